This is an optimization exercise on Yosys and OpenROAD, whose aim is small area and a short achievable clock period, not a production implementation. Where RTL was checked, it was by simulation tests only, not by an equivalence proof against the original. Runs are listed by start time; runs that overlapped did not see each other's results, and the first one shown may already differ from the original design. Some runs may be left out. An edit can pass the tests and still lose a function that they never use. No functional check of the RTL was part of runs 3 to 10, 13, 17, 18, 24, 29, 30 and 33. The clock cells of runs 12 to 24 and 26 to 33 come from the design's own scripts or RTL, not from TritonCTS. No driver is modelled on the clock port, so clock power and skew are understated where the tree is cut down; a real chip needs a root buffer or a tree.

==> design/flow/design.v <==
module jtag_pdi_sniffer (
    input  wire       clk,
    input  wire       rst,         
    input  wire       smp_valid,   
    input  wire       tms,
    input  wire       tdi,
    input  wire       tdo,
    output wire       out_valid,
    output wire [7:0] out_data,
    output reg        pdi_err
);
    localparam [3:0] IR_IDCODE = 4'h3;
    localparam [3:0] IR_PDICOM = 4'h7;
    localparam [3:0] S_RESET      = 4'd0,
                     S_IDLE       = 4'd1,
                     S_SELECT_DR  = 4'd2,
                     S_CAPTURE_DR = 4'd3,
                     S_SHIFT_DR   = 4'd4,
                     S_EXIT1_DR   = 4'd5,
                     S_PAUSE_DR   = 4'd6,
                     S_EXIT2_DR   = 4'd7,
                     S_UPDATE_DR  = 4'd8,
                     S_SELECT_IR  = 4'd9,
                     S_CAPTURE_IR = 4'd10,
                     S_SHIFT_IR   = 4'd11,
                     S_EXIT1_IR   = 4'd12,
                     S_PAUSE_IR   = 4'd13,
                     S_EXIT2_IR   = 4'd14,
                     S_UPDATE_IR  = 4'd15;
    localparam [3:0] OP_LDS    = 4'h0,
                     OP_LD     = 4'h1,
                     OP_STS    = 4'h2,
                     OP_ST     = 4'h3,
                     OP_LDCS   = 4'h4,
                     OP_REPEAT = 4'h5,
                     OP_STCS   = 4'h6,
                     OP_KEY    = 4'h7,
                     OP_IDLE   = 4'hF;
    reg [3:0]  tap;
    reg [3:0]  ir;
    reg [3:0]  irs;
    reg [31:0] dri;
    reg [31:0] dro;
    reg [31:0] idcode;
    reg        id_evt;
    reg [8:0]  pdi_w;
    reg [8:0]  pdi_r;
    reg        pdi_evt;
    reg [3:0] tap_next;
    always @(*) begin
        case (tap)
            S_RESET:      tap_next = tms ? S_RESET     : S_IDLE;
            S_IDLE:       tap_next = tms ? S_SELECT_DR : S_IDLE;
            S_SELECT_DR:  tap_next = tms ? S_SELECT_IR : S_CAPTURE_DR;
            S_CAPTURE_DR: tap_next = tms ? S_EXIT1_DR  : S_SHIFT_DR;
            S_SHIFT_DR:   tap_next = tms ? S_EXIT1_DR  : S_SHIFT_DR;
            S_EXIT1_DR:   tap_next = tms ? S_UPDATE_DR : S_PAUSE_DR;
            S_PAUSE_DR:   tap_next = tms ? S_EXIT2_DR  : S_PAUSE_DR;
            S_EXIT2_DR:   tap_next = tms ? S_UPDATE_DR : S_SHIFT_DR;
            S_UPDATE_DR:  tap_next = tms ? S_SELECT_DR : S_IDLE;
            S_SELECT_IR:  tap_next = tms ? S_RESET     : S_CAPTURE_IR;
            S_CAPTURE_IR: tap_next = tms ? S_EXIT1_IR  : S_SHIFT_IR;
            S_SHIFT_IR:   tap_next = tms ? S_EXIT1_IR  : S_SHIFT_IR;
            S_EXIT1_IR:   tap_next = tms ? S_UPDATE_IR : S_PAUSE_IR;
            S_PAUSE_IR:   tap_next = tms ? S_EXIT2_IR  : S_PAUSE_IR;
            S_EXIT2_IR:   tap_next = tms ? S_UPDATE_IR : S_SHIFT_IR;
            default:      tap_next = tms ? S_SELECT_DR : S_IDLE;  
        endcase
    end
    always @(posedge clk) begin
        if (rst) begin
            tap     <= S_RESET;
            ir      <= IR_IDCODE;
            irs     <= 4'h0;
            dri     <= 32'h0;
            dro     <= 32'h0;
            idcode  <= 32'h0;
            id_evt  <= 1'b0;
            pdi_w   <= 9'h0;
            pdi_r   <= 9'h0;
            pdi_evt <= 1'b0;
        end else begin
            id_evt  <= 1'b0;
            pdi_evt <= 1'b0;
            if (smp_valid) begin
                case (tap)
                    S_RESET:     ir  <= IR_IDCODE;
                    S_SHIFT_DR: begin
                        dri <= {tdi, dri[31:1]};
                        dro <= {tdo, dro[31:1]};
                    end
                    S_UPDATE_DR: begin
                        if (ir == IR_IDCODE) begin
                            idcode <= dri;
                            id_evt <= 1'b1;
                        end else if (ir == IR_PDICOM) begin
                            pdi_w   <= dri[30:22];
                            pdi_r   <= dro[30:22];
                            pdi_evt <= 1'b1;
                        end
                    end
                    S_SHIFT_IR:  irs <= {tdi, irs[3:1]};
                    S_UPDATE_IR: ir  <= irs;
                    default: ;
                endcase
                tap <= tap_next;
            end
        end
    end
    reg [3:0]  opcode;
    reg [3:0]  arg;
    reg [7:0]  data;
    reg [34:0] wcnt;
    reg [34:0] rcnt;
    reg [31:0] rep;
    reg [31:0] acc;
    reg        cap_rep;    
    reg        byte_rdy;
    wire       wr     = (opcode == OP_IDLE) || (wcnt != 35'd0);
    wire [8:0] frame  = wr ? pdi_w : pdi_r;
    wire       par_bad = ^frame;
    wire [7:0] b      = frame[7:0];
    wire [2:0] size_a = {1'b0, b[3:2]} + 3'd1;
    wire [2:0] size_b = {1'b0, b[1:0]} + 3'd1;
    wire [32:0] rep_p1   = {1'b0, rep} + 33'd1;
    wire [34:0] rep_cnt  = {2'b00, rep_p1} * {32'd0, size_b};
    wire [34:0] wcnt_dec = wcnt - 35'd1;
    wire [34:0] rcnt_dec = (rcnt == 35'd0) ? 35'd0 : rcnt - 35'd1;
    wire [31:0] acc_next = {acc[23:0], b};
    reg [31:0] rep_new;
    always @(*) begin
        case (arg[1:0])
            2'd0:    rep_new = {24'd0, acc_next[7:0]};
            2'd1:    rep_new = {16'd0, acc_next[15:0]};
            2'd2:    rep_new = {8'd0,  acc_next[23:0]};
            default: rep_new = acc_next;
        endcase
    end
    always @(posedge clk) begin
        if (rst) begin
            opcode   <= OP_IDLE;
            arg      <= 4'h0;
            data     <= 8'h0;
            wcnt     <= 35'd0;
            rcnt     <= 35'd0;
            rep      <= 32'd0;
            acc      <= 32'd0;
            cap_rep  <= 1'b0;
            byte_rdy <= 1'b0;
            pdi_err  <= 1'b0;
        end else begin
            byte_rdy <= 1'b0;
            pdi_err  <= 1'b0;
            if (pdi_evt) begin
                if (par_bad) begin
                    pdi_err <= 1'b1;
                    opcode  <= OP_IDLE;
                    wcnt    <= 35'd0;
                    rcnt    <= 35'd0;
                    cap_rep <= 1'b0;
                end else if (wr && opcode == OP_IDLE) begin
                    data   <= b;
                    opcode <= b[7:4];
                    arg    <= b[3:0];
                    case (b[7:4])
                        OP_LDS: begin
                            wcnt <= {32'd0, size_a};
                            rcnt <= {32'd0, size_b};
                        end
                        OP_LD: begin
                            wcnt <= 35'd0;
                            rcnt <= rep_cnt;
                            rep  <= 32'd0;
                        end
                        OP_STS: begin
                            wcnt <= {32'd0, size_a} + {32'd0, size_b};
                            rcnt <= 35'd0;
                        end
                        OP_ST: begin
                            wcnt <= rep_cnt;
                            rcnt <= 35'd0;
                            rep  <= 32'd0;
                        end
                        OP_LDCS: begin
                            wcnt <= 35'd0;
                            rcnt <= 35'd1;
                        end
                        OP_REPEAT: begin
                            wcnt    <= {32'd0, size_b};
                            rcnt    <= 35'd0;
                            cap_rep <= 1'b1;
                        end
                        OP_STCS: begin
                            wcnt <= 35'd1;
                            rcnt <= 35'd0;
                        end
                        OP_KEY: begin
                            wcnt <= 35'd8;
                            rcnt <= 35'd0;
                        end
                        OP_IDLE: ;
                        default: begin
                            wcnt    <= 35'd0;
                            rcnt    <= 35'd0;
                            cap_rep <= 1'b0;
                        end
                    endcase
                end else if (wr) begin
                    data     <= b;
                    wcnt     <= wcnt_dec;
                    byte_rdy <= 1'b1;
                    if (cap_rep) begin
                        acc <= acc_next;
                        if (wcnt_dec == 35'd0) begin
                            rep     <= rep_new;
                            cap_rep <= 1'b0;
                        end
                    end
                    if (wcnt_dec == 35'd0 && rcnt == 35'd0)
                        opcode <= OP_IDLE;
                end else begin
                    data     <= b;
                    rcnt     <= rcnt_dec;
                    byte_rdy <= 1'b1;
                    if (rcnt_dec == 35'd0)
                        opcode <= OP_IDLE;
                end
            end
        end
    end
    reg [39:0] obuf;
    reg [2:0]  ocnt;
    always @(posedge clk) begin
        if (rst) begin
            obuf <= 40'd0;
            ocnt <= 3'd0;
        end else if (id_evt) begin
            obuf <= {8'h10, idcode};
            ocnt <= 3'd5;
        end else if (byte_rdy) begin
            obuf <= {8'h11, data, 24'd0};
            ocnt <= 3'd2;
        end else if (ocnt != 3'd0) begin
            obuf <= {obuf[31:0], 8'd0};
            ocnt <= ocnt - 3'd1;
        end
    end
    assign out_valid = (ocnt != 3'd0);
    assign out_data  = obuf[39:32];
endmodule
==> design/flow/run.sh <==
#!/bin/bash
# synth_recipe.tcl (not shown) runs the flow's synth.tcl, then flattens the netlist and writes it again
# the make line also repeats each setting of config.mk as NAME=value (left out here)
make -C /OpenROAD-flow-scripts/flow DESIGN_CONFIG=/design/flow/config.mk WORK_HOME=/design/flow/orfs CLKGATE_MAP_FILE= SYNTH_SCRIPT=/design/flow/synth_recipe.tcl finish
==> design/flow/config.mk <==
export PLATFORM = sky130hd
export DESIGN_NAME = jtag_pdi_sniffer
export DESIGN_NICKNAME = jtag_pdi_sniffer
export VERILOG_FILES = /design/flow/design.v
export SDC_FILE = /design/flow/constraint.sdc
export NUM_CORES = 4
export LEC_CHECK = 0
export CAP_MARGIN = 20
export CORE_MARGIN = 2
export CORE_UTILIZATION = 40
export SLEW_MARGIN = 20
==> design/flow/constraint.sdc <==
create_clock -name core_clock -period 6.5 [get_ports {clk}]
set_input_delay 1.3000 -clock core_clock [delete_from_list [all_inputs] [get_ports {clk}]]
set_output_delay 1.3000 -clock core_clock [all_outputs]
set_load 0.01 [all_outputs]
==> results of run 1 <==
cell families (layout without fill, tap and decap cells):
| family | count (synthesis) | after routing | share of synthesized area [%] |
|---|---|---|---|
| mux | 29 | 29 | 1.67 |
| xor+xnor | 94 | 94 | 4.72 |
| buf+inv | 265 | 247 | 5.80 |
| flops | 292 | 292 | 33.0 |
| fa+ha+maj | 84 | 84 | 7.32 |
| simple gates | 1057 | 1057 | 26.9 |
| compound gates | 590 | 590 | 20.6 |
per-layer routing:
metal	up-vias	wire length, um
met5	-	0
met4	0	1830
met3	100	2420
met2	383	26200
met1	8105	24300
li1	8287	-
metrics by stage:
stage	setup TNS, ns	hold slack (ns)	utilization, %	area (um^2)
6_report	0	0.454	44.9	19800
5_1_grt	-0.00569	0.470	44.9	19800
4_1_cts	0	0.455	44.9	19800
3_5_place_dp	0	0.446	42.1	18600
3_3_place_gp	0	0.444	42.1	18600
2_1_floorplan	0	0.432	-	17700
registers in the layout (all words and copies together), names as in the netlist, 4 cells and up:
register	flops
dri	32
wcnt	35
idcode	32
dro	10
rcnt	35
rep	32
opcode	4
obuf	40
tap	4
irs	4
pdi_w	9
pdi_r	9
ir	4
acc	24
data	8
placed cells by master (no fill, tap or decap), types with 8 or more instances in the layout:
cell type / instances
and2_1: 11
o21a_1: 8
buf_4: 63
clkdlybuf4s50_1: 14
a211oi_1: 34
nor2_1: 253
nor3_1: 64
fa_1: 33
nand2_1: 463
mux2i_1: 24
a21o_1: 25
nor2b_1: 12
inv_1: 106
nand2b_1: 17
clkbuf_8: 10
and3_1: 12
or2_2: 12
ha_1: 51
o32ai_1: 11
xnor2_1: 52
a31oi_1: 14
o211ai_1: 10
or4_1: 8
clkbuf_16: 35
nand4_1: 39
nor4_1: 26
dfxtp_1: 292
a21oi_1: 264
nand3_1: 51
o22ai_1: 23
a22oi_1: 34
and4_1: 8
or3_1: 30
o21ai_0: 76
xor2_1: 39
or2_0: 21
a221oi_1: 8
timing repair:
action	in CTS	in global routing
setup endpoints to repair	0	10
setup buffers	0	0
gates resized for setup	0	7
worst max-delay path, delay by kind of cell, from the launching register on:
kind	cells	cell delay, ns
AOI/OAI and AO/OA	8	1.90
xor gates and xnor gates	1	0.41
adders and majority gates	2	0.99
buffers and inverters	2	0.29
DFF	1	0.36
and+or+nand+nor	6	2.18
final cells by class:
cell class                 count  area, um^2  share of cell area (%)
multi-input combinational   1854       10900                    55.3
timing repair buffer          80         658                    3.33
tap                          592         741                    3.74
sequential                   292        5850                    29.5
clock inverter                13         188                   0.949
inverter                     107         402                    2.03
clock buffer                  47        1010                    5.11
worst min-delay path by stage:
| stage | start | end | slack [ns] |
|---|---|---|---|
| floorplan | rep[28]$_SDFFE_PP0P_ | rep[28]$_SDFFE_PP0P_ | 0.43 |
| global placement | idcode[9]$_SDFFE_PP0P_ | idcode[9]$_SDFFE_PP0P_ | 0.44 |
| detailed placement | pdi_w[3]$_SDFFE_PP0P_ | pdi_w[3]$_SDFFE_PP0P_ | 0.45 |
| CTS | pdi_w[3]$_SDFFE_PP0P_ | pdi_w[3]$_SDFFE_PP0P_ | 0.45 |
| global route | pdi_r[7]$_SDFFE_PP0P_ | pdi_r[7]$_SDFFE_PP0P_ | 0.47 |
| finish | pdi_w[7]$_SDFFE_PP0P_ | pdi_w[7]$_SDFFE_PP0P_ | 0.45 |
==> impl_metrics.json, run 1 <==
{
  "worst_pin_slew_ns": 0.999,
  "syn_nets": 2501,
  "criticalPathCategory": "register to register",
  "nets": 2460,
  "drv_slew": 0,
  "routabilityCongestion": 0.952,
  "n_fill_cell": 4554,
  "grt_pass1_wl_mm": 88.1,
  "cts_hold_buffers": 0,
  "min_period_over_period_pct": 96.0,
  "io_pins": 16,
  "synth_most_common_cell": "nand2_1",
  "die_h_um": 215,
  "skew_ns": 0.0245,
  "area_growth_pct": 11.6,
  "met1_usage_pct": 30.2,
  "antenna_found_initial": 0,
  "holdPathStages": 2,
  "outcome": "no timing/DRC/antenna violations",
  "final_cells": 2985,
  "crit_arrival_ns": 6.67,
  "path_cells": "or3_1, or4_1, or4_1, or3_1, o21ai_2, buf_4, nand2_1, fa_1, inv_1, fa_1, a21oi_1, o21ai_0, o21a_1, a221o_1, a31oi_1, xor2_2, o22ai_1, a22oi_1, nor2_1",
  "wl_mm": 54.8,
  "fmax_ghz": 0.160,
  "cpPeakStageDelay_ns": 0.60,
  "synth_top_area_cell": "dfxtp_1",
  "core-area_um2": 44000,
  "synthFlopType": "dfxtp_1",
  "reg2reg_from": "wcnt[12]$_SDFFE_PP0P_",
  "cap_violations": 0,
  "ys_seq_area_share_pct": 33.0,
  "grt_max_degree": 81,
  "synth.area.top_cells": "dfxtp_1 (33%), nand2_1 (9.8%), a21oi_1 (7.5%), nor2_1 (5.4%), fa_1 (3.7%)",
  "place_ws_ns": 0.0873,
  "ff2ff_path_depth": 19,
  "drive_gt1_share_pct": 6.85,
  "globalRouteMet2Util_pct": 40.2,
  "antenna_left": 0,
  "reg2reg_slack_ns": 0.26,
  "crit_path_end_kind": "register",
  "rsz0062_at_grt": "true",
  "rows": 77,
  "n_antenna_cell": 0,
  "syn-cell-area_um2": 17700,
  "grt_pass1_vias": 16000,
  "crit_start": "wcnt[12]$_SDFFE_PP0P_",
  "io_buffers": 15,
  "drc": 0,
  "vias": 16900,
  "crit_required_ns": 6.93,
  "initial_core_util_pct": 40.3,
  "start_kind": "register",
  "synth_common_cells": "nand2_1 (463), dfxtp_1 (292), a21oi_1 (265)",
  "synth_edf_count": 0,
  "setup_slack_ns": 0.260,
  "syn_inst": 2411,
  "clkTransAtPathRegs_ns": 0.06,
  "grt_busiest_layer": "met2",
  "overflow": 0,
  "min_period_ns": 6.24,
  "ys_warn_count": 1,
  "gr-usage-all-layers_pct": 23.4,
  "min_path_type": "register to register",
  "endpoint": "rcnt[16]$_SDFFE_PP0P_",
  "synthArstFlopShare_pct": 0,
  "root_buffer": "clkbuf_16",
  "cts_buffers": 35,
  "relSlewSlack_pct": 33.1,
  "use_met3_pct": 3.36,
  "wl_per_cell_um": 18.4,
  "drt_first_pass_iters": 5,
  "yosysTopAreaCellShare_pct": 33.0,
  "insertion_delay_ns": 0.56,
  "avgSynthCellArea_um2": 7.36,
  "ys_seq_elements": 292,
  "via_per_inst": 5.65,
  "cts_max_path_buffers": 3,
  "hpwl_mm": 40.1,
  "die_x_um": 215,
  "rr_endpoint": "rcnt[16]$_SDFFE_PP0P_",
  "dieArea_um2": 46000,
  "setup-violations-final": 0,
  "cts_tree": "done",
  "dp_cells": 2925,
  "final-hold-violation-count": 0,
  "initialDrtViolationCount": 1458,
  "crit_slowest_cell": "or4_1",
  "clock-sinks": 292,
  "yosysUniqueCellTypes": 75,
  "htree_levels": 2,
  "cp_max_fo": 13
}
Power of run 1 is not shown: the default activity estimate is doubtful for this run.
==> run 2, diff against run 1 <==
==> design/flow/design.v (replaced) <==
module jtag_pdi_sniffer (
    input  wire       clk,
    input  wire       rst,         
    input  wire       smp_valid,   
    input  wire       tms,
    input  wire       tdi,
    input  wire       tdo,
    output wire       out_valid,
    output wire [7:0] out_data,
    output wire       pdi_err
);
    localparam [3:0] S_RESET      = 4'd0,
                     S_IDLE       = 4'd1,
                     S_SELECT_DR  = 4'd2,
                     S_CAPTURE_DR = 4'd3,
                     S_SHIFT_DR   = 4'd4,
                     S_EXIT1_DR   = 4'd5,
                     S_PAUSE_DR   = 4'd6,
                     S_EXIT2_DR   = 4'd7,
                     S_UPDATE_DR  = 4'd8,
                     S_SELECT_IR  = 4'd9,
                     S_CAPTURE_IR = 4'd10,
                     S_SHIFT_IR   = 4'd11,
                     S_EXIT1_IR   = 4'd12,
                     S_PAUSE_IR   = 4'd13,
                     S_EXIT2_IR   = 4'd14,
                     S_UPDATE_IR  = 4'd15;
    reg sv, st, si, so, rr;
    always @(posedge clk) begin
        sv <= smp_valid;
        st <= tms;
        si <= tdi;
        so <= tdo;
        rr <= rst;
    end
    reg [3:0]  tap;
    reg        ir_id;      
    reg        ir_pdi;     
    reg [3:0]  irs;
    reg [31:0] dri;
    reg [31:22] dro;
    reg        par_w;      
    reg        par_r;      
    reg [3:0] tap_next;
    always @(*) begin
        case (tap)
            S_RESET:      tap_next = st ? S_RESET     : S_IDLE;
            S_IDLE:       tap_next = st ? S_SELECT_DR : S_IDLE;
            S_SELECT_DR:  tap_next = st ? S_SELECT_IR : S_CAPTURE_DR;
            S_CAPTURE_DR: tap_next = st ? S_EXIT1_DR  : S_SHIFT_DR;
            S_SHIFT_DR:   tap_next = st ? S_EXIT1_DR  : S_SHIFT_DR;
            S_EXIT1_DR:   tap_next = st ? S_UPDATE_DR : S_PAUSE_DR;
            S_PAUSE_DR:   tap_next = st ? S_EXIT2_DR  : S_PAUSE_DR;
            S_EXIT2_DR:   tap_next = st ? S_UPDATE_DR : S_SHIFT_DR;
            S_UPDATE_DR:  tap_next = st ? S_SELECT_DR : S_IDLE;
            S_SELECT_IR:  tap_next = st ? S_RESET     : S_CAPTURE_IR;
            S_CAPTURE_IR: tap_next = st ? S_EXIT1_IR  : S_SHIFT_IR;
            S_SHIFT_IR:   tap_next = st ? S_EXIT1_IR  : S_SHIFT_IR;
            S_EXIT1_IR:   tap_next = st ? S_UPDATE_IR : S_PAUSE_IR;
            S_PAUSE_IR:   tap_next = st ? S_EXIT2_IR  : S_PAUSE_IR;
            S_EXIT2_IR:   tap_next = st ? S_UPDATE_IR : S_SHIFT_IR;
            default:      tap_next = st ? S_SELECT_DR : S_IDLE;  
        endcase
    end
    wire commit = sv && (tap == S_UPDATE_DR);
    reg  iev;              
    reg  pev;              
    always @(posedge clk) begin
        iev <= commit && ir_id;
        pev <= commit && ir_pdi;
        if (rr) begin
            tap    <= S_RESET;
            ir_id  <= 1'b1;
            ir_pdi <= 1'b0;
            irs    <= 4'h0;
            dri    <= 32'h0;
            dro    <= 10'h0;
            par_w  <= 1'b0;
            par_r  <= 1'b0;
        end else if (sv) begin
            case (tap)
                S_RESET: begin
                    ir_id  <= 1'b1;
                    ir_pdi <= 1'b0;
                end
                S_SHIFT_DR: begin
                    dri   <= {si, dri[31:1]};
                    dro   <= {so, dro[31:23]};
                    par_w <= par_w ^ dri[31] ^ dri[22];
                    par_r <= par_r ^ dro[31] ^ dro[22];
                end
                S_SHIFT_IR:  irs <= {si, irs[3:1]};
                S_UPDATE_IR: begin
                    ir_id  <= (irs == 4'h3);
                    ir_pdi <= (irs == 4'h7);
                end
                default: ;
            endcase
            tap <= tap_next;
        end
    end
    reg        idl;        
    reg        rd;         
    reg        big;        
    reg        lds;        
    reg        cap;        
    reg [1:0]  arg;        
    reg [2:0]  kc;         
    reg [31:0] rep;
    reg [23:0] acc;
    reg        enz;        
    wire       bad = rd ? par_r : par_w;
    wire [7:0] b   = rd ? dro[29:22] : dri[29:22];
    reg [31:0] rep_new;
    always @(*) begin
        case (arg)
            2'd0:    rep_new = {24'd0, b};
            2'd1:    rep_new = {16'd0, acc[7:0], b};
            2'd2:    rep_new = {8'd0, acc[15:0], b};
            default: rep_new = {acc, b};
        endcase
    end
    always @(posedge clk) begin
        enz <= |rep;
        if (rr) begin
            idl <= 1'b1;
            rd  <= 1'b0;
            big <= 1'b0;
            lds <= 1'b0;
            cap <= 1'b0;
            rep <= 32'd0;
        end else if (pev) begin
            if (bad) begin
                idl <= 1'b1;
                rd  <= 1'b0;
                big <= 1'b0;
                lds <= 1'b0;
                cap <= 1'b0;
                if (big) rep <= 32'd0;
            end else if (idl) begin
                arg <= b[1:0];
                case (b[7:4])
                    4'h0: begin idl <= 1'b0; kc <= {1'b0, b[3:2]}; lds <= 1'b1; end   
                    4'h1: begin idl <= 1'b0; rd <= 1'b1; kc <= {1'b0, b[1:0]}; big <= 1'b1; end  
                    4'h2: begin idl <= 1'b0; kc <= {1'b0, b[3:2]} + {1'b0, b[1:0]} + 3'd1; end  
                    4'h3: begin idl <= 1'b0; kc <= {1'b0, b[1:0]}; big <= 1'b1; end  
                    4'h4: begin idl <= 1'b0; rd <= 1'b1; kc <= 3'd0; end  
                    4'h5: begin idl <= 1'b0; kc <= {1'b0, b[1:0]}; cap <= 1'b1; end  
                    4'h6: begin idl <= 1'b0; kc <= 3'd0; end  
                    4'h7: begin idl <= 1'b0; kc <= 3'd7; end  
                    4'hF: ;                                    
                    default: begin idl <= 1'b0; rd <= 1'b1; kc <= 3'd0; end  
                endcase
            end else begin
                if (cap) acc <= {acc[15:0], b};
                if (kc != 3'd0) begin
                    kc <= kc - 3'd1;
                end else if (big && enz) begin
                    rep <= rep - 32'd1;
                    kc  <= {1'b0, arg};
                end else begin
                    if (cap) begin
                        rep <= rep_new;
                        cap <= 1'b0;
                    end
                    if (lds) begin
                        rd  <= 1'b1;
                        kc  <= {1'b0, arg};
                        lds <= 1'b0;
                    end else begin
                        idl <= 1'b1;
                        rd  <= 1'b0;
                        big <= 1'b0;
                    end
                end
            end
        end
    end
    wire pdi_byte = pev && !bad && !idl;
    reg [2:0] es;          
    reg       pd;          
    reg       pdr;         
    reg       ov;
    reg       perr;
    reg [7:0] od;
    always @(posedge clk) begin
        if (rr) begin
            es <= 3'd0;
        end else if (iev) begin
            es <= 3'd4;
            pd <= 1'b0;
        end else if (pdi_byte) begin
            es  <= 3'd1;
            pd  <= 1'b1;
            pdr <= rd;
        end else if (es != 3'd0) begin
            es <= es - 3'd1;
        end
        ov   <= !rst && !rr && (iev || pdi_byte || es != 3'd0);
        perr <= !rst && !rr && pev && bad;
        if (iev)
            od <= 8'h10;
        else if (pdi_byte)
            od <= 8'h11;
        else case (es)
            3'd4:    od <= dri[31:24];
            3'd3:    od <= dri[23:16];
            3'd2:    od <= dri[15:8];
            default: od <= pd ? (pdr ? dro[29:22] : dri[29:22]) : dri[7:0];
        endcase
    end
    assign out_valid = ov;
    assign out_data  = od;
    assign pdi_err   = perr;
endmodule
==> impl_metrics.json, run 2 <==
{
  "synth_top_area_cell": "dfxtp_1",
  "min_period_ns": 2.76,
  "outcome": "no timing/DRC/antenna violations",
  "worst_pin_slew_ns": 0.920,
  "hpwl_mm": 11.8,
  "yosysTopAreaCellShare_pct": 32.2,
  "via_per_inst": 5.74,
  "nets": 807,
  "synthFlopType": "dfxtp_1",
  "drt_first_pass_iters": 5,
  "overflow": 0,
  "start_kind": "register",
  "crit_arrival_ns": 3.02,
  "area_growth_pct": 11.1,
  "avgSynthCellArea_um2": 8.58,
  "multi_input_area_um2": 3460,
  "grt_pass1_vias": 5479,
  "ys_seq_area_share_pct": 45.6,
  "min_period_over_period_pct": 42.5,
  "drc": 0,
  "antenna_left": 0,
  "skew_ns": 0.0126,
  "drv_slew": 0,
  "cap_violations": 0,
  "final-hold-violation-count": 0,
  "gr-usage-all-layers_pct": 19.9,
  "synthArstFlopShare_pct": 0,
  "initialDrtViolationCount": 593,
  "grt_pass1_wl_mm": 28.8,
  "antenna_found_initial": 0,
  "cts_hold_buffers": 0,
  "drive_gt1_share_pct": 6.47,
  "yosysUniqueCellTypes": 76,
  "final.setup.tns_ns": 0,
  "ff2ff_path_depth": 5,
  "final_cell_mix": "nand2_1 (125), dfxtp_1 (111), a21oi_1 (82), nor2_1 (74), o21ai_0 (34)",
  "criticalPathCategory": "register to register",
  "min_path_type": "register to register",
  "synth_common_cells": "nand2_1 (125), dfxtp_1 (112), a21oi_1 (82)",
  "clock-sinks": 143,
  "n_fill_cell": 1689,
  "n_antenna_cell": 0,
  "cp_max_fo": 17,
  "cts_buffers": 17,
  "synth.area.top_cells": "dfxtp_1 (32%), edfxtp_1 (13%), nand2_1 (6.7%), a21oi_1 (5.9%), nor2_1 (4.0%)",
  "seq_area_um2": 3170,
  "cts_setup_buffers": 0,
  "ys_warn_count": 1,
  "holdPathStages": 2,
  "syn_nets": 827,
  "crit_required_ns": 6.77,
  "clkTransAtPathRegs_ns": 0.06,
  "initial_core_util_pct": 40.5,
  "io_pins": 16,
  "rows": 48,
  "cts_max_path_buffers": 2,
  "die_x_um": 136,
  "synth_most_common_cell": "nand2_1",
  "wl_per_cell_um": 17.2,
  "syn-cell-area_um2": 6960,
  "syn_inst": 811,
  "setup-violations-final": 0,
  "io_buffers": 15,
  "vias": 5903,
  "routabilityCongestion": 0.813,
  "relSlewSlack_pct": 38.6,
  "grt_max_degree": 82,
  "insertion_delay_ns": 0.43,
  "ys_seq_elements": 143,
  "ctsResizeCount": 0,
  "dieArea_um2": 18500,
  "cts_tree": "done",
  "root_buffer": "clkbuf_16",
  "core-area_um2": 17200,
  "synth_edf_count": 31,
  "rsz0062_at_grt": "false",
  "wl_mm": 17.7,
  "die_h_um": 136,
  "reg_top3": "dri (32), rep (32), acc (24)",
  "htree_levels": 4,
  "crit_path_end_kind": "register",
  "mostFrequentLayoutCell": "nand2_1",
  "fmax_ghz": 0.362
}
==> run 2: cell types whose count changed after synthesis, sizes merged, moves of 31 or more <==
cell,delta
xor2,-39
nor3,-38
nand3,-41
nand2,-338
o21ai,-41
edfxtp,+31
ha,-42
dfxtp,-180
inv,-82
clkbuf,-89
nor2,-179
xnor2,-43
a21oi,-183
fa,-32
==> run 2: path summary, 6_finish.rpt <==
check	start	slack [ns]	to
setup / recovery	rd$_SDFFE_PP0P_	3.74	rep[8]$_SDFFE_PP0P_
hold / removal	so$_DFF_P_	0.43	dro[31]$_SDFFE_PP0P_
setup reg to reg	rd$_SDFFE_PP0P_	3.74	rep[8]$_SDFFE_PP0P_
hold reg to reg	so$_DFF_P_	0.43	dro[31]$_SDFFE_PP0P_
==> run 2: cell type report <==
class	instances	area share, %
clock inverters	10	1.02
repair buffers	18	2.24
flip-flops and latches	143	41.1
clock buffers	22	6.01
well taps	225	3.64
multi-input cells	587	44.8
inverters	24	1.17
==> run 2: worst max-delay path, cell delays in order (launching register included) <==
cell      delay (ns)
dfxtp_1         0.76
mux2i_2         0.57
nand3_1         0.26
and2_1          0.48
a222oi_1        0.44
nor3_1          0.08
==> run 2: logic make-up (layout without fill, tap and decap cells) <==
logic type	Yosys count	count (layout)	synth area share, %
xor+xnor	11	11	1.39
compound gates	222	222	20.3
mux	26	26	3.85
buf+inv	81	74	4.64
flops	143	143	45.6
simple gates	318	318	22.3
fa+ha+maj	10	10	1.91
==> run 2: metal layers <==
| layer | vias to the layer above | global-route usage, % | wire, um |
|---|---|---|---|
| met5 | - | 0 | 0 |
| met4 | 0 | 7.58 | 404 |
| met3 | 33 | 4.03 | 864 |
| met2 | 159 | 30.0 | 8020 |
| met1 | 2787 | 28.0 | 8360 |
| li1 | 2924 | - | - |
==> run 2: metrics by stage <==
step	hold slack [ns]	cell area (um^2)	worst slack, ns	utilization, %	instances
2_1_floorplan	0.403	6960	4.14	-	811
3_3_place_gp	0.422	7180	3.65	41.8	997
3_5_place_dp	0.429	7180	3.52	41.8	997
4_1_cts	0.437	7720	3.52	45.0	1029
5_1_grt	0.466	7720	3.46	45.0	1029
6_report	0.434	7720	3.74	45.0	1029
Power of run 2 is not shown: the default activity estimate is doubtful for this run.
==> run 3, diff against run 2 <==
--- a/design/flow/design.v
+++ b/design/flow/design.v
@@ -10,20 +10,20 @@
     output wire       pdi_err
 );
-    localparam [3:0] S_RESET      = 4'd0,
-                     S_IDLE       = 4'd1,
-                     S_SELECT_DR  = 4'd2,
-                     S_CAPTURE_DR = 4'd3,
-                     S_SHIFT_DR   = 4'd4,
-                     S_EXIT1_DR   = 4'd5,
-                     S_PAUSE_DR   = 4'd6,
-                     S_EXIT2_DR   = 4'd7,
-                     S_UPDATE_DR  = 4'd8,
-                     S_SELECT_IR  = 4'd9,
-                     S_CAPTURE_IR = 4'd10,
-                     S_SHIFT_IR   = 4'd11,
-                     S_EXIT1_IR   = 4'd12,
-                     S_PAUSE_IR   = 4'd13,
-                     S_EXIT2_IR   = 4'd14,
-                     S_UPDATE_IR  = 4'd15;
+    localparam [3:0] S_RESET      = 4'hF,
+                     S_IDLE       = 4'hC,
+                     S_SELECT_DR  = 4'h7,
+                     S_CAPTURE_DR = 4'h6,
+                     S_SHIFT_DR   = 4'h2,
+                     S_EXIT1_DR   = 4'h1,
+                     S_PAUSE_DR   = 4'h3,
+                     S_EXIT2_DR   = 4'h0,
+                     S_UPDATE_DR  = 4'h5,
+                     S_SELECT_IR  = 4'h4,
+                     S_CAPTURE_IR = 4'hE,
+                     S_SHIFT_IR   = 4'hA,
+                     S_EXIT1_IR   = 4'h9,
+                     S_PAUSE_IR   = 4'hB,
+                     S_EXIT2_IR   = 4'h8,
+                     S_UPDATE_IR  = 4'hD;
     reg sv, st, si, so, rr;
     always @(posedge clk) begin
@@ -60,5 +60,6 @@
             S_PAUSE_IR:   tap_next = st ? S_EXIT2_IR  : S_PAUSE_IR;
             S_EXIT2_IR:   tap_next = st ? S_UPDATE_IR : S_SHIFT_IR;
-            default:      tap_next = st ? S_SELECT_DR : S_IDLE;  
+            S_UPDATE_IR:  tap_next = st ? S_SELECT_DR : S_IDLE;
+            default:      tap_next = st ? S_SELECT_DR : S_IDLE;
         endcase
     end
--- a/design/flow/config.mk
+++ b/design/flow/config.mk
@@ -9,3 +9,4 @@
 export CORE_MARGIN = 2
 export CORE_UTILIZATION = 40
+export SETUP_SLACK_MARGIN = 4.3
 export SLEW_MARGIN = 20
==> impl_metrics.json, run 3 <==
{
  "outcome": "no timing/DRC/antenna violations",
  "n_antenna_cell": 0,
  "yosysUniqueCellTypes": 60,
  "insertion_delay_ns": 0.43,
  "cpMostUsedCell": "or4_4",
  "syn_nets": 809,
  "grt_pass1_wl_mm": 29.3,
  "synthFlopType": "dfxtp_1",
  "crit_path_end_kind": "register",
  "n_fill_cell": 1544,
  "reg_top3": "dri (32), rep (32), acc (24)",
  "antenna_found_initial": 0,
  "gr-usage-all-layers_pct": 20.9,
  "io_pins": 16,
  "start_kind": "register",
  "synth_edf_count": 31,
  "avgSynthCellArea_um2": 8.48,
  "rr_endpoint": "rep[17]$_SDFFE_PP0P_",
  "grt_max_degree": 89,
  "nets": 804,
  "cp_max_fo": 6,
  "fin_util_pct": 47.5,
  "cap_violations": 0,
  "reg2reg_slack_ns": 4.32,
  "cpPeakStageDelay_ns": 0.54,
  "skew_ns": 0.00798,
  "setup-violations-final": 0,
  "cts_hold_buffers": 0,
  "endpoint": "rep[17]$_SDFFE_PP0P_",
  "min_path_type": "register to register",
  "wl_mm": 18.3,
  "syn-cell-area_um2": 6730,
  "fmax_ghz": 0.458,
  "crit_slowest_cell": "or4_4",
  "drt_first_pass_iters": 5,
  "min_period_ns": 2.18,
  "syn_inst": 793,
  "final_cells": 1021,
  "rsz0062_at_grt": "true",
  "overflow": 0,
  "worstHoldStart": "so$_DFF_P_",
  "dieArea_um2": 17900,
  "clkTransAtPathRegs_ns": 0.06,
  "cts_tree": "done",
  "setup_slack_ns": 4.32,
  "initial_core_util_pct": 40.7,
  "cts_max_path_buffers": 2,
  "routabilityCongestion": 0.894,
  "io_buffers": 15,
  "crit_arrival_ns": 2.53,
  "final-hold-violation-count": 0,
  "core-area_um2": 16500,
  "root_buffer": "clkbuf_16",
  "wl_per_cell_um": 17.9,
  "initialDrtViolationCount": 518,
  "synth_most_common_cell": "nand2_1",
  "rows": 47,
  "final_cell_mix": "nand2_1 (131), dfxtp_1 (105), a21oi_1 (88), nor2_1 (52), o21ai_0 (38)",
  "vias": 5929,
  "grt_pass1_vias": 5684,
  "ys_warn_count": 1,
  "synth_top_area_cell": "dfxtp_1",
  "mostFrequentLayoutCell": "nand2_1",
  "via_per_inst": 5.81,
  "criticalPathCategory": "register to register",
  "synthArstFlopShare_pct": 0,
  "htree_levels": 4,
  "place_ws_ns": 3.85,
  "cts_buffers": 17,
  "synth_common_cells": "nand2_1 (133), dfxtp_1 (112), a21oi_1 (88)",
  "ys_seq_area_share_pct": 47.2,
  "ff2ff_path_depth": 5,
  "antenna_left": 0,
  "final.setup.tns_ns": 0,
  "yosysTopAreaCellShare_pct": 33.3,
  "drc": 0,
  "relSlewSlack_pct": 52.6,
  "ys_seq_elements": 143,
  "crit_required_ns": 6.85,
  "area_growth_pct": 16.6,
  "synth.area.top_cells": "dfxtp_1 (33%), edfxtp_1 (14%), nand2_1 (7.4%), a21oi_1 (6.5%), mux2i_1 (3.6%)",
  "crit_start": "rep[3]$_SDFFE_PP0P_",
  "min_period_over_period_pct": 33.6,
  "clock-sinks": 143,
  "drive_gt1_share_pct": 13.0,
  "die_x_um": 134,
  "dp_cells": 981,
  "die_h_um": 134,
  "hpwl_mm": 12.2,
  "path_cells": "or4_4, or4_4, or3_4, o31a_1, o22ai_1",
  "worst_pin_slew_ns": 0.711,
  "drv_slew": 0,
  "reg2reg_from": "rep[3]$_SDFFE_PP0P_"
}
==> run 3: changes by cell type after synthesis, sizes merged, moves of 7 or more <==
| cell | delta |
|---|---|
| nor2 | -23 |
| or3 | +8 |
| nand3 | +7 |
| nand2 | +8 |
| a211oi | -9 |
==> run 3: final cells by class <==
class                      instances  area [um^2]  share of cell area (%)
clock inverter                    13          123                    1.56
clock buffer                      19          475                    6.06
tap                              220          275                    3.51
timing repair buffer              28          211                    2.70
multi-input combinational        572         3470                    44.3
inverter                          26         97.6                    1.24
sequential                       143         3180                    40.6
==> run 3: worst max-delay path, delay by kind of cell, from the launching register on <==
| family | cells | cell delay [ns] |
|---|---|---|
| and+or+nand+nor | 3 | 1.39 |
| AOI/OAI and AO/OA | 2 | 0.38 |
| DFF | 1 | 0.34 |
==> run 3: cells by family after synthesis <==
logic type                 count (synthesis)  synth area share, %
AOI/OAI and AO/OA                        215                 19.4
xor gates and xnor gates                   7                0.911
adders and majority gates                 10                 1.97
buffers and inverters                     78                 4.37
DFF                                      143                 47.2
muxes                                     27                 4.07
and+or+nand+nor                          313                 22.1
==> run 3: worst min-delay path by stage <==
stage,to,slack [ns],cells past startpoint
final,dro[31]$_SDFFE_PP0P_,0.45,2
after global routing,ir_id$_SDFFE_PP1P_,0.47,1
after CTS,dro[31]$_SDFFE_PP0P_,0.45,2
after detailed placement,dro[31]$_SDFFE_PP0P_,0.44,2
after global placement,dro[31]$_SDFFE_PP0P_,0.44,2
after floorplan,dro[31]$_SDFFE_PP0P_,0.42,2
==> run 3: routing by layer <==
| metal | wire length [um] | track usage, % | vias to the layer above |
|---|---|---|---|
| met5 | 0 | 0 | - |
| met4 | 561 | 10.5 | 0 |
| met3 | 1050 | 4.53 | 45 |
| met2 | 9010 | 34.5 | 246 |
| met1 | 7660 | 25.8 | 2787 |
| li1 | - | - | 2851 |
==> run 3: what timing repair did <==
item                                    CTS  global route
setup buffers                             4             4
pin swaps                                 3             6
endpoints found under the setup margin   47            41
resized for setup                        61            29
==> run 3: per-stage QoR <==
stage	area, um^2	hold WS (ns)
after floorplan	6770	0.417
after detailed placement	7030	0.441
after CTS	7690	0.450
after global routing	7840	0.474
final	7840	0.447
after global placement	7030	0.438
Power of run 3 is not shown: the default activity estimate is doubtful for this run.
==> run 4, diff against run 3 <==
--- a/design/flow/config.mk
+++ b/design/flow/config.mk
@@ -9,4 +9,3 @@
 export CORE_MARGIN = 2
 export CORE_UTILIZATION = 40
-export SETUP_SLACK_MARGIN = 4.3
 export SLEW_MARGIN = 20
==> impl_metrics.json, run 4 <==
{
  "outcome": "no timing/DRC/antenna violations",
  "root_buffer": "clkbuf_16",
  "start_kind": "register",
  "area_growth_pct": 12.7,
  "min_period_over_period_pct": 44.1,
  "grt_max_degree": 74,
  "overflow": 0,
  "insertion_delay_ns": 0.43,
  "final-hold-violation-count": 0,
  "initial_core_util_pct": 40.7,
  "io_pins": 16,
  "n_fill_cell": 1594,
  "synth_top_area_cell": "dfxtp_1",
  "n_antenna_cell": 0,
  "ys_seq_elements": 143,
  "cts_buffers": 17,
  "ctsResizeCount": 0,
  "crit_arrival_ns": 2.92,
  "synth_common_cells": "nand2_1 (133), dfxtp_1 (112), a21oi_1 (88)",
  "vias": 5901,
  "cts_setup_buffers": 0,
  "worstHoldStart": "so$_DFF_P_",
  "cp_max_fo": 12,
  "cpPeakStageDelay_ns": 0.80,
  "grt_pass1_wl_mm": 28.6,
  "initialDrtViolationCount": 584,
  "crit_required_ns": 6.55,
  "crit_path_end_kind": "register",
  "drc": 0,
  "crit_slowest_cell": "mux2i_1",
  "path_buf_inv": 0,
  "grt_busiest_layer": "met2",
  "cts_max_path_buffers": 2,
  "syn_inst": 793,
  "setup_slack_ns": 3.63,
  "synth_edf_count": 31,
  "hold-path-endpoint": "dro[31]$_SDFFE_PP0P_",
  "grt_pass1_vias": 5483,
  "dieArea_um2": 17900,
  "met1_usage_pct": 25.8,
  "setup-violations-final": 0,
  "synthArstFlopShare_pct": 0,
  "ys_warn_count": 1,
  "avgSynthCellArea_um2": 8.48,
  "synth_most_common_cell": "nand2_1",
  "min_path_type": "register to register",
  "fmax_ghz": 0.349,
  "die_h_um": 134,
  "worst_pin_slew_ns": 0.929,
  "relSlewSlack_pct": 37.6,
  "rsz0062_at_grt": "false",
  "synthMuxAreaShare_pct": 4.07,
  "antenna_found_initial": 0,
  "cap_violations": 0,
  "nets": 795,
  "synth_comb_area_leader": "simple AND/OR/NAND/NOR gates",
  "synth-xor-area-share_pct": 0.911,
  "drt_first_pass_iters": 5,
  "criticalPathCategory": "register to register",
  "die_x_um": 134,
  "wl_per_cell_um": 17.8,
  "hpwl_mm": 12.1,
  "io_buffers": 15,
  "final_cell_mix": "nand2_1 (133), dfxtp_1 (111), a21oi_1 (88), nor2_1 (52), o21ai_0 (39)",
  "min_period_ns": 2.87,
  "cts_tree": "done",
  "wl_mm": 18.0,
  "synth-adder-area-share_pct": 1.97,
  "reg2reg_slack_ns": 3.63,
  "ff2ff_path_depth": 3,
  "crit_start": "rd$_SDFFE_PP0P_",
  "synth.area.top_cells": "dfxtp_1 (33%), edfxtp_1 (14%), nand2_1 (7.4%), a21oi_1 (6.5%), mux2i_1 (3.6%)",
  "antenna_left": 0,
  "drv_slew": 0,
  "syn_nets": 809,
  "path_cells": "mux2i_1, nand2_1, nor4_1",
  "clock-sinks": 143,
  "yosys.area_share.simple_pct": 22.1,
  "skew_ns": 0.0101,
  "critPathTopFamily": "simple AND/OR/NAND/NOR gates",
  "ys_seq_area_share_pct": 47.2,
  "reg2reg_from": "rd$_SDFFE_PP0P_",
  "synthFlopType": "dfxtp_1",
  "routabilityCongestion": 0.894,
  "mostFrequentLayoutCell": "nand2_1",
  "rows": 47,
  "place_ws_ns": 3.73,
  "yosysUniqueCellTypes": 60,
  "yosysTopAreaCellShare_pct": 33.3,
  "core-area_um2": 16500,
  "syn-cell-area_um2": 6730,
  "final.setup.tns_ns": 0,
  "clkTransAtPathRegs_ns": 0.06,
  "drive_gt1_share_pct": 5.56,
  "reg_top3": "dri (32), rep (32), acc (24)",
  "use_met3_pct": 4.57,
  "cts_hold_buffers": 0,
  "rr_endpoint": "kc[1]$_DFFE_PP_",
  "via_per_inst": 5.84,
  "gr-usage-all-layers_pct": 20.3,
  "holdPathStages": 2,
  "htree_levels": 4,
  "synth_compound_area_share_pct": 19.4,
  "globalRouteMet2Util_pct": 32.4
}
run 4: cell counts after synthesis:
Identical to the previous run, type by type.
run 4: cell type report:
type | count | area (um^2) | area share, %
clock buffers | 22 | 497 | 6.55
flip-flops and latches | 143 | 3170 | 41.9
multi-input cells | 572 | 3280 | 43.2
repair buffers | 19 | 180 | 2.38
inverters | 26 | 97.6 | 1.29
clock inverters | 9 | 81.3 | 1.07
well taps | 220 | 275 | 3.63
run 4: how the worst max path moves through the flow:
stage                                      end  slack [ns]  cells after the start
final                          kc[1]$_DFFE_PP_        3.63                      3
after global routing           kc[1]$_DFFE_PP_        3.53                      3
after CTS                      kc[1]$_DFFE_PP_        3.70                      3
after detailed placement       kc[2]$_DFFE_PP_        3.73                      3
after global placement    rep[14]$_SDFFE_PP0P_        3.69                      5
after floorplan               acc[0]$_DFFE_PP_        2.01                      4
run 4: cell families after synthesis:
kind of cell | Yosys count
buffers and inverters | 78
AND/OR/NAND/NOR | 313
adder cells (fa/ha/maj) | 10
multiplexers | 27
flip-flops | 143
AO/OA/AOI/OAI | 215
XOR/XNOR | 7
run 4: routing by layer:
metal	routed length, um	vias up
li1	-	2833
met1	7840	2816
met5	0	-
met4	667	0
met3	973	43
met2	8470	209
run 4: worst min-delay path: stages, from the launching register on:
cell	delay, ns
dfxtp_1	0.30
nand2_1	0.05
a21oi_1	0.05
run 4: stage by stage:
step	utilization (%)	instance area (um^2)	instances	hold slack (ns)
global route	45.9	7580	1011	0.451
floorplan	-	6730	793	0.417
CTS	45.9	7580	1011	0.441
global placement	42.3	7000	980	0.426
detailed placement	42.4	7000	980	0.432
finish	45.9	7580	1011	0.439
Power of run 4 is not shown: the default activity estimate is doubtful for this run.
==> run 5, diff against run 4 <==
--- a/design/flow/design.v
+++ b/design/flow/design.v
@@ -108,20 +108,46 @@
     reg [1:0]  arg;        
     reg [2:0]  kc;         
-    reg [31:0] rep;
-    reg [23:0] acc;
+    reg [23:0] acc;        
+    localparam [1:0] P_NONE = 2'd0, P_DEC = 2'd1, P_LD = 2'd2, P_CLR = 2'd3;
+    reg [31:0] rg;
+    reg [1:0]  ph;
+    reg [1:0]  pop;        
+    reg        pa;         
+    reg        bw;         
+    reg        zacc;       
     reg        enz;        
     wire       bad = rd ? par_r : par_w;
     wire [7:0] b   = rd ? dro[29:22] : dri[29:22];
-    reg [31:0] rep_new;
+    wire       act = (pop != P_NONE) && (pa || ph == 2'd0);
+    wire       bin = (ph == 2'd0) || bw;
+    reg  [7:0] ldb;
     always @(*) begin
-        case (arg)
-            2'd0:    rep_new = {24'd0, b};
-            2'd1:    rep_new = {16'd0, acc[7:0], b};
-            2'd2:    rep_new = {8'd0, acc[15:0], b};
-            default: rep_new = {acc, b};
-        endcase
-    end
-    always @(posedge clk) begin
-        enz <= |rep;
+        case (ph)
+            2'd0:    ldb = dri[29:22];
+            2'd1:    ldb = acc[7:0];
+            2'd2:    ldb = acc[15:8];
+            default: ldb = acc[23:16];
+        endcase
+    end
+    reg  [7:0] nb;
+    always @(*) begin
+        if (!act)
+            nb = rg[7:0];
+        else case (pop)
+            P_DEC:   nb = rg[7:0] - {7'd0, bin};
+            P_LD:    nb = (ph <= arg) ? ldb : 8'd0;
+            default: nb = 8'd0;
+        endcase
+    end
+    always @(posedge clk) begin
+        rg   <= {nb, rg[31:8]};
+        ph   <= ph + 2'd1;
+        bw   <= bin && (rg[7:0] == 8'd0);
+        zacc <= (zacc && ph != 2'd0) || (nb != 8'd0);
+        if (ph == 2'd3)
+            enz <= zacc || (nb != 8'd0);
+        pa   <= act && ph != 2'd3;
+        if (act && ph == 2'd3)
+            pop <= P_NONE;
         if (rr) begin
             idl <= 1'b1;
@@ -130,5 +156,6 @@
             lds <= 1'b0;
             cap <= 1'b0;
-            rep <= 32'd0;
+            pop <= P_CLR;
+            pa  <= 1'b0;
         end else if (pev) begin
             if (bad) begin
@@ -138,5 +165,5 @@
                 lds <= 1'b0;
                 cap <= 1'b0;
-                if (big) rep <= 32'd0;
+                if (big) pop <= P_CLR;
             end else if (idl) begin
                 arg <= b[1:0];
@@ -154,13 +181,13 @@
                 endcase
             end else begin
-                if (cap) acc <= {acc[15:0], b};
                 if (kc != 3'd0) begin
                     kc <= kc - 3'd1;
+                    if (cap) acc <= {acc[15:0], b};
                 end else if (big && enz) begin
-                    rep <= rep - 32'd1;
+                    pop <= P_DEC;
                     kc  <= {1'b0, arg};
                 end else begin
                     if (cap) begin
-                        rep <= rep_new;
+                        pop <= P_LD;
                         cap <= 1'b0;
                     end
--- a/design/flow/config.mk
+++ b/design/flow/config.mk
@@ -9,3 +9,4 @@
 export CORE_MARGIN = 2
 export CORE_UTILIZATION = 40
+export SETUP_SLACK_MARGIN = 4.25
 export SLEW_MARGIN = 20
==> impl_metrics.json, run 5 <==
{
  "cp_max_fo": 7,
  "overflow": 0,
  "ys_seq_area_share_pct": 53.5,
  "crit_required_ns": 6.66,
  "synth_most_common_cell": "nand2_1",
  "clock-sinks": 150,
  "synth_common_cells": "nand2_1 (127), dfxtp_1 (118), a21oi_1 (79)",
  "drt-met1-wl_mm": 6.24,
  "htree_levels": 4,
  "relSlewSlack_pct": 51.2,
  "routabilityCongestion": 0.799,
  "setup-violations-final": 0,
  "syn-cell-area_um2": 6220,
  "io_buffers": 15,
  "min_period_over_period_pct": 35.2,
  "criticalPathCategory": "register to register",
  "drv_slew": 0,
  "worst_pin_slew_ns": 0.731,
  "endpoint": "enz$_DFFE_PP_",
  "ys_seq_elements": 150,
  "io_pins": 16,
  "path_depth": 9,
  "crit_arrival_ns": 2.45,
  "mostFrequentLayoutCell": "nand2_1",
  "core-area_um2": 15200,
  "reg_top3": "dri (32), rg (32), acc (24)",
  "synthArstFlopShare_pct": 0,
  "synth_top_area_cell": "dfxtp_1",
  "holdPathStages": 0,
  "n_antenna_cell": 0,
  "syn_nets": 691,
  "crit_path_end_kind": "register",
  "n_fill_cell": 1415,
  "grt_pass1_vias": 4483,
  "min_period_ns": 2.29,
  "reg2reg_from": "ph[0]$_DFF_P_",
  "final-hold-violation-count": 0,
  "cap_violations": 0,
  "rows": 45,
  "antenna_found_initial": 0,
  "critPathTopFamily": "compound AO/OA/AOI/OAI gates",
  "rsz0062_at_grt": "true",
  "ff2ff_path_depth": 9,
  "cts_tree": "done",
  "final_cell_mix": "nand2_1 (126), dfxtp_1 (114), a21oi_1 (78), nor2_1 (38), edfxtp_1 (32)",
  "area_growth_pct": 17.2,
  "drc": 0,
  "outcome": "no timing/DRC/antenna violations",
  "initial_core_util_pct": 40.9,
  "via_per_inst": 5.41,
  "initialDrtViolationCount": 342,
  "yosysUniqueCellTypes": 57,
  "path_cells": "inv_4, ha_4, buf_6, a222oi_1, nand3_2, o31ai_2, o221ai_2, nor4_2, nand4_1",
  "gr-usage-all-layers_pct": 17.2,
  "seq_area_um2": 3330,
  "crit_start": "ph[0]$_DFF_P_",
  "grt_pass1_wl_mm": 22.1,
  "nets": 704,
  "ys_warn_count": 1,
  "rr_endpoint": "enz$_DFFE_PP_",
  "dieArea_um2": 16600,
  "highest_layer": "met4",
  "skew_ns": 0.0184,
  "root_buffer": "clkbuf_16",
  "start_kind": "register",
  "avgSynthCellArea_um2": 9.34,
  "cts_max_path_buffers": 2,
  "vias": 4759,
  "yosysTopAreaCellShare_pct": 38.0,
  "worstHoldStart": "rg[22]$_DFF_P_",
  "fmax_ghz": 0.437,
  "multi_input_area_um2": 2780,
  "syn_inst": 666,
  "reg2reg_slack_ns": 4.21,
  "die_h_um": 129,
  "wl_per_cell_um": 15.7,
  "path_buf_inv": 2,
  "wl_mm": 13.8,
  "wl_met2_mm": 6.85,
  "hpwl_mm": 8.72,
  "route.met3.wl_um": 524,
  "final.setup.tns_ns": 0,
  "drt_first_pass_iters": 5,
  "cts_buffers": 17,
  "synthFlopType": "dfxtp_1",
  "drive_gt1_share_pct": 14.0,
  "clkTransAtPathRegs_ns": 0.06,
  "min_path_type": "register to register",
  "crit_slowest_cell": "a222oi_1",
  "cpPeakStageDelay_ns": 0.43,
  "antenna_left": 0,
  "insertion_delay_ns": 0.44,
  "grt_max_degree": 70,
  "synth.area.top_cells": "dfxtp_1 (38%), edfxtp_1 (15%), nand2_1 (7.7%), a21oi_1 (6.4%), ha_1 (3.6%)",
  "synth_edf_count": 32,
  "die_x_um": 129
}
run 5: cell count changes after synthesis, moves of 8 or more:
cell	previous run	this run
nand4_1	10	2
o21ai_0	39	28
a21oi_1	88	79
nor3_1	26	8
or3_1	19	2
clkbuf_1	50	31
nor2_1	52	38
nor4_1	19	2
ha_1	9	18
mux2i_1	24	16
run 5: layout make-up:
cell class	count	area share, %
clock buffer	20	6.57
clock inverter	12	1.34
inverter	25	1.36
multi-input combinational	452	38.2
sequential	150	45.7
tap	188	3.23
timing repair buffer	33	3.62
run 5: per-stage QoR:
step                      setup slack [ns]  utilization (%)  instance area [um^2]  cells  hold slack [ns]
after CTS                             4.26             47.1                  7170    872            0.325
final                                 4.21             48.0                  7290    880            0.325
after floorplan                       4.32                -                  6280    666            0.310
after global routing                  4.07             48.0                  7290    880            0.330
after detailed placement              3.78             42.7                  6490    830            0.312
after global placement                3.86             42.7                  6490    830            0.311
run 5: routing by layer:
metal,track usage (%),vias to the layer above
met1,21.2,2254
met5,0,-
met3,4.91,21
li1,-,2382
met2,28.4,102
met4,7.03,0
run 5: kinds of logic (layout without fill, tap and decap cells):
| family | count (synthesis) | after routing | share of synthesized area (%) |
|---|---|---|---|
| AND/OR/NAND/NOR | 226 | 228 | 16.1 |
| XOR/XNOR | 4 | 4 | 0.563 |
| buffers and inverters | 66 | 90 | 4.47 |
| flip-flops | 150 | 150 | 53.5 |
| multiplexers | 20 | 20 | 3.48 |
| adder cells (fa/ha/maj) | 19 | 19 | 3.94 |
| AO/OA/AOI/OAI | 181 | 181 | 18.0 |
run 5: worst min-delay path by stage:
| stage | endpoint | slack, ns |
|---|---|---|
| 3_5_place_dp | rg[14]$_DFF_P_ | 0.31 |
| 2_1_floorplan | rg[0]$_DFF_P_ | 0.31 |
| 4_1_cts | rg[14]$_DFF_P_ | 0.33 |
| 3_3_place_gp | rg[10]$_DFF_P_ | 0.31 |
| 6_report | rg[14]$_DFF_P_ | 0.32 |
| 5_1_grt | rg[10]$_DFF_P_ | 0.33 |
run 5: repair_timing:
action,CTS,global route
hold buffers,0,0
setup endpoints to repair,43,5
gates cloned,1,1
pin swaps,10,9
resized for setup,52,15
setup buffers,9,7
Power of run 5 is not shown: the default activity estimate is doubtful for this run.
==> run 6, diff against run 5 <==
--- a/design/flow/config.mk
+++ b/design/flow/config.mk
@@ -9,4 +9,4 @@
 export CORE_MARGIN = 2
 export CORE_UTILIZATION = 40
-export SETUP_SLACK_MARGIN = 4.25
+export SETUP_SLACK_MARGIN = 4.35
 export SLEW_MARGIN = 20
==> impl_metrics.json, run 6 <==
{
  "outcome": "no timing/DRC/antenna violations",
  "antenna_left": 0,
  "ys_seq_elements": 150,
  "relSlewSlack_pct": 52.1,
  "hold_slack_ns": 0.324,
  "synthArstFlopShare_pct": 0,
  "drv_slew": 0,
  "synthMuxAreaShare_pct": 3.48,
  "synthFlopType": "dfxtp_1",
  "syn_inst": 666,
  "grt_pass1_vias": 4486,
  "n_antenna_cell": 0,
  "cts_buffers": 17,
  "io_buffers": 15,
  "io_pins": 16,
  "worst_pin_slew_ns": 0.719,
  "critPathTopFamily": "simple AND/OR/NAND/NOR gates",
  "final-hold-violation-count": 0,
  "ys_warn_count": 1,
  "grt_max_degree": 70,
  "avgSynthCellArea_um2": 9.34,
  "synth_common_cells": "nand2_1 (127), dfxtp_1 (118), a21oi_1 (79)",
  "mostFrequentLayoutCell": "nand2_1",
  "synth-adder-area-share_pct": 3.94,
  "criticalPathCategory": "register to register",
  "rows": 45,
  "die_h_um": 129,
  "crit_arrival_ns": 2.34,
  "yosysTopAreaCellShare_pct": 38.0,
  "initialDrtViolationCount": 421,
  "vias": 4798,
  "die_x_um": 129,
  "min_path_type": "register to register",
  "path_buf_inv": 1,
  "cts_hold_buffers": 0,
  "synth_most_common_cell": "nand2_1",
  "insertion_delay_ns": 0.42,
  "reg_top3": "dri (32), rg (32), acc (24)",
  "rsz0062_at_grt": "true",
  "syn_nets": 691,
  "cpMostUsedCell": "ha_4",
  "initial_core_util_pct": 40.9,
  "syn-cell-area_um2": 6220,
  "drt_first_pass_iters": 6,
  "crit_path_end_kind": "register",
  "clock-sinks": 150,
  "fmax_ghz": 0.457,
  "cpPeakStageDelay_ns": 0.39,
  "wl_mm": 13.8,
  "dieArea_um2": 16600,
  "synth_top_area_cell": "dfxtp_1",
  "synth.area.top_cells": "dfxtp_1 (38%), edfxtp_1 (15%), nand2_1 (7.7%), a21oi_1 (6.4%), ha_1 (3.6%)",
  "synth_compound_area_share_pct": 18.0,
  "gr-usage-all-layers_pct": 16.8,
  "antenna_found_initial": 0,
  "synth_edf_count": 32,
  "cap_violations": 0,
  "setup-violations-final": 0,
  "fin_area_um2": 7400,
  "crit_required_ns": 6.65,
  "dp_cells": 830,
  "core-area_um2": 15200,
  "cts_tree": "done",
  "ys_seq_area_share_pct": 53.5,
  "wl_per_cell_um": 15.7,
  "overflow": 0,
  "via_per_inst": 5.44,
  "clkTransAtPathRegs_ns": 0.06,
  "min_period_over_period_pct": 33.7,
  "path_cells": "inv_4, ha_4, or2_4, ha_4, ha_4, nand2_4, xnor2_2, a2bb2oi_2, nor4_2, nand4_1",
  "nets": 706,
  "yosys.area_share.simple_pct": 16.1,
  "grt_pass1_wl_mm": 21.8,
  "cp_max_fo": 7,
  "hpwl_mm": 8.66,
  "drc": 0,
  "htree_levels": 4,
  "area_growth_pct": 19.0,
  "root_buffer": "clkbuf_16",
  "final_cells": 882,
  "synth_comb_area_leader": "compound AO/OA/AOI/OAI gates",
  "synth-xor-area-share_pct": 0.563,
  "yosysUniqueCellTypes": 57,
  "crit_slowest_cell": "dfxtp_4",
  "final.setup.tns_ns": 0,
  "min_period_ns": 2.19,
  "placed_cell_area_um2": 6500,
  "skew_ns": 0.00727,
  "cts_max_path_buffers": 2,
  "routabilityCongestion": 0.810,
  "start_kind": "register",
  "drive_gt1_share_pct": 15.4,
  "final_cell_mix": "nand2_1 (125), dfxtp_1 (111), a21oi_1 (79), nor2_1 (38), edfxtp_1 (32)"
}
-- run 6: logic make-up after synthesis --
| logic type | after synthesis |
|---|---|
| AOI/OAI and AO/OA | 181 |
| DFF | 150 |
| xor gates and xnor gates | 4 |
| and+or+nand+nor | 226 |
| muxes | 20 |
| adders and majority gates | 19 |
| buffers and inverters | 66 |
-- run 6: final cells by class --
cell class | instances | area, um^2
clock buffers | 21 | 482
clock inverters | 11 | 119
fillers | 1413 | 7800
inverters | 25 | 101
multi-input cells | 452 | 2820
flip-flops and latches | 150 | 3340
well taps | 188 | 235
repair buffers | 35 | 300
-- run 6: what timing repair did --
action	in CTS	in global routing
setup endpoints to repair	50	63
pin swaps	11	6
resized for setup	63	15
gates cloned	1	1
setup buffers	11	7
-- run 6: final timing paths --
| kind | startpoint | endpoint | slack, ns | cells past startpoint |
|---|---|---|---|---|
| setup / recovery | ph[1]$_DFF_P_ | enz$_DFFE_PP_ | 4.31 | 10 |
| hold reg to reg | rg[12]$_DFF_P_ | rg[4]$_DFF_P_ | 0.32 | 0 |
| hold / removal | rg[12]$_DFF_P_ | rg[4]$_DFF_P_ | 0.32 | 0 |
| setup reg to reg | ph[1]$_DFF_P_ | enz$_DFFE_PP_ | 4.31 | 10 |
-- run 6: metrics by stage --
stage,setup slack [ns],utilization (%)
3_3_place_gp,3.85,42.8
4_1_cts,4.29,47.7
2_1_floorplan,4.35,-
5_1_grt,4.20,48.7
6_report,4.31,48.7
3_5_place_dp,3.72,42.8
-- run 6: per-layer routing --
layer	vias to the layer above	global-route usage, %	routed length (um)
met5	-	0	0
met4	0	5.05	145
met3	16	5.45	683
met1	2280	21.5	6120
met2	117	27.4	6850
li1	2385	-	-
Power of run 6 is not shown: the default activity estimate is doubtful for this run.
==> run 7, diff against run 6 <==
--- a/design/flow/design.v
+++ b/design/flow/design.v
@@ -115,6 +115,5 @@
     reg        pa;         
     reg        bw;         
-    reg        zacc;       
-    reg        enz;        
+    wire       enz = |rg;  
     wire       bad = rd ? par_r : par_w;
     wire [7:0] b   = rd ? dro[29:22] : dri[29:22];
@@ -144,7 +143,4 @@
         ph   <= ph + 2'd1;
         bw   <= bin && (rg[7:0] == 8'd0);
-        zacc <= (zacc && ph != 2'd0) || (nb != 8'd0);
-        if (ph == 2'd3)
-            enz <= zacc || (nb != 8'd0);
         pa   <= act && ph != 2'd3;
         if (act && ph == 2'd3)
--- a/design/flow/config.mk
+++ b/design/flow/config.mk
@@ -8,5 +8,7 @@
 export CAP_MARGIN = 20
 export CORE_MARGIN = 2
-export CORE_UTILIZATION = 40
+export CORE_UTILIZATION = 65
+export CTS_BUF_LIST = sky130_fd_sc_hd__clkbuf_8
+export PLACE_DENSITY = 0.75
 export SETUP_SLACK_MARGIN = 4.35
 export SLEW_MARGIN = 20
==> impl_metrics.json, run 7 <==
{
  "outcome": "no timing/DRC/antenna violations",
  "final_cells": 803,
  "min_period_over_period_pct": 33.4,
  "path_buf_inv": 1,
  "relSlewSlack_pct": 51.2,
  "criticalPathCategory": "register to primary output",
  "hpwl_mm": 9.10,
  "vias": 4825,
  "syn_nets": 687,
  "setup-violations-final": 0,
  "antenna_left": 0,
  "overflow": 0,
  "start_kind": "register",
  "root_buffer": "clkbuf_8",
  "gr-usage-all-layers_pct": 28.3,
  "crit_required_ns": 5.20,
  "nets": 688,
  "hold_slack_ns": 0.349,
  "crit_path_end_kind": "primary output",
  "ys_seq_area_share_pct": 53.0,
  "htree_levels": 4,
  "avgSynthCellArea_um2": 9.35,
  "ys_seq_elements": 148,
  "final_cell_mix": "nand2_1 (120), dfxtp_1 (109), a21oi_1 (81), nor2_1 (50), edfxtp_1 (31)",
  "synth.area.top_cells": "dfxtp_1 (38%), edfxtp_1 (15%), nand2_1 (7.3%), a21oi_1 (6.6%), ha_1 (3.8%)",
  "yosysTopAreaCellShare_pct": 37.9,
  "drt_first_pass_iters": 5,
  "initialDrtViolationCount": 332,
  "wl_per_cell_um": 17.2,
  "synth_common_cells": "nand2_1 (120), dfxtp_1 (117), a21oi_1 (82)",
  "mostFrequentLayoutCell": "nand2_1",
  "drc": 0,
  "rows": 35,
  "core-area_um2": 9240,
  "initial_core_util_pct": 66.9,
  "min_period_ns": 2.17,
  "fin_util_pct": 73.7,
  "insertion_delay_ns": 0.44,
  "grt_max_degree": 69,
  "syn_inst": 661,
  "drv_slew": 0,
  "rsz0062_at_grt": "true",
  "synthArstFlopShare_pct": 0,
  "die_h_um": 102,
  "reg_top3": "dri (32), rg (32), acc (24)",
  "n_fill_cell": 663,
  "path_cells": "buf_2",
  "drive_gt1_share_pct": 11.6,
  "crit_arrival_ns": 0.87,
  "synthFlopType": "dfxtp_1",
  "ys_warn_count": 1,
  "area_growth_pct": 10.2,
  "antenna_found_initial": 0,
  "die_x_um": 102,
  "clkTransAtPathRegs_ns": 0.08,
  "io_buffers": 15,
  "cpPeakStageDelay_ns": 0.31,
  "critPathTopFamily": "flip-flops",
  "cts_buffers": 17,
  "routabilityCongestion": 0.862,
  "synth_most_common_cell": "nand2_1",
  "dieArea_um2": 10300,
  "final-hold-violation-count": 0,
  "yosysUniqueCellTypes": 56,
  "cts_tree": "done",
  "n_antenna_cell": 0,
  "dp_cells": 769,
  "cp_max_fo": 1,
  "fmax_ghz": 0.460,
  "worst_pin_slew_ns": 0.731,
  "grt_pass1_wl_mm": 22.5,
  "synth_edf_count": 31,
  "skew_ns": 0.0126,
  "cap_violations": 0,
  "syn-cell-area_um2": 6180,
  "crit_slowest_cell": "dfxtp_1",
  "cts_hold_buffers": 0,
  "wl_mm": 13.8,
  "via_per_inst": 6.01,
  "cts_max_path_buffers": 2,
  "io_pins": 16,
  "clock-sinks": 148,
  "min_path_type": "register to register",
  "synth_top_area_cell": "dfxtp_1",
  "grt_pass1_vias": 4531,
  "final.setup.tns_ns": 0
}
[run 7: changes by cell type after synthesis, moves of 4 or more]
cell and delta:
nor2_1 +13, nand2_1 -7, o21ai_0 -15, o31ai_1 -4, o22ai_1 +4, o21ai_1 +5, buf_4 -5
[run 7: worst paths after layout]
path              slack [ns]  cells after the start              from               end
hold / removal          0.35                      0    rg[11]$_DFF_P_     rg[3]$_DFF_P_
setup reg to reg        4.44                      6   rd$_SDFFE_PP0P_  big$_SDFFE_PP0P_
setup / recovery        4.33                      1  od[7]$_SDFF_PP0_       out_data[7]
hold reg to reg         0.35                      0    rg[11]$_DFF_P_     rg[3]$_DFF_P_
[run 7: cells by family after synthesis]
family	count (synthesis)	synth area share (%)
AND/OR/NAND/NOR	232	17.0
AO/OA/AOI/OAI	171	17.3
flip-flops	148	53.0
buffers and inverters	64	4.13
multiplexers	23	4.03
adder cells (fa/ha/maj)	20	4.17
XOR/XNOR	3	0.425
[run 7: area by class of cell]
type | count | area, um^2 | share of cell area [%]
clock buffer | 19 | 262 | 3.84
clock inverter | 12 | 140 | 2.06
inverter | 25 | 93.8 | 1.38
multi-input combinational | 450 | 2710 | 39.8
sequential | 148 | 3290 | 48.3
tap | 129 | 161 | 2.37
timing repair buffer | 20 | 156 | 2.30
[run 7: timing repair]
action / in CTS / in global routing
cloned: 1 / 0
endpoints found under the hold margin: 0 / 0
resized for setup: 53 / 11
setup buffers: 0 / 2
pin swaps: 1 / 1
setup endpoints to repair: 56 / 40
[run 7: routing by layer]
layer  up-vias  GRT usage (%)  part of all wire [%]
met3        36           5.80                   5.4
met1      2279           37.2                    43
li1       2348              -                     -
met2       162           45.3                    49
met4         0           13.0                   2.8
met5         -              0                     0
[run 7: metrics by stage]
step	instance area, um^2	worst slack [ns]
CTS	6760	4.31
detailed placement	6360	3.79
global route	6810	4.29
global placement	6360	3.85
floorplan	6180	4.38
finish	6810	4.33
Power of run 7 is not shown: the default activity estimate is doubtful for this run.
==> run 8, diff against run 7 <==
--- a/design/flow/config.mk
+++ b/design/flow/config.mk
@@ -8,7 +8,5 @@
 export CAP_MARGIN = 20
 export CORE_MARGIN = 2
-export CORE_UTILIZATION = 65
-export CTS_BUF_LIST = sky130_fd_sc_hd__clkbuf_8
-export PLACE_DENSITY = 0.75
+export CORE_UTILIZATION = 40
 export SETUP_SLACK_MARGIN = 4.35
 export SLEW_MARGIN = 20
==> impl_metrics.json, run 8 <==
{
  "outcome": "no timing/DRC/antenna violations",
  "holdPathStages": 0,
  "cpPeakStageDelay_ns": 0.32,
  "reg_top3": "dri (32), rg (32), acc (24)",
  "syn-cell-area_um2": 6180,
  "yosysUniqueCellTypes": 56,
  "crit_slowest_cell": "dfxtp_2",
  "path_buf_inv": 1,
  "ys_seq_elements": 148,
  "drive_gt1_share_pct": 11.7,
  "worst_pin_slew_ns": 0.719,
  "rows": 45,
  "initialDrtViolationCount": 437,
  "syn_inst": 661,
  "cts_max_path_buffers": 2,
  "io_pins": 16,
  "avgSynthCellArea_um2": 9.35,
  "criticalPathCategory": "register to primary output",
  "via_per_inst": 5.49,
  "final.setup.tns_ns": 0,
  "cts_hold_buffers": 0,
  "reg2reg_from": "ph[1]$_DFF_P_",
  "rsz0062_at_grt": "true",
  "rr_endpoint": "rg[28]$_DFF_P_",
  "n_fill_cell": 1440,
  "synth.area.top_cells": "dfxtp_1 (38%), edfxtp_1 (15%), nand2_1 (7.3%), a21oi_1 (6.6%), ha_1 (3.8%)",
  "drv_slew": 0,
  "crit_arrival_ns": 0.86,
  "antenna_found_initial": 0,
  "cap_violations": 0,
  "yosysTopAreaCellShare_pct": 37.9,
  "drc": 0,
  "synth_edf_count": 31,
  "mostFrequentLayoutCell": "nand2_1",
  "overflow": 0,
  "die_x_um": 128,
  "fmax_ghz": 0.464,
  "grt_pass1_wl_mm": 22.1,
  "crit_required_ns": 5.20,
  "syn_nets": 687,
  "relSlewSlack_pct": 52.0,
  "grt_max_degree": 69,
  "synthArstFlopShare_pct": 0,
  "synthFlopType": "dfxtp_1",
  "hpwl_mm": 9.06,
  "synth_common_cells": "nand2_1 (120), dfxtp_1 (117), a21oi_1 (82)",
  "min_path_type": "register to register",
  "skew_ns": 0.00978,
  "final-hold-violation-count": 0,
  "gr-usage-all-layers_pct": 17.2,
  "routabilityCongestion": 0.873,
  "nets": 686,
  "insertion_delay_ns": 0.43,
  "hold-path-endpoint": "rg[19]$_DFF_P_",
  "wl_mm": 13.4,
  "ff2ff_path_depth": 8,
  "io_buffers": 15,
  "start_kind": "register",
  "synth_most_common_cell": "nand2_1",
  "core-area_um2": 15100,
  "die_h_um": 128,
  "synth_top_area_cell": "dfxtp_1",
  "setup-violations-final": 0,
  "cts_tree": "done",
  "worstHoldStart": "rg[27]$_DFF_P_",
  "clkTransAtPathRegs_ns": 0.06,
  "cts_buffers": 17,
  "cp_max_fo": 1,
  "min_period_over_period_pct": 33.2,
  "n_antenna_cell": 0,
  "grt_pass1_vias": 4487,
  "critPathTopFamily": "flip-flops",
  "drt_first_pass_iters": 5,
  "htree_levels": 4,
  "initial_core_util_pct": 40.8,
  "clock-sinks": 148,
  "wl_per_cell_um": 15.5,
  "dieArea_um2": 16500,
  "reg2reg_slack_ns": 4.41,
  "vias": 4731,
  "ys_seq_area_share_pct": 53.0,
  "path_cells": "buf_6",
  "antenna_left": 0,
  "area_growth_pct": 13.7,
  "root_buffer": "clkbuf_16",
  "ys_warn_count": 1,
  "crit_path_end_kind": "primary output",
  "final_cell_mix": "nand2_1 (120), dfxtp_1 (107), a21oi_1 (81), nor2_1 (50), edfxtp_1 (31)",
  "min_period_ns": 2.16
}
[run 8: cell counts after synthesis]
No cell type changed its count.
[run 8: final cells by class]
| type | instances | area, um^2 | area share, % |
|---|---|---|---|
| clock buffers | 18 | 429 | 6.11 |
| clock inverters | 14 | 136 | 1.94 |
| inverters | 25 | 93.8 | 1.34 |
| multi-input cells | 449 | 2680 | 38.2 |
| flip-flops and latches | 148 | 3290 | 46.8 |
| well taps | 188 | 235 | 3.35 |
| repair buffers | 19 | 161 | 2.30 |
[run 8: cells by family (layout without fill, tap and decap cells)]
family	after synthesis	in the layout	share of synthesized area [%]
compound gates	171	171	17.3
xor+xnor	3	3	0.425
fa+ha+maj	20	20	4.17
buf+inv	64	76	4.13
flops	148	148	53.0
mux	23	23	4.03
simple gates	232	232	17.0
[run 8: layer usage]
layer / vias up / part of all wire, % / GRT usage, %
li1: 2348 / - / -
met1: 2248 / 45 / 22.5
met2: 108 / 48 / 26.7
met3: 27 / 4.7 / 4.17
met4: 0 / 2.8 / 8.53
met5: - / 0 / 0
[run 8: timing repair]
action / in CTS / in global routing
endpoints found under the setup margin: 48 / 19
hold endpoints to repair: 0 / 0
gates resized for setup: 51 / 12
setup buffers: 0 / 1
gates cloned: 0 / 0
pin swaps: 0 / 2
[run 8: worst max-delay path by stage]
stage | from | to | slack, ns | cells after the start
finish | od[0]$_SDFF_PP0_ | out_data[0] | 4.34 | 1
global route | od[5]$_SDFF_PP0_ | out_data[5] | 4.29 | 1
CTS | od[5]$_SDFF_PP0_ | out_data[5] | 4.32 | 1
detailed placement | rd$_SDFFE_PP0P_ | kc[0]$_DFFE_PP_ | 3.67 | 3
global placement | rd$_SDFFE_PP0P_ | kc[0]$_DFFE_PP_ | 3.81 | 3
floorplan | ph[0]$_DFF_P_ | rg[28]$_DFF_P_ | 4.38 | 9
[run 8: stage by stage]
| stage | cells | utilization, % | hold WS, ns | setup slack, ns | area [um^2] |
|---|---|---|---|---|---|
| after CTS | 860 | 46.1 | 0.351 | 4.32 | 6980 |
| after global routing | 861 | 46.4 | 0.355 | 4.29 | 7030 |
| after floorplan | 661 | - | 0.323 | 4.38 | 6180 |
| final | 861 | 46.4 | 0.351 | 4.34 | 7030 |
| after detailed placement | 828 | 42.5 | 0.339 | 3.67 | 6430 |
| after global placement | 828 | 42.5 | 0.335 | 3.81 | 6430 |
Power of run 8 is not shown: the default activity estimate is doubtful for this run.
==> run 9, diff against run 8 <==
--- a/design/flow/design.v
+++ b/design/flow/design.v
@@ -26,12 +26,9 @@
                      S_EXIT2_IR   = 4'h8,
                      S_UPDATE_IR  = 4'hD;
-    reg sv, st, si, so, rr;
-    always @(posedge clk) begin
-        sv <= smp_valid;
-        st <= tms;
-        si <= tdi;
-        so <= tdo;
-        rr <= rst;
-    end
+    wire sv = smp_valid;
+    wire st = tms;
+    wire si = tdi;
+    wire so = tdo;
+    wire rr = rst;
     reg [3:0]  tap;
     reg        ir_id;      
@@ -221,6 +218,6 @@
             es <= es - 3'd1;
         end
-        ov   <= !rst && !rr && (iev || pdi_byte || es != 3'd0);
-        perr <= !rst && !rr && pev && bad;
+        ov   <= !rr && (iev || pdi_byte || es != 3'd0);
+        perr <= !rr && pev && bad;
         if (iev)
             od <= 8'h10;
==> impl_metrics.json, run 9 <==
{
  "ys_seq_area_share_pct": 52.3,
  "use_met3_pct": 4.23,
  "relSlewSlack_pct": 54.7,
  "gr-usage-all-layers_pct": 18.1,
  "worst_pin_slew_ns": 0.679,
  "via_per_inst": 5.54,
  "setup-violations-final": 0,
  "root_buffer": "clkbuf_16",
  "cpMostUsedCell": "buf_6",
  "mostFrequentLayoutCell": "nand2_1",
  "skew_ns": 0.0104,
  "syn_inst": 656,
  "nets": 701,
  "criticalPathCategory": "input pin to register",
  "wl_per_cell_um": 16.5,
  "ys_seq_elements": 143,
  "avgSynthCellArea_um2": 9.25,
  "n_antenna_cell": 0,
  "synth.area.top_cells": "dfxtp_1 (37%), edfxtp_1 (15%), nand2_1 (7.8%), a21oi_1 (6.8%), ha_1 (3.9%)",
  "min_period_ns": 2.28,
  "fin_area_um2": 7320,
  "routabilityCongestion": 0.821,
  "syn_nets": 682,
  "hpwl_mm": 8.68,
  "globalRouteMet2Util_pct": 29.1,
  "fmax_ghz": 0.439,
  "final_cell_mix": "nand2_1 (125), dfxtp_1 (103), a21oi_1 (83), nor2_1 (41), edfxtp_1 (31)",
  "yosysUniqueCellTypes": 60,
  "io_pins": 16,
  "drive_gt1_share_pct": 14.4,
  "cts_max_path_buffers": 2,
  "grt_pass1_wl_mm": 23.3,
  "overflow": 0,
  "min_path_type": "register to register",
  "grt_pass1_vias": 4619,
  "cap_violations": 0,
  "ys_warn_count": 1,
  "htree_levels": 4,
  "min_period_over_period_pct": 35.0,
  "initial_core_util_pct": 40.4,
  "cts_buffers": 17,
  "crit_required_ns": 6.63,
  "final.setup.tns_ns": 0,
  "cpPeakStageDelay_ns": 0.29,
  "reg_top3": "dri (32), rg (32), acc (24)",
  "wl_mm": 14.4,
  "drt_first_pass_iters": 5,
  "rsz0062_at_grt": "true",
  "start_kind": "input pin",
  "grt_max_degree": 43,
  "die_h_um": 127,
  "antenna_left": 0,
  "antenna_found_initial": 0,
  "critPathTopFamily": "buffers and inverters",
  "dieArea_um2": 16200,
  "cp_max_fo": 6,
  "outcome": "no timing/DRC/antenna violations",
  "synth_most_common_cell": "nand2_1",
  "final-hold-violation-count": 0,
  "placed_cell_area_um2": 6320,
  "grt_busiest_layer": "met2",
  "drc": 0,
  "area_growth_pct": 20.7,
  "clkTransAtPathRegs_ns": 0.06,
  "crit_path_end_kind": "register",
  "synthFlopType": "dfxtp_1",
  "yosysTopAreaCellShare_pct": 36.9,
  "io_buffers": 15,
  "synth_common_cells": "nand2_1 (126), dfxtp_1 (112), a21oi_1 (83)",
  "rows": 45,
  "cts_tree": "done",
  "initialDrtViolationCount": 461,
  "cts_hold_buffers": 0,
  "crit_arrival_ns": 2.41,
  "synthArstFlopShare_pct": 0,
  "core-area_um2": 15000,
  "synth_top_area_cell": "dfxtp_1",
  "clock-sinks": 143,
  "vias": 4855,
  "die_x_um": 127,
  "insertion_delay_ns": 0.42,
  "path_cells": "buf_8, buf_12, nor2b_4, nand2_2, nor4b_4, buf_4, buf_6, buf_6",
  "syn-cell-area_um2": 6070,
  "path_buf_inv": 5,
  "crit_slowest_cell": "nor4b_4",
  "synth_edf_count": 31,
  "drv_slew": 0,
  "met1_usage_pct": 24.4
}
## run 9: cell types whose count changed after synthesis, sizes merged, moves of 3 or more
cell	before	now
o21ai	19	30
nor2	51	42
nand2	120	126
dfxtp	117	112
nand3	15	10
buf	7	11
clkbuf	32	28
a211oi	4	1
a22o	3	0
inv	25	22
nor2b	4	7
o22ai	7	4
## run 9: layout make-up
class	count	area, um^2
Multi-Input combinational cell	451	2680
Clock inverter	12	120
Inverter	22	82.6
Sequential cell	143	3190
Tap cell	188	235
Fill cell	1355	7710
Timing Repair Buffer	40	554
Clock buffer	20	468
## run 9: worst paths after layout
check | startpoint | endpoint | slack [ns] | cells past startpoint
hold reg to reg | rg[16]$_DFF_P_ | rg[8]$_DFF_P_ | 0.34 | 0
setup reg to reg | ph[1]$_DFF_P_ | rg[26]$_DFF_P_ | 4.43 | 7
setup / recovery | rst | acc[7]$_DFFE_PP_ | 4.22 | 8
hold / removal | rg[16]$_DFF_P_ | rg[8]$_DFF_P_ | 0.34 | 0
## run 9: cells by family (layout without fill, tap and decap cells)
group	after synthesis	count (layout)	share of synthesized area, %
buf+inv	62	94	4.43
flops	143	143	52.3
simple gates	230	230	17.2
fa+ha+maj	20	20	4.25
compound gates	178	178	18.1
xor+xnor	3	3	0.433
mux	20	20	3.38
## run 9: through the flow
| step | utilization (%) | setup slack (ns) | instances | hold WS, ns |
|---|---|---|---|---|
| 6_report | 48.7 | 4.22 | 876 | 0.339 |
| 5_1_grt | 48.7 | 4.17 | 876 | 0.343 |
| 2_1_floorplan | - | 3.65 | 656 | 0.323 |
| 3_5_place_dp | 42.0 | 3.28 | 823 | 0.333 |
| 4_1_cts | 47.8 | 4.23 | 871 | 0.346 |
| 3_3_place_gp | 42.0 | 3.33 | 823 | 0.329 |
## run 9: routing by layer
metal	part of all wire, %	vias to the layer above
met5	0	-
met4	1.1	0
met3	4.6	14
met2	47	153
met1	47	2315
li1	-	2373
## run 9: timing repair
| action | in CTS | in global routing |
|---|---|---|
| setup buffers | 10 | 3 |
| setup endpoints to repair | 96 | 89 |
| pin swaps | 2 | 1 |
| cloned | 6 | 2 |
| hold endpoints to repair | 0 | 0 |
| resized for setup | 69 | 17 |
Power of run 9 is not shown: the default activity estimate is doubtful for this run.
==> run 10, diff against run 9 <==
--- a/design/flow/config.mk
+++ b/design/flow/config.mk
@@ -8,5 +8,9 @@
 export CAP_MARGIN = 20
 export CORE_MARGIN = 2
-export CORE_UTILIZATION = 40
+export CORE_UTILIZATION = 65
+export CTS_BUF_LIST = sky130_fd_sc_hd__clkbuf_8
+export CTS_CLUSTER_DIAMETER = 100
+export CTS_CLUSTER_SIZE = 30
+export PLACE_DENSITY = 0.75
 export SETUP_SLACK_MARGIN = 4.35
 export SLEW_MARGIN = 20
==> impl_metrics.json, run 10 <==
{
  "outcome": "no timing/DRC/antenna violations",
  "drive_gt1_share_pct": 14.5,
  "io_buffers": 15,
  "gr-usage-all-layers_pct": 28.8,
  "routabilityCongestion": 0.929,
  "relSlewSlack_pct": 55.7,
  "final.setup.tns_ns": 0,
  "yosys.area_share.simple_pct": 17.2,
  "crit_slowest_cell": "dfxtp_1",
  "synth_compound_area_share_pct": 18.1,
  "min_period_ns": 2.20,
  "worst_pin_slew_ns": 0.664,
  "clkTransAtPathRegs_ns": 0.09,
  "area_growth_pct": 15.0,
  "initialDrtViolationCount": 307,
  "synth_comb_area_leader": "compound AO/OA/AOI/OAI gates",
  "synth_most_common_cell": "nand2_1",
  "synthArstFlopShare_pct": 0,
  "die_h_um": 101,
  "min_path_type": "register to register",
  "criticalPathCategory": "register to primary output",
  "ys_seq_area_share_pct": 52.3,
  "reg2reg_slack_ns": 4.43,
  "synth_edf_count": 31,
  "crit_path_end_kind": "primary output",
  "vias": 4887,
  "overflow": 0,
  "ff2ff_path_depth": 7,
  "n_antenna_cell": 0,
  "drv_slew": 0,
  "rr_endpoint": "rg[28]$_DFF_P_",
  "mostFrequentLayoutCell": "nand2_1",
  "ys_warn_count": 1,
  "io_pins": 16,
  "cp_max_fo": 1,
  "skew_ns": 0.0192,
  "start_kind": "register",
  "syn_nets": 682,
  "cts_max_path_buffers": 2,
  "critPathTopFamily": "flip-flops",
  "synth-xor-area-share_pct": 0.433,
  "grt_pass1_wl_mm": 22.6,
  "antenna_left": 0,
  "wl_per_cell_um": 17.9,
  "hpwl_mm": 8.65,
  "synthFlopType": "dfxtp_1",
  "cts_tree": "done",
  "holdPathStages": 0,
  "path_cells": "buf_2",
  "insertion_delay_ns": 0.46,
  "rsz0062_at_grt": "true",
  "ys_seq_elements": 143,
  "synth_common_cells": "nand2_1 (126), dfxtp_1 (112), a21oi_1 (83)",
  "grt_pass1_vias": 4656,
  "hold-path-endpoint": "rg[13]$_DFF_P_",
  "min_period_over_period_pct": 33.8,
  "path_buf_inv": 1,
  "root_buffer": "clkbuf_8",
  "syn_inst": 656,
  "syn-cell-area_um2": 6070,
  "worstHoldStart": "rg[21]$_DFF_P_",
  "dieArea_um2": 10100,
  "drc": 0,
  "crit_required_ns": 5.20,
  "drt_first_pass_iters": 7,
  "htree_levels": 4,
  "setup-violations-final": 0,
  "die_x_um": 101,
  "nets": 698,
  "core-area_um2": 9150,
  "hold_slack_ns": 0.350,
  "initial_core_util_pct": 66.3,
  "synthMuxAreaShare_pct": 3.38,
  "synth_top_area_cell": "dfxtp_1",
  "cpPeakStageDelay_ns": 0.32,
  "via_per_inst": 6.14,
  "antenna_found_initial": 0,
  "wl_mm": 14.2,
  "clock-sinks": 143,
  "avgSynthCellArea_um2": 9.25,
  "reg_top3": "dri (32), rg (32), acc (24)",
  "yosysUniqueCellTypes": 60,
  "crit_arrival_ns": 0.90,
  "final_cell_mix": "nand2_1 (125), dfxtp_1 (106), a21oi_1 (81), nor2_1 (41), edfxtp_1 (31)",
  "cts_buffers": 17,
  "rows": 35,
  "fmax_ghz": 0.455,
  "reg2reg_from": "ph[0]$_DFF_P_",
  "cap_violations": 0,
  "final-hold-violation-count": 0,
  "yosysTopAreaCellShare_pct": 36.9,
  "synth-adder-area-share_pct": 4.25,
  "synth.area.top_cells": "dfxtp_1 (37%), edfxtp_1 (15%), nand2_1 (7.8%), a21oi_1 (6.8%), ha_1 (3.9%)",
  "grt_max_degree": 43
}
-- run 10: metrics by stage --
step                area [um^2]  setup WS (ns)  std cells  util, %
floorplan                  6150           3.65        656        -
global placement           6220           3.33        746     68.0
CTS                        6820           4.29        791     74.5
finish                     6980           4.30        796     76.2
global route               6980           4.26        796     76.2
detailed placement         6220           3.30        746     68.0
-- run 10: layout make-up --
class	count	area [um^2]
clock buffers	18	248
clock inverters	14	119
fillers	628	2170
inverters	22	82.6
multi-input cells	451	2690
flip-flops and latches	143	3180
well taps	111	139
repair buffers	37	517
-- run 10: worst reg2reg max path: cells and delay by family, from the launching register on --
family	cells	cell delay (ns)
buffers and inverters	1	0.11
adders and majority gates	3	0.73
and+or+nand+nor	1	0.33
AOI/OAI and AO/OA	2	0.40
DFF	1	0.39
-- run 10: logic make-up after synthesis --
group	count (synthesis)
mux	20
fa+ha+maj	20
xor+xnor	3
compound gates	178
flops	143
buf+inv	62
simple gates	230
-- run 10: worst max path at each step --
stage | start | to | slack (ns) | cells past startpoint
2_1_floorplan | rst | acc[0]$_DFFE_PP_ | 3.65 | 3
5_1_grt | rst | acc[18]$_DFFE_PP_ | 4.26 | 7
6_report | od[3]$_SDFF_PP0_ | out_data[3] | 4.30 | 1
4_1_cts | od[7]$_SDFF_PP0_ | out_data[7] | 4.29 | 1
3_5_place_dp | smp_valid | par_w$_SDFFE_PP0P_ | 3.30 | 6
3_3_place_gp | smp_valid | par_r$_SDFFE_PP0P_ | 3.33 | 6
-- run 10: per-layer routing --
metal | vias to the layer above | GRT usage [%] | part of all wire, %
li1 | 2362 | - | -
met1 | 2335 | 35.6 | 42
met2 | 155 | 48.8 | 50
met3 | 35 | 6.52 | 5.2
met4 | 0 | 11.7 | 2.2
met5 | - | 0 | 0
-- run 10: what timing repair did --
item	CTS	global route
resized for setup	66	22
setup buffers	8	2
pin swaps	2	1
gates cloned	5	3
hold buffers	0	0
endpoints found under the setup margin	94	86
Power of run 10 is not shown: the default activity estimate is doubtful for this run.
==> run 11, diff against run 10 <==
--- a/design/flow/design.v
+++ b/design/flow/design.v
@@ -26,9 +26,12 @@
                      S_EXIT2_IR   = 4'h8,
                      S_UPDATE_IR  = 4'hD;
-    wire sv = smp_valid;
-    wire st = tms;
-    wire si = tdi;
-    wire so = tdo;
-    wire rr = rst;
+    reg sv, st, si, so, rr;
+    always @(posedge clk) begin
+        sv <= smp_valid;
+        st <= tms;
+        si <= tdi;
+        so <= tdo;
+        rr <= rst;
+    end
     reg [3:0]  tap;
     reg        ir_id;      
@@ -160,24 +163,20 @@
                 if (big) pop <= P_CLR;
             end else if (idl) begin
-                arg <= b[1:0];
                 case (b[7:4])
-                    4'h0: begin idl <= 1'b0; kc <= {1'b0, b[3:2]}; lds <= 1'b1; end   
-                    4'h1: begin idl <= 1'b0; rd <= 1'b1; kc <= {1'b0, b[1:0]}; big <= 1'b1; end  
-                    4'h2: begin idl <= 1'b0; kc <= {1'b0, b[3:2]} + {1'b0, b[1:0]} + 3'd1; end  
-                    4'h3: begin idl <= 1'b0; kc <= {1'b0, b[1:0]}; big <= 1'b1; end  
-                    4'h4: begin idl <= 1'b0; rd <= 1'b1; kc <= 3'd0; end  
-                    4'h5: begin idl <= 1'b0; kc <= {1'b0, b[1:0]}; cap <= 1'b1; end  
-                    4'h6: begin idl <= 1'b0; kc <= 3'd0; end  
-                    4'h7: begin idl <= 1'b0; kc <= 3'd7; end  
+                    4'h0: begin idl <= 1'b0; lds <= 1'b1; end   
+                    4'h1: begin idl <= 1'b0; rd <= 1'b1; big <= 1'b1; end  
+                    4'h2: begin idl <= 1'b0; end  
+                    4'h3: begin idl <= 1'b0; big <= 1'b1; end  
+                    4'h4: begin idl <= 1'b0; rd <= 1'b1; end  
+                    4'h5: begin idl <= 1'b0; cap <= 1'b1; end  
+                    4'h6: begin idl <= 1'b0; end  
+                    4'h7: begin idl <= 1'b0; end  
                     4'hF: ;                                    
-                    default: begin idl <= 1'b0; rd <= 1'b1; kc <= 3'd0; end  
+                    default: begin idl <= 1'b0; rd <= 1'b1; end  
                 endcase
             end else begin
                 if (kc != 3'd0) begin
-                    kc <= kc - 3'd1;
-                    if (cap) acc <= {acc[15:0], b};
                 end else if (big && enz) begin
                     pop <= P_DEC;
-                    kc  <= {1'b0, arg};
                 end else begin
                     if (cap) begin
@@ -187,5 +186,4 @@
                     if (lds) begin
                         rd  <= 1'b1;
-                        kc  <= {1'b0, arg};
                         lds <= 1'b0;
                     end else begin
@@ -195,4 +193,28 @@
                     end
                 end
+            end
+        end
+    end
+    reg [2:0] kc_cmd;
+    always @(*) begin
+        case (b[7:4])
+            4'h0:    kc_cmd = {1'b0, b[3:2]};                            
+            4'h2:    kc_cmd = {1'b0, b[3:2]} + {1'b0, b[1:0]} + 3'd1;    
+            4'h1, 4'h3, 4'h5:
+                     kc_cmd = {1'b0, b[1:0]};                            
+            4'h7:    kc_cmd = 3'd7;                                      
+            default: kc_cmd = 3'd0;
+        endcase
+    end
+    always @(posedge clk) begin
+        if (pev && !bad) begin
+            if (idl) begin
+                arg <= b[1:0];
+                kc  <= kc_cmd;
+            end else if (kc != 3'd0) begin
+                kc <= kc - 3'd1;
+                if (cap) acc <= {acc[15:0], b};
+            end else begin
+                kc <= {1'b0, arg};
             end
         end
@@ -206,18 +228,20 @@
     reg [7:0] od;
     always @(posedge clk) begin
-        if (rr) begin
+        if (rr)
             es <= 3'd0;
-        end else if (iev) begin
+        else if (iev)
             es <= 3'd4;
+        else if (pdi_byte)
+            es <= 3'd1;
+        else if (es != 3'd0)
+            es <= es - 3'd1;
+        if (iev) begin
             pd <= 1'b0;
         end else if (pdi_byte) begin
-            es  <= 3'd1;
             pd  <= 1'b1;
             pdr <= rd;
-        end else if (es != 3'd0) begin
-            es <= es - 3'd1;
-        end
-        ov   <= !rr && (iev || pdi_byte || es != 3'd0);
-        perr <= !rr && pev && bad;
+        end
+        ov   <= !rst && !rr && (iev || pdi_byte || es != 3'd0);
+        perr <= !rst && !rr && pev && bad;
         if (iev)
             od <= 8'h10;
==> impl_metrics.json, run 11 <==
{
  "syn_nets": 688,
  "grt_max_degree": 47,
  "met1_usage_pct": 39.6,
  "gr-usage-all-layers_pct": 28.0,
  "rsz0062_at_grt": "true",
  "crit_arrival_ns": 0.87,
  "initial_core_util_pct": 66.9,
  "path_cells": "buf_6",
  "via_per_inst": 6.01,
  "wl_per_cell_um": 16.9,
  "min_period_over_period_pct": 33.4,
  "hold_slack_ns": 0.353,
  "synth_top_area_cell": "dfxtp_1",
  "final.setup.tns_ns": 0,
  "io_buffers": 15,
  "yosysUniqueCellTypes": 58,
  "grt_pass1_vias": 4387,
  "cp_max_fo": 1,
  "routabilityCongestion": 0.818,
  "vias": 4721,
  "crit_required_ns": 5.20,
  "multi_input_area_um2": 2710,
  "root_buffer": "clkbuf_8",
  "syn-cell-area_um2": 6150,
  "globalRouteMet2Util_pct": 42.5,
  "min_path_type": "register to register",
  "avgSynthCellArea_um2": 9.29,
  "crit_slowest_cell": "dfxtp_2",
  "synth_edf_count": 30,
  "drive_gt1_share_pct": 11.3,
  "hpwl_mm": 8.85,
  "start_kind": "register",
  "antenna_found_initial": 0,
  "dieArea_um2": 10300,
  "synthArstFlopShare_pct": 0,
  "wl_mm": 13.2,
  "worst_pin_slew_ns": 0.652,
  "worstHoldStart": "rg[11]$_DFF_P_",
  "cts_max_path_buffers": 2,
  "final-hold-violation-count": 0,
  "drv_slew": 0,
  "reg2reg_from": "ph[0]$_DFF_P_",
  "area_growth_pct": 9.74,
  "antenna_left": 0,
  "synth_most_common_cell": "nand2_1",
  "drt_first_pass_iters": 6,
  "syn_inst": 662,
  "drc": 0,
  "die_h_um": 101,
  "crit_start": "ov$_DFF_P_",
  "n_antenna_cell": 0,
  "ys_warn_count": 1,
  "grt_pass1_wl_mm": 22.0,
  "setup-violations-final": 0,
  "rows": 35,
  "skew_ns": 0.0103,
  "crit_path_end_kind": "primary output",
  "ys_seq_area_share_pct": 53.0,
  "mostFrequentLayoutCell": "nand2_1",
  "overflow": 0,
  "clkTransAtPathRegs_ns": 0.08,
  "die_x_um": 101,
  "grt_busiest_layer": "met2",
  "min_period_ns": 2.17,
  "final_cell_mix": "nand2_1 (129), dfxtp_1 (111), a21oi_1 (74), nor2_1 (39), edfxtp_1 (30)",
  "io_pins": 16,
  "criticalPathCategory": "register to primary output",
  "cts_buffers": 17,
  "yosysTopAreaCellShare_pct": 38.4,
  "reg_top3": "dri (32), rg (32), acc (24)",
  "ys_seq_elements": 148,
  "synthFlopType": "dfxtp_1",
  "placed_cell_area_um2": 6310,
  "nets": 687,
  "initialDrtViolationCount": 448,
  "synth.area.top_cells": "dfxtp_1 (38%), edfxtp_1 (15%), nand2_1 (7.9%), a21oi_1 (6.1%), ha_1 (3.9%)",
  "clock-sinks": 148,
  "seq_area_um2": 3270,
  "relSlewSlack_pct": 56.5,
  "htree_levels": 4,
  "synth_common_cells": "nand2_1 (129), dfxtp_1 (118), a21oi_1 (75)",
  "path_buf_inv": 1,
  "n_fill_cell": 717,
  "cpPeakStageDelay_ns": 0.33,
  "cap_violations": 0,
  "core-area_um2": 9200,
  "critPathTopFamily": "flip-flops",
  "fmax_ghz": 0.461,
  "outcome": "no timing/DRC/antenna violations",
  "use_met3_pct": 6.56,
  "fin_area_um2": 6750,
  "insertion_delay_ns": 0.43,
  "cts_tree": "done"
}
-- run 11: cell count changes in the layout (fill, tap and decap cells not counted), moves of 5 or more --
cell,previous run,this run
a21oi_1,81,74
buf_4,10,4
dfxtp_1,106,111
inv_6,7,2
o21ai_1,3,8
-- run 11: metrics by stage --
stage | setup slack, ns | utilization, % | cells
after floorplan | 4.36 | - | 662
after global placement | 3.71 | 68.7 | 751
after detailed placement | 3.69 | 68.7 | 751
after CTS | 4.30 | 73.2 | 784
after global routing | 4.27 | 73.4 | 785
final | 4.33 | 73.4 | 785
-- run 11: layout make-up --
type	count	area share [%]
Tap cell	111	2.06
Sequential cell	148	48.5
Multi-Input combinational cell	453	40.2
Clock buffer	17	3.47
Timing Repair Buffer	19	2.11
Clock inverter	15	2.48
Inverter	22	1.22
-- run 11: cells by family (layout without fill, tap and decap cells) --
kind of cell / after synthesis / in the layout / synth area share [%]
and+or+nand+nor: 233 / 234 / 17.0
xor gates and xnor gates: 3 / 3 / 0.427
buffers and inverters: 62 / 73 / 3.88
AOI/OAI and AO/OA: 175 / 175 / 17.8
muxes: 21 / 21 / 3.64
DFF: 148 / 148 / 53.0
adders and majority gates: 20 / 20 / 4.19
-- run 11: timing repair --
item,CTS,global route
setup buffers,0,1
pin swaps,1,0
cloned,1,0
gates resized for setup,54,4
hold buffers,0,0
endpoints found under the setup margin,53,38
-- run 11: final timing paths --
kind | cells past startpoint | slack (ns) | to
worst min-delay path | 0 | 0.35 | rg[3]$_DFF_P_
worst max register to register | 9 | 4.36 | rg[31]$_DFF_P_
worst max-delay path | 1 | 4.33 | out_valid
worst min register to register | 0 | 0.35 | rg[3]$_DFF_P_
-- run 11: per-layer routing --
| layer | wire (um) | vias up |
|---|---|---|
| met1 | 6010 | 2221 |
| met3 | 742 | 15 |
| met2 | 6240 | 149 |
| li1 | - | 2336 |
| met5 | 0 | - |
| met4 | 242 | 0 |
Power of run 11 is not shown: the default activity estimate is doubtful for this run.
==> run 12, diff against run 11 <==
==> design/flow/flow/run.sh (new file) <==
#!/bin/bash
# Standard ORFS layout, except that the clock tree is built by flow/pre_cts.tcl
# (a flat tree of four clock buffers) instead of TritonCTS.
set -euo pipefail
W=$(pwd)
export PRE_CTS_TCL="$W/flow/pre_cts.tcl"
bash standard.sh finish > "$W/orfs_flow.log" 2>&1
==> design/flow/flow/mcts.tcl (new file) <==
proc mcts_split {items idx parts} {
  set s [lsort -integer -index $idx $items]
  set n [llength $s]
  set per [expr {double($n) / $parts}]
  set out {}
  for {set k 0} {$k < $parts} {incr k} {
    lappend out [lrange $s [expr {int(round($k * $per))}] [expr {int(round(($k + 1) * $per)) - 1}]]
  }
  return $out
}

proc mcts_centre {items} {
  set sx 0; set sy 0
  foreach s $items { set sx [expr {$sx + [lindex $s 1]}]; set sy [expr {$sy + [lindex $s 2]}] }
  return [list [expr {int($sx / [llength $items])}] [expr {int($sy / [llength $items])}]]
}

proc mcts_buffer {name master x y innet outnet} {
  set block [ord::get_db_block]
  set m [[ord::get_db] findMaster $master]
  set inst [odb::dbInst_create $block $m $name]
  $inst setLocation $x $y
  $inst setPlacementStatus PLACED
  [$inst findITerm A] connect $innet
  [$inst findITerm X] connect $outnet
  return $inst
}

proc manual_cts {cols rows leaf {top ""}} {
  set block [ord::get_db_block]
  set clknet [$block findNet clk]
  set sinks {}
  foreach it [$clknet getITerms] {
    set bb [[$it getInst] getBBox]
    lappend sinks [list $it [expr {([$bb xMin] + [$bb xMax]) / 2}] [expr {([$bb yMin] + [$bb yMax]) / 2}]]
  }
  set groups {}
  foreach col [mcts_split $sinks 1 $cols] {
    foreach g [mcts_split $col 2 $rows] { lappend groups $g }
  }
  set nl [llength $groups]
  if {$top eq ""} {
    set tops [list]
    for {set i 0} {$i < $nl} {incr i} { lappend tops [list $i] }
  } else {
    # groups are column-major; consecutive groups are neighbours
    set per [expr {$nl / 4}]
    set tops [list]
    for {set t 0} {$t < 4} {incr t} {
      set l {}
      for {set j 0} {$j < $per} {incr j} { lappend l [expr {$t * $per + $j}] }
      lappend tops $l
    }
  }
  set t 0
  foreach tl $tops {
    if {$top eq ""} {
      set drvnet $clknet
    } else {
      set drvnet [odb::dbNet_create $block "mclknet_t$t"]
      $drvnet setSigType CLOCK
      set pts {}
      foreach i $tl { lappend pts [concat [list x] [mcts_centre [lindex $groups $i]]] }
      set c [mcts_centre $pts]
      mcts_buffer "mclkbuf_t$t" $top [lindex $c 0] [lindex $c 1] $clknet $drvnet
    }
    foreach i $tl {
      set g [lindex $groups $i]
      set net [odb::dbNet_create $block "mclknet_$i"]
      $net setSigType CLOCK
      foreach s $g { set it [lindex $s 0]; $it disconnect; $it connect $net }
      set c [mcts_centre $g]
      mcts_buffer "mclkbuf_$i" $leaf [lindex $c 0] [lindex $c 1] $drvnet $net
    }
    incr t
  }
  puts "manual_cts: [llength $sinks] sinks, $nl leaf buffers ($leaf), top buffers: [expr {$top eq "" ? 0 : 4}] ($top)"
}
==> design/flow/flow/pre_cts.tcl (new file) <==
# Replace TritonCTS with a small balanced clock tree: the clock port drives
# four buffers, each driving two leaf buffers, each driving the registers of
# one region (see mcts.tcl).
source [file join [file dirname [info script]] mcts.tcl]
manual_cts 4 2 sky130_fd_sc_hd__buf_12 sky130_fd_sc_hd__buf_8
rename clock_tree_synthesis orig_clock_tree_synthesis
proc clock_tree_synthesis {args} {
  puts "clock_tree_synthesis: replaced by the manual clock tree"
  set_propagated_clock [all_clocks]
}
==> design/flow/standard.sh (new file) <==
#!/bin/bash
# synth_recipe.tcl (not shown) runs the flow's synth.tcl, then flattens the netlist and writes it again
# the make line also repeats each setting of config.mk as NAME=value (left out here)
make -C /OpenROAD-flow-scripts/flow DESIGN_CONFIG=/design/flow/config.mk WORK_HOME=/design/flow/orfs CLKGATE_MAP_FILE= SYNTH_SCRIPT=/design/flow/synth_recipe.tcl "${@:-finish}"
--- a/design/flow/config.mk
+++ b/design/flow/config.mk
@@ -9,8 +9,5 @@
 export CORE_MARGIN = 2
 export CORE_UTILIZATION = 65
-export CTS_BUF_LIST = sky130_fd_sc_hd__clkbuf_8
-export CTS_CLUSTER_DIAMETER = 100
-export CTS_CLUSTER_SIZE = 30
 export PLACE_DENSITY = 0.75
-export SETUP_SLACK_MARGIN = 4.35
+export SETUP_SLACK_MARGIN = 4.6
 export SLEW_MARGIN = 20
removed: design/flow/run.sh
==> impl_metrics.json, run 12 <==
{
  "crit_slowest_cell": "dfxtp_1",
  "synth_top_area_cell": "dfxtp_1",
  "overflow": 0,
  "crit_required_ns": 5.20,
  "criticalPathCategory": "register to primary output",
  "routabilityCongestion": 0.853,
  "ys_warn_count": 1,
  "insertion_delay_ns": 0.24,
  "die_h_um": 101,
  "final-hold-violation-count": 0,
  "clkTransAtPathRegs_ns": 0.08,
  "via_per_inst": 6.18,
  "cts_hold_buffers": 0,
  "hpwl_mm": 8.74,
  "fmax_ghz": 0.506,
  "gr-usage-all-layers_pct": 25.3,
  "ys_seq_area_share_pct": 53.0,
  "synthArstFlopShare_pct": 0,
  "synth_edf_count": 30,
  "setup-violations-final": 0,
  "cpPeakStageDelay_ns": 0.32,
  "syn_nets": 688,
  "grt_pass1_wl_mm": 21.1,
  "wl_met2_mm": 6.24,
  "vias": 4805,
  "relSlewSlack_pct": 50.7,
  "path_cells": "buf_2",
  "ys_seq_elements": 148,
  "min_period_over_period_pct": 30.4,
  "io_pins": 16,
  "final.setup.tns_ns": 0,
  "io_buffers": 15,
  "drv_slew": 0,
  "drc": 0,
  "grt_max_degree": 69,
  "final_cells": 778,
  "wl_mm": 13.2,
  "outcome": "no timing/DRC/antenna violations",
  "drive_gt1_share_pct": 15.1,
  "drt_first_pass_iters": 5,
  "core-area_um2": 9200,
  "cap_violations": 0,
  "yosysUniqueCellTypes": 58,
  "die_x_um": 101,
  "antenna_left": 0,
  "n_antenna_cell": 0,
  "yosysTopAreaCellShare_pct": 38.4,
  "mostFrequentLayoutCell": "nand2_1",
  "wl_per_cell_um": 16.9,
  "grt_pass1_vias": 4389,
  "worst_pin_slew_ns": 0.739,
  "highest_layer": "met4",
  "critPathTopFamily": "flip-flops",
  "initialDrtViolationCount": 366,
  "rows": 35,
  "path_buf_inv": 1,
  "synthFlopType": "dfxtp_1",
  "start_kind": "register",
  "initial_core_util_pct": 66.9,
  "fin_util_pct": 74.5,
  "cp_max_fo": 1,
  "rsz0062_at_grt": "true",
  "syn_inst": 662,
  "final_cell_mix": "nand2_1 (127), dfxtp_1 (101), a21oi_1 (72), nor2_1 (39), edfxtp_1 (30)",
  "dieArea_um2": 10300,
  "syn-cell-area_um2": 6150,
  "synth_common_cells": "nand2_1 (129), dfxtp_1 (118), a21oi_1 (75)",
  "reg_top3": "dri (32), rg (32), acc (24)",
  "synth_most_common_cell": "nand2_1",
  "avgSynthCellArea_um2": 9.29,
  "dp_cells": 751,
  "area_growth_pct": 11.3,
  "route.met3.wl_um": 701,
  "synth.area.top_cells": "dfxtp_1 (38%), edfxtp_1 (15%), nand2_1 (7.9%), a21oi_1 (6.1%), ha_1 (3.9%)",
  "crit_path_end_kind": "primary output",
  "nets": 695,
  "skew_ns": 0.0184,
  "min_path_type": "register to register",
  "drt-met1-wl_mm": 5.82,
  "antenna_found_initial": 0,
  "crit_arrival_ns": 0.68,
  "min_period_ns": 1.98
}
run 12: cell count changes in the layout (fill, tap and decap cells not counted), moves of 5 or more:
cell	change
buf_6	+7
inv_1	-5
buf_4	+8
buf_2	-5
dfxtp_2	+7
dfxtp_1	-10
clkbuf_8	-17
buf_12	+9
buf_8	+5
run 12: per-stage QoR:
step	worst slack (ns)	hold slack (ns)	area (um^2)
after CTS	4.52	0.332	6670
final	4.52	0.343	6850
after detailed placement	3.80	0.339	6350
after global routing	4.50	0.360	6850
after floorplan	4.58	0.331	6200
after global placement	3.86	0.333	6350
run 12: layout make-up:
type	count	area [um^2]
Multi-Input combinational cell	454	2820
Timing Repair Buffer	31	292
Fill cell	681	2350
Inverter	22	85.1
Sequential cell	148	3290
Tap cell	111	139
Buffer	12	220
run 12: final timing paths:
kind,slack [ns],depth (start not counted),from,to
max,4.52,1,od[5]$_SDFF_PP0_,out_data[5]
min,0.34,0,rg[12]$_DFF_P_,rg[4]$_DFF_P_
max reg2reg,4.57,9,ph[1]$_DFF_P_,rg[31]$_DFF_P_
min reg2reg,0.34,0,rg[12]$_DFF_P_,rg[4]$_DFF_P_
run 12: cells by family (layout without fill, tap and decap cells):
| kind of cell | Yosys count | after routing | synth area share (%) |
|---|---|---|---|
| compound gates | 175 | 175 | 17.8 |
| flops | 148 | 148 | 53.0 |
| xor+xnor | 3 | 3 | 0.427 |
| mux | 21 | 21 | 3.64 |
| buf+inv | 62 | 65 | 3.88 |
| fa+ha+maj | 20 | 20 | 4.19 |
| simple gates | 233 | 235 | 17.0 |
run 12: layer usage:
metal,global-route usage [%],vias to the layer above
met1,35.8,2286
met4,7.80,0
met5,0,-
li1,-,2341
met3,1.31,30
met2,42.2,148
run 12: timing repair:
action	in CTS	in global routing
endpoints found under the setup margin	68	49
gates cloned	1	1
gates resized for setup	64	35
pin swaps	2	10
setup buffers	7	6
Power of run 12 is not shown: the default activity estimate is doubtful for this run.
==> run 13, diff against run 12 <==
--- a/design/flow/design.v
+++ b/design/flow/design.v
@@ -26,12 +26,9 @@
                      S_EXIT2_IR   = 4'h8,
                      S_UPDATE_IR  = 4'hD;
-    reg sv, st, si, so, rr;
-    always @(posedge clk) begin
-        sv <= smp_valid;
-        st <= tms;
-        si <= tdi;
-        so <= tdo;
-        rr <= rst;
-    end
+    wire sv = smp_valid;
+    wire st = tms;
+    wire si = tdi;
+    wire so = tdo;
+    wire rr = rst;
     reg [3:0]  tap;
     reg        ir_id;      
@@ -65,9 +62,9 @@
     end
     wire commit = sv && (tap == S_UPDATE_DR);
-    reg  iev;              
+    wire iev    = commit && ir_id;     
+    wire pcm    = commit && ir_pdi;    
     reg  pev;              
     always @(posedge clk) begin
-        iev <= commit && ir_id;
-        pev <= commit && ir_pdi;
+        pev <= pcm;
         if (rr) begin
             tap    <= S_RESET;
@@ -220,38 +217,30 @@
         end
     end
-    wire pdi_byte = pev && !bad && !idl;
-    reg [2:0] es;          
-    reg       pd;          
-    reg       pdr;         
+    wire pdi_byte = pcm && !bad && !idl;
+    reg       e3, e2, e1, e0;    
+    reg       ep;                
     reg       ov;
     reg       perr;
     reg [7:0] od;
     always @(posedge clk) begin
-        if (rr)
-            es <= 3'd0;
-        else if (iev)
-            es <= 3'd4;
-        else if (pdi_byte)
-            es <= 3'd1;
-        else if (es != 3'd0)
-            es <= es - 3'd1;
-        if (iev) begin
-            pd <= 1'b0;
-        end else if (pdi_byte) begin
-            pd  <= 1'b1;
-            pdr <= rd;
-        end
-        ov   <= !rst && !rr && (iev || pdi_byte || es != 3'd0);
-        perr <= !rst && !rr && pev && bad;
-        if (iev)
-            od <= 8'h10;
-        else if (pdi_byte)
-            od <= 8'h11;
-        else case (es)
-            3'd4:    od <= dri[31:24];
-            3'd3:    od <= dri[23:16];
-            3'd2:    od <= dri[15:8];
-            default: od <= pd ? (pdr ? dro[29:22] : dri[29:22]) : dri[7:0];
-        endcase
+        if (rr) begin
+            e3 <= 1'b0; e2 <= 1'b0; e1 <= 1'b0; e0 <= 1'b0;
+            ep <= 1'b0;
+        end else begin
+            e3 <= iev;
+            e2 <= e3;
+            e1 <= e2;
+            e0 <= e1;
+            ep <= pdi_byte;
+        end
+        ov   <= !rr && (iev || e3 || e2 || e1 || e0 || pdi_byte || ep);
+        perr <= !rr && pev && bad;
+        od <= ({8{iev}}      & 8'h10)
+            | ({8{pdi_byte}} & 8'h11)
+            | ({8{e3}}       & dri[31:24])
+            | ({8{e2}}       & dri[23:16])
+            | ({8{e1}}       & dri[15:8])
+            | ({8{e0}}       & dri[7:0])
+            | ({8{ep}}       & b);
     end
     assign out_valid = ov;
==> impl_metrics.json, run 13 <==
{
  "outcome": "no timing/DRC/antenna violations",
  "synth_compound_area_share_pct": 16.7,
  "grt_max_degree": 64,
  "n_fill_cell": 558,
  "criticalPathCategory": "input pin to register",
  "synthArstFlopShare_pct": 0,
  "grt_pass1_wl_mm": 21.7,
  "drc": 0,
  "synth_common_cells": "nand2_1 (120), dfxtp_1 (113), a21oi_1 (66)",
  "reg_top3": "dri (32), rg (32), acc (24)",
  "fmax_ghz": 0.476,
  "area_growth_pct": 20.1,
  "fin_util_pct": 79.1,
  "hpwl_mm": 8.34,
  "synthFlopType": "dfxtp_1",
  "crit_path_end_kind": "register",
  "synth-xor-area-share_pct": 0.309,
  "synth_top_area_cell": "dfxtp_1",
  "clkTransAtPathRegs_ns": 0.08,
  "ys_seq_elements": 142,
  "insertion_delay_ns": 0.24,
  "globalRouteMet2Util_pct": 48.4,
  "rows": 34,
  "ys_warn_count": 1,
  "crit_required_ns": 6.66,
  "yosys.area_share.simple_pct": 17.6,
  "seq_area_um2": 3150,
  "synthMuxAreaShare_pct": 2.50,
  "drt_first_pass_iters": 7,
  "nets": 645,
  "grt_pass1_vias": 4322,
  "io_pins": 16,
  "min_period_ns": 2.10,
  "yosysTopAreaCellShare_pct": 40.0,
  "grt_busiest_layer": "met2",
  "worst_pin_slew_ns": 0.522,
  "routabilityCongestion": 0.884,
  "crit_arrival_ns": 2.27,
  "die_h_um": 97.3,
  "cap_violations": 0,
  "rsz0062_at_grt": "true",
  "final_cell_mix": "nand2_1 (107), dfxtp_1 (105), a21oi_1 (56), edfxtp_1 (29), o21ai_0 (26)",
  "dieArea_um2": 9470,
  "antenna_left": 0,
  "relSlewSlack_pct": 65.1,
  "io_buffers": 15,
  "skew_ns": 0.0169,
  "syn-cell-area_um2": 5660,
  "vias": 4595,
  "n_antenna_cell": 0,
  "synth_most_common_cell": "nand2_1",
  "multi_input_area_um2": 2630,
  "min_period_over_period_pct": 32.4,
  "antenna_found_initial": 0,
  "syn_nets": 622,
  "wl_mm": 14.2,
  "hold_slack_ns": 0.336,
  "drv_slew": 0,
  "setup-violations-final": 0,
  "use_met3_pct": 2.52,
  "drive_gt1_share_pct": 19.5,
  "final.setup.tns_ns": 0,
  "yosysUniqueCellTypes": 55,
  "cp_max_fo": 5,
  "synth-adder-area-share_pct": 3.67,
  "gr-usage-all-layers_pct": 27.7,
  "via_per_inst": 6.30,
  "ys_seq_area_share_pct": 55.3,
  "syn_inst": 600,
  "core-area_um2": 8590,
  "start_kind": "input pin",
  "reg2reg_slack_ns": 4.52,
  "synth_edf_count": 29,
  "met1_usage_pct": 36.8,
  "mostFrequentLayoutCell": "nand2_1",
  "final-hold-violation-count": 0,
  "min_path_type": "register to register",
  "wl_per_cell_um": 19.4,
  "die_x_um": 97.3,
  "synth_comb_area_leader": "simple AND/OR/NAND/NOR gates",
  "initial_core_util_pct": 65.9,
  "avgSynthCellArea_um2": 9.43,
  "synth.area.top_cells": "dfxtp_1 (40%), edfxtp_1 (15%), nand2_1 (8.0%), a21oi_1 (5.8%), ha_1 (3.3%)",
  "initialDrtViolationCount": 371,
  "cts_hold_buffers": 0,
  "overflow": 0
}
-- run 13: cell count changes after synthesis, moves of 4 or more --
cell      previous run  this run
nor2_1              40        28
a21oi_1             75        66
a31oi_1             12         3
nand2_1            129       120
o21ai_0             23        32
o21ai_1              8         0
a22oi_1             11        17
buf_2                5         0
dfxtp_1            118       113
o211ai_1             8         3
ha_1                19        15
nand2b_1             6         2
-- run 13: path summary, 6_finish.rpt --
kind,startpoint,endpoint,cells past startpoint
setup reg to reg,rd$_SDFFE_PP0P_,kc[1]$_DFFE_PP_,6
hold reg to reg,rg[21]$_DFF_P_,rg[13]$_DFF_P_,0
setup / recovery,smp_valid,dro[26]$_SDFFE_PP0P_,8
hold / removal,rg[21]$_DFF_P_,rg[13]$_DFF_P_,0
-- run 13: logic make-up after synthesis --
family	after synthesis
AND/OR/NAND/NOR	216
multiplexers	14
flip-flops	142
AO/OA/AOI/OAI	153
adder cells (fa/ha/maj)	16
buffers and inverters	57
XOR/XNOR	2
-- run 13: critical path, stage by stage --
cell and delay, ns:
buf_12 0.08, nand2_4 0.04, buf_4 0.15, nor2_4 0.17, buf_6 0.17, clkbuf_16 0.15
nand2_1 0.06, a21oi_1 0.15
-- run 13: final cells by class --
type,count,share of cell area [%]
Buffer,12,3.24
Inverter,22,1.22
Multi-Input combinational cell,401,38.7
Sequential cell,142,46.4
Tap cell,108,1.99
Timing Repair Buffer,44,8.47
-- run 13: metal layers --
metal / vias to the layer above / share of wire (%)
li1: 2160 / -
met1: 2179 / 39
met2: 203 / 50
met3: 53 / 6.8
met4: 0 / 4.2
met5: - / 0
-- run 13: repair_timing --
action / in CTS / in global routing
endpoints found under the setup margin: 116 / 99
resized for setup: 125 / 31
hold endpoints to repair: 0 / 0
gates cloned: 5 / 3
setup buffers: 10 / 8
pin swaps: 26 / 19
-- run 13: per-stage QoR --
step	cells	setup slack, ns	instance area (um^2)
2_1_floorplan	600	4.18	5800
3_5_place_dp	691	3.35	5880
5_1_grt	729	4.37	6800
3_3_place_gp	691	3.39	5880
4_1_cts	718	4.38	6550
6_report	729	4.40	6800
Power of run 13 is not shown: the default activity estimate is doubtful for this run.
==> run 14, diff against run 13 <==
--- a/design/flow/design.v
+++ b/design/flow/design.v
@@ -26,9 +26,12 @@
                      S_EXIT2_IR   = 4'h8,
                      S_UPDATE_IR  = 4'hD;
-    wire sv = smp_valid;
-    wire st = tms;
-    wire si = tdi;
-    wire so = tdo;
-    wire rr = rst;
+    reg sv, st, si, so, rr;
+    always @(posedge clk) begin
+        sv <= smp_valid;
+        st <= tms;
+        si <= tdi;
+        so <= tdo;
+        rr <= rst;
+    end
     reg [3:0]  tap;
     reg        ir_id;      
@@ -62,8 +65,10 @@
     end
     wire commit = sv && (tap == S_UPDATE_DR);
-    wire iev    = commit && ir_id;     
-    wire pcm    = commit && ir_pdi;    
+    reg  iev;              
+    reg  pcm;              
     reg  pev;              
     always @(posedge clk) begin
+        iev <= commit && ir_id;
+        pcm <= commit && ir_pdi;
         pev <= pcm;
         if (rr) begin
@@ -234,6 +239,6 @@
             ep <= pdi_byte;
         end
-        ov   <= !rr && (iev || e3 || e2 || e1 || e0 || pdi_byte || ep);
-        perr <= !rr && pev && bad;
+        ov   <= !rst && !rr && (iev || e3 || e2 || e1 || e0 || pdi_byte || ep);
+        perr <= !rst && !rr && pev && bad;
         od <= ({8{iev}}      & 8'h10)
             | ({8{pdi_byte}} & 8'h11)
==> impl_metrics.json, run 14 <==
{
  "io_buffers": 15,
  "insertion_delay_ns": 0.24,
  "synth_common_cells": "nand2_1 (124), dfxtp_1 (120), a21oi_1 (67)",
  "final.setup.tns_ns": 0,
  "fmax_ghz": 0.508,
  "ff2ff_path_depth": 6,
  "min_period_ns": 1.97,
  "clkTransAtPathRegs_ns": 0.08,
  "antenna_left": 0,
  "reg2reg_slack_ns": 4.59,
  "holdPathStages": 0,
  "crit_slowest_cell": "dfxtp_2",
  "outcome": "no timing/DRC/antenna violations",
  "crit_arrival_ns": 0.67,
  "path_buf_inv": 1,
  "start_kind": "register",
  "avgSynthCellArea_um2": 9.49,
  "wl_per_cell_um": 17.7,
  "hpwl_mm": 8.53,
  "final_cell_mix": "nand2_1 (123), dfxtp_1 (109), a21oi_1 (67), o21ai_0 (30), edfxtp_1 (29)",
  "die_h_um": 99.0,
  "worstHoldStart": "rg[11]$_DFF_P_",
  "syn_nets": 640,
  "mostFrequentLayoutCell": "nand2_1",
  "vias": 4484,
  "cpPeakStageDelay_ns": 0.32,
  "dieArea_um2": 9800,
  "wl_mm": 12.9,
  "reg2reg_from": "rd$_SDFFE_PP0P_",
  "gr-usage-all-layers_pct": 25.8,
  "crit_required_ns": 5.20,
  "criticalPathCategory": "register to primary output",
  "reg_top3": "dri (32), rg (32), acc (24)",
  "initial_core_util_pct": 67.2,
  "rows": 34,
  "via_per_inst": 6.14,
  "relSlewSlack_pct": 51.5,
  "synthFlopType": "dfxtp_1",
  "grt_max_degree": 71,
  "cap_violations": 0,
  "drc": 0,
  "area_growth_pct": 10.8,
  "ys_seq_elements": 149,
  "min_path_type": "register to register",
  "worst_pin_slew_ns": 0.728,
  "synth.area.top_cells": "dfxtp_1 (41%), edfxtp_1 (15%), nand2_1 (7.9%), a21oi_1 (5.7%), ha_1 (3.2%)",
  "antenna_found_initial": 0,
  "synth_most_common_cell": "nand2_1",
  "syn_inst": 618,
  "yosysUniqueCellTypes": 53,
  "initialDrtViolationCount": 319,
  "critPathTopFamily": "flip-flops",
  "cp_max_fo": 1,
  "drt_first_pass_iters": 5,
  "drv_slew": 0,
  "grt_pass1_wl_mm": 20.9,
  "overflow": 0,
  "synthArstFlopShare_pct": 0,
  "skew_ns": 0.0119,
  "path_cells": "buf_6",
  "ys_warn_count": 1,
  "crit_path_end_kind": "primary output",
  "io_pins": 16,
  "routabilityCongestion": 0.898,
  "core-area_um2": 8720,
  "n_antenna_cell": 0,
  "rsz0062_at_grt": "true",
  "nets": 646,
  "setup-violations-final": 0,
  "hold-path-endpoint": "rg[3]$_DFF_P_",
  "grt_pass1_vias": 4321,
  "synth_edf_count": 29,
  "ys_seq_area_share_pct": 55.8,
  "drive_gt1_share_pct": 12.9,
  "min_period_over_period_pct": 30.3,
  "synth_top_area_cell": "dfxtp_1",
  "syn-cell-area_um2": 5860,
  "cts_hold_buffers": 0,
  "yosysTopAreaCellShare_pct": 41.0,
  "final-hold-violation-count": 0,
  "rr_endpoint": "kc[1]$_DFFE_PP_",
  "die_x_um": 99.0
}
-- run 14: cell count changes after synthesis, sizes merged, moves of 4 or more --
cell | previous run | this run
buf | 2 | 10
clkbuf | 33 | 25
dfxtp | 113 | 120
mux2i | 13 | 8
nand2 | 120 | 124
-- run 14: layout make-up --
class                   instances  area, um^2
inverters                      21        78.8
plain buffers                  12         220
multi-input cells             413        2540
fillers                       634        2220
flip-flops and latches        149        3290
repair buffers                 27         230
well taps                     108         135
-- run 14: what timing repair did --
| item | 4_1_cts | 5_1_grt |
|---|---|---|
| endpoints found under the setup margin | 44 | 46 |
| endpoints found under the hold margin | 0 | 0 |
| pin swaps | 1 | 4 |
| gates resized for setup | 53 | 31 |
| setup buffers | 4 | 4 |
-- run 14: worst register-to-register path: stages (launching register included) --
cell and delay [ns]:
dfxtp_4 0.45, buf_8 0.16, mux2i_4 0.27, fa_1 0.46
a211oi_2 0.19, a21oi_1 0.07, o22ai_1 0.15
-- run 14: cells by family after synthesis --
logic type	Yosys count	synth area share [%]
buffers and inverters	56	4.03
muxes	11	2.07
and+or+nand+nor	225	17.7
AOI/OAI and AO/OA	158	16.4
DFF	149	55.8
adders and majority gates	16	3.54
xor gates and xnor gates	3	0.448
-- run 14: worst max path at each step --
stage	slack (ns)	cells after the start	start	end
floorplan	4.30	4	rd$_SDFFE_PP0P_	acc[0]$_DFFE_PP_
finish	4.53	1	od[1]$_DFF_P_	out_data[1]
CTS	4.51	1	od[1]$_DFF_P_	out_data[1]
global placement	4.38	1	od[6]$_DFF_P_	out_data[6]
global route	4.51	1	od[5]$_DFF_P_	out_data[5]
detailed placement	4.36	1	od[1]$_DFF_P_	out_data[1]
-- run 14: metrics by stage --
stage	std cells	setup WS, ns	utilization [%]	hold WS [ns]	area, um^2
2_1_floorplan	618	4.30	-	0.331	5920
3_3_place_gp	710	4.38	69.7	0.336	6080
3_5_place_dp	710	4.36	69.7	0.340	6080
4_1_cts	726	4.51	72.6	0.353	6330
5_1_grt	730	4.51	74.5	0.357	6500
6_report	730	4.53	74.5	0.350	6500
-- run 14: per-layer routing --
layer  routed length (um)  global-route usage, %  up-vias  part of all wire (%)
li1                     -                      -     2183                     -
met1                 5680                   36.7     2151                    44
met2                 6290                   43.1      123                    49
met3                  533                   1.49       27                   4.1
met4                  404                   7.48        0                   3.1
met5                    0                      0        -                     0
Power of run 14 is not shown: the default activity estimate is doubtful for this run.
==> run 15, diff against run 14 <==
--- a/design/flow/design.v
+++ b/design/flow/design.v
@@ -65,10 +65,8 @@
     end
     wire commit = sv && (tap == S_UPDATE_DR);
-    reg  iev;              
-    reg  pcm;              
+    wire iev    = commit && ir_id;     
+    wire pcm    = commit && ir_pdi;    
     reg  pev;              
     always @(posedge clk) begin
-        iev <= commit && ir_id;
-        pcm <= commit && ir_pdi;
         pev <= pcm;
         if (rr) begin
==> impl_metrics.json, run 15 <==
{
  "grt_pass1_vias": 4083,
  "initial_core_util_pct": 66.6,
  "final.setup.tns_ns": 0,
  "ys_seq_elements": 147,
  "grt_pass1_wl_mm": 20.0,
  "critPathTopFamily": "flip-flops",
  "path_cells": "buf_6",
  "worst_pin_slew_ns": 0.582,
  "rsz0062_at_grt": "true",
  "ys_seq_area_share_pct": 56.0,
  "drt_first_pass_iters": 5,
  "routabilityCongestion": 0.882,
  "crit_required_ns": 5.20,
  "cap_violations": 0,
  "cpPeakStageDelay_ns": 0.32,
  "hpwl_mm": 8.31,
  "setup-violations-final": 0,
  "dieArea_um2": 9660,
  "insertion_delay_ns": 0.23,
  "drive_gt1_share_pct": 13.3,
  "gr-usage-all-layers_pct": 24.9,
  "start_kind": "register",
  "clkTransAtPathRegs_ns": 0.07,
  "synth_most_common_cell": "nand2_1",
  "overflow": 0,
  "fmax_ghz": 0.509,
  "synth_edf_count": 29,
  "n_antenna_cell": 0,
  "vias": 4415,
  "antenna_left": 0,
  "ys_warn_count": 1,
  "relSlewSlack_pct": 61.2,
  "min_path_type": "register to register",
  "syn-cell-area_um2": 5780,
  "synthFlopType": "dfxtp_1",
  "synth.area.top_cells": "dfxtp_1 (41%), edfxtp_1 (15%), nand2_1 (8.3%), a21oi_1 (5.5%), ha_1 (3.2%)",
  "met1_usage_pct": 36.8,
  "final-hold-violation-count": 0,
  "initialDrtViolationCount": 377,
  "cts_hold_buffers": 0,
  "io_pins": 16,
  "drv_slew": 0,
  "area_growth_pct": 10.6,
  "syn_inst": 604,
  "wl_per_cell_um": 17.0,
  "io_buffers": 15,
  "crit_path_end_kind": "primary output",
  "grt_max_degree": 47,
  "n_fill_cell": 665,
  "final_cell_mix": "nand2_1 (126), dfxtp_1 (107), a21oi_1 (63), edfxtp_1 (29), nor2_1 (28)",
  "grt_busiest_layer": "met2",
  "yosysUniqueCellTypes": 55,
  "drc": 0,
  "core-area_um2": 8680,
  "min_period_ns": 1.97,
  "synth_common_cells": "nand2_1 (127), dfxtp_1 (118), a21oi_1 (63)",
  "die_x_um": 98.3,
  "criticalPathCategory": "register to primary output",
  "reg_top3": "dri (32), rg (32), acc (24)",
  "min_period_over_period_pct": 30.2,
  "globalRouteMet2Util_pct": 40.0,
  "path_buf_inv": 1,
  "crit_slowest_cell": "dfxtp_2",
  "yosysTopAreaCellShare_pct": 40.9,
  "nets": 635,
  "via_per_inst": 6.14,
  "cp_max_fo": 1,
  "synth_top_area_cell": "dfxtp_1",
  "avgSynthCellArea_um2": 9.56,
  "rows": 34,
  "wl_mm": 12.2,
  "use_met3_pct": 1.22,
  "die_h_um": 98.3,
  "outcome": "no timing/DRC/antenna violations",
  "mostFrequentLayoutCell": "nand2_1",
  "syn_nets": 626,
  "crit_arrival_ns": 0.67,
  "antenna_found_initial": 0,
  "synthArstFlopShare_pct": 0,
  "skew_ns": 0.0136
}
-- run 15: worst paths after layout --
| kind | startpoint | endpoint | slack, ns | cells past startpoint |
|---|---|---|---|---|
| setup reg to reg | ph[0]$_DFF_P_ | rg[31]$_DFF_P_ | 4.59 | 10 |
| hold reg to reg | rg[16]$_DFF_P_ | rg[8]$_DFF_P_ | 0.35 | 0 |
| setup / recovery | perr$_DFF_P_ | pdi_err | 4.53 | 1 |
| hold / removal | rg[16]$_DFF_P_ | rg[8]$_DFF_P_ | 0.35 | 0 |
-- run 15: layout make-up --
| type | count | area [um^2] | area share, % |
|---|---|---|---|
| sequential | 147 | 3260 | 51.0 |
| inverter | 20 | 77.6 | 1.21 |
| tap | 108 | 135 | 2.12 |
| multi-input combinational | 405 | 2480 | 38.8 |
| buffer | 12 | 220 | 3.45 |
| timing repair buffer | 27 | 218 | 3.41 |
-- run 15: kinds of logic after synthesis --
| logic type | after synthesis | synth area share (%) |
|---|---|---|
| AO/OA/AOI/OAI | 152 | 16.7 |
| XOR/XNOR | 3 | 0.455 |
| adder cells (fa/ha/maj) | 16 | 3.60 |
| buffers and inverters | 53 | 3.53 |
| flip-flops | 147 | 56.0 |
| multiplexers | 15 | 2.71 |
| AND/OR/NAND/NOR | 218 | 17.0 |
-- run 15: what timing repair did --
| item | CTS | global route |
|---|---|---|
| cloned | 1 | 0 |
| setup buffers | 6 | 3 |
| pin swaps | 5 | 3 |
| gates resized for setup | 62 | 26 |
| endpoints found under the setup margin | 54 | 40 |
-- run 15: stage by stage --
step,instance area (um^2),std cells,utilization (%),hold slack [ns],worst slack (ns)
after global routing,6390,719,73.6,0.357,4.50
after CTS,6290,716,72.5,0.343,4.53
after detailed placement,5990,697,69.0,0.338,4.03
final,6390,719,73.6,0.351,4.53
after floorplan,5820,604,-,0.331,4.49
after global placement,5990,697,69.0,0.337,4.11
-- run 15: layer usage --
metal,vias up,share of wire (%)
met4,0,3.6
met3,25,5.1
met2,133,46
met5,-,0
li1,2146,-
met1,2111,45
Power of run 15 is not shown: the default activity estimate is doubtful for this run.
==> run 16, diff against run 15 <==
--- a/design/flow/config.mk
+++ b/design/flow/config.mk
@@ -10,4 +10,4 @@
 export CORE_UTILIZATION = 65
 export PLACE_DENSITY = 0.75
-export SETUP_SLACK_MARGIN = 4.6
+export SETUP_SLACK_MARGIN = 4.45
 export SLEW_MARGIN = 20
==> impl_metrics.json, run 16 <==
{
  "crit_required_ns": 6.46,
  "grt_pass1_wl_mm": 20.4,
  "setup-violations-final": 0,
  "skew_ns": 0.0222,
  "area_growth_pct": 7.95,
  "yosysUniqueCellTypes": 55,
  "ys_seq_area_share_pct": 56.0,
  "drv_slew": 0,
  "placed_cell_area_um2": 5980,
  "final_cell_mix": "nand2_1 (127), dfxtp_1 (111), a21oi_1 (63), o21ai_0 (29), edfxtp_1 (29)",
  "outcome": "no timing/DRC/antenna violations",
  "synth.area.top_cells": "dfxtp_1 (41%), edfxtp_1 (15%), nand2_1 (8.3%), a21oi_1 (5.5%), ha_1 (3.2%)",
  "drt_first_pass_iters": 5,
  "cap_violations": 0,
  "critPathTopFamily": "adder cells",
  "min_path_type": "register to register",
  "crit_arrival_ns": 1.99,
  "synthArstFlopShare_pct": 0,
  "routabilityCongestion": 0.850,
  "rows": 34,
  "core-area_um2": 8680,
  "path_cells": "mux2i_1, ha_1, fa_1, nand2_1, a31oi_1, o22ai_1",
  "syn_nets": 626,
  "start_kind": "register",
  "grt_max_degree": 57,
  "avgSynthCellArea_um2": 9.56,
  "initialDrtViolationCount": 492,
  "synth_most_common_cell": "nand2_1",
  "final.setup.tns_ns": 0,
  "cpPeakStageDelay_ns": 0.52,
  "worst_pin_slew_ns": 0.577,
  "drc": 0,
  "cp_max_fo": 11,
  "initial_core_util_pct": 66.6,
  "n_antenna_cell": 0,
  "ys_warn_count": 1,
  "antenna_left": 0,
  "gr-usage-all-layers_pct": 25.5,
  "synth_edf_count": 29,
  "via_per_inst": 6.14,
  "synthFlopType": "dfxtp_1",
  "synth_common_cells": "nand2_1 (127), dfxtp_1 (118), a21oi_1 (63)",
  "hpwl_mm": 8.58,
  "path_buf_inv": 0,
  "io_buffers": 15,
  "rsz0062_at_grt": "true",
  "crit_path_end_kind": "register",
  "io_pins": 16,
  "wl_mm": 12.3,
  "insertion_delay_ns": 0.24,
  "wl_per_cell_um": 17.3,
  "clkTransAtPathRegs_ns": 0.08,
  "nets": 629,
  "die_h_um": 98.3,
  "syn_inst": 604,
  "relSlewSlack_pct": 61.5,
  "syn-cell-area_um2": 5780,
  "criticalPathCategory": "register to register",
  "die_x_um": 98.3,
  "antenna_found_initial": 0,
  "crit_slowest_cell": "dfxtp_2",
  "overflow": 0,
  "drive_gt1_share_pct": 10.4,
  "mostFrequentLayoutCell": "nand2_1",
  "grt_pass1_vias": 4082,
  "synth_top_area_cell": "dfxtp_1",
  "min_period_ns": 2.03,
  "reg_top3": "dri (32), rg (32), acc (24)",
  "min_period_over_period_pct": 31.2,
  "dieArea_um2": 9660,
  "yosysTopAreaCellShare_pct": 40.9,
  "ys_seq_elements": 147,
  "final-hold-violation-count": 0,
  "fmax_ghz": 0.494,
  "fin_area_um2": 6230,
  "vias": 4378
}
-- run 16: cell counts after synthesis --
Identical to the previous run, type by type.
-- run 16: timing repair --
action,4_1_cts,5_1_grt
setup buffers,2,1
hold buffers,0,0
pin swaps,2,0
setup endpoints to repair,48,25
resized for setup,50,10
gates cloned,1,0
-- run 16: layout make-up --
type | instances | area (um^2)
flip-flops and latches | 147 | 3250
multi-input cells | 405 | 2410
fillers | 657 | 2440
well taps | 108 | 135
plain buffers | 12 | 220
repair buffers | 21 | 145
inverters | 20 | 75.1
-- run 16: worst paths after layout --
kind,from,to,slack [ns],cells after the start
max reg2reg,rd$_SDFFE_PP0P_,kc[1]$_DFFE_PP_,4.47,6
min,rg[11]$_DFF_P_,rg[3]$_DFF_P_,0.33,0
min reg2reg,rg[11]$_DFF_P_,rg[3]$_DFF_P_,0.33,0
max,rd$_SDFFE_PP0P_,kc[1]$_DFFE_PP_,4.47,6
-- run 16: cells by family after synthesis --
group           count (synthesis)  synth area share (%)
compound gates                152                  16.7
xor+xnor                        3                 0.455
simple gates                  218                  17.0
fa+ha+maj                      16                  3.60
buf+inv                        53                  3.53
mux                            15                  2.71
flops                         147                  56.0
-- run 16: per-layer routing --
| metal | vias up | wire (um) | global-route usage (%) |
|---|---|---|---|
| li1 | 2134 | - | - |
| met3 | 23 | 581 | 1.29 |
| met1 | 2089 | 5610 | 38.8 |
| met2 | 132 | 5740 | 40.6 |
| met4 | 0 | 378 | 6.53 |
| met5 | - | 0 | 0 |
-- run 16: per-stage QoR --
stage	cells	setup WS (ns)	util (%)	hold WS (ns)
after global routing	713	4.38	71.8	0.355
after floorplan	604	4.45	-	0.331
after CTS	712	4.46	71.5	0.332
after global placement	697	3.82	68.9	0.333
final	713	4.47	71.8	0.330
after detailed placement	697	3.73	68.9	0.337
Power of run 16 is not shown: the default activity estimate is doubtful for this run.
==> run 17, diff against run 16 <==
--- a/design/flow/design.v
+++ b/design/flow/design.v
@@ -114,10 +114,9 @@
     reg [1:0]  pop;        
     reg        pa;         
-    reg        bw;         
+    reg        bin;        
     wire       enz = |rg;  
     wire       bad = rd ? par_r : par_w;
     wire [7:0] b   = rd ? dro[29:22] : dri[29:22];
     wire       act = (pop != P_NONE) && (pa || ph == 2'd0);
-    wire       bin = (ph == 2'd0) || bw;
     reg  [7:0] ldb;
     always @(*) begin
@@ -134,5 +133,8 @@
             nb = rg[7:0];
         else case (pop)
-            P_DEC:   nb = rg[7:0] - {7'd0, bin};
+            P_DEC:   nb = rg[7:0] ^ {bin && rg[6:0] == 7'd0, bin && rg[5:0] == 6'd0,
+                                         bin && rg[4:0] == 5'd0, bin && rg[3:0] == 4'd0,
+                                         bin && rg[2:0] == 3'd0, bin && rg[1:0] == 2'd0,
+                                         bin && !rg[0], bin};
             P_LD:    nb = (ph <= arg) ? ldb : 8'd0;
             default: nb = 8'd0;
@@ -142,5 +144,5 @@
         rg   <= {nb, rg[31:8]};
         ph   <= ph + 2'd1;
-        bw   <= bin && (rg[7:0] == 8'd0);
+        bin  <= (ph == 2'd3) || (bin && rg[7:0] == 8'd0);
         pa   <= act && ph != 2'd3;
         if (act && ph == 2'd3)
@@ -200,5 +202,13 @@
         case (b[7:4])
             4'h0:    kc_cmd = {1'b0, b[3:2]};                            
-            4'h2:    kc_cmd = {1'b0, b[3:2]} + {1'b0, b[1:0]} + 3'd1;    
+            4'h2:    case (b[3:0])                                       
+                         4'h0:                      kc_cmd = 3'd1;     
+                         4'h1, 4'h4:                kc_cmd = 3'd2;
+                         4'h2, 4'h5, 4'h8:          kc_cmd = 3'd3;
+                         4'h3, 4'h6, 4'h9, 4'hC:    kc_cmd = 3'd4;
+                         4'h7, 4'hA, 4'hD:          kc_cmd = 3'd5;
+                         4'hB, 4'hE:                kc_cmd = 3'd6;
+                         default:                   kc_cmd = 3'd7;
+                     endcase
             4'h1, 4'h3, 4'h5:
                      kc_cmd = {1'b0, b[1:0]};                            
--- a/design/flow/config.mk
+++ b/design/flow/config.mk
@@ -10,4 +10,4 @@
 export CORE_UTILIZATION = 65
 export PLACE_DENSITY = 0.75
-export SETUP_SLACK_MARGIN = 4.45
+export SETUP_SLACK_MARGIN = 4.6
 export SLEW_MARGIN = 20
==> impl_metrics.json, run 17 <==
{
  "vias": 4516,
  "cap_violations": 0,
  "core-area_um2": 8680,
  "hpwl_mm": 8.54,
  "ys_seq_area_share_pct": 55.7,
  "die_x_um": 98.5,
  "antenna_found_initial": 0,
  "wl_mm": 12.6,
  "final-hold-violation-count": 0,
  "ys_seq_elements": 147,
  "skew_ns": 0.0112,
  "yosysTopAreaCellShare_pct": 40.7,
  "grt_pass1_wl_mm": 20.9,
  "dp_cells": 709,
  "crit_path_end_kind": "primary output",
  "io_pins": 16,
  "antenna_left": 0,
  "synthArstFlopShare_pct": 0,
  "io_buffers": 15,
  "grt_pass1_vias": 4271,
  "hold_slack_ns": 0.346,
  "synth_common_cells": "nand2_1 (134), dfxtp_1 (118), a21oi_1 (65)",
  "synth_top_area_cell": "dfxtp_1",
  "via_per_inst": 6.06,
  "synth_most_common_cell": "nand2_1",
  "setup-violations-final": 0,
  "relSlewSlack_pct": 51.1,
  "rsz0062_at_grt": "true",
  "dieArea_um2": 9710,
  "critPathTopFamily": "flip-flops",
  "outcome": "no timing/DRC/antenna violations",
  "synth.area.top_cells": "dfxtp_1 (41%), edfxtp_1 (15%), nand2_1 (8.7%), a21oi_1 (5.6%), ha_1 (3.2%)",
  "rows": 34,
  "wl_per_cell_um": 17.0,
  "syn_nets": 637,
  "start_kind": "register",
  "cp_max_fo": 1,
  "synth_edf_count": 29,
  "routabilityCongestion": 0.902,
  "avgSynthCellArea_um2": 9.43,
  "cpPeakStageDelay_ns": 0.31,
  "yosysUniqueCellTypes": 52,
  "final_cells": 745,
  "min_period_ns": 1.97,
  "fmax_ghz": 0.508,
  "crit_slowest_cell": "dfxtp_1",
  "mostFrequentLayoutCell": "nand2_1",
  "crit_arrival_ns": 0.67,
  "overflow": 0,
  "cts_hold_buffers": 0,
  "nets": 660,
  "ys_warn_count": 1,
  "fin_util_pct": 75.2,
  "gr-usage-all-layers_pct": 25.8,
  "reg_top3": "dri (32), rg (32), acc (24)",
  "final.setup.tns_ns": 0,
  "drive_gt1_share_pct": 14.0,
  "path_buf_inv": 1,
  "drc": 0,
  "die_h_um": 98.5,
  "insertion_delay_ns": 0.24,
  "criticalPathCategory": "register to primary output",
  "min_period_over_period_pct": 30.3,
  "path_cells": "buf_2",
  "initial_core_util_pct": 66.9,
  "syn-cell-area_um2": 5810,
  "worst_pin_slew_ns": 0.734,
  "n_antenna_cell": 0,
  "reg2reg_slack_ns": 4.63,
  "area_growth_pct": 12.5,
  "synthFlopType": "dfxtp_1",
  "final_cell_mix": "nand2_1 (133), dfxtp_1 (111), a21oi_1 (64), edfxtp_1 (29), nor2_1 (26)",
  "clkTransAtPathRegs_ns": 0.08,
  "syn_inst": 616,
  "crit_required_ns": 5.20,
  "initialDrtViolationCount": 344,
  "min_path_type": "register to register",
  "drt_first_pass_iters": 7,
  "grt_max_degree": 70,
  "drv_slew": 0
}
## run 17: final timing paths
kind,from,endpoint,cells after the start
worst max register to register,rd$_SDFFE_PP0P_,kc[0]$_DFFE_PP_,7
worst max-delay path,od[6]$_DFF_P_,out_data[6],1
worst min register to register,rg[16]$_DFF_P_,rg[8]$_DFF_P_,0
worst min-delay path,rg[16]$_DFF_P_,rg[8]$_DFF_P_,0
## run 17: cell type report
class | count | area (um^2)
Buffer | 12 | 220
Fill cell | 636 | 2150
Timing Repair Buffer | 41 | 338
Inverter | 17 | 63.8
Multi-Input combinational cell | 420 | 2530
Tap cell | 108 | 135
Sequential cell | 147 | 3240
## run 17: cell families after synthesis
logic type | after synthesis | share of synthesized area [%]
fa+ha+maj | 15 | 3.23
simple gates | 234 | 17.9
flops | 147 | 55.7
mux | 12 | 2.65
compound gates | 155 | 16.7
xor+xnor | 3 | 0.453
buf+inv | 50 | 3.40
## run 17: routing by layer
layer / up-vias / routed length, um / track usage [%]
li1: 2215 / - / -
met1: 2120 / 5460 / 35.6
met2: 153 / 6180 / 43.7
met3: 28 / 583 / 2.13
met4: 0 / 411 / 7.90
met5: - / 0 / 0
## run 17: metrics by stage
| step | cell area, um^2 | worst slack (ns) |
|---|---|---|
| 6_report | 6530 | 4.53 |
| 5_1_grt | 6530 | 4.51 |
| 4_1_cts | 6320 | 4.53 |
| 3_5_place_dp | 6030 | 4.06 |
| 3_3_place_gp | 6030 | 4.13 |
| 2_1_floorplan | 5850 | 4.53 |
## run 17: worst register-to-register path, delay by kind of cell, from the launching register on
family          cells  cell delay [ns]
compound gates      2             0.20
buf+inv             2             0.25
flops               1             0.42
mux                 1             0.25
simple gates        2             0.60
## run 17: timing repair
item,CTS,global route
setup buffers,9,14
gates resized for setup,52,33
pin swaps,2,3
hold endpoints to repair,0,0
setup endpoints to repair,48,49
cloned,1,0
Power of run 17 is not shown: the default activity estimate is doubtful for this run.
==> run 18, diff against run 17 <==
--- a/design/flow/flow/pre_cts.tcl
+++ b/design/flow/flow/pre_cts.tcl
@@ -3,5 +3,5 @@
 # one region (see mcts.tcl).
 source [file join [file dirname [info script]] mcts.tcl]
-manual_cts 4 2 sky130_fd_sc_hd__buf_12 sky130_fd_sc_hd__buf_8
+manual_cts 4 2 sky130_fd_sc_hd__buf_8 sky130_fd_sc_hd__buf_8
 rename clock_tree_synthesis orig_clock_tree_synthesis
 proc clock_tree_synthesis {args} {
--- a/design/flow/config.mk
+++ b/design/flow/config.mk
@@ -10,4 +10,4 @@
 export CORE_UTILIZATION = 65
 export PLACE_DENSITY = 0.75
-export SETUP_SLACK_MARGIN = 4.6
+export SETUP_SLACK_MARGIN = 4.55
 export SLEW_MARGIN = 20
==> impl_metrics.json, run 18 <==
{
  "grt_pass1_vias": 4188,
  "drc": 0,
  "wl_per_cell_um": 16.9,
  "initial_core_util_pct": 66.9,
  "crit_arrival_ns": 0.67,
  "nets": 648,
  "area_growth_pct": 9.46,
  "holdPathStages": 0,
  "path_cells": "buf_6",
  "ys_warn_count": 1,
  "synthArstFlopShare_pct": 0,
  "synth_common_cells": "nand2_1 (134), dfxtp_1 (118), a21oi_1 (65)",
  "crit_required_ns": 5.20,
  "cp_max_fo": 1,
  "path_depth": 1,
  "die_x_um": 98.5,
  "antenna_left": 0,
  "via_per_inst": 6.04,
  "synth_top_area_cell": "dfxtp_1",
  "final.setup.tns_ns": 0,
  "io_pins": 16,
  "syn-cell-area_um2": 5810,
  "overflow": 0,
  "path_buf_inv": 1,
  "routabilityCongestion": 0.842,
  "wl_mm": 12.4,
  "yosysUniqueCellTypes": 52,
  "reg_top3": "dri (32), rg (32), acc (24)",
  "grt_max_degree": 70,
  "cap_violations": 0,
  "min_path_type": "register to register",
  "synth_most_common_cell": "nand2_1",
  "hpwl_mm": 8.47,
  "vias": 4425,
  "avgSynthCellArea_um2": 9.43,
  "yosysTopAreaCellShare_pct": 40.7,
  "criticalPathCategory": "register to primary output",
  "start_kind": "register",
  "cts_hold_buffers": 0,
  "min_period_ns": 1.97,
  "reg2reg_from": "rd$_SDFFE_PP0P_",
  "clkTransAtPathRegs_ns": 0.10,
  "rows": 34,
  "crit_path_end_kind": "primary output",
  "dieArea_um2": 9710,
  "rr_endpoint": "acc[22]$_DFFE_PP_",
  "skew_ns": 0.0224,
  "io_buffers": 15,
  "antenna_found_initial": 0,
  "worstHoldStart": "rg[18]$_DFF_P_",
  "synth_edf_count": 29,
  "cpPeakStageDelay_ns": 0.33,
  "final-hold-violation-count": 0,
  "final_cell_mix": "nand2_1 (133), dfxtp_1 (109), a21oi_1 (65), edfxtp_1 (29), o21ai_0 (27)",
  "drive_gt1_share_pct": 11.4,
  "fmax_ghz": 0.507,
  "insertion_delay_ns": 0.25,
  "reg2reg_slack_ns": 4.58,
  "critPathTopFamily": "flip-flops",
  "synth.area.top_cells": "dfxtp_1 (41%), edfxtp_1 (15%), nand2_1 (8.7%), a21oi_1 (5.6%), ha_1 (3.2%)",
  "ys_seq_elements": 147,
  "rsz0062_at_grt": "true",
  "drv_slew": 0,
  "worst_pin_slew_ns": 0.700,
  "ys_seq_area_share_pct": 55.7,
  "crit_slowest_cell": "dfxtp_2",
  "synthFlopType": "dfxtp_1",
  "initialDrtViolationCount": 298,
  "min_period_over_period_pct": 30.3,
  "ff2ff_path_depth": 6,
  "syn_nets": 637,
  "n_antenna_cell": 0,
  "relSlewSlack_pct": 53.3,
  "outcome": "no timing/DRC/antenna violations",
  "syn_inst": 616,
  "hold-path-endpoint": "rg[10]$_DFF_P_",
  "core-area_um2": 8680,
  "die_h_um": 98.5,
  "setup-violations-final": 0,
  "gr-usage-all-layers_pct": 25.5,
  "drt_first_pass_iters": 5,
  "grt_pass1_wl_mm": 20.5,
  "mostFrequentLayoutCell": "nand2_1"
}
run 18: cell counts after synthesis:
Identical to the previous run, type by type.
run 18: final cells by class:
type,count,area (um^2)
fill,668,2320
sequential,147,3250
tap,108,135
buffer,12,180
timing repair buffer,29,253
inverter,17,63.8
multi-input combinational,420,2480
run 18: worst max path at each step:
stage	from	endpoint
after detailed placement	rd$_SDFFE_PP0P_	acc[20]$_DFFE_PP_
after global routing	rd$_SDFFE_PP0P_	acc[23]$_DFFE_PP_
final	od[1]$_DFF_P_	out_data[1]
after global placement	rd$_SDFFE_PP0P_	acc[18]$_DFFE_PP_
after CTS	ov$_DFF_P_	out_valid
after floorplan	rd$_SDFFE_PP0P_	acc[0]$_DFFE_PP_
run 18: repair_timing:
action                                  CTS  global route
endpoints found under the setup margin   46            37
cloned                                    1             0
pin swaps                                 1             2
setup buffers                             3             8
gates resized for setup                  52            17
run 18: logic make-up (layout without fill, tap and decap cells):
kind of cell    Yosys count  after routing  share of synthesized area, %
buf+inv                  50             58                          3.40
mux                      12             12                          2.65
simple gates            234            235                          17.9
fa+ha+maj                15             15                          3.23
compound gates          155            155                          16.7
flops                   147            147                          55.7
xor+xnor                  3              3                         0.453
run 18: layer usage:
layer / share of wire [%] / vias to the layer above / wire, um / GRT usage (%)
met1: 43 / 2068 / 5310 / 34.9
met2: 48 / 137 / 5970 / 43.3
met5: 0 / - / 0 / 0
met4: 4.3 / 0 / 527 / 8.96
met3: 4.7 / 30 / 587 / 1.63
li1: - / 2190 / - / -
run 18: metrics by stage:
step | cell area [um^2] | setup slack (ns) | std cells | utilization, % | hold slack, ns
2_1_floorplan | 5840 | 4.53 | 616 | - | 0.331
5_1_grt | 6360 | 4.47 | 733 | 73.2 | 0.355
6_report | 6360 | 4.53 | 733 | 73.2 | 0.336
3_3_place_gp | 6020 | 4.14 | 709 | 69.4 | 0.333
4_1_cts | 6230 | 4.52 | 725 | 71.8 | 0.344
3_5_place_dp | 6020 | 4.08 | 709 | 69.4 | 0.336
Power of run 18 is not shown: the default activity estimate is doubtful for this run.
==> run 19, diff against run 18 <==
--- a/design/flow/design.v
+++ b/design/flow/design.v
@@ -114,9 +114,10 @@
     reg [1:0]  pop;        
     reg        pa;         
-    reg        bin;        
+    reg        bw;         
     wire       enz = |rg;  
     wire       bad = rd ? par_r : par_w;
     wire [7:0] b   = rd ? dro[29:22] : dri[29:22];
     wire       act = (pop != P_NONE) && (pa || ph == 2'd0);
+    wire       bin = (ph == 2'd0) || bw;
     reg  [7:0] ldb;
     always @(*) begin
@@ -133,8 +134,5 @@
             nb = rg[7:0];
         else case (pop)
-            P_DEC:   nb = rg[7:0] ^ {bin && rg[6:0] == 7'd0, bin && rg[5:0] == 6'd0,
-                                         bin && rg[4:0] == 5'd0, bin && rg[3:0] == 4'd0,
-                                         bin && rg[2:0] == 3'd0, bin && rg[1:0] == 2'd0,
-                                         bin && !rg[0], bin};
+            P_DEC:   nb = rg[7:0] - {7'd0, bin};
             P_LD:    nb = (ph <= arg) ? ldb : 8'd0;
             default: nb = 8'd0;
@@ -144,5 +142,5 @@
         rg   <= {nb, rg[31:8]};
         ph   <= ph + 2'd1;
-        bin  <= (ph == 2'd3) || (bin && rg[7:0] == 8'd0);
+        bw   <= bin && (rg[7:0] == 8'd0);
         pa   <= act && ph != 2'd3;
         if (act && ph == 2'd3)
@@ -202,13 +200,5 @@
         case (b[7:4])
             4'h0:    kc_cmd = {1'b0, b[3:2]};                            
-            4'h2:    case (b[3:0])                                       
-                         4'h0:                      kc_cmd = 3'd1;     
-                         4'h1, 4'h4:                kc_cmd = 3'd2;
-                         4'h2, 4'h5, 4'h8:          kc_cmd = 3'd3;
-                         4'h3, 4'h6, 4'h9, 4'hC:    kc_cmd = 3'd4;
-                         4'h7, 4'hA, 4'hD:          kc_cmd = 3'd5;
-                         4'hB, 4'hE:                kc_cmd = 3'd6;
-                         default:                   kc_cmd = 3'd7;
-                     endcase
+            4'h2:    kc_cmd = {1'b0, b[3:2]} + {1'b0, b[1:0]} + 3'd1;    
             4'h1, 4'h3, 4'h5:
                      kc_cmd = {1'b0, b[1:0]};                            
--- a/design/flow/flow/pre_cts.tcl
+++ b/design/flow/flow/pre_cts.tcl
@@ -3,5 +3,5 @@
 # one region (see mcts.tcl).
 source [file join [file dirname [info script]] mcts.tcl]
-manual_cts 4 2 sky130_fd_sc_hd__buf_8 sky130_fd_sc_hd__buf_8
+manual_cts 4 2 sky130_fd_sc_hd__buf_12 sky130_fd_sc_hd__buf_8
 rename clock_tree_synthesis orig_clock_tree_synthesis
 proc clock_tree_synthesis {args} {
--- a/design/flow/config.mk
+++ b/design/flow/config.mk
@@ -10,4 +10,4 @@
 export CORE_UTILIZATION = 65
 export PLACE_DENSITY = 0.75
-export SETUP_SLACK_MARGIN = 4.55
+export SETUP_SLACK_MARGIN = 4.5
 export SLEW_MARGIN = 20
==> impl_metrics.json, run 19 <==
{
  "outcome": "no timing/DRC/antenna violations",
  "reg_top3": "dri (32), rg (32), acc (24)",
  "synthFlopType": "dfxtp_1",
  "ys_seq_elements": 147,
  "yosysTopAreaCellShare_pct": 40.9,
  "fin_area_um2": 6290,
  "drv_slew": 0,
  "antenna_left": 0,
  "synth_common_cells": "nand2_1 (127), dfxtp_1 (118), a21oi_1 (63)",
  "n_antenna_cell": 0,
  "final.setup.tns_ns": 0,
  "placed_cell_area_um2": 5980,
  "reg2reg_from": "ph[0]$_DFF_P_",
  "min_path_type": "register to register",
  "synth_most_common_cell": "nand2_1",
  "grt_max_degree": 52,
  "nets": 632,
  "skew_ns": 0.0143,
  "crit_arrival_ns": 0.67,
  "min_period_over_period_pct": 30.3,
  "crit_required_ns": 5.20,
  "initial_core_util_pct": 66.6,
  "synth_top_area_cell": "dfxtp_1",
  "start_kind": "register",
  "area_growth_pct": 8.86,
  "path_cells": "buf_2",
  "cap_violations": 0,
  "synthArstFlopShare_pct": 0,
  "overflow": 0,
  "avgSynthCellArea_um2": 9.56,
  "synth_edf_count": 29,
  "dp_cells": 697,
  "syn_inst": 604,
  "dieArea_um2": 9660,
  "gr-usage-all-layers_pct": 25.0,
  "min_period_ns": 1.97,
  "n_fill_cell": 674,
  "setup-violations-final": 0,
  "clkTransAtPathRegs_ns": 0.07,
  "final-hold-violation-count": 0,
  "hpwl_mm": 8.60,
  "cts_hold_buffers": 0,
  "worstHoldStart": "rg[27]$_DFF_P_",
  "rows": 34,
  "rsz0062_at_grt": "true",
  "io_buffers": 15,
  "crit_path_end_kind": "primary output",
  "vias": 4376,
  "path_buf_inv": 1,
  "criticalPathCategory": "register to primary output",
  "drt_first_pass_iters": 5,
  "drive_gt1_share_pct": 10.9,
  "final_cells": 716,
  "ys_warn_count": 1,
  "ys_seq_area_share_pct": 56.0,
  "final_cell_mix": "nand2_1 (127), dfxtp_1 (110), a21oi_1 (63), nor2_1 (29), edfxtp_1 (29)",
  "io_pins": 16,
  "critPathTopFamily": "flip-flops",
  "crit_start": "od[7]$_DFF_P_",
  "grt_pass1_vias": 4093,
  "crit_slowest_cell": "dfxtp_2",
  "cpPeakStageDelay_ns": 0.32,
  "core-area_um2": 8680,
  "via_per_inst": 6.11,
  "wl_mm": 12.3,
  "antenna_found_initial": 0,
  "initialDrtViolationCount": 373,
  "grt_pass1_wl_mm": 19.9,
  "mostFrequentLayoutCell": "nand2_1",
  "drc": 0,
  "fmax_ghz": 0.508,
  "cp_max_fo": 1,
  "wl_per_cell_um": 17.1,
  "die_h_um": 98.3,
  "syn-cell-area_um2": 5780,
  "syn_nets": 626,
  "synth.area.top_cells": "dfxtp_1 (41%), edfxtp_1 (15%), nand2_1 (8.3%), a21oi_1 (5.5%), ha_1 (3.2%)",
  "routabilityCongestion": 0.890,
  "insertion_delay_ns": 0.23,
  "die_x_um": 98.3,
  "relSlewSlack_pct": 63.3,
  "yosysUniqueCellTypes": 55,
  "worst_pin_slew_ns": 0.546
}
## run 19: changes by cell type after synthesis, moves of 3 or more
cell	delta
a32o_1	+3
nand3_1	-8
mux2i_1	+6
nand2_1	-7
a21o_1	-3
nor3_1	-6
clkbuf_1	+3
a31oi_1	+5
nand2b_1	-4
inv_1	+4
nor2_1	+4
## run 19: layout make-up
| cell class | count | area [um^2] | share of cell area, % |
|---|---|---|---|
| flip-flops and latches | 147 | 3250 | 51.7 |
| multi-input cells | 405 | 2440 | 38.7 |
| plain buffers | 12 | 220 | 3.50 |
| repair buffers | 24 | 168 | 2.67 |
| well taps | 108 | 135 | 2.15 |
| inverters | 20 | 77.6 | 1.23 |
## run 19: worst paths after layout
path                                  endpoint  slack, ns  cells past startpoint
worst max register to register  rg[30]$_DFF_P_       4.54                      7
worst min register to register  rg[19]$_DFF_P_       0.34                      0
worst min-delay path            rg[19]$_DFF_P_       0.34                      0
worst max-delay path               out_data[7]       4.53                      1
## run 19: what timing repair did
item,CTS,global route
endpoints found under the setup margin,53,38
pin swaps,1,3
setup buffers,3,3
cloned,1,0
gates resized for setup,51,14
## run 19: kinds of logic after synthesis
logic type               share of synthesized area [%]
AO/OA/AOI/OAI                                     16.7
XOR/XNOR                                         0.455
adder cells (fa/ha/maj)                           3.60
buffers and inverters                             3.53
flip-flops                                        56.0
multiplexers                                      2.71
AND/OR/NAND/NOR                                   17.0
## run 19: per-stage QoR
stage	hold WS [ns]	setup WS, ns	util (%)
floorplan	0.331	4.47	-
global placement	0.334	4.16	69.0
detailed placement	0.338	4.05	69.0
CTS	0.343	4.50	71.7
global route	0.353	4.49	72.4
finish	0.345	4.53	72.4
## run 19: routing by layer
metal  track usage [%]  part of all wire [%]  vias up
met2              40.5                    46      158
li1                  -                     -     2137
met4              8.64                   3.5        0
met3              1.22                   5.0       32
met1              36.3                    45     2049
met5                 0                     0        -
Power of run 19 is not shown: the default activity estimate is doubtful for this run.
==> run 20, diff against run 19 <==
--- a/design/flow/flow/pre_cts.tcl
+++ b/design/flow/flow/pre_cts.tcl
@@ -3,5 +3,5 @@
 # one region (see mcts.tcl).
 source [file join [file dirname [info script]] mcts.tcl]
-manual_cts 4 2 sky130_fd_sc_hd__buf_12 sky130_fd_sc_hd__buf_8
+manual_cts 4 2 sky130_fd_sc_hd__buf_8 sky130_fd_sc_hd__buf_8
 rename clock_tree_synthesis orig_clock_tree_synthesis
 proc clock_tree_synthesis {args} {
--- a/design/flow/config.mk
+++ b/design/flow/config.mk
@@ -8,6 +8,6 @@
 export CAP_MARGIN = 20
 export CORE_MARGIN = 2
-export CORE_UTILIZATION = 65
-export PLACE_DENSITY = 0.75
+export CORE_UTILIZATION = 78
+export PLACE_DENSITY = 0.85
 export SETUP_SLACK_MARGIN = 4.5
 export SLEW_MARGIN = 20
==> impl_metrics.json, run 20 <==
{
  "yosysUniqueCellTypes": 55,
  "insertion_delay_ns": 0.24,
  "drt_first_pass_iters": 8,
  "antenna_left": 0,
  "io_buffers": 15,
  "yosysTopAreaCellShare_pct": 40.9,
  "die_x_um": 90.1,
  "reg_top3": "dri (32), rg (32), acc (24)",
  "multi_input_area_um2": 2450,
  "core-area_um2": 7210,
  "mostFrequentLayoutCell": "nand2_1",
  "nets": 631,
  "crit_path_end_kind": "register",
  "synth_top_area_cell": "dfxtp_1",
  "syn_inst": 604,
  "wl_mm": 13.3,
  "io_pins": 16,
  "area_growth_pct": 8.60,
  "criticalPathCategory": "register to register",
  "placed_cell_area_um2": 5970,
  "place_ws_ns": 4.09,
  "synthFlopType": "dfxtp_1",
  "vias": 4596,
  "relSlewSlack_pct": 52.2,
  "rsz0062_at_grt": "true",
  "skew_ns": 0.0137,
  "crit_required_ns": 6.58,
  "fin_area_um2": 6270,
  "synth.area.top_cells": "dfxtp_1 (41%), edfxtp_1 (15%), nand2_1 (8.3%), a21oi_1 (5.5%), ha_1 (3.2%)",
  "routabilityCongestion": 0.910,
  "fmax_ghz": 0.494,
  "rows": 31,
  "drc": 0,
  "final.setup.tns_ns": 0,
  "clkTransAtPathRegs_ns": 0.10,
  "syn_nets": 626,
  "die_h_um": 90.1,
  "setup-violations-final": 0,
  "seq_area_um2": 3260,
  "min_path_type": "register to register",
  "wl_per_cell_um": 18.8,
  "cts_hold_buffers": 0,
  "drv_slew": 0,
  "crit_arrival_ns": 2.10,
  "cp_max_fo": 10,
  "synthArstFlopShare_pct": 0,
  "dieArea_um2": 8110,
  "synth_common_cells": "nand2_1 (127), dfxtp_1 (118), a21oi_1 (63)",
  "n_antenna_cell": 0,
  "synth_edf_count": 29,
  "gr-usage-all-layers_pct": 32.0,
  "min_period_over_period_pct": 31.1,
  "hpwl_mm": 8.92,
  "drive_gt1_share_pct": 11.7,
  "grt_pass1_wl_mm": 21.1,
  "grt_max_degree": 70,
  "grt_pass1_vias": 4342,
  "avgSynthCellArea_um2": 9.56,
  "final_cell_mix": "nand2_1 (127), dfxtp_1 (108), a21oi_1 (63), edfxtp_1 (29)",
  "n_fill_cell": 378,
  "fin_util_pct": 86.9,
  "min_period_ns": 2.02,
  "synth_most_common_cell": "nand2_1",
  "outcome": "no timing/DRC/antenna violations",
  "ys_warn_count": 1,
  "via_per_inst": 6.51,
  "ys_seq_elements": 147,
  "initialDrtViolationCount": 492,
  "start_kind": "register",
  "antenna_found_initial": 1,
  "setup_slack_ns": 4.48,
  "worst_pin_slew_ns": 0.716,
  "final-hold-violation-count": 0,
  "initial_core_util_pct": 80.1,
  "ys_seq_area_share_pct": 56.0,
  "cap_violations": 0,
  "syn-cell-area_um2": 5780,
  "overflow": 0
}
==> run 20: stage by stage <==
stage          hold slack (ns)  cells
4_1_cts                  0.347    702
5_1_grt                  0.348    706
6_report                 0.347    706
3_3_place_gp             0.333    687
3_5_place_dp             0.339    687
2_1_floorplan            0.331    604
==> run 20: final cells by class <==
| class | count | share of cell area [%] |
|---|---|---|
| Buffer | 12 | 2.87 |
| Multi-Input combinational cell | 405 | 39.1 |
| Timing Repair Buffer | 23 | 2.91 |
| Tap cell | 99 | 1.97 |
| Inverter | 20 | 1.24 |
| Sequential cell | 147 | 51.9 |
==> run 20: cell families (layout without fill, tap and decap cells) <==
logic type	Yosys count	in the layout	synth area share (%)
simple gates	218	219	17.0
mux	15	15	2.71
buf+inv	53	55	3.53
fa+ha+maj	16	16	3.60
xor+xnor	3	3	0.455
flops	147	147	56.0
compound gates	152	152	16.7
==> run 20: critical path, stage by stage, from the launching register on <==
cell,delay (ns)
dfxtp_4,0.45
mux2i_1,0.41
ha_1,0.26
fa_1,0.42
nand2_1,0.08
a31oi_1,0.09
o22ai_1,0.15
==> run 20: metal layers <==
layer	share of wire [%]	wire length (um)	vias up	track usage [%]
met4	5.7	762	2	15.8
met2	48	6390	252	53.1
li1	-	-	2135	-
met1	38	5070	2141	41.7
met3	8.0	1060	66	4.11
met5	0.098	13	-	0
==> run 20: path summary, 6_finish.rpt <==
path                     endpoint  cells after the start             from  slack, ns
setup / recovery  kc[1]$_DFFE_PP_                      6  rd$_SDFFE_PP0P_       4.48
hold / removal      rg[3]$_DFF_P_                      0   rg[11]$_DFF_P_       0.35
setup reg to reg  kc[1]$_DFFE_PP_                      6  rd$_SDFFE_PP0P_       4.48
hold reg to reg     rg[3]$_DFF_P_                      0   rg[11]$_DFF_P_       0.35
==> run 20: repair_timing <==
item	4_1_cts	5_1_grt
pin swaps	1	5
gates cloned	1	0
gates resized for setup	53	23
endpoints found under the setup margin	52	20
setup buffers	2	4
endpoints found under the hold margin	0	0
Power of run 20 is not shown: the default activity estimate is doubtful for this run.
==> run 21, diff against run 20 <==
--- a/design/flow/config.mk
+++ b/design/flow/config.mk
@@ -6,8 +6,8 @@
 export NUM_CORES = 4
 export LEC_CHECK = 0
-export CAP_MARGIN = 20
+export CAP_MARGIN = 5
 export CORE_MARGIN = 2
-export CORE_UTILIZATION = 78
-export PLACE_DENSITY = 0.85
+export CORE_UTILIZATION = 72
+export PLACE_DENSITY = 0.8
 export SETUP_SLACK_MARGIN = 4.5
-export SLEW_MARGIN = 20
+export SLEW_MARGIN = 5
==> impl_metrics.json, run 21 <==
{
  "synth_edf_count": 29,
  "vias": 4501,
  "n_antenna_cell": 0,
  "nets": 629,
  "cp_max_fo": 1,
  "worst_pin_slew_ns": 0.542,
  "start_kind": "register",
  "cpPeakStageDelay_ns": 0.32,
  "synthFlopType": "dfxtp_1",
  "criticalPathCategory": "register to primary output",
  "ys_warn_count": 1,
  "synthArstFlopShare_pct": 0,
  "die_x_um": 93.6,
  "yosysUniqueCellTypes": 55,
  "critPathTopFamily": "flip-flops",
  "synth_common_cells": "nand2_1 (127), dfxtp_1 (118), a21oi_1 (63)",
  "antenna_found_initial": 0,
  "fin_area_um2": 6190,
  "drive_gt1_share_pct": 10.4,
  "wl_mm": 12.6,
  "min_period_over_period_pct": 30.4,
  "syn-cell-area_um2": 5780,
  "cap_violations": 0,
  "synth_top_area_cell": "dfxtp_1",
  "reg_top3": "dri (32), rg (32), acc (24)",
  "mostFrequentLayoutCell": "nand2_1",
  "crit_slowest_cell": "dfxtp_1",
  "rows": 32,
  "drv_slew": 0,
  "dp_cells": 691,
  "rsz0062_at_grt": "true",
  "antenna_left": 0,
  "final_cell_mix": "nand2_1 (127), dfxtp_1 (112), a21oi_1 (63), nor2_1 (29), edfxtp_1 (29)",
  "avgSynthCellArea_um2": 9.56,
  "outcome": "no timing/DRC/antenna violations",
  "io_buffers": 15,
  "routabilityCongestion": 0.902,
  "fmax_ghz": 0.506,
  "syn_inst": 604,
  "drc": 0,
  "crit_arrival_ns": 0.67,
  "synth.area.top_cells": "dfxtp_1 (41%), edfxtp_1 (15%), nand2_1 (8.3%), a21oi_1 (5.5%), ha_1 (3.2%)",
  "crit_required_ns": 5.20,
  "final_cells": 707,
  "synth_most_common_cell": "nand2_1",
  "crit_path_end_kind": "primary output",
  "placed_cell_area_um2": 5980,
  "path_buf_inv": 1,
  "hpwl_mm": 8.75,
  "io_pins": 16,
  "wl_per_cell_um": 17.9,
  "final-hold-violation-count": 0,
  "grt_pass1_vias": 4291,
  "area_growth_pct": 7.24,
  "ys_seq_elements": 147,
  "skew_ns": 0.0192,
  "path_cells": "buf_2",
  "min_path_type": "register to register",
  "yosysTopAreaCellShare_pct": 40.9,
  "grt_pass1_wl_mm": 20.7,
  "syn_nets": 626,
  "relSlewSlack_pct": 63.7,
  "final.setup.tns_ns": 0,
  "overflow": 0,
  "grt_max_degree": 47,
  "insertion_delay_ns": 0.24,
  "via_per_inst": 6.37,
  "initialDrtViolationCount": 397,
  "setup-violations-final": 0,
  "initial_core_util_pct": 74.4,
  "ys_seq_area_share_pct": 56.0,
  "drt_first_pass_iters": 5,
  "clkTransAtPathRegs_ns": 0.11,
  "die_h_um": 93.6,
  "min_period_ns": 1.97,
  "core-area_um2": 7770,
  "gr-usage-all-layers_pct": 29.4,
  "dieArea_um2": 8750
}
-- run 21: cell counts after synthesis --
Identical to the previous run, type by type.
-- run 21: final timing paths --
| path | start | to | slack (ns) | cells after the start |
|---|---|---|---|---|
| setup / recovery | od[0]$_DFF_P_ | out_data[0] | 4.53 | 1 |
| hold / removal | rg[10]$_DFF_P_ | rg[2]$_DFF_P_ | 0.34 | 0 |
| setup reg to reg | ph[1]$_DFF_P_ | rg[28]$_DFF_P_ | 4.55 | 6 |
| hold reg to reg | rg[10]$_DFF_P_ | rg[2]$_DFF_P_ | 0.34 | 0 |
-- run 21: layer usage --
metal / vias up / part of all wire (%) / global-route usage [%]
li1: 2132 / - / -
met1: 2120 / 43 / 41.2
met2: 211 / 47 / 48.4
met3: 38 / 6.4 / 1.93
met4: 0 / 4.1 / 11.4
met5: - / 0 / 0
-- run 21: through the flow --
step | util [%] | setup WS [ns] | hold slack (ns)
4_1_cts | 79.5 | 4.51 | 0.355
5_1_grt | 79.7 | 4.47 | 0.358
3_3_place_gp | 76.9 | 4.15 | 0.335
6_report | 79.7 | 4.53 | 0.340
3_5_place_dp | 76.9 | 4.12 | 0.338
2_1_floorplan | - | 4.47 | 0.331
-- run 21: logic make-up after synthesis --
| logic type | count (synthesis) | synth area share [%] |
|---|---|---|
| and+or+nand+nor | 218 | 17.0 |
| AOI/OAI and AO/OA | 152 | 16.7 |
| DFF | 147 | 56.0 |
| buffers and inverters | 53 | 3.53 |
| adders and majority gates | 16 | 3.60 |
| muxes | 15 | 2.71 |
| xor gates and xnor gates | 3 | 0.455 |
-- run 21: timing repair --
| item | in CTS | in global routing |
|---|---|---|
| gates resized for setup | 51 | 8 |
| setup endpoints to repair | 53 | 27 |
| setup buffers | 3 | 0 |
| pin swaps | 2 | 2 |
| gates cloned | 1 | 0 |
| hold buffers | 0 | 0 |
-- run 21: cell type report --
type	count	area (um^2)
flip-flops and latches	147	3250
multi-input cells	405	2420
fillers	512	1570
plain buffers	12	180
repair buffers	21	149
well taps	102	128
inverters	20	75.1
Power of run 21 is not shown: the default activity estimate is doubtful for this run.
==> run 22, diff against run 21 <==
--- a/design/flow/config.mk
+++ b/design/flow/config.mk
@@ -6,8 +6,8 @@
 export NUM_CORES = 4
 export LEC_CHECK = 0
-export CAP_MARGIN = 5
+export CAP_MARGIN = 20
 export CORE_MARGIN = 2
 export CORE_UTILIZATION = 72
 export PLACE_DENSITY = 0.8
 export SETUP_SLACK_MARGIN = 4.5
-export SLEW_MARGIN = 5
+export SLEW_MARGIN = 20
==> impl_metrics.json, run 22 <==
{
  "skew_ns": 0.0192,
  "core-area_um2": 7770,
  "use_met3_pct": 1.93,
  "vias": 4501,
  "synth_comb_area_leader": "simple AND/OR/NAND/NOR gates",
  "synth.area.top_cells": "dfxtp_1 (41%), edfxtp_1 (15%), nand2_1 (8.3%), a21oi_1 (5.5%), ha_1 (3.2%)",
  "final_cell_mix": "nand2_1 (127), dfxtp_1 (112), a21oi_1 (63), nor2_1 (29), edfxtp_1 (29)",
  "gr-usage-all-layers_pct": 29.4,
  "min_period_ns": 1.97,
  "min_period_over_period_pct": 30.4,
  "antenna_found_initial": 0,
  "final-hold-violation-count": 0,
  "initial_core_util_pct": 74.4,
  "ys_warn_count": 1,
  "setup-violations-final": 0,
  "final_cells": 707,
  "critPathTopFamily": "flip-flops",
  "synthArstFlopShare_pct": 0,
  "initialDrtViolationCount": 397,
  "synth_edf_count": 29,
  "worst_pin_slew_ns": 0.542,
  "synth-xor-area-share_pct": 0.455,
  "cap_violations": 0,
  "crit_path_end_kind": "primary output",
  "synth_common_cells": "nand2_1 (127), dfxtp_1 (118), a21oi_1 (63)",
  "min_path_type": "register to register",
  "drc": 0,
  "path_buf_inv": 1,
  "drv_slew": 0,
  "outcome": "no timing/DRC/antenna violations",
  "hpwl_mm": 8.75,
  "yosysTopAreaCellShare_pct": 40.9,
  "path_cells": "buf_2",
  "placed_cell_area_um2": 5980,
  "via_per_inst": 6.37,
  "drt_first_pass_iters": 5,
  "avgSynthCellArea_um2": 9.56,
  "relSlewSlack_pct": 63.7,
  "criticalPathCategory": "register to primary output",
  "cpPeakStageDelay_ns": 0.32,
  "dieArea_um2": 8750,
  "fmax_ghz": 0.506,
  "start_kind": "register",
  "insertion_delay_ns": 0.24,
  "crit_required_ns": 5.20,
  "fin_area_um2": 6190,
  "mostFrequentLayoutCell": "nand2_1",
  "clkTransAtPathRegs_ns": 0.11,
  "die_h_um": 93.6,
  "n_antenna_cell": 0,
  "overflow": 0,
  "cts_hold_buffers": 0,
  "nets": 629,
  "met1_usage_pct": 41.2,
  "io_pins": 16,
  "rsz0062_at_grt": "true",
  "grt_pass1_vias": 4291,
  "drive_gt1_share_pct": 10.4,
  "cp_max_fo": 1,
  "syn_inst": 604,
  "yosysUniqueCellTypes": 55,
  "reg_top3": "dri (32), rg (32), acc (24)",
  "ys_seq_elements": 147,
  "ys_seq_area_share_pct": 56.0,
  "synthFlopType": "dfxtp_1",
  "yosys.area_share.simple_pct": 17.0,
  "area_growth_pct": 7.24,
  "final.setup.tns_ns": 0,
  "synthMuxAreaShare_pct": 2.71,
  "crit_arrival_ns": 0.67,
  "routabilityCongestion": 0.902,
  "rows": 32,
  "grt_busiest_layer": "met2",
  "synth-adder-area-share_pct": 3.60,
  "synth_top_area_cell": "dfxtp_1",
  "dp_cells": 691,
  "synth_compound_area_share_pct": 16.7,
  "grt_pass1_wl_mm": 20.7,
  "antenna_left": 0,
  "die_x_um": 93.6,
  "crit_slowest_cell": "dfxtp_1",
  "synth_most_common_cell": "nand2_1",
  "grt_max_degree": 47,
  "globalRouteMet2Util_pct": 48.4,
  "syn_nets": 626,
  "io_buffers": 15,
  "wl_mm": 12.6,
  "syn-cell-area_um2": 5780,
  "wl_per_cell_um": 17.9
}
## run 22: timing repair
| item | 4_1_cts | 5_1_grt |
|---|---|---|
| setup endpoints to repair | 53 | 27 |
| pin swaps | 2 | 2 |
| cloned | 1 | 0 |
| resized for setup | 51 | 8 |
| setup buffers | 3 | 0 |
## run 22: worst paths after layout
check        depth (start not counted)      startpoint             end  slack [ns]
max                                  1   od[0]$_DFF_P_     out_data[0]        4.53
max reg2reg                          6   ph[1]$_DFF_P_  rg[28]$_DFF_P_        4.55
min                                  0  rg[10]$_DFF_P_   rg[2]$_DFF_P_        0.34
min reg2reg                          0  rg[10]$_DFF_P_   rg[2]$_DFF_P_        0.34
## run 22: cell type report
class                      instances  area [um^2]
buffer                            12          180
fill                             512         1570
inverter                          20         75.1
multi-input combinational        405         2420
sequential                       147         3250
tap                              102          128
timing repair buffer              21          149
## run 22: cells by family after synthesis
group           Yosys count
compound gates          152
xor+xnor                  3
fa+ha+maj                16
buf+inv                  53
flops                   147
mux                      15
simple gates            218
## run 22: worst reg2reg max path, delay by kind of cell, from the launching register on
family                     cells  cell delay, ns
DFF                            1            0.36
AOI/OAI and AO/OA              4            0.99
adders and majority gates      1            0.35
buffers and inverters          1            0.13
## run 22: through the flow
stage / setup slack [ns] / utilization [%] / hold slack (ns)
after detailed placement: 4.12 / 76.9 / 0.338
after global routing: 4.47 / 79.7 / 0.358
after CTS: 4.51 / 79.5 / 0.355
after floorplan: 4.47 / - / 0.331
final: 4.53 / 79.7 / 0.340
after global placement: 4.15 / 76.9 / 0.335
## run 22: layer usage
layer  vias up  share of wire, %
met1      2120                43
met2       211                47
met5         -                 0
li1       2132                 -
met3        38               6.4
met4         0               4.1
Power of run 22 is not shown: the default activity estimate is doubtful for this run.
==> run 23, diff against run 22 <==
--- a/design/flow/config.mk
+++ b/design/flow/config.mk
@@ -12,2 +12,3 @@
 export SETUP_SLACK_MARGIN = 4.5
 export SLEW_MARGIN = 20
+export TNS_END_PERCENT = 5
==> impl_metrics.json, run 23 <==
{
  "outcome": "no timing/DRC/antenna violations",
  "yosysTopAreaCellShare_pct": 40.9,
  "start_kind": "register",
  "synth.area.top_cells": "dfxtp_1 (41%), edfxtp_1 (15%), nand2_1 (8.3%), a21oi_1 (5.5%), ha_1 (3.2%)",
  "rows": 32,
  "crit_path_end_kind": "register",
  "dieArea_um2": 8750,
  "crit_slowest_cell": "dfxtp_2",
  "synth_top_area_cell": "dfxtp_1",
  "rsz0062_at_grt": "true",
  "hpwl_mm": 8.58,
  "path_buf_inv": 1,
  "mostFrequentLayoutCell": "nand2_1",
  "ys_seq_area_share_pct": 56.0,
  "min_period_ns": 2.09,
  "synthFlopType": "dfxtp_1",
  "setup-violations-final": 0,
  "synth_common_cells": "nand2_1 (127), dfxtp_1 (118), a21oi_1 (63)",
  "antenna_found_initial": 1,
  "crit_arrival_ns": 2.24,
  "die_x_um": 93.6,
  "io_pins": 16,
  "nets": 626,
  "insertion_delay_ns": 0.24,
  "final_cell_mix": "nand2_1 (127), dfxtp_1 (112), a21oi_1 (63), o21ai_0 (29), edfxtp_1 (29)",
  "avgSynthCellArea_um2": 9.56,
  "reg2reg_from": "ph[0]$_DFF_P_",
  "core-area_um2": 7770,
  "cts_hold_buffers": 0,
  "synth_edf_count": 29,
  "drt_first_pass_iters": 6,
  "synth_most_common_cell": "nand2_1",
  "gr-usage-all-layers_pct": 28.9,
  "crit_required_ns": 6.64,
  "wl_mm": 12.3,
  "holdPathStages": 0,
  "syn_inst": 604,
  "relSlewSlack_pct": 67.4,
  "drc": 0,
  "cp_max_fo": 10,
  "criticalPathCategory": "register to register",
  "syn_nets": 626,
  "vias": 4468,
  "path_depth": 8,
  "via_per_inst": 6.35,
  "cts_setup_buffers": 0,
  "synthArstFlopShare_pct": 0,
  "critPathTopFamily": "adder cells",
  "die_h_um": 93.6,
  "worst_pin_slew_ns": 0.488,
  "initial_core_util_pct": 74.4,
  "reg2reg_slack_ns": 4.41,
  "cap_violations": 0,
  "skew_ns": 0.0142,
  "rr_endpoint": "rg[30]$_DFF_P_",
  "io_buffers": 15,
  "drive_gt1_share_pct": 8.64,
  "cpPeakStageDelay_ns": 0.38,
  "reg_top3": "dri (32), rg (32), acc (24)",
  "path_cells": "inv_2, ha_2, or2_4, ha_4, ha_2, nor2b_2, a32o_1, a32o_1",
  "final.setup.tns_ns": 0,
  "n_antenna_cell": 0,
  "wl_per_cell_um": 17.5,
  "drv_slew": 0,
  "area_growth_pct": 7.45,
  "syn-cell-area_um2": 5780,
  "routabilityCongestion": 0.909,
  "antenna_left": 0,
  "fmax_ghz": 0.477,
  "min_path_type": "register to register",
  "grt_pass1_wl_mm": 20.3,
  "ys_warn_count": 1,
  "final-hold-violation-count": 0,
  "ff2ff_path_depth": 8,
  "grt_max_degree": 47,
  "min_period_over_period_pct": 32.2,
  "hold-path-endpoint": "rg[19]$_DFF_P_",
  "clkTransAtPathRegs_ns": 0.11,
  "yosysUniqueCellTypes": 55,
  "overflow": 0,
  "worstHoldStart": "rg[27]$_DFF_P_",
  "ys_seq_elements": 147,
  "grt_pass1_vias": 4195,
  "initialDrtViolationCount": 447
}
==> run 23: area by class of cell <==
cell class,instances,area [um^2]
timing repair buffer,18,179
tap,102,128
multi-input combinational,405,2400
fill,510,1560
inverter,20,75.1
sequential,147,3240
buffer,12,180
==> run 23: per-stage QoR <==
| step | setup WS [ns] | cell area (um^2) | utilization (%) | instances | hold slack (ns) |
|---|---|---|---|---|---|
| 5_1_grt | 4.35 | 6210 | 79.9 | 704 | 0.363 |
| 6_report | 4.41 | 6210 | 79.9 | 704 | 0.354 |
| 4_1_cts | 4.41 | 6190 | 79.7 | 704 | 0.357 |
| 2_1_floorplan | 4.47 | 5810 | - | 604 | 0.331 |
| 3_3_place_gp | 4.14 | 5980 | 76.9 | 691 | 0.335 |
| 3_5_place_dp | 4.09 | 5980 | 76.9 | 691 | 0.340 |
==> run 23: worst max path at each step <==
stage,start,to,slack (ns)
after floorplan,ph[0]$_DFF_P_,rg[30]$_DFF_P_,4.47
after global placement,rd$_SDFFE_PP0P_,acc[11]$_DFFE_PP_,4.14
after detailed placement,rd$_SDFFE_PP0P_,acc[12]$_DFFE_PP_,4.09
after CTS,ph[1]$_DFF_P_,rg[30]$_DFF_P_,4.41
after global routing,ph[1]$_DFF_P_,rg[30]$_DFF_P_,4.35
final,ph[0]$_DFF_P_,rg[30]$_DFF_P_,4.41
==> run 23: timing repair <==
action / 4_1_cts / 5_1_grt
gates resized for setup: 32 / 5
hold endpoints to repair: 0 / 0
endpoints found under the setup margin: 52 / 51
gates cloned: 1 / 0
pin swaps: 1 / 0
==> run 23: metal layers <==
layer | global-route usage [%] | part of all wire [%]
met5 | 0 | 0
met4 | 11.2 | 4.4
met3 | 2.98 | 6.6
met2 | 47.0 | 47
met1 | 40.2 | 42
==> run 23: kinds of logic after synthesis <==
kind of cell | share of synthesized area (%)
AOI/OAI and AO/OA | 16.7
and+or+nand+nor | 17.0
DFF | 56.0
xor gates and xnor gates | 0.455
adders and majority gates | 3.60
buffers and inverters | 3.53
muxes | 2.71
Power of run 23 is not shown: the default activity estimate is doubtful for this run.
==> run 24, diff against run 23 <==
--- a/design/flow/design.v
+++ b/design/flow/design.v
@@ -114,10 +114,9 @@
     reg [1:0]  pop;        
     reg        pa;         
-    reg        bw;         
+    reg        bin;        
     wire       enz = |rg;  
     wire       bad = rd ? par_r : par_w;
     wire [7:0] b   = rd ? dro[29:22] : dri[29:22];
     wire       act = (pop != P_NONE) && (pa || ph == 2'd0);
-    wire       bin = (ph == 2'd0) || bw;
     reg  [7:0] ldb;
     always @(*) begin
@@ -134,5 +133,8 @@
             nb = rg[7:0];
         else case (pop)
-            P_DEC:   nb = rg[7:0] - {7'd0, bin};
+            P_DEC:   nb = rg[7:0] ^ {bin && rg[6:0] == 7'd0, bin && rg[5:0] == 6'd0,
+                                         bin && rg[4:0] == 5'd0, bin && rg[3:0] == 4'd0,
+                                         bin && rg[2:0] == 3'd0, bin && rg[1:0] == 2'd0,
+                                         bin && !rg[0], bin};
             P_LD:    nb = (ph <= arg) ? ldb : 8'd0;
             default: nb = 8'd0;
@@ -142,5 +144,5 @@
         rg   <= {nb, rg[31:8]};
         ph   <= ph + 2'd1;
-        bw   <= bin && (rg[7:0] == 8'd0);
+        bin  <= (ph == 2'd3) || (bin && rg[7:0] == 8'd0);
         pa   <= act && ph != 2'd3;
         if (act && ph == 2'd3)
@@ -200,5 +202,13 @@
         case (b[7:4])
             4'h0:    kc_cmd = {1'b0, b[3:2]};                            
-            4'h2:    kc_cmd = {1'b0, b[3:2]} + {1'b0, b[1:0]} + 3'd1;    
+            4'h2:    case (b[3:0])                                       
+                         4'h0:                      kc_cmd = 3'd1;     
+                         4'h1, 4'h4:                kc_cmd = 3'd2;
+                         4'h2, 4'h5, 4'h8:          kc_cmd = 3'd3;
+                         4'h3, 4'h6, 4'h9, 4'hC:    kc_cmd = 3'd4;
+                         4'h7, 4'hA, 4'hD:          kc_cmd = 3'd5;
+                         4'hB, 4'hE:                kc_cmd = 3'd6;
+                         default:                   kc_cmd = 3'd7;
+                     endcase
             4'h1, 4'h3, 4'h5:
                      kc_cmd = {1'b0, b[1:0]};                            
--- a/design/flow/config.mk
+++ b/design/flow/config.mk
@@ -12,3 +12,2 @@
 export SETUP_SLACK_MARGIN = 4.5
 export SLEW_MARGIN = 20
-export TNS_END_PERCENT = 5
==> impl_metrics.json, run 24 <==
{
  "drt_first_pass_iters": 8,
  "area_growth_pct": 9.22,
  "dieArea_um2": 8800,
  "grt_max_degree": 70,
  "die_h_um": 93.8,
  "ys_warn_count": 1,
  "yosysUniqueCellTypes": 52,
  "routabilityCongestion": 0.894,
  "min_period_over_period_pct": 30.5,
  "synth_most_common_cell": "nand2_1",
  "synth_common_cells": "nand2_1 (134), dfxtp_1 (118), a21oi_1 (65)",
  "crit_arrival_ns": 0.68,
  "wl_per_cell_um": 18.3,
  "synthArstFlopShare_pct": 0,
  "io_buffers": 15,
  "synth_compound_area_share_pct": 16.7,
  "synth_top_area_cell": "dfxtp_1",
  "final-hold-violation-count": 0,
  "cap_violations": 0,
  "n_fill_cell": 500,
  "gr-usage-all-layers_pct": 29.9,
  "final_cell_mix": "nand2_1 (134), dfxtp_1 (110), a21oi_1 (64), o21ai_0 (29), edfxtp_1 (29)",
  "drc": 0,
  "start_kind": "register",
  "crit_path_end_kind": "primary output",
  "skew_ns": 0.0310,
  "criticalPathCategory": "register to primary output",
  "yosys.area_share.simple_pct": 17.9,
  "yosysTopAreaCellShare_pct": 40.7,
  "antenna_found_initial": 0,
  "synth_edf_count": 29,
  "rsz0062_at_grt": "true",
  "ys_seq_elements": 147,
  "syn-cell-area_um2": 5810,
  "outcome": "no timing/DRC/antenna violations",
  "rows": 32,
  "path_buf_inv": 1,
  "min_period_ns": 1.98,
  "nets": 645,
  "hpwl_mm": 8.69,
  "syn_nets": 637,
  "setup_slack_ns": 4.52,
  "synthFlopType": "dfxtp_1",
  "min_path_type": "register to register",
  "core-area_um2": 7770,
  "cp_max_fo": 1,
  "place_ws_ns": 4.06,
  "synthMuxAreaShare_pct": 2.65,
  "cpPeakStageDelay_ns": 0.32,
  "overflow": 0,
  "grt_pass1_vias": 4411,
  "wl_mm": 13.3,
  "vias": 4673,
  "reg_top3": "dri (32), rg (32), acc (24)",
  "path_cells": "buf_2",
  "syn_inst": 616,
  "crit_slowest_cell": "dfxtp_1",
  "setup-violations-final": 0,
  "synth-xor-area-share_pct": 0.452,
  "via_per_inst": 6.45,
  "fmax_ghz": 0.504,
  "fin_util_pct": 81.7,
  "crit_required_ns": 5.20,
  "io_pins": 16,
  "synth.area.top_cells": "dfxtp_1 (41%), edfxtp_1 (15%), nand2_1 (8.7%), a21oi_1 (5.6%), ha_1 (3.2%)",
  "clkTransAtPathRegs_ns": 0.10,
  "drv_slew": 0,
  "initial_core_util_pct": 74.8,
  "worst_pin_slew_ns": 0.698,
  "grt_pass1_wl_mm": 21.3,
  "antenna_left": 0,
  "ys_seq_area_share_pct": 55.7,
  "synth_comb_area_leader": "simple AND/OR/NAND/NOR gates",
  "avgSynthCellArea_um2": 9.43,
  "drive_gt1_share_pct": 10.8,
  "relSlewSlack_pct": 53.5,
  "mostFrequentLayoutCell": "nand2_1",
  "die_x_um": 93.8,
  "n_antenna_cell": 0,
  "critPathTopFamily": "flip-flops",
  "insertion_delay_ns": 0.25,
  "synth-adder-area-share_pct": 3.23,
  "initialDrtViolationCount": 416,
  "final.setup.tns_ns": 0
}
-- run 24: cell count changes after synthesis, moves of 4 or more --
cell	change
nand3_1	+8
nor3_1	+6
nand2_1	+7
mux2i_1	-6
inv_1	-4
nor2_1	-4
a31oi_1	-5
nand2b_1	+4
-- run 24: what timing repair did --
item | 4_1_cts | 5_1_grt
endpoints found under the setup margin | 41 | 17
hold buffers | 0 | 0
resized for setup | 46 | 21
setup buffers | 5 | 3
pin swaps | 2 | 4
gates cloned | 1 | 0
-- run 24: cells by family (layout without fill, tap and decap cells) --
kind of cell	after synthesis	count (layout)
AO/OA/AOI/OAI	155	155
XOR/XNOR	3	3
adder cells (fa/ha/maj)	15	15
buffers and inverters	50	55
flip-flops	147	147
multiplexers	12	12
AND/OR/NAND/NOR	234	235
-- run 24: routing by layer --
layer | share of wire, % | routed length, um | up-vias | track usage, %
li1 | - | - | 2196 | -
met1 | 40 | 5370 | 2232 | 39.9
met2 | 50 | 6600 | 203 | 52.0
met3 | 6.0 | 796 | 42 | 2.65
met4 | 3.7 | 492 | 0 | 9.42
met5 | 0 | 0 | - | 0
-- run 24: layout make-up --
| class | count | area (um^2) | area share (%) |
|---|---|---|---|
| Tap cell | 102 | 128 | 2.01 |
| Multi-Input combinational cell | 420 | 2490 | 39.2 |
| Timing Repair Buffer | 26 | 236 | 3.73 |
| Buffer | 12 | 180 | 2.84 |
| Inverter | 17 | 63.8 | 1.01 |
| Sequential cell | 147 | 3250 | 51.2 |
-- run 24: through the flow --
step | hold WS (ns) | cell area [um^2] | cells
finish | 0.333 | 6340 | 724
global route | 0.343 | 6340 | 724
CTS | 0.337 | 6250 | 721
detailed placement | 0.339 | 6010 | 703
global placement | 0.335 | 6010 | 703
floorplan | 0.331 | 5840 | 616
-- run 24: final timing paths --
kind | to | startpoint | cells past startpoint | slack [ns]
hold / removal | rg[11]$_DFF_P_ | rg[19]$_DFF_P_ | 0 | 0.33
setup / recovery | out_data[5] | od[5]$_DFF_P_ | 1 | 4.52
setup reg to reg | acc[15]$_DFFE_PP_ | rd$_SDFFE_PP0P_ | 6 | 4.52
hold reg to reg | rg[11]$_DFF_P_ | rg[19]$_DFF_P_ | 0 | 0.33
Power of run 24 is not shown: the default activity estimate is doubtful for this run.
==> run 25, diff against run 24 <==
--- a/design/flow/design.v
+++ b/design/flow/design.v
@@ -114,9 +114,10 @@
     reg [1:0]  pop;        
     reg        pa;         
-    reg        bin;        
+    reg        bw;         
     wire       enz = |rg;  
     wire       bad = rd ? par_r : par_w;
     wire [7:0] b   = rd ? dro[29:22] : dri[29:22];
     wire       act = (pop != P_NONE) && (pa || ph == 2'd0);
+    wire       bin = (ph == 2'd0) || bw;
     reg  [7:0] ldb;
     always @(*) begin
@@ -133,8 +134,5 @@
             nb = rg[7:0];
         else case (pop)
-            P_DEC:   nb = rg[7:0] ^ {bin && rg[6:0] == 7'd0, bin && rg[5:0] == 6'd0,
-                                         bin && rg[4:0] == 5'd0, bin && rg[3:0] == 4'd0,
-                                         bin && rg[2:0] == 3'd0, bin && rg[1:0] == 2'd0,
-                                         bin && !rg[0], bin};
+            P_DEC:   nb = rg[7:0] - {7'd0, bin};
             P_LD:    nb = (ph <= arg) ? ldb : 8'd0;
             default: nb = 8'd0;
@@ -144,5 +142,5 @@
         rg   <= {nb, rg[31:8]};
         ph   <= ph + 2'd1;
-        bin  <= (ph == 2'd3) || (bin && rg[7:0] == 8'd0);
+        bw   <= bin && (rg[7:0] == 8'd0);
         pa   <= act && ph != 2'd3;
         if (act && ph == 2'd3)
@@ -202,13 +200,5 @@
         case (b[7:4])
             4'h0:    kc_cmd = {1'b0, b[3:2]};                            
-            4'h2:    case (b[3:0])                                       
-                         4'h0:                      kc_cmd = 3'd1;     
-                         4'h1, 4'h4:                kc_cmd = 3'd2;
-                         4'h2, 4'h5, 4'h8:          kc_cmd = 3'd3;
-                         4'h3, 4'h6, 4'h9, 4'hC:    kc_cmd = 3'd4;
-                         4'h7, 4'hA, 4'hD:          kc_cmd = 3'd5;
-                         4'hB, 4'hE:                kc_cmd = 3'd6;
-                         default:                   kc_cmd = 3'd7;
-                     endcase
+            4'h2:    kc_cmd = {1'b0, b[3:2]} + {1'b0, b[1:0]} + 3'd1;    
             4'h1, 4'h3, 4'h5:
                      kc_cmd = {1'b0, b[1:0]};                            
--- a/design/flow/flow/mcts.tcl
+++ b/design/flow/flow/mcts.tcl
@@ -23,5 +23,5 @@
   $inst setPlacementStatus PLACED
   [$inst findITerm A] connect $innet
-  [$inst findITerm X] connect $outnet
+  [$inst findITerm [expr {[string match "*inv*" $master] ? "Y" : "X"}]] connect $outnet
   return $inst
 }
==> design/flow/flow/pre_cts.tcl (replaced) <==
# Replace TritonCTS with a small balanced clock tree: the clock port drives
# four inverters, each driving two leaf inverters, each driving the registers
# of one region (see mcts.tcl).  Two inversions: the registers see clk.
source [file join [file dirname [info script]] mcts.tcl]
manual_cts 4 2 sky130_fd_sc_hd__inv_8 sky130_fd_sc_hd__inv_4
rename clock_tree_synthesis orig_clock_tree_synthesis
proc clock_tree_synthesis {args} {
  puts "clock_tree_synthesis: replaced by the manual clock tree"
  set_propagated_clock [all_clocks]
}
==> impl_metrics.json, run 25 <==
{
  "outcome": "stopped before the end",
  "lastStage": "clock tree synthesis (4_1_cts)",
  "error": "[ERROR DPL-0038] Utilization greater than 100%, impossible to legalize",
  "synth_edf_count": 29,
  "ctsResizeCount": 107,
  "ys_warn_count": 1,
  "synthFlopType": "dfxtp_1",
  "cts_setup_buffers": 7,
  "synth.area.top_cells": "dfxtp_1 (41%), edfxtp_1 (15%), nand2_1 (8.3%), a21oi_1 (5.5%), ha_1 (3.2%)",
  "syn-cell-area_um2": 5780,
  "synth_top_area_cell": "dfxtp_1",
  "ys_seq_elements": 147,
  "cts_hold_buffers": 0,
  "io_pins": 16,
  "syn_inst": 604,
  "io_buffers": 15,
  "syn_nets": 626,
  "place_ws_ns": 4.12,
  "routabilityCongestion": 0.902,
  "yosysTopAreaCellShare_pct": 40.9,
  "die_h_um": 93.6,
  "synth_common_cells": "nand2_1 (127), dfxtp_1 (118), a21oi_1 (63)",
  "die_x_um": 93.6,
  "synthArstFlopShare_pct": 0,
  "initial_core_util_pct": 74.4,
  "synth_most_common_cell": "nand2_1",
  "ys_seq_area_share_pct": 56.0,
  "hpwl_mm": 8.75,
  "rows": 32,
  "yosysUniqueCellTypes": 55,
  "placed_cell_area_um2": 5980,
  "avgSynthCellArea_um2": 9.56
}
## run 25: kinds of logic after synthesis
group | after synthesis | synth area share (%)
compound gates | 152 | 16.7
xor+xnor | 3 | 0.455
fa+ha+maj | 16 | 3.60
buf+inv | 53 | 3.53
flops | 147 | 56.0
mux | 15 | 2.71
simple gates | 218 | 17.0
## run 25: how the worst min path moves through the flow
stage	startpoint	to	slack, ns	cells past startpoint
after floorplan	rg[8]$_DFF_P_	rg[0]$_DFF_P_	0.33	0
after global placement	rg[20]$_DFF_P_	rg[12]$_DFF_P_	0.33	0
after detailed placement	rg[16]$_DFF_P_	rg[8]$_DFF_P_	0.34	0
## run 25: metrics by stage
stage	util (%)	hold WS (ns)	std cells
floorplan	-	0.331	604
global placement	76.9	0.335	691
detailed placement	76.9	0.338	691
==> run 26, diff against run 25 <==
--- a/design/flow/flow/pre_cts.tcl
+++ b/design/flow/flow/pre_cts.tcl
@@ -4,4 +4,10 @@
 source [file join [file dirname [info script]] mcts.tcl]
 manual_cts 4 2 sky130_fd_sc_hd__inv_8 sky130_fd_sc_hd__inv_4
+# cts.tcl next clones clock inverters next to each register; the tree is
+# already complete, so that step is skipped too.
+rename repair_clock_inverters orig_repair_clock_inverters
+proc repair_clock_inverters {args} {
+  puts "repair_clock_inverters: skipped, the manual clock tree is complete"
+}
 rename clock_tree_synthesis orig_clock_tree_synthesis
 proc clock_tree_synthesis {args} {
==> impl_metrics.json, run 26 <==
{
  "drv_slew": 0,
  "synth_most_common_cell": "nand2_1",
  "cap_violations": 0,
  "reg_top3": "dri (32), rg (32), acc (24)",
  "syn_inst": 604,
  "via_per_inst": 6.31,
  "crit_arrival_ns": 0.68,
  "clkTransAtPathRegs_ns": 0.10,
  "core-area_um2": 7770,
  "wl_mm": 12.4,
  "drt_first_pass_iters": 6,
  "synth.area.top_cells": "dfxtp_1 (41%), edfxtp_1 (15%), nand2_1 (8.3%), a21oi_1 (5.5%), ha_1 (3.2%)",
  "crit_required_ns": 5.20,
  "relSlewSlack_pct": 61.1,
  "gr-usage-all-layers_pct": 29.1,
  "ys_seq_area_share_pct": 56.0,
  "ff2ff_path_depth": 6,
  "final.setup.tns_ns": 0,
  "grt_pass1_vias": 4242,
  "routabilityCongestion": 0.902,
  "n_antenna_cell": 0,
  "synth_top_area_cell": "dfxtp_1",
  "crit_path_end_kind": "primary output",
  "synthMuxAreaShare_pct": 2.71,
  "die_x_um": 93.6,
  "nets": 629,
  "path_cells": "clkdlybuf4s15_2",
  "synth_edf_count": 29,
  "yosys.area_share.simple_pct": 17.0,
  "avgSynthCellArea_um2": 9.56,
  "met1_usage_pct": 40.6,
  "yosysTopAreaCellShare_pct": 40.9,
  "insertion_delay_ns": 0.15,
  "setup-violations-final": 0,
  "io_buffers": 15,
  "ys_seq_elements": 147,
  "path_buf_inv": 1,
  "hpwl_mm": 8.75,
  "synth_common_cells": "nand2_1 (127), dfxtp_1 (118), a21oi_1 (63)",
  "outcome": "no timing/DRC/antenna violations",
  "drc": 0,
  "area_growth_pct": 6.26,
  "skew_ns": 0.0165,
  "synth_compound_area_share_pct": 16.7,
  "fmax_ghz": 0.506,
  "synth-adder-area-share_pct": 3.60,
  "ys_warn_count": 1,
  "worst_pin_slew_ns": 0.581,
  "grt_busiest_layer": "met2",
  "rsz0062_at_grt": "true",
  "antenna_left": 0,
  "final-hold-violation-count": 0,
  "min_period_over_period_pct": 30.4,
  "antenna_found_initial": 0,
  "vias": 4462,
  "synth-xor-area-share_pct": 0.455,
  "initialDrtViolationCount": 365,
  "yosysUniqueCellTypes": 55,
  "cpPeakStageDelay_ns": 0.31,
  "syn-cell-area_um2": 5780,
  "use_met3_pct": 1.85,
  "criticalPathCategory": "register to primary output",
  "syn_nets": 626,
  "overflow": 0,
  "mostFrequentLayoutCell": "nand2_1",
  "holdPathStages": 0,
  "grt_max_degree": 47,
  "wl_per_cell_um": 17.6,
  "drive_gt1_share_pct": 10.6,
  "synth_comb_area_leader": "simple AND/OR/NAND/NOR gates",
  "rows": 32,
  "start_kind": "register",
  "crit_slowest_cell": "dfxtp_1",
  "cp_max_fo": 1,
  "dieArea_um2": 8750,
  "globalRouteMet2Util_pct": 49.2,
  "min_period_ns": 1.98,
  "grt_pass1_wl_mm": 20.5,
  "final_cell_mix": "nand2_1 (127), dfxtp_1 (110), a21oi_1 (63), nor2_1 (29), edfxtp_1 (29)",
  "n_fill_cell": 525,
  "die_h_um": 93.6,
  "critPathTopFamily": "flip-flops",
  "synthArstFlopShare_pct": 0,
  "initial_core_util_pct": 74.4,
  "path_depth": 1,
  "synthFlopType": "dfxtp_1",
  "min_path_type": "register to register",
  "io_pins": 16
}
-- run 26: cell counts after synthesis --
Identical to the previous run, type by type.
-- run 26: area by class of cell --
| class | instances | area, um^2 | area share [%] |
|---|---|---|---|
| inverter | 32 | 190 | 3.10 |
| timing repair buffer | 21 | 159 | 2.59 |
| sequential | 147 | 3250 | 52.9 |
| tap | 102 | 128 | 2.08 |
| multi-input combinational | 405 | 2410 | 39.3 |
-- run 26: through the flow --
step | std cells | cell area [um^2] | hold WS [ns] | worst slack (ns) | utilization, %
after floorplan | 604 | 5810 | 0.331 | 4.47 | -
after global placement | 691 | 5980 | 0.335 | 4.15 | 76.9
after detailed placement | 691 | 5980 | 0.338 | 4.12 | 76.9
after CTS | 707 | 6160 | 0.348 | 4.50 | 79.3
after global routing | 707 | 6140 | 0.360 | 4.48 | 79.0
final | 707 | 6140 | 0.337 | 4.52 | 79.0
-- run 26: cell families (layout without fill, tap and decap cells) --
kind of cell | count (synthesis) | after routing
xor+xnor | 3 | 3
mux | 15 | 15
flops | 147 | 147
fa+ha+maj | 16 | 16
buf+inv | 53 | 53
simple gates | 218 | 219
compound gates | 152 | 152
-- run 26: layer usage --
layer,vias to the layer above,wire length [um]
met5,-,0
met4,0,460
met3,29,744
met2,191,5920
met1,2111,5290
li1,2131,-
-- run 26: path summary, 6_finish.rpt --
path,start,end,slack [ns]
max,od[1]$_DFF_P_,out_data[1],4.52
min,rg[10]$_DFF_P_,rg[2]$_DFF_P_,0.34
max reg2reg,rg[4]$_DFF_P_,rd$_SDFFE_PP0P_,4.53
min reg2reg,rg[10]$_DFF_P_,rg[2]$_DFF_P_,0.34
-- run 26: timing repair --
action                     4_1_cts  5_1_grt
hold buffers                     0        0
pin swaps                        3        1
gates cloned                     1        0
setup buffers                    3        0
setup endpoints to repair       53       35
resized for setup               32       22
Power of run 26 is not shown: the default activity estimate is doubtful for this run.
==> run 27, diff against run 26 <==
--- a/design/flow/config.mk
+++ b/design/flow/config.mk
@@ -10,4 +10,4 @@
 export CORE_UTILIZATION = 72
 export PLACE_DENSITY = 0.8
-export SETUP_SLACK_MARGIN = 4.5
+export SETUP_SLACK_MARGIN = 4.65
 export SLEW_MARGIN = 20
==> impl_metrics.json, run 27 <==
{
  "placed_cell_area_um2": 5980,
  "mostFrequentLayoutCell": "nand2_1",
  "criticalPathCategory": "register to register",
  "dieArea_um2": 8750,
  "synthFlopType": "dfxtp_1",
  "vias": 4602,
  "min_period_over_period_pct": 30.6,
  "initialDrtViolationCount": 500,
  "reg2reg_slack_ns": 4.51,
  "ys_seq_area_share_pct": 56.0,
  "grt_pass1_vias": 4233,
  "wl_mm": 13.1,
  "final_cell_mix": "nand2_1 (124), dfxtp_1 (106), a21oi_1 (60), edfxtp_1 (29), nor2_1 (28)",
  "fin_area_um2": 6420,
  "outcome": "no timing/DRC/antenna violations",
  "synthArstFlopShare_pct": 0,
  "core-area_um2": 7770,
  "wl_per_cell_um": 18.2,
  "cap_violations": 0,
  "synth_top_area_cell": "dfxtp_1",
  "crit_path_end_kind": "register",
  "nets": 639,
  "synth_common_cells": "nand2_1 (127), dfxtp_1 (118), a21oi_1 (63)",
  "drc": 0,
  "die_x_um": 93.6,
  "crit_required_ns": 6.39,
  "final.setup.tns_ns": 0,
  "grt_pass1_wl_mm": 20.4,
  "die_h_um": 93.6,
  "area_growth_pct": 11.1,
  "via_per_inst": 6.41,
  "rsz0062_at_grt": "true",
  "reg_top3": "dri (32), rg (32), acc (24)",
  "yosysTopAreaCellShare_pct": 40.9,
  "clkTransAtPathRegs_ns": 0.09,
  "avgSynthCellArea_um2": 9.56,
  "relSlewSlack_pct": 54.6,
  "yosysUniqueCellTypes": 55,
  "routabilityCongestion": 0.927,
  "overflow": 0,
  "grt_max_degree": 47,
  "syn_nets": 626,
  "cp_max_fo": 5,
  "gr-usage-all-layers_pct": 28.8,
  "ys_warn_count": 1,
  "synth_edf_count": 29,
  "drive_gt1_share_pct": 16.9,
  "synth.area.top_cells": "dfxtp_1 (41%), edfxtp_1 (15%), nand2_1 (8.3%), a21oi_1 (5.5%), ha_1 (3.2%)",
  "min_path_type": "register to register",
  "drt_first_pass_iters": 5,
  "skew_ns": 0.0159,
  "final-hold-violation-count": 0,
  "setup_slack_ns": 4.51,
  "fmax_ghz": 0.503,
  "io_buffers": 15,
  "rows": 32,
  "n_fill_cell": 457,
  "antenna_left": 0,
  "worst_pin_slew_ns": 0.681,
  "io_pins": 16,
  "syn-cell-area_um2": 5780,
  "synth_most_common_cell": "nand2_1",
  "start_kind": "register",
  "initial_core_util_pct": 74.4,
  "ys_seq_elements": 147,
  "min_period_ns": 1.99,
  "syn_inst": 604,
  "setup-violations-final": 0,
  "final_cells": 718,
  "place_ws_ns": 4.08,
  "insertion_delay_ns": 0.15,
  "hpwl_mm": 8.44,
  "dp_cells": 691,
  "crit_arrival_ns": 1.88,
  "antenna_found_initial": 1,
  "drv_slew": 0
}
[run 27: cell counts after synthesis]
Identical to the previous run, type by type.
[run 27: cells by family after synthesis]
family / synth area share [%]
compound gates: 16.7
xor+xnor: 0.455
fa+ha+maj: 3.60
buf+inv: 3.53
flops: 56.0
mux: 2.71
simple gates: 17.0
[run 27: cell type report]
| cell class | count | area, um^2 | area share, % |
|---|---|---|---|
| inverters | 32 | 193 | 3.00 |
| flip-flops and latches | 147 | 3260 | 50.8 |
| diodes | 1 | 2.50 | 0.0390 |
| multi-input cells | 405 | 2590 | 40.3 |
| repair buffers | 31 | 245 | 3.82 |
| well taps | 102 | 128 | 1.99 |
[run 27: through the flow]
step	utilization (%)	hold WS, ns
finish	82.6	0.352
global route	82.6	0.357
CTS	79.8	0.347
detailed placement	77.0	0.337
global placement	77.0	0.333
floorplan	-	0.331
[run 27: path summary, 6_finish.rpt]
| check | start | cells after the start | to |
|---|---|---|---|
| max reg2reg | dri[23]$_SDFFE_PP0P_ | 5 | kc[1]$_DFFE_PP_ |
| min | rg[21]$_DFF_P_ | 0 | rg[13]$_DFF_P_ |
| min reg2reg | rg[21]$_DFF_P_ | 0 | rg[13]$_DFF_P_ |
| max | dri[23]$_SDFFE_PP0P_ | 5 | kc[1]$_DFFE_PP_ |
[run 27: worst max-delay path, cell delays in order (launching register included)]
cell and delay, ns:
dfxtp_1 0.48, mux2i_1 0.22, fa_1 0.61, nand2_1 0.06
a31oi_1 0.25, o22ai_1 0.11
[run 27: per-layer routing]
| metal | vias to the layer above | track usage (%) | routed length (um) |
|---|---|---|---|
| met5 | - | 0 | 0 |
| met2 | 235 | 48.7 | 6130 |
| met3 | 60 | 2.10 | 916 |
| met1 | 2148 | 39.2 | 5350 |
| li1 | 2159 | - | - |
| met4 | 0 | 11.0 | 685 |
[run 27: what timing repair did]
item,CTS,global route
cloned,1,0
hold buffers,0,0
pin swaps,5,16
setup buffers,6,7
resized for setup,73,42
setup endpoints to repair,55,45
Power of run 27 is not shown: the default activity estimate is doubtful for this run.
==> run 28, diff against run 27 <==
--- a/design/flow/config.mk
+++ b/design/flow/config.mk
@@ -10,4 +10,4 @@
 export CORE_UTILIZATION = 72
 export PLACE_DENSITY = 0.8
-export SETUP_SLACK_MARGIN = 4.65
+export SETUP_SLACK_MARGIN = 4.6
 export SLEW_MARGIN = 20
==> impl_metrics.json, run 28 <==
{
  "overflow": 0,
  "die_h_um": 93.6,
  "rr_endpoint": "kc[1]$_DFFE_PP_",
  "criticalPathCategory": "register to register",
  "clkTransAtPathRegs_ns": 0.09,
  "initialDrtViolationCount": 428,
  "drc": 0,
  "cpPeakStageDelay_ns": 0.51,
  "cap_violations": 0,
  "antenna_found_initial": 0,
  "placed_cell_area_um2": 5980,
  "routabilityCongestion": 0.927,
  "via_per_inst": 6.37,
  "reg_top3": "dri (32), rg (32), acc (24)",
  "hpwl_mm": 8.44,
  "ys_warn_count": 1,
  "synth_edf_count": 29,
  "nets": 635,
  "fin_area_um2": 6290,
  "path_cells": "mux2i_1, ha_1, fa_1, nand2_1, a31oi_1, o22ai_1",
  "hold-path-endpoint": "rg[13]$_DFF_P_",
  "crit_path_end_kind": "register",
  "ys_seq_elements": 147,
  "syn-cell-area_um2": 5780,
  "synth_top_area_cell": "dfxtp_1",
  "min_period_ns": 1.98,
  "syn_inst": 604,
  "insertion_delay_ns": 0.16,
  "relSlewSlack_pct": 56.5,
  "initial_core_util_pct": 74.4,
  "worst_pin_slew_ns": 0.653,
  "antenna_left": 0,
  "worstHoldStart": "rg[21]$_DFF_P_",
  "synthArstFlopShare_pct": 0,
  "yosysTopAreaCellShare_pct": 40.9,
  "rows": 32,
  "synth.area.top_cells": "dfxtp_1 (41%), edfxtp_1 (15%), nand2_1 (8.3%), a21oi_1 (5.5%), ha_1 (3.2%)",
  "gr-usage-all-layers_pct": 28.7,
  "grt_max_degree": 47,
  "fin_util_pct": 80.9,
  "n_antenna_cell": 0,
  "rsz0062_at_grt": "true",
  "syn_nets": 626,
  "io_pins": 16,
  "min_period_over_period_pct": 30.5,
  "yosysUniqueCellTypes": 55,
  "vias": 4544,
  "core-area_um2": 7770,
  "drt_first_pass_iters": 7,
  "crit_slowest_cell": "fa_1",
  "final_cells": 713,
  "setup-violations-final": 0,
  "mostFrequentLayoutCell": "nand2_1",
  "fmax_ghz": 0.505,
  "io_buffers": 15,
  "drive_gt1_share_pct": 13.9,
  "final.setup.tns_ns": 0,
  "final_cell_mix": "nand2_1 (126), dfxtp_1 (108), a21oi_1 (63), edfxtp_1 (29), nor2_1 (28)",
  "wl_mm": 12.5,
  "ff2ff_path_depth": 6,
  "synthFlopType": "dfxtp_1",
  "wl_per_cell_um": 17.5,
  "holdPathStages": 0,
  "reg2reg_slack_ns": 4.52,
  "avgSynthCellArea_um2": 9.56,
  "ys_seq_area_share_pct": 56.0,
  "crit_arrival_ns": 1.87,
  "grt_pass1_wl_mm": 20.3,
  "start_kind": "register",
  "synth_common_cells": "nand2_1 (127), dfxtp_1 (118), a21oi_1 (63)",
  "dp_cells": 691,
  "final-hold-violation-count": 0,
  "die_x_um": 93.6,
  "dieArea_um2": 8750,
  "grt_pass1_vias": 4204,
  "crit_required_ns": 6.39,
  "cts_hold_buffers": 0,
  "reg2reg_from": "rd$_SDFFE_PP0P_",
  "area_growth_pct": 8.86,
  "cp_max_fo": 8,
  "drv_slew": 0,
  "min_path_type": "register to register",
  "skew_ns": 0.0183,
  "outcome": "no timing/DRC/antenna violations",
  "synth_most_common_cell": "nand2_1"
}
## run 28: area by class of cell
class	count	area [um^2]
Fill cell	468	1480
Inverter	32	193
Multi-Input combinational cell	405	2510
Sequential cell	147	3250
Tap cell	102	128
Timing Repair Buffer	27	206
## run 28: metrics by stage
stage | setup slack [ns] | hold slack [ns]
after detailed placement | 4.08 | 0.337
final | 4.52 | 0.350
after global placement | 4.12 | 0.333
after CTS | 4.55 | 0.350
after floorplan | 4.49 | 0.331
after global routing | 4.45 | 0.361
## run 28: cell families after synthesis
logic type               Yosys count  share of synthesized area [%]
AO/OA/AOI/OAI                    152                           16.7
buffers and inverters             53                           3.53
multiplexers                      15                           2.71
adder cells (fa/ha/maj)           16                           3.60
AND/OR/NAND/NOR                  218                           17.0
XOR/XNOR                           3                          0.455
flip-flops                       147                           56.0
## run 28: what timing repair did
item                                   4_1_cts  5_1_grt
cloned                                       1        0
pin swaps                                    6        9
endpoints found under the hold margin        0        0
setup buffers                                5        4
setup endpoints to repair                   54       34
resized for setup                           62       31
## run 28: layer usage
layer / part of all wire (%) / GRT usage [%] / up-vias
met5: 0 / 0 / -
met4: 4.5 / 10.7 / 0
met3: 5.3 / 2.10 / 44
met2: 47 / 48.4 / 202
met1: 43 / 39.0 / 2148
li1: - / - / 2150
## run 28: critical path, delay by kind of cell, from the launching register on
kind / cells / cell delay [ns]
adder cells (fa/ha/maj): 2 / 0.76
flip-flops: 1 / 0.43
AO/OA/AOI/OAI: 2 / 0.29
multiplexers: 1 / 0.16
AND/OR/NAND/NOR: 1 / 0.07
## run 28: worst max-delay path by stage
stage,to,cells past startpoint,slack [ns],start
after floorplan,rg[30]$_DFF_P_,9,4.49,ph[0]$_DFF_P_
after global placement,acc[18]$_DFFE_PP_,3,4.12,rd$_SDFFE_PP0P_
after detailed placement,acc[11]$_DFFE_PP_,3,4.08,rd$_SDFFE_PP0P_
after CTS,rg[31]$_DFF_P_,10,4.55,ph[0]$_DFF_P_
after global routing,kc[1]$_DFFE_PP_,6,4.45,rd$_SDFFE_PP0P_
final,kc[1]$_DFFE_PP_,6,4.52,rd$_SDFFE_PP0P_
Power of run 28 is not shown: the default activity estimate is doubtful for this run.
==> run 29, diff against run 28 <==
--- a/design/flow/design.v
+++ b/design/flow/design.v
@@ -111,21 +111,18 @@
     localparam [1:0] P_NONE = 2'd0, P_DEC = 2'd1, P_LD = 2'd2, P_CLR = 2'd3;
     reg [31:0] rg;
-    reg [1:0]  ph;
+    reg [3:0]  ph;
     reg [1:0]  pop;        
     reg        pa;         
-    reg        bw;         
+    reg        bin;        
     wire       enz = |rg;  
     wire       bad = rd ? par_r : par_w;
     wire [7:0] b   = rd ? dro[29:22] : dri[29:22];
-    wire       act = (pop != P_NONE) && (pa || ph == 2'd0);
-    wire       bin = (ph == 2'd0) || bw;
+    wire       act = (pop != P_NONE) && (pa || ph[0]);
     reg  [7:0] ldb;
     always @(*) begin
-        case (ph)
-            2'd0:    ldb = dri[29:22];
-            2'd1:    ldb = acc[7:0];
-            2'd2:    ldb = acc[15:8];
-            default: ldb = acc[23:16];
-        endcase
+        ldb = ({8{ph[0]}} & dri[29:22])
+            | ({8{ph[1] && arg != 2'd0}} & acc[7:0])
+            | ({8{ph[2] && arg[1]}}      & acc[15:8])
+            | ({8{ph[3] && arg == 2'd3}} & acc[23:16]);
     end
     reg  [7:0] nb;
@@ -134,6 +131,9 @@
             nb = rg[7:0];
         else case (pop)
-            P_DEC:   nb = rg[7:0] - {7'd0, bin};
-            P_LD:    nb = (ph <= arg) ? ldb : 8'd0;
+            P_DEC:   nb = rg[7:0] ^ {bin && rg[6:0] == 7'd0, bin && rg[5:0] == 6'd0,
+                                         bin && rg[4:0] == 5'd0, bin && rg[3:0] == 4'd0,
+                                         bin && rg[2:0] == 3'd0, bin && rg[1:0] == 2'd0,
+                                         bin && !rg[0], bin};
+            P_LD:    nb = ldb;
             default: nb = 8'd0;
         endcase
@@ -141,8 +141,8 @@
     always @(posedge clk) begin
         rg   <= {nb, rg[31:8]};
-        ph   <= ph + 2'd1;
-        bw   <= bin && (rg[7:0] == 8'd0);
-        pa   <= act && ph != 2'd3;
-        if (act && ph == 2'd3)
+        ph   <= rr ? 4'b0001 : {ph[2:0], ph[3]};
+        bin  <= ph[3] || (bin && rg[7:0] == 8'd0);
+        pa   <= act && !ph[3];
+        if (act && ph[3])
             pop <= P_NONE;
         if (rr) begin
@@ -200,5 +200,13 @@
         case (b[7:4])
             4'h0:    kc_cmd = {1'b0, b[3:2]};                            
-            4'h2:    kc_cmd = {1'b0, b[3:2]} + {1'b0, b[1:0]} + 3'd1;    
+            4'h2:    case (b[3:0])                                       
+                         4'h0:                      kc_cmd = 3'd1;     
+                         4'h1, 4'h4:                kc_cmd = 3'd2;
+                         4'h2, 4'h5, 4'h8:          kc_cmd = 3'd3;
+                         4'h3, 4'h6, 4'h9, 4'hC:    kc_cmd = 3'd4;
+                         4'h7, 4'hA, 4'hD:          kc_cmd = 3'd5;
+                         4'hB, 4'hE:                kc_cmd = 3'd6;
+                         default:                   kc_cmd = 3'd7;
+                     endcase
             4'h1, 4'h3, 4'h5:
                      kc_cmd = {1'b0, b[1:0]};                            
==> impl_metrics.json, run 29 <==
{
  "reg2reg_slack_ns": 4.55,
  "io_buffers": 15,
  "drc": 0,
  "vias": 4710,
  "nets": 645,
  "via_per_inst": 6.44,
  "relSlewSlack_pct": 49.3,
  "globalRouteMet2Util_pct": 50.0,
  "start_kind": "register",
  "grt_pass1_vias": 4246,
  "initial_core_util_pct": 74.9,
  "final.setup.tns_ns": 0,
  "syn_nets": 630,
  "ff2ff_path_depth": 8,
  "rows": 32,
  "setup-violations-final": 0,
  "final-hold-violation-count": 0,
  "synthArstFlopShare_pct": 0,
  "insertion_delay_ns": 0.15,
  "skew_ns": 0.0157,
  "syn_inst": 616,
  "synth_top_area_cell": "dfxtp_1",
  "reg_top3": "dri (32), rg (32), acc (24)",
  "yosysUniqueCellTypes": 59,
  "wl_mm": 13.8,
  "crit_arrival_ns": 1.86,
  "hpwl_mm": 8.90,
  "drive_gt1_share_pct": 13.8,
  "holdPathStages": 0,
  "rr_endpoint": "kc[2]$_DFFE_PP_",
  "die_x_um": 93.9,
  "min_period_over_period_pct": 30.0,
  "final_cell_mix": "nand2_1 (135), dfxtp_1 (112), a21oi_1 (65), edfxtp_1 (29), nor2_1 (25)",
  "clkTransAtPathRegs_ns": 0.09,
  "area_growth_pct": 10.7,
  "outcome": "no timing/DRC/antenna violations",
  "wl_per_cell_um": 18.9,
  "synth_most_common_cell": "nand2_1",
  "cts_hold_buffers": 0,
  "synth.area.top_cells": "dfxtp_1 (41%), edfxtp_1 (15%), nand2_1 (8.8%), a21oi_1 (5.6%), a22oi_1 (2.8%)",
  "routabilityCongestion": 0.908,
  "antenna_left": 0,
  "crit_required_ns": 6.41,
  "synth_common_cells": "nand2_1 (137), dfxtp_1 (120), a21oi_1 (65)",
  "core-area_um2": 7770,
  "min_period_ns": 1.95,
  "avgSynthCellArea_um2": 9.45,
  "rsz0062_at_grt": "true",
  "antenna_found_initial": 0,
  "ys_seq_area_share_pct": 56.2,
  "gr-usage-all-layers_pct": 29.4,
  "worst_pin_slew_ns": 0.761,
  "yosysTopAreaCellShare_pct": 41.3,
  "grt_max_degree": 74,
  "reg2reg_from": "rd$_SDFFE_PP0P_",
  "criticalPathCategory": "register to register",
  "overflow": 0,
  "dieArea_um2": 8820,
  "grt_pass1_wl_mm": 20.7,
  "ys_warn_count": 1,
  "grt_busiest_layer": "met2",
  "cp_max_fo": 5,
  "n_antenna_cell": 0,
  "mostFrequentLayoutCell": "nand2_1",
  "syn-cell-area_um2": 5820,
  "io_pins": 16,
  "drv_slew": 0,
  "use_met3_pct": 2.25,
  "met1_usage_pct": 41.5,
  "die_h_um": 93.9,
  "hold-path-endpoint": "rg[12]$_DFF_P_",
  "min_path_type": "register to register",
  "worstHoldStart": "rg[20]$_DFF_P_",
  "drt_first_pass_iters": 5,
  "ys_seq_elements": 149,
  "synth_edf_count": 29,
  "cap_violations": 0,
  "synthFlopType": "dfxtp_1",
  "fmax_ghz": 0.513,
  "initialDrtViolationCount": 453,
  "crit_path_end_kind": "register"
}
## run 29: changes by cell type after synthesis, moves of 7 or more
| cell | change |
|---|---|
| o21ai_0 | -9 |
| nand2_1 | +10 |
| inv_1 | -7 |
| nor3_1 | +8 |
| ha_1 | -7 |
## run 29: what timing repair did
item,CTS,global route
endpoints found under the hold margin,0,0
pin swaps,2,9
cloned,0,1
gates resized for setup,53,36
endpoints found under the setup margin,48,47
setup buffers,6,10
## run 29: metrics by stage
step	setup slack, ns	area (um^2)	hold WS, ns	std cells	util [%]
after floorplan	4.60	5860	0.331	616	-
after detailed placement	4.11	6010	0.337	702	77.4
final	4.55	6440	0.344	731	82.9
after CTS	4.57	6170	0.350	720	79.5
after global routing	4.49	6440	0.366	731	82.9
after global placement	4.15	6010	0.333	702	77.4
## run 29: critical path, stage by stage, from the launching register on
cell     delay, ns
dfxtp_4       0.38
buf_12        0.13
mux2i_4       0.27
inv_2         0.11
ha_4          0.17
mux2_4        0.26
o21ai_2       0.13
a21oi_1       0.08
a21o_1        0.17
## run 29: worst max path at each step
stage                                from              end  slack [ns]  cells past startpoint
after floorplan           rd$_SDFFE_PP0P_  kc[2]$_DFFE_PP_        4.60                      9
after global placement    rd$_SDFFE_PP0P_  kc[2]$_DFFE_PP_        4.15                      7
after detailed placement  rd$_SDFFE_PP0P_  kc[2]$_DFFE_PP_        4.11                      7
after CTS                 rd$_SDFFE_PP0P_  rd$_SDFFE_PP0P_        4.57                      6
after global routing      rd$_SDFFE_PP0P_  kc[2]$_DFFE_PP_        4.49                      8
final                     rd$_SDFFE_PP0P_  kc[2]$_DFFE_PP_        4.55                      8
## run 29: cell type report
| class | count | area (um^2) |
|---|---|---|
| fill | 434 | 1330 |
| multi-input combinational | 418 | 2530 |
| inverter | 28 | 175 |
| sequential | 149 | 3290 |
| tap | 102 | 128 |
| timing repair buffer | 34 | 320 |
## run 29: logic make-up (layout without fill, tap and decap cells)
family,Yosys count,after routing,share of synthesized area [%]
AOI/OAI and AO/OA,150,150,16.3
xor gates and xnor gates,3,3,0.452
adders and majority gates,8,8,1.72
buffers and inverters,50,62,3.55
DFF,149,149,56.2
muxes,16,16,3.27
and+or+nand+nor,240,241,18.5
## run 29: layer usage
metal | vias up | part of all wire (%)
li1 | 2209 | -
met1 | 2221 | 40
met2 | 241 | 50
met3 | 39 | 7.8
met4 | 0 | 2.5
met5 | - | 0
Power of run 29 is not shown: the default activity estimate is doubtful for this run.
==> run 30, diff against run 29 <==
--- a/design/flow/design.v
+++ b/design/flow/design.v
@@ -26,5 +26,6 @@
                      S_EXIT2_IR   = 4'h8,
                      S_UPDATE_IR  = 4'hD;
-    reg sv, st, si, so, rr;
+    reg sv, st, si, so;
+    wire rr = rst;
     always @(posedge clk) begin
         sv <= smp_valid;
@@ -32,5 +33,4 @@
         si <= tdi;
         so <= tdo;
-        rr <= rst;
     end
     reg [3:0]  tap;
@@ -111,18 +111,21 @@
     localparam [1:0] P_NONE = 2'd0, P_DEC = 2'd1, P_LD = 2'd2, P_CLR = 2'd3;
     reg [31:0] rg;
-    reg [3:0]  ph;
+    reg [1:0]  ph;
     reg [1:0]  pop;        
     reg        pa;         
-    reg        bin;        
+    reg        bw;         
     wire       enz = |rg;  
     wire       bad = rd ? par_r : par_w;
     wire [7:0] b   = rd ? dro[29:22] : dri[29:22];
-    wire       act = (pop != P_NONE) && (pa || ph[0]);
+    wire       act = (pop != P_NONE) && (pa || ph == 2'd0);
+    wire       bin = (ph == 2'd0) || bw;
     reg  [7:0] ldb;
     always @(*) begin
-        ldb = ({8{ph[0]}} & dri[29:22])
-            | ({8{ph[1] && arg != 2'd0}} & acc[7:0])
-            | ({8{ph[2] && arg[1]}}      & acc[15:8])
-            | ({8{ph[3] && arg == 2'd3}} & acc[23:16]);
+        case (ph)
+            2'd0:    ldb = dri[29:22];
+            2'd1:    ldb = acc[7:0];
+            2'd2:    ldb = acc[15:8];
+            default: ldb = acc[23:16];
+        endcase
     end
     reg  [7:0] nb;
@@ -131,9 +134,6 @@
             nb = rg[7:0];
         else case (pop)
-            P_DEC:   nb = rg[7:0] ^ {bin && rg[6:0] == 7'd0, bin && rg[5:0] == 6'd0,
-                                         bin && rg[4:0] == 5'd0, bin && rg[3:0] == 4'd0,
-                                         bin && rg[2:0] == 3'd0, bin && rg[1:0] == 2'd0,
-                                         bin && !rg[0], bin};
-            P_LD:    nb = ldb;
+            P_DEC:   nb = rg[7:0] - {7'd0, bin};
+            P_LD:    nb = (ph <= arg) ? ldb : 8'd0;
             default: nb = 8'd0;
         endcase
@@ -141,8 +141,8 @@
     always @(posedge clk) begin
         rg   <= {nb, rg[31:8]};
-        ph   <= rr ? 4'b0001 : {ph[2:0], ph[3]};
-        bin  <= ph[3] || (bin && rg[7:0] == 8'd0);
-        pa   <= act && !ph[3];
-        if (act && ph[3])
+        ph   <= ph + 2'd1;
+        bw   <= bin && (rg[7:0] == 8'd0);
+        pa   <= act && ph != 2'd3;
+        if (act && ph == 2'd3)
             pop <= P_NONE;
         if (rr) begin
@@ -200,13 +200,5 @@
         case (b[7:4])
             4'h0:    kc_cmd = {1'b0, b[3:2]};                            
-            4'h2:    case (b[3:0])                                       
-                         4'h0:                      kc_cmd = 3'd1;     
-                         4'h1, 4'h4:                kc_cmd = 3'd2;
-                         4'h2, 4'h5, 4'h8:          kc_cmd = 3'd3;
-                         4'h3, 4'h6, 4'h9, 4'hC:    kc_cmd = 3'd4;
-                         4'h7, 4'hA, 4'hD:          kc_cmd = 3'd5;
-                         4'hB, 4'hE:                kc_cmd = 3'd6;
-                         default:                   kc_cmd = 3'd7;
-                     endcase
+            4'h2:    kc_cmd = {1'b0, b[3:2]} + {1'b0, b[1:0]} + 3'd1;    
             4'h1, 4'h3, 4'h5:
                      kc_cmd = {1'b0, b[1:0]};                            
@@ -245,6 +237,6 @@
             ep <= pdi_byte;
         end
-        ov   <= !rst && !rr && (iev || e3 || e2 || e1 || e0 || pdi_byte || ep);
-        perr <= !rst && !rr && pev && bad;
+        ov   <= !rr && (iev || e3 || e2 || e1 || e0 || pdi_byte || ep);
+        perr <= !rr && pev && bad;
         od <= ({8{iev}}      & 8'h10)
             | ({8{pdi_byte}} & 8'h11)
--- a/design/flow/flow/mcts.tcl
+++ b/design/flow/flow/mcts.tcl
@@ -23,5 +23,5 @@
   $inst setPlacementStatus PLACED
   [$inst findITerm A] connect $innet
-  [$inst findITerm [expr {[string match "*inv*" $master] ? "Y" : "X"}]] connect $outnet
+  [$inst findITerm X] connect $outnet
   return $inst
 }
==> design/flow/flow/pre_cts.tcl (replaced) <==
# Replace TritonCTS with a small balanced clock tree: the clock port drives
# four buffers, each driving two leaf buffers, each driving the registers of
# one region (see mcts.tcl).
source [file join [file dirname [info script]] mcts.tcl]
manual_cts 4 2 sky130_fd_sc_hd__buf_8 sky130_fd_sc_hd__buf_8
rename clock_tree_synthesis orig_clock_tree_synthesis
proc clock_tree_synthesis {args} {
  puts "clock_tree_synthesis: replaced by the manual clock tree"
  set_propagated_clock [all_clocks]
}
--- a/design/flow/config.mk
+++ b/design/flow/config.mk
@@ -10,4 +10,4 @@
 export CORE_UTILIZATION = 72
 export PLACE_DENSITY = 0.8
-export SETUP_SLACK_MARGIN = 4.6
+export SETUP_SLACK_MARGIN = 4.5
 export SLEW_MARGIN = 20
==> impl_metrics.json, run 30 <==
{
  "initialDrtViolationCount": 421,
  "clkTransAtPathRegs_ns": 0.10,
  "synth_compound_area_share_pct": 17.1,
  "ff2ff_path_depth": 9,
  "yosys.area_share.simple_pct": 17.4,
  "synth.area.top_cells": "dfxtp_1 (40%), edfxtp_1 (15%), nand2_1 (8.0%), a21oi_1 (5.8%), ha_1 (3.2%)",
  "crit_required_ns": 6.62,
  "n_fill_cell": 468,
  "synth_most_common_cell": "nand2_1",
  "final.setup.tns_ns": 0,
  "gr-usage-all-layers_pct": 28.5,
  "antenna_left": 0,
  "fmax_ghz": 0.483,
  "io_pins": 16,
  "holdPathStages": 0,
  "outcome": "no timing/DRC/antenna violations",
  "mostFrequentLayoutCell": "nand2_1",
  "synth_top_area_cell": "dfxtp_1",
  "hold-path-endpoint": "rg[16]$_DFF_P_",
  "crit_path_end_kind": "register",
  "die_h_um": 93.6,
  "worstHoldStart": "rg[24]$_DFF_P_",
  "synthArstFlopShare_pct": 0,
  "hpwl_mm": 8.54,
  "grt_pass1_vias": 4199,
  "synth-adder-area-share_pct": 3.59,
  "overflow": 0,
  "relSlewSlack_pct": 64.6,
  "skew_ns": 0.0129,
  "synth_edf_count": 29,
  "syn_nets": 635,
  "avgSynthCellArea_um2": 9.44,
  "rows": 32,
  "synth-xor-area-share_pct": 0.303,
  "grt_pass1_wl_mm": 20.3,
  "rr_endpoint": "rg[31]$_DFF_P_",
  "drv_slew": 0,
  "cap_violations": 0,
  "synthFlopType": "dfxtp_1",
  "core-area_um2": 7770,
  "min_path_type": "register to register",
  "dieArea_um2": 8770,
  "criticalPathCategory": "register to register",
  "drive_gt1_share_pct": 11.0,
  "cts_hold_buffers": 0,
  "die_x_um": 93.6,
  "syn_inst": 613,
  "io_buffers": 15,
  "antenna_found_initial": 2,
  "drc": 0,
  "min_period_ns": 2.07,
  "final-hold-violation-count": 0,
  "setup-violations-final": 0,
  "ys_seq_area_share_pct": 55.5,
  "min_period_over_period_pct": 31.9,
  "reg_top3": "dri (32), rg (32), acc (24)",
  "crit_arrival_ns": 2.19,
  "final_cell_mix": "nand2_1 (123), dfxtp_1 (109), a21oi_1 (66), nor2_1 (29), edfxtp_1 (29)",
  "worst_pin_slew_ns": 0.526,
  "nets": 640,
  "initial_core_util_pct": 74.5,
  "yosysUniqueCellTypes": 55,
  "insertion_delay_ns": 0.24,
  "ys_seq_elements": 146,
  "area_growth_pct": 8.93,
  "rsz0062_at_grt": "true",
  "hold_slack_ns": 0.349,
  "syn-cell-area_um2": 5780,
  "routabilityCongestion": 0.889,
  "via_per_inst": 6.35,
  "reg2reg_from": "ph[0]$_DFF_P_",
  "yosysTopAreaCellShare_pct": 40.5,
  "synth_comb_area_leader": "simple AND/OR/NAND/NOR gates",
  "vias": 4563,
  "wl_mm": 12.8,
  "grt_max_degree": 67,
  "cp_max_fo": 4,
  "wl_per_cell_um": 17.8,
  "synth_common_cells": "nand2_1 (123), dfxtp_1 (117), a21oi_1 (67)",
  "ys_warn_count": 1,
  "synthMuxAreaShare_pct": 2.14,
  "drt_first_pass_iters": 5,
  "start_kind": "register",
  "reg2reg_slack_ns": 4.43
}
-- run 30: what timing repair did --
| action | in CTS | in global routing |
|---|---|---|
| endpoints found under the setup margin | 46 | 37 |
| setup buffers | 4 | 4 |
| resized for setup | 54 | 16 |
| pin swaps | 2 | 2 |
-- run 30: logic make-up after synthesis --
family                     after synthesis
adders and majority gates               16
buffers and inverters                   55
DFF                                    146
AOI/OAI and AO/OA                      159
muxes                                   12
and+or+nand+nor                        223
xor gates and xnor gates                 2
-- run 30: cell type report --
cell class                 instances  area [um^2]  share of cell area, %
tap                              102          128                   2.03
multi-input combinational        412         2470                   39.3
sequential                       146         3230                   51.3
buffer                            12          180                   2.86
timing repair buffer              27          211                   3.36
inverter                          19         73.8                   1.17
antenna                            1         2.50                 0.0397
-- run 30: worst max path at each step --
| stage | start | endpoint | slack [ns] | cells past startpoint |
|---|---|---|---|---|
| after global placement | rst | lds$_SDFFE_PP0P_ | 4.05 | 5 |
| after floorplan | kc[0]$_DFFE_PP_ | acc[0]$_DFFE_PP_ | 4.35 | 5 |
| final | ph[0]$_DFF_P_ | rg[31]$_DFF_P_ | 4.43 | 9 |
| after global routing | ph[0]$_DFF_P_ | rg[31]$_DFF_P_ | 4.39 | 9 |
| after detailed placement | rst | lds$_SDFFE_PP0P_ | 4.01 | 5 |
| after CTS | od[6]$_DFF_P_ | out_data[6] | 4.41 | 1 |
-- run 30: layer usage --
layer	routed length, um	track usage [%]	up-vias	part of all wire [%]
met3	886	2.74	37	6.9
met2	6340	49.6	196	50
met1	5190	38.8	2166	41
li1	-	-	2164	-
met5	0	0	-	0
met4	370	6.64	0	2.9
-- run 30: critical path: stages (launching register included) --
cell	delay [ns]
dfxtp_4	0.37
inv_4	0.05
ha_4	0.16
or2_4	0.24
ha_4	0.17
nor3b_4	0.16
nand2_1	0.09
mux2_4	0.31
a32o_1	0.20
a22o_1	0.20
-- run 30: through the flow --
step	instances	setup slack (ns)	util (%)	area, um^2
6_report	719	4.43	81.1	6300
5_1_grt	718	4.39	81.1	6300
4_1_cts	714	4.41	80.1	6220
3_5_place_dp	698	4.01	77.3	6010
3_3_place_gp	698	4.05	77.3	6010
2_1_floorplan	613	4.35	-	5880
Power of run 30 is not shown: the default activity estimate is doubtful for this run.
==> run 31, diff against run 30 <==
--- a/design/flow/design.v
+++ b/design/flow/design.v
@@ -26,6 +26,5 @@
                      S_EXIT2_IR   = 4'h8,
                      S_UPDATE_IR  = 4'hD;
-    reg sv, st, si, so;
-    wire rr = rst;
+    reg sv, st, si, so, rr;
     always @(posedge clk) begin
         sv <= smp_valid;
@@ -33,4 +32,5 @@
         si <= tdi;
         so <= tdo;
+        rr <= rst;
     end
     reg [3:0]  tap;
@@ -237,6 +237,6 @@
             ep <= pdi_byte;
         end
-        ov   <= !rr && (iev || e3 || e2 || e1 || e0 || pdi_byte || ep);
-        perr <= !rr && pev && bad;
+        ov   <= !rst && !rr && (iev || e3 || e2 || e1 || e0 || pdi_byte || ep);
+        perr <= !rst && !rr && pev && bad;
         od <= ({8{iev}}      & 8'h10)
             | ({8{pdi_byte}} & 8'h11)
--- a/design/flow/config.mk
+++ b/design/flow/config.mk
@@ -8,6 +8,6 @@
 export CAP_MARGIN = 20
 export CORE_MARGIN = 2
-export CORE_UTILIZATION = 72
-export PLACE_DENSITY = 0.8
+export CORE_UTILIZATION = 69
+export PLACE_DENSITY = 0.78
 export SETUP_SLACK_MARGIN = 4.5
 export SLEW_MARGIN = 20
==> impl_metrics.json, run 31 <==
{
  "outcome": "no timing/DRC/antenna violations",
  "routabilityCongestion": 0.857,
  "drc": 0,
  "final-hold-violation-count": 0,
  "fin_area_um2": 6270,
  "initial_core_util_pct": 70.6,
  "nets": 631,
  "reg2reg_from": "ph[0]$_DFF_P_",
  "vias": 4451,
  "path_cells": "buf_2",
  "area_growth_pct": 8.49,
  "ff2ff_path_depth": 6,
  "grt_pass1_wl_mm": 20.7,
  "crit_start": "od[3]$_DFF_P_",
  "io_buffers": 15,
  "min_period_over_period_pct": 30.6,
  "core-area_um2": 8180,
  "worst_pin_slew_ns": 0.505,
  "synth_edf_count": 29,
  "synthArstFlopShare_pct": 0,
  "gr-usage-all-layers_pct": 28.5,
  "rsz0062_at_grt": "true",
  "insertion_delay_ns": 0.24,
  "io_pins": 16,
  "path_depth": 1,
  "clkTransAtPathRegs_ns": 0.11,
  "syn-cell-area_um2": 5780,
  "critPathTopFamily": "flip-flops",
  "final.setup.tns_ns": 0,
  "yosysTopAreaCellShare_pct": 40.9,
  "grt_pass1_vias": 4216,
  "crit_slowest_cell": "dfxtp_1",
  "rows": 33,
  "hold_slack_ns": 0.345,
  "synth_top_area_cell": "dfxtp_1",
  "reg2reg_slack_ns": 4.55,
  "yosysUniqueCellTypes": 55,
  "via_per_inst": 6.25,
  "n_antenna_cell": 0,
  "avgSynthCellArea_um2": 9.56,
  "drive_gt1_share_pct": 11.5,
  "criticalPathCategory": "register to primary output",
  "overflow": 0,
  "dieArea_um2": 9120,
  "syn_inst": 604,
  "cap_violations": 0,
  "endpoint": "out_data[3]",
  "path_buf_inv": 1,
  "ys_warn_count": 1,
  "skew_ns": 0.0180,
  "hpwl_mm": 8.70,
  "placed_cell_area_um2": 5980,
  "grt_max_degree": 47,
  "wl_mm": 12.6,
  "antenna_found_initial": 0,
  "die_x_um": 95.5,
  "synth.area.top_cells": "dfxtp_1 (41%), edfxtp_1 (15%), nand2_1 (8.3%), a21oi_1 (5.5%), ha_1 (3.2%)",
  "synth_common_cells": "nand2_1 (127), dfxtp_1 (118), a21oi_1 (63)",
  "rr_endpoint": "rg[27]$_DFF_P_",
  "fmax_ghz": 0.503,
  "die_h_um": 95.5,
  "cpPeakStageDelay_ns": 0.33,
  "crit_path_end_kind": "primary output",
  "ys_seq_area_share_pct": 56.0,
  "reg_top3": "dri (32), rg (32), acc (24)",
  "syn_nets": 626,
  "synthFlopType": "dfxtp_1",
  "n_fill_cell": 594,
  "relSlewSlack_pct": 66.2,
  "cp_max_fo": 1,
  "final_cell_mix": "nand2_1 (127), dfxtp_1 (106), a21oi_1 (63)",
  "setup-violations-final": 0,
  "min_period_ns": 1.99,
  "min_path_type": "register to register",
  "initialDrtViolationCount": 346,
  "wl_per_cell_um": 17.7,
  "synth_most_common_cell": "nand2_1",
  "crit_arrival_ns": 0.69,
  "ys_seq_elements": 147,
  "drt_first_pass_iters": 7,
  "antenna_left": 0,
  "mostFrequentLayoutCell": "nand2_1",
  "crit_required_ns": 5.20,
  "start_kind": "register",
  "drv_slew": 0
}
-- run 31: cell types whose count changed after synthesis, moves of 3 or more --
| cell | change |
|---|---|
| buf_2 | -5 |
| clkbuf_1 | +5 |
| nand3_1 | -5 |
| a21oi_1 | -4 |
| a2bb2oi_1 | -4 |
| nand2_1 | +4 |
| o21a_1 | -4 |
| a32oi_1 | +3 |
| and2_1 | -3 |
| mux2i_1 | +3 |
-- run 31: area by class of cell --
cell class | count | area [um^2] | share of cell area (%)
Multi-Input combinational cell | 405 | 2430 | 38.9
Tap cell | 105 | 131 | 2.10
Inverter | 20 | 77.6 | 1.24
Timing Repair Buffer | 23 | 191 | 3.06
Sequential cell | 147 | 3250 | 51.9
Buffer | 12 | 180 | 2.88
-- run 31: stage by stage --
| stage | std cells | util (%) | setup WS, ns |
|---|---|---|---|
| after global routing | 712 | 76.6 | 4.48 |
| final | 712 | 76.6 | 4.51 |
| after detailed placement | 694 | 73.2 | 4.06 |
| after global placement | 694 | 73.2 | 4.14 |
| after floorplan | 604 | - | 4.47 |
| after CTS | 710 | 75.7 | 4.50 |
-- run 31: what timing repair did --
item                       in CTS  in global routing
resized for setup              55                 15
setup endpoints to repair      50                 41
pin swaps                       2                  2
hold buffers                    0                  0
setup buffers                   3                  2
gates cloned                    1                  0
-- run 31: logic make-up (layout without fill, tap and decap cells) --
kind of cell / count (synthesis) / count (layout) / share of synthesized area (%)
buffers and inverters: 53 / 55 / 3.53
AND/OR/NAND/NOR: 218 / 219 / 17.0
multiplexers: 15 / 15 / 2.71
AO/OA/AOI/OAI: 152 / 152 / 16.7
XOR/XNOR: 3 / 3 / 0.455
adder cells (fa/ha/maj): 16 / 16 / 3.60
flip-flops: 147 / 147 / 56.0
-- run 31: how the worst min path moves through the flow --
stage | from | to | slack, ns | cells after the start
global placement | rg[11]$_DFF_P_ | rg[3]$_DFF_P_ | 0.34 | 0
global route | rg[15]$_DFF_P_ | rg[7]$_DFF_P_ | 0.36 | 0
finish | rg[9]$_DFF_P_ | rg[1]$_DFF_P_ | 0.34 | 0
floorplan | rg[8]$_DFF_P_ | rg[0]$_DFF_P_ | 0.33 | 0
CTS | rg[9]$_DFF_P_ | rg[1]$_DFF_P_ | 0.35 | 0
detailed placement | rg[21]$_DFF_P_ | rg[13]$_DFF_P_ | 0.34 | 0
-- run 31: routing by layer --
metal  track usage (%)  up-vias  wire [um]
met2              48.4      173       6120
met5                 0        -          0
met3              2.53       32        728
li1                  -     2137          -
met4              9.05        0        406
met1              39.0     2109       5360
Power of run 31 is not shown: the default activity estimate is doubtful for this run.
==> run 32, diff against run 31 <==
--- a/design/flow/config.mk
+++ b/design/flow/config.mk
@@ -8,6 +8,6 @@
 export CAP_MARGIN = 20
 export CORE_MARGIN = 2
-export CORE_UTILIZATION = 69
-export PLACE_DENSITY = 0.78
+export CORE_UTILIZATION = 75
+export PLACE_DENSITY = 0.82
 export SETUP_SLACK_MARGIN = 4.5
 export SLEW_MARGIN = 20
==> impl_metrics.json, run 32 <==
{
  "final_cells": 704,
  "dp_cells": 687,
  "drive_gt1_share_pct": 12.4,
  "clkTransAtPathRegs_ns": 0.11,
  "fmax_ghz": 0.504,
  "synth_top_area_cell": "dfxtp_1",
  "start_kind": "register",
  "final-hold-violation-count": 0,
  "path_buf_inv": 1,
  "drc": 0,
  "overflow": 0,
  "synth_edf_count": 29,
  "grt_pass1_vias": 4350,
  "wl_mm": 13.5,
  "initial_core_util_pct": 78.4,
  "core-area_um2": 7370,
  "skew_ns": 0.0371,
  "synthFlopType": "dfxtp_1",
  "initialDrtViolationCount": 511,
  "hpwl_mm": 8.87,
  "synthArstFlopShare_pct": 0,
  "reg2reg_slack_ns": 4.53,
  "antenna_left": 0,
  "outcome": "no timing/DRC/antenna violations",
  "criticalPathCategory": "register to primary output",
  "min_path_type": "register to register",
  "yosysUniqueCellTypes": 55,
  "synth_common_cells": "nand2_1 (127), dfxtp_1 (118), a21oi_1 (63)",
  "path_cells": "buf_2",
  "antenna_found_initial": 0,
  "syn-cell-area_um2": 5780,
  "grt_max_degree": 70,
  "synth.area.top_cells": "dfxtp_1 (41%), edfxtp_1 (15%), nand2_1 (8.3%), a21oi_1 (5.5%), ha_1 (3.2%)",
  "min_period_ns": 1.98,
  "crit_path_end_kind": "primary output",
  "drv_slew": 0,
  "vias": 4599,
  "reg_top3": "dri (32), rg (32), acc (24)",
  "rsz0062_at_grt": "true",
  "die_x_um": 91.8,
  "min_period_over_period_pct": 30.5,
  "crit_slowest_cell": "dfxtp_1",
  "avgSynthCellArea_um2": 9.56,
  "synth_most_common_cell": "nand2_1",
  "ys_seq_area_share_pct": 56.0,
  "multi_input_area_um2": 2470,
  "setup-violations-final": 0,
  "n_antenna_cell": 0,
  "syn_inst": 604,
  "io_buffers": 15,
  "nets": 629,
  "cp_max_fo": 1,
  "relSlewSlack_pct": 51.4,
  "insertion_delay_ns": 0.25,
  "syn_nets": 626,
  "mostFrequentLayoutCell": "nand2_1",
  "crit_arrival_ns": 0.68,
  "via_per_inst": 6.53,
  "die_h_um": 91.8,
  "grt_pass1_wl_mm": 21.4,
  "gr-usage-all-layers_pct": 31.2,
  "cpPeakStageDelay_ns": 0.33,
  "dieArea_um2": 8420,
  "io_pins": 16,
  "ys_warn_count": 1,
  "cap_violations": 0,
  "crit_required_ns": 5.20,
  "rows": 31,
  "n_fill_cell": 410,
  "ys_seq_elements": 147,
  "worst_pin_slew_ns": 0.729,
  "wl_per_cell_um": 19.1,
  "place_ws_ns": 4.07,
  "routabilityCongestion": 0.905,
  "yosysTopAreaCellShare_pct": 40.9,
  "area_growth_pct": 8.54,
  "seq_area_um2": 3250,
  "drt_first_pass_iters": 7,
  "final.setup.tns_ns": 0,
  "setup_slack_ns": 4.52,
  "final_cell_mix": "nand2_1 (126), dfxtp_1 (107), a21oi_1 (63), edfxtp_1 (29), nor2_1 (28)",
  "critPathTopFamily": "flip-flops"
}
==> run 32: cell counts after synthesis <==
No cell type changed its count.
==> run 32: worst paths after layout <==
path | from | end | cells after the start
worst max-delay path | od[7]$_DFF_P_ | out_data[7] | 1
worst min-delay path | rg[10]$_DFF_P_ | rg[2]$_DFF_P_ | 0
worst max register to register | ph[1]$_DFF_P_ | rg[30]$_DFF_P_ | 8
worst min register to register | rg[10]$_DFF_P_ | rg[2]$_DFF_P_ | 0
==> run 32: repair_timing <==
action,4_1_cts,5_1_grt
gates resized for setup,53,28
setup buffers,3,1
pin swaps,2,6
endpoints found under the setup margin,53,32
gates cloned,1,0
hold buffers,0,0
==> run 32: layout make-up <==
| type | count | area share [%] |
|---|---|---|
| sequential | 147 | 51.9 |
| multi-input combinational | 405 | 39.4 |
| buffer | 12 | 2.87 |
| timing repair buffer | 21 | 2.61 |
| tap | 99 | 1.98 |
| inverter | 20 | 1.20 |
==> run 32: worst register-to-register path, cell delays in order, from the launching register on <==
cell and delay (ns):
dfxtp_4 0.37, inv_2 0.05, ha_4 0.16, or2_4 0.26, ha_4 0.16, ha_2 0.17, nor2b_2 0.17, a32o_1 0.23
a32o_2 0.27
==> run 32: cells by family after synthesis <==
family,after synthesis,synth area share (%)
mux,15,2.71
xor+xnor,3,0.455
flops,147,56.0
buf+inv,53,3.53
simple gates,218,17.0
compound gates,152,16.7
fa+ha+maj,16,3.60
==> run 32: through the flow <==
step,hold slack (ns),util [%],area [um^2]
finish,0.321,85.1,6270
global route,0.342,85.1,6270
CTS,0.332,83.6,6160
detailed placement,0.339,81.0,5970
floorplan,0.331,-,5810
global placement,0.333,81.0,5970
==> run 32: per-layer routing <==
layer	up-vias	share of wire (%)	GRT usage, %
met5	-	0	0
met4	0	3.3	8.46
met3	46	7.0	2.47
met2	242	49	54.2
met1	2174	41	42.7
li1	2137	-	-
Power of run 32 is not shown: the default activity estimate is doubtful for this run.
==> run 33, diff against run 32 <==
--- a/design/flow/design.v
+++ b/design/flow/design.v
@@ -114,10 +114,10 @@
     reg [1:0]  pop;        
     reg        pa;         
-    reg        bw;         
-    wire       enz = |rg;  
+    reg        bin;        
+    reg        enz;        
+    reg        bad_r;      
     wire       bad = rd ? par_r : par_w;
     wire [7:0] b   = rd ? dro[29:22] : dri[29:22];
     wire       act = (pop != P_NONE) && (pa || ph == 2'd0);
-    wire       bin = (ph == 2'd0) || bw;
     reg  [7:0] ldb;
     always @(*) begin
@@ -134,5 +134,8 @@
             nb = rg[7:0];
         else case (pop)
-            P_DEC:   nb = rg[7:0] - {7'd0, bin};
+            P_DEC:   nb = rg[7:0] ^ {bin && rg[6:0] == 7'd0, bin && rg[5:0] == 6'd0,
+                                         bin && rg[4:0] == 5'd0, bin && rg[3:0] == 4'd0,
+                                         bin && rg[2:0] == 3'd0, bin && rg[1:0] == 2'd0,
+                                         bin && !rg[0], bin};
             P_LD:    nb = (ph <= arg) ? ldb : 8'd0;
             default: nb = 8'd0;
@@ -142,8 +145,9 @@
         rg   <= {nb, rg[31:8]};
         ph   <= ph + 2'd1;
-        bw   <= bin && (rg[7:0] == 8'd0);
+        bin  <= (ph == 2'd3) || (bin && rg[7:0] == 8'd0);
         pa   <= act && ph != 2'd3;
         if (act && ph == 2'd3)
             pop <= P_NONE;
+        bad_r <= bad;
         if (rr) begin
             idl <= 1'b1;
@@ -154,6 +158,7 @@
             pop <= P_CLR;
             pa  <= 1'b0;
+            enz <= 1'b0;
         end else if (pev) begin
-            if (bad) begin
+            if (bad_r) begin
                 idl <= 1'b1;
                 rd  <= 1'b0;
@@ -161,5 +166,8 @@
                 lds <= 1'b0;
                 cap <= 1'b0;
-                if (big) pop <= P_CLR;
+                if (big) begin
+                    pop <= P_CLR;
+                    enz <= 1'b0;
+                end
             end else if (idl) begin
                 case (b[7:4])
@@ -179,8 +187,13 @@
                 end else if (big && enz) begin
                     pop <= P_DEC;
+                    enz <= |{rg[31:25], rg[23:17], rg[15:9], rg[7:1]} ||
+                           (rg[0]  && ph != 2'd0) || (rg[24] && ph != 2'd1) ||
+                           (rg[16] && ph != 2'd2) || (rg[8]  && ph != 2'd3);
                 end else begin
                     if (cap) begin
                         pop <= P_LD;
                         cap <= 1'b0;
+                        enz <= |dri[29:22] || (arg != 2'd0 && |acc[7:0]) ||
+                               (arg[1] && |acc[15:8]) || (arg == 2'd3 && |acc[23:16]);
                     end
                     if (lds) begin
@@ -200,5 +213,13 @@
         case (b[7:4])
             4'h0:    kc_cmd = {1'b0, b[3:2]};                            
-            4'h2:    kc_cmd = {1'b0, b[3:2]} + {1'b0, b[1:0]} + 3'd1;    
+            4'h2:    case (b[3:0])                                       
+                         4'h0:                      kc_cmd = 3'd1;     
+                         4'h1, 4'h4:                kc_cmd = 3'd2;
+                         4'h2, 4'h5, 4'h8:          kc_cmd = 3'd3;
+                         4'h3, 4'h6, 4'h9, 4'hC:    kc_cmd = 3'd4;
+                         4'h7, 4'hA, 4'hD:          kc_cmd = 3'd5;
+                         4'hB, 4'hE:                kc_cmd = 3'd6;
+                         default:                   kc_cmd = 3'd7;
+                     endcase
             4'h1, 4'h3, 4'h5:
                      kc_cmd = {1'b0, b[1:0]};                            
@@ -208,5 +229,5 @@
     end
     always @(posedge clk) begin
-        if (pev && !bad) begin
+        if (pev && !bad_r) begin
             if (idl) begin
                 arg <= b[1:0];
@@ -238,5 +259,5 @@
         end
         ov   <= !rst && !rr && (iev || e3 || e2 || e1 || e0 || pdi_byte || ep);
-        perr <= !rst && !rr && pev && bad;
+        perr <= !rst && !rr && pev && bad_r;
         od <= ({8{iev}}      & 8'h10)
             | ({8{pdi_byte}} & 8'h11)
--- a/design/flow/flow/mcts.tcl
+++ b/design/flow/flow/mcts.tcl
@@ -23,5 +23,5 @@
   $inst setPlacementStatus PLACED
   [$inst findITerm A] connect $innet
-  [$inst findITerm X] connect $outnet
+  [$inst findITerm [expr {[string match "*inv*" $master] ? "Y" : "X"}]] connect $outnet
   return $inst
 }
==> design/flow/flow/pre_cts.tcl (replaced) <==
# Replace TritonCTS with a small balanced clock tree: the clock port drives
# four inverters, each driving two leaf inverters, each driving the registers
# of one region (see mcts.tcl).  Two inversions: the registers see clk.
source [file join [file dirname [info script]] mcts.tcl]
manual_cts 4 2 sky130_fd_sc_hd__inv_8 sky130_fd_sc_hd__inv_4
# cts.tcl next clones clock inverters next to each register; the tree is
# already complete, so that step is skipped too.
rename repair_clock_inverters orig_repair_clock_inverters
proc repair_clock_inverters {args} {
  puts "repair_clock_inverters: skipped, the manual clock tree is complete"
}
rename clock_tree_synthesis orig_clock_tree_synthesis
proc clock_tree_synthesis {args} {
  puts "clock_tree_synthesis: replaced by the manual clock tree"
  set_propagated_clock [all_clocks]
}
--- a/design/flow/config.mk
+++ b/design/flow/config.mk
@@ -8,6 +8,6 @@
 export CAP_MARGIN = 20
 export CORE_MARGIN = 2
-export CORE_UTILIZATION = 75
-export PLACE_DENSITY = 0.82
-export SETUP_SLACK_MARGIN = 4.5
+export CORE_UTILIZATION = 72
+export PLACE_DENSITY = 0.8
+export SETUP_SLACK_MARGIN = 4.6
 export SLEW_MARGIN = 20
==> impl_metrics.json, run 33 <==
{
  "crit_required_ns": 6.52,
  "outcome": "no timing/DRC/antenna violations",
  "synth_most_common_cell": "nand2_1",
  "overflow": 0,
  "final-hold-violation-count": 0,
  "start_kind": "register",
  "cap_violations": 0,
  "min_path_type": "register to register",
  "via_per_inst": 6.54,
  "worst_pin_slew_ns": 0.721,
  "cp_max_fo": 6,
  "clkTransAtPathRegs_ns": 0.09,
  "ys_seq_area_share_pct": 53.1,
  "criticalPathCategory": "register to register",
  "antenna_left": 0,
  "min_period_ns": 2.06,
  "rsz0062_at_grt": "true",
  "crit_path_end_kind": "register",
  "setup-violations-final": 0,
  "setup_slack_ns": 4.44,
  "synth.area.top_cells": "dfxtp_1 (39%), edfxtp_1 (14%), nand2_1 (8.2%), a21oi_1 (5.4%), ha_1 (3.0%)",
  "final.setup.tns_ns": 0,
  "avgSynthCellArea_um2": 9.25,
  "drt_first_pass_iters": 8,
  "synth_edf_count": 29,
  "ys_seq_elements": 149,
  "initialDrtViolationCount": 509,
  "routabilityCongestion": 0.890,
  "antenna_found_initial": 0,
  "gr-usage-all-layers_pct": 29.2,
  "nets": 699,
  "final_cell_mix": "nand2_1 (134), dfxtp_1 (107), a21oi_1 (65), o21ai_0 (34), edfxtp_1 (29)",
  "min_period_over_period_pct": 31.7,
  "io_buffers": 15,
  "synthArstFlopShare_pct": 0,
  "wl_per_cell_um": 18.5,
  "mostFrequentLayoutCell": "nand2_1",
  "core-area_um2": 8260,
  "syn-cell-area_um2": 6160,
  "die_x_um": 96.5,
  "io_pins": 16,
  "synthFlopType": "dfxtp_1",
  "syn_inst": 666,
  "insertion_delay_ns": 0.16,
  "synth_common_cells": "nand2_1 (134), dfxtp_1 (120), a21oi_1 (66)",
  "crit_arrival_ns": 2.08,
  "n_antenna_cell": 0,
  "ys_warn_count": 1,
  "skew_ns": 0.0236,
  "wl_mm": 14.5,
  "dieArea_um2": 9310,
  "drc": 0,
  "fmax_ghz": 0.485,
  "rows": 33,
  "grt_pass1_vias": 4458,
  "area_growth_pct": 9.59,
  "grt_max_degree": 72,
  "yosysUniqueCellTypes": 60,
  "initial_core_util_pct": 74.6,
  "die_h_um": 96.5,
  "drv_slew": 0,
  "vias": 5111,
  "place_ws_ns": 3.92,
  "synth_top_area_cell": "dfxtp_1",
  "syn_nets": 687,
  "relSlewSlack_pct": 51.9,
  "yosysTopAreaCellShare_pct": 39.0,
  "grt_pass1_wl_mm": 21.6,
  "reg_top3": "dri (32), rg (32), acc (24)",
  "drive_gt1_share_pct": 15.2,
  "hpwl_mm": 8.93
}
[run 33: cell count changes in the layout (fill, tap and decap cells not counted), sizes merged, moves of 6 or more]
| cell | before | now |
|---|---|---|
| nor2 | 32 | 23 |
| buf | 28 | 36 |
| inv | 20 | 34 |
| nor3 | 5 | 21 |
| o21ai | 29 | 37 |
| nand2 | 128 | 134 |
| nand3 | 10 | 16 |
[run 33: what timing repair did]
action,CTS,global route
gates resized for setup,57,39
hold buffers,0,0
setup endpoints to repair,73,89
cloned,0,1
setup buffers,4,20
pin swaps,1,12
[run 33: final cells by class]
type                       instances  area [um^2]
sequential                       149         3300
timing repair buffer              41          344
tap                              105          131
inverter                          34          198
multi-input combinational        452         2780
fill                             508         1510
[run 33: routing by layer]
layer,wire length (um),vias up,GRT usage [%],part of all wire (%)
met5,0,-,0,0
met4,616,0,12.4,4.3
met3,1020,62,2.40,7.0
met2,7110,277,48.2,49
met1,5740,2395,39.7,40
li1,-,2377,-,-
[run 33: stage by stage]
step	std cells	hold slack, ns	area [um^2]	util (%)
floorplan	666	0.324	6180	-
global placement	744	0.333	6280	76.0
detailed placement	744	0.338	6280	76.0
CTS	760	0.349	6440	77.9
global route	781	0.354	6750	81.7
finish	781	0.348	6750	81.7
[run 33: cells by family (layout without fill, tap and decap cells)]
| logic type | count (synthesis) | in the layout | synth area share, % |
|---|---|---|---|
| buffers and inverters | 66 | 75 | 4.53 |
| adder cells (fa/ha/maj) | 15 | 15 | 3.05 |
| AND/OR/NAND/NOR | 249 | 250 | 19.1 |
| multiplexers | 14 | 14 | 2.60 |
| flip-flops | 149 | 149 | 53.1 |
| AO/OA/AOI/OAI | 170 | 170 | 17.1 |
| XOR/XNOR | 3 | 3 | 0.427 |
[run 33: critical path, stage by stage, from the launching register on]
cell and delay, ns:
dfxtp_4 0.39, inv_2 0.08, ha_4 0.20, a222oi_1 0.41, nor2_1 0.11, a21oi_2 0.29
nor3b_2 0.11, a221o_1 0.33
[run 33: final timing paths]
check                    to           start  cells past startpoint  slack, ns
max          rg[31]$_DFF_P_   ph[0]$_DFF_P_                      7       4.44
min          rg[19]$_DFF_P_  rg[27]$_DFF_P_                      0       0.35
max reg2reg  rg[31]$_DFF_P_   ph[0]$_DFF_P_                      7       4.44
min reg2reg  rg[19]$_DFF_P_  rg[27]$_DFF_P_                      0       0.35
Power of run 33 is not shown: the default activity estimate is doubtful for this run.

## what the ideal ports hide
The results above use ideal ports. As a check the final layouts listed here were re-extracted and re-timed, cells and wires unchanged. Step 1 (the two cells are an assumption about what drives the block):
set clk [get_ports {clk}]
set_driving_cell -lib_cell sky130_fd_sc_hd__clkbuf_16 $clk
set_driving_cell -lib_cell sky130_fd_sc_hd__buf_2 [delete_from_list [all_inputs] $clk]
Step 2, shift: input delay + t, output delay - t, t = (earliest + latest rising clock arrival at the registers) / 2. This alone moves slack from input paths to output paths. Slacks: ideal ports / drivers / drivers and shift; pairs: ideal ports / drivers.
| run | shift t [ns] | setup slack, ns | worst data-port slew with drivers (ns) |
|---|---|---|---|
| run 1 | 0.609 | 0.260 / 0.260 / 0.260 | 0.04 |
| run 2 | 0.461 | 3.741 / 3.741 / 3.741 | 0.03 |
| run 3 | 0.463 | 4.316 / 4.293 / 4.316 | 0.03 |
| run 4 | 0.461 | 3.631 / 3.631 / 3.631 | 0.03 |
| run 5 | 0.469 | 4.211 / 4.211 / 4.211 | 0.03 |
| run 6 | 0.458 | 4.311 / 4.310 / 4.311 | 0.03 |
| run 7 | 0.465 | 4.327 / 4.293 / 4.411 | 0.03 |
| run 8 | 0.465 | 4.344 / 4.303 / 4.388 | 0.04 |
| run 9 | 0.457 | 4.223 / 4.225 / 3.768 | 0.05 |
| run 10 | 0.484 | 4.303 / 4.268 / 3.820 | 0.05 |
| run 11 | 0.462 | 4.329 / 4.295 / 4.303 | 0.04 |
| run 12 | 0.302 | 4.522 / 4.451 / 4.370 | 0.03 |
| run 13 | 0.305 | 4.397 / 4.412 / 4.107 | 0.06 |
| run 14 | 0.308 | 4.530 / 4.452 / 4.383 | 0.03 |
| run 15 | 0.300 | 4.535 / 4.463 / 4.586 | 0.03 |
| run 16 | 0.301 | 4.474 / 4.450 / 4.380 | 0.03 |
| run 17 | 0.302 | 4.532 / 4.461 / 4.368 | 0.03 |
| run 18 | 0.306 | 4.528 / 4.459 / 4.366 | 0.03 |
| run 19 | 0.298 | 4.531 / 4.458 / 4.341 | 0.03 |
| run 20 | 0.298 | 4.478 / 4.449 / 4.281 | 0.03 |
| run 21 | 0.304 | 4.525 / 4.450 / 4.355 | 0.03 |
| run 22 | 0.304 | 4.525 / 4.450 / 4.355 | 0.03 |
| run 23 | 0.307 | 4.405 / 4.336 / 4.357 | 0.03 |
| run 24 | 0.307 | 4.516 / 4.441 / 4.304 | 0.04 |
| run 26 | 0.228 | 4.522 / 4.440 / 4.417 | 0.03 |
| run 27 | 0.234 | 4.511 / 4.511 / 4.511 | 0.03 |
| run 28 | 0.231 | 4.518 / 4.518 / 4.518 | 0.03 |
| run 29 | 0.226 | 4.551 / 4.521 / 4.551 | 0.03 |
| run 30 | 0.303 | 4.429 / 4.429 / 4.345 | 0.03 |
| run 31 | 0.304 | 4.513 / 4.438 / 4.340 | 0.03 |
| run 32 | 0.305 | 4.516 / 4.444 / 4.384 | 0.03 |
| run 33 | 0.229 | 4.439 / 4.438 / 4.438 | 0.03 |
After both steps every run listed still meets setup and hold. The setup slack of run 10, which loses most, moves by -0.035 ns with the drivers and by -0.483 ns with both steps.
